Source: an optimization exercise on an open RTL-to-GDS flow (aim: a short achievable clock period and few clock cycles). Production flows keep margins and buffers that such runs may drop.
Where RTL was checked, it was by simulation tests only, not by an equivalence proof against the original.
Order is by start time. A run may have started before the one above it ended, and the first run may already hold edits.
Some runs may be left out. An edit can pass the tests and still lose a function that they never use.
For runs 2 and 3, only the layout was checked, not whether the RTL still works.
Power is estimated from default activity; no workload was simulated.

**flow/config.mk**
```make
export PLATFORM = sky130hd
export DESIGN_NAME = mvn_cpu
export DESIGN_NICKNAME = mvn_cpu
export VERILOG_FILES = /design/flow/design.v
export SDC_FILE = /design/flow/constraint.sdc
export NUM_CORES = 4
export LEC_CHECK = 0
export CAP_MARGIN = 20
export CORE_MARGIN = 2
export CORE_UTILIZATION = 40
export PLACE_DENSITY = 0.6
export SLEW_MARGIN = 20
```
**flow/constraint.sdc**
```tcl
create_clock -name core_clock -period 7.0 [get_ports {clk}]
set_input_delay 1.4000 -clock core_clock [delete_from_list [all_inputs] [get_ports {clk}]]
set_output_delay 1.4000 -clock core_clock [all_outputs]
set_load 0.01 [all_outputs]
```
**flow/design.v**
```verilog
module mvn_cpu (
    input  wire        clk,
    input  wire        rst,
    output reg         mem_req,
    output reg         mem_we,
    output reg  [11:0] mem_addr,
    output reg  [7:0]  mem_wdata,
    input  wire        mem_ready,
    input  wire [7:0]  mem_rdata,
    output wire        in_ready,
    input  wire        in_valid,
    input  wire [11:0] in_data,
    output wire        out_valid,
    output wire [11:0] out_data,
    output wire        halted,
    input  wire        resume,
    output wire        done,
    output wire        faulted,
    output wire [3:0]  fault_code,
    output wire [12:0] pc_o,
    output wire [11:0] ac_o
);
    localparam [3:0] OP_JMP = 4'h0, OP_JZ = 4'h1, OP_JN = 4'h2, OP_LV = 4'h3,
                     OP_ADD = 4'h4, OP_SUB = 4'h5, OP_MUL = 4'h6, OP_DIV = 4'h7,
                     OP_LD  = 4'h8, OP_MM  = 4'h9, OP_SC  = 4'hA, OP_RS  = 4'hB,
                     OP_HM  = 4'hC, OP_GD  = 4'hD, OP_PD  = 4'hE, OP_OS  = 4'hF;
    localparam [3:0] E_NONE = 4'd0, E_INVALID_ADDR = 4'd5, E_OUT_OF_RANGE = 4'd6,
                     E_DIV_ZERO = 4'd7, E_OVERFLOW = 4'd8, E_UNIMPL = 4'd9;
    localparam [3:0] S_FETCH0 = 4'd0,  S_FETCH1 = 4'd1,  S_EXEC   = 4'd2,
                     S_READ0  = 4'd3,  S_READ1  = 4'd4,  S_ALU    = 4'd5,
                     S_DIV    = 4'd6,  S_WRITE0 = 4'd7,  S_WRITE1 = 4'd8,
                     S_HALT   = 4'd9,  S_GD     = 4'd10, S_DONE   = 4'd11;
    reg  [3:0]  state;
    reg  [12:0] pc;
    reg  [11:0] ac;
    reg  [15:0] ir;
    reg  [15:0] dat;
    reg         done_r;
    reg         faulted_r;
    reg  [3:0]  fault_code_r;
    reg  [12:0] div_rem;
    reg  [11:0] div_quo;
    reg  [11:0] div_dvs;
    reg  [3:0]  div_cnt;
    reg         div_neg;
    wire [3:0]  op      = ir[15:12];
    wire [11:0] opr     = ir[11:0];
    wire [11:0] opr_p1  = opr + 12'd1;
    wire [12:0] opr_p2  = {1'b0, opr} + 13'd2;
    wire        opr_end = (opr == 12'hFFF);    
    wire [11:0] d       = dat[11:0];           
    wire [11:0] ac_abs  = ac[11] ? (~ac + 12'd1) : ac;
    wire [11:0] d_abs   = d[11]  ? (~d + 12'd1)  : d;
    wire [11:0] mul_res = ac * d;
    wire [12:0] div_sh  = {div_rem[11:0], div_quo[11]};
    wire [12:0] div_sub = div_sh - {1'b0, div_dvs};
    assign in_ready   = (state == S_GD);
    assign out_valid  = (state == S_EXEC) && (op == OP_PD);
    assign out_data   = ac;
    assign halted     = (state == S_HALT);
    assign done       = done_r;
    assign faulted    = faulted_r;
    assign fault_code = fault_code_r;
    assign pc_o       = pc;
    assign ac_o       = ac;
    always @(*) begin
        mem_req   = 1'b0;
        mem_we    = 1'b0;
        mem_addr  = 12'd0;
        mem_wdata = 8'd0;
        case (state)
            S_FETCH0: begin mem_req = (pc != 13'h1000); mem_addr = pc[11:0]; end
            S_FETCH1: begin mem_req = 1'b1; mem_addr = pc[11:0] + 12'd1; end
            S_READ0:  begin mem_req = 1'b1; mem_addr = opr; end
            S_READ1:  begin mem_req = 1'b1; mem_addr = opr_p1; end
            S_WRITE0: begin
                mem_req   = 1'b1;
                mem_we    = 1'b1;
                mem_addr  = opr;
                mem_wdata = (op == OP_SC) ? {3'b000, pc[12:8]} : {{4{ac[11]}}, ac[11:8]};
            end
            S_WRITE1: begin
                mem_req   = 1'b1;
                mem_we    = 1'b1;
                mem_addr  = opr_p1;
                mem_wdata = (op == OP_SC) ? pc[7:0] : ac[7:0];
            end
            default: ;
        endcase
    end
    always @(posedge clk) begin
        if (rst) begin
            state        <= S_FETCH0;
            pc           <= 13'd0;
            ac           <= 12'd0;
            done_r       <= 1'b0;
            faulted_r    <= 1'b0;
            fault_code_r <= E_NONE;
        end else begin
            case (state)
                S_FETCH0: begin
                    if (pc == 13'h1000) begin
                        state        <= S_DONE;
                        done_r       <= 1'b1;
                        faulted_r    <= 1'b1;
                        fault_code_r <= E_OUT_OF_RANGE;
                    end else if (mem_ready) begin
                        ir[15:8] <= mem_rdata;
                        state    <= S_FETCH1;
                    end
                end
                S_FETCH1: begin
                    if (mem_ready) begin
                        ir[7:0] <= mem_rdata;
                        pc      <= pc + 13'd2;
                        state   <= S_EXEC;
                    end
                end
                S_EXEC: begin
                    state <= S_FETCH0;
                    case (op)
                        OP_JMP, OP_JZ, OP_JN: begin
                            if ((op == OP_JMP) ||
                                (op == OP_JZ && ac == 12'd0) ||
                                (op == OP_JN && ac[11])) begin
                                if (opr[0]) begin
                                    state        <= S_DONE;
                                    done_r       <= 1'b1;
                                    faulted_r    <= 1'b1;
                                    fault_code_r <= E_INVALID_ADDR;
                                end else begin
                                    pc <= {1'b0, opr};
                                end
                            end
                        end
                        OP_LV: ac <= opr;
                        OP_ADD, OP_SUB, OP_MUL, OP_DIV, OP_LD, OP_RS: begin
                            if (opr_end) begin
                                state        <= S_DONE;
                                done_r       <= 1'b1;
                                faulted_r    <= 1'b1;
                                fault_code_r <= E_OUT_OF_RANGE;
                            end else begin
                                state <= S_READ0;
                            end
                        end
                        OP_MM, OP_SC: begin
                            if (opr_end) begin
                                state        <= S_DONE;
                                done_r       <= 1'b1;
                                faulted_r    <= 1'b1;
                                fault_code_r <= E_OUT_OF_RANGE;
                            end else if (op == OP_SC && opr[0]) begin
                                state        <= S_DONE;
                                done_r       <= 1'b1;
                                faulted_r    <= 1'b1;
                                fault_code_r <= E_INVALID_ADDR;
                            end else begin
                                state <= S_WRITE0;
                            end
                        end
                        OP_HM: state <= S_HALT;
                        OP_GD: state <= S_GD;
                        OP_PD: ;   
                        OP_OS: begin
                            state  <= S_DONE;
                            done_r <= 1'b1;
                            if (opr != 12'd0) begin
                                faulted_r    <= 1'b1;
                                fault_code_r <= E_UNIMPL;
                            end
                        end
                        default: ;
                    endcase
                end
                S_READ0: begin
                    if (mem_ready) begin
                        dat[15:8] <= mem_rdata;
                        state     <= S_READ1;
                    end
                end
                S_READ1: begin
                    if (mem_ready) begin
                        dat[7:0] <= mem_rdata;
                        state    <= S_ALU;
                    end
                end
                S_ALU: begin
                    state <= S_FETCH0;
                    case (op)
                        OP_ADD: ac <= ac + d;
                        OP_SUB: ac <= ac - d;
                        OP_MUL: ac <= mul_res;
                        OP_LD:  ac <= d;
                        OP_DIV: begin
                            if (d == 12'd0) begin
                                state        <= S_DONE;
                                done_r       <= 1'b1;
                                faulted_r    <= 1'b1;
                                fault_code_r <= E_DIV_ZERO;
                            end else begin
                                div_rem <= 13'd0;
                                div_quo <= ac_abs;
                                div_dvs <= d_abs;
                                div_cnt <= 4'd0;
                                div_neg <= ac[11] ^ d[11];
                                state   <= S_DIV;
                            end
                        end
                        OP_RS: begin
                            if (dat[15:12] != 4'd0) begin
                                state        <= S_DONE;
                                done_r       <= 1'b1;
                                faulted_r    <= 1'b1;
                                fault_code_r <= E_OVERFLOW;
                            end else if (dat[0]) begin
                                state        <= S_DONE;
                                done_r       <= 1'b1;
                                faulted_r    <= 1'b1;
                                fault_code_r <= E_INVALID_ADDR;
                            end else begin
                                pc <= {1'b0, dat[11:0]};
                            end
                        end
                        default: ;
                    endcase
                end
                S_DIV: begin
                    if (!div_sub[12]) begin
                        div_rem <= div_sub;
                        div_quo <= {div_quo[10:0], 1'b1};
                    end else begin
                        div_rem <= div_sh;
                        div_quo <= {div_quo[10:0], 1'b0};
                    end
                    div_cnt <= div_cnt + 4'd1;
                    if (div_cnt == 4'd11) begin
                        ac    <= div_neg ? (~{div_quo[10:0], !div_sub[12]} + 12'd1)
                                         :   {div_quo[10:0], !div_sub[12]};
                        state <= S_FETCH0;
                    end
                end
                S_WRITE0: begin
                    if (mem_ready) state <= S_WRITE1;
                end
                S_WRITE1: begin
                    if (mem_ready) begin
                        if (op == OP_SC) pc <= opr_p2;
                        state <= S_FETCH0;
                    end
                end
                S_HALT: begin
                    if (resume) begin
                        if (opr[0]) begin
                            state        <= S_DONE;
                            done_r       <= 1'b1;
                            faulted_r    <= 1'b1;
                            fault_code_r <= E_INVALID_ADDR;
                        end else begin
                            pc    <= {1'b0, opr};
                            state <= S_FETCH0;
                        end
                    end
                end
                S_GD: begin
                    if (in_valid) begin
                        ac    <= in_data;
                        state <= S_FETCH0;
                    end
                end
                S_DONE: ;
                default: state <= S_FETCH0;
            endcase
        end
    end
endmodule
```
**flow/run.sh**
```bash
#!/bin/bash
# synth_recipe.tcl (not shown) runs the flow's synth.tcl, then flattens the netlist and writes it again
# the make line also repeats each setting of config.mk as NAME=value (left out here)
make -C /OpenROAD-flow-scripts/flow DESIGN_CONFIG=/design/flow/config.mk WORK_HOME=/design/flow/orfs CLKGATE_MAP_FILE= SYNTH_SCRIPT=/design/flow/synth_recipe.tcl finish
```
==> impl_metrics.yaml, run 1 <==
run_status:
  status: "timing/DRC/antenna clean"
finish:
  synthToLayoutAreaGrowth_pct: 12.8
  layout-drive-gt1-share_pct: 5.22
  final_core_util_pct: 45.6
  fin_nets: 1460
  diodes: 0
floorplan:
  dieArea_mm2: 0.0283
  start_util_pct: 40.4
  pin_count: 93
  die_w_um: 168
  fp.coreArea_mm2: 0.0267
  die_y_um: 168
  rows: 60
timing:
  fin_crit_ns: 5.52
  fin_tns_setup_ns: 0
  skew_ns: 0.00673
  max_slew.worst_pin.slew_ns: 0.983
  final_hold_viol_count: 0
  setup_violations: 0
  grt_setup_unrepaired: "no"
  slew_violations: 0
  hold_slack_ns: 0.477
  max_slew_margin_pct: 34.5
  post-route-period-util_pct: 78.9
  max_freq_ghz: 0.181
setup_path:
  crit_chain: "xor2_1 -> nand2_1 -> mux2i_1 -> o21ai_0 -> nand2b_1 -> nor4_1 -> xor2_1 -> o21ai_0 -> clkdlybuf4s50_1"
  cp.buffers_inverters: 1
  criticalPathCategory: "flop to output pin"
  timing.critical_path.arrival_ns: 4.12
  cp_top_family: "simple AND/OR/NAND/NOR gates"
  required_ns: 5.60
  cp_slowest_cell: "dfxtp_1"
  startpoint_type: "flop"
  slowest_delay_ns: 0.90
  critPathCaptureType: "output pin"
  crit_fanout: 28
power_and_ir_drop:
  power_frac_clock_pct: 19.2
  p_comb_share_pct: 44.0
  pwr_density_cell_mw_per_mm2: 219
  leakage_nw: 4.64
  peakVddDrop_mv: 0.206
  p_seq_share_pct: 36.8
  p_int_mw: 1.54
  switching_share_pct: 42.3
  p_sw_mw: 1.13
job:
  cap_violations: 0
yosys:
  synthMuxAreaShare_pct: 3.37
  synthSimpleGateAreaFrac_pct: 20.1
  yosysTopAreaCellShare_pct: 20.3
  ys.flop_type: "edfxtp_1"
  synth_comb_area_leader: "simple AND/OR/NAND/NOR gates"
  synth_seq_cells: 108
  yosysSeqAreaShare_pct: 26.8
  synth_area_mm2: 0.0108
  yosys_warnings: 1
  synth_edf_count: 73
  yosys.area_share.adder_pct: 14.4
  synthArstFlopShare_pct: 0
  synthCells: 1312
  yosysTopAreaCell: "edfxtp_1"
  synth_compound_area_share_pct: 19.4
  synthXorXnorAreaFrac_pct: 8.08
  synth_fp_nets: 1437
  synth_area_leaders: "edfxtp_1, fa_1, ha_1, dfxtp_1, nand2_1"
  syn_avg_cell_area_um2: 8.23
  synth_cell_type_count: 77
clock_tree:
  clkSinkCount: 108
  numCtsBuffers: 9
  post-cts-setup-buffers: 0
  cts_resized: 0
  path_clk_slew_ns: 0.08
  tritoncts: "built"
  clockBufferDepth: 2
  clk_latency_ns: 0.36
  root_buffer: "clkbuf_16"
  hold_buffers: 0
  cts_htree_levels: 3
grt:
  grt_pass1_wl_mm: 55.9
  busiest_layer: "met2"
  grt-ovfl-total: 0
  grt_util_met2_pct: 41.6
  met3_usage_pct: 4.72
  grt_pass1_vias: 9579
  antenna_found_initial: 0
  met1_usage_pct: 34.5
  grt_max_degree: 41
  track_usage_pct: 25.6
placed_design:
  place.gp.congestion: 0.960
  hpwl_mm: 26.9
  io_buffer_count: 92
routing:
  drt_iter0_drc: 1140
  avgRoutedWirePerCell_um: 21.7
  drt_pass1_iterations: 10
  avgViaCountPerCell: 6.02
  vias: 10100
  drc: 0
  detail-route-antenna-nets: 0
  finalWirelength_mm: 36.4
min_path:
  hold_path_class: "flop to flop"
## sequential cells by signal, summed over array words and instances (netlist names)
signal	flops
dat	16
div_cnt	4
pc	13
ir	16
div_dvs	12
faulted_r	1
state	4
fault_code_r	4
done_r	1
div_quo	12
div_rem	12
div_neg	1
ac	12
## path summary, 6_finish.rpt
kind	from	endpoint	slack [ns]	cells past startpoint
setup / recovery	state[3]	mem_addr[11]	1.48	9
hold / removal	faulted_r	faulted_r	0.48	2
setup reg to reg	ac[6]	ac[11]	1.63	18
hold reg to reg	faulted_r	faulted_r	0.48	2
## cells in the final DEF (no fill, tap or decap), types with 4 or more instances in the layout
cell type	instances
clkdlybuf4s50_1	92
a21o_1	4
o211ai_1	9
and3_1	4
fa_1	41
nand3_1	25
xor2_1	46
or2_2	7
nor4_1	9
nor2_1	100
nand2_1	161
o31ai_1	12
o41ai_1	6
or4_1	4
nand4_1	4
a31oi_1	12
nor2b_1	15
a211oi_1	23
a221oi_1	8
a21oi_1	62
or3_1	18
edfxtp_1	73
a22oi_1	20
and2_1	24
o21ai_0	87
o22ai_1	8
clkbuf_16	9
xnor2_1	51
a222oi_1	12
mux2i_1	33
a311oi_1	7
buf_4	24
inv_1	102
nor3b_1	4
nor3_1	29
a211o_1	4
nand2b_1	28
o21a_1	5
dfxtp_1	35
ha_1	59
## worst reg2reg max path: cells and delay by family (launching register included)
kind,cells,cell delay (ns)
flip-flops,1,0.78
XOR/XNOR,6,1.27
AO/OA/AOI/OAI,2,0.39
adder cells (fa/ha/maj),5,2.46
AND/OR/NAND/NOR,1,0.17
buffers and inverters,4,0.21
## cells by family (layout without fill, tap and decap cells)
family / Yosys count / count (layout)
compound gates: 312 / 312
xor+xnor: 98 / 98
fa+ha+maj: 100 / 100
buf+inv: 207 / 235
flops: 108 / 108
mux: 36 / 36
simple gates: 451 / 451
## layout make-up
cell class / count / area, um^2
Fill cell: 2659 / 14500
Clock buffer: 9 / 225
Timing Repair Buffer: 116 / 1100
Sequential cell: 108 / 2890
Inverter: 103 / 387
Clock inverter: 7 / 62.6
Multi-Input combinational cell: 997 / 7090
Tap cell: 341 / 427
## synth_stat cells, drive strengths merged (4+ instances only)
cell type and number:
a2111oi 4, a211o 4, a211oi 24, a21o 4, a21oi 62, a221oi 9
a222oi 12, a22oi 20, a311oi 7, a31oi 12, and2 24, and3 4
buf 31, clkbuf 73, dfxtp 35, edfxtp 73, fa 41, ha 59
inv 102, mux2i 33, nand2 161, nand2b 28, nand3 25, nand4 4
nor2 102, nor2b 15, nor3 31, nor3b 4, nor4 11, o211ai 9
o21a 5, o21ai 88, o22ai 8, o31ai 13, o41ai 6, or2 7
or3 20, or4 5, xnor2 51, xor2 46
## through the flow
step	power (mW)	setup WS, ns	std cells	area, um^2
finish	2.67	1.48	1681	12200
global route	2.82	0.982	1681	12200
CTS	2.66	1.49	1681	12200
detailed placement	2.14	1.67	1665	11900
global placement	2.13	1.77	1665	11900
floorplan	1.66	1.85	1312	10800
## power groups by stage
stage	registers (mW)	clock network, mW	logic, mW
2_1_floorplan	0.838	0	0.823
3_3_place_gp	0.983	0	1.15
3_5_place_dp	0.982	0	1.16
4_1_cts	0.968	0.520	1.17
5_1_grt	0.983	0.544	1.29
6_report	0.981	0.511	1.17
## routing by layer
layer | routed length (um) | vias to the layer above
met3 | 2680 | 74
li1 | - | 4653
met2 | 17100 | 455
met1 | 15600 | 4938
met5 | 0 | -
met4 | 1030 | 0
Testbench counts, summed over its fixed seeds: cycles 112,259.
==> inputs of run 2 (changes only) <==
==> flow/design.v (replaced) <==
module mvn_cpu (
    input  wire        clk,
    input  wire        rst,
    output reg         mem_req,
    output reg         mem_we,
    output reg  [11:0] mem_addr,
    output reg  [7:0]  mem_wdata,
    input  wire        mem_ready,
    input  wire [7:0]  mem_rdata,
    output wire        in_ready,
    input  wire        in_valid,
    input  wire [11:0] in_data,
    output wire        out_valid,
    output wire [11:0] out_data,
    output wire        halted,
    input  wire        resume,
    output wire        done,
    output wire        faulted,
    output wire [3:0]  fault_code,
    output wire [12:0] pc_o,
    output wire [11:0] ac_o
);
    localparam integer N    = 64;    
    localparam integer NB   = 6;     
    localparam integer SBD  = 4;     
    localparam integer SBB  = 2;     
    localparam integer DIVR = 3;     
    localparam integer DIVC = 12 / DIVR;
    localparam [3:0] OP_JMP = 4'h0, OP_JZ = 4'h1, OP_JN = 4'h2, OP_LV = 4'h3,
                     OP_ADD = 4'h4, OP_SUB = 4'h5, OP_MUL = 4'h6, OP_DIV = 4'h7,
                     OP_LD  = 4'h8, OP_MM  = 4'h9, OP_SC  = 4'hA, OP_RS  = 4'hB,
                     OP_HM  = 4'hC, OP_GD  = 4'hD, OP_PD  = 4'hE, OP_OS  = 4'hF;
    localparam [3:0] E_NONE = 4'd0, E_INVALID_ADDR = 4'd5, E_OUT_OF_RANGE = 4'd6,
                     E_DIV_ZERO = 4'd7, E_OVERFLOW = 4'd8, E_UNIMPL = 4'd9;
    function automatic overlap2(input [11:0] x, input [11:0] y);
        reg [11:0] df;
        begin
            df = x - y;
            overlap2 = (df == 12'h000) || (df == 12'h001) || (df == 12'hFFF);
        end
    endfunction
    reg [12:0] pcf;
    reg        f_halt;
    reg [12:0] ras;
    reg        d_v, d_ff;
    reg [15:0] d_ir;
    reg [12:0] d_pc, d_npc;
    reg        e_v, e_ff;
    reg [15:0] e_ir;
    reg [12:0] e_pc, e_npc;
    reg [15:0] e_dr;
    reg [11:0] ac;
    reg        ending, done_r, end_faulted;
    reg [3:0]  end_code;
    reg [12:0] end_pc;
    reg        div_act;
    reg [3:0]  div_cnt;
    reg [11:0] div_rem;
    reg [11:0] div_quo;
    reg [11:0] div_dvs;
    reg        div_neg;
    reg [1:0]  fs;           
    reg        f_for_d;
    reg [11:0] fa;           
    reg [11:0] fa_cur;       
    reg [7:0]  fhi;
    reg        fdirty;
    reg [11:0] sb_a [0:SBD-1];
    reg [7:0]  sb_d [0:SBD-1];
    reg [SBB-1:0] sb_head, sb_tail;
    reg [SBB:0]   sb_cnt;
    reg [10:0] c_tag [0:N-1];
    reg [15:0] c_dat [0:N-1];
    reg [N-1:0] c_val;
    reg [NB-1:0] c_ptr;
    wire [11:0] d_a = d_ir[11:0];
    reg  [N-1:0] f_m, d_m;
    reg  [15:0]  f_word_c, d_word_c;
    integer i;
    always @(*) begin
        f_word_c = 16'd0;
        d_word_c = 16'd0;
        for (i = 0; i < N; i = i + 1) begin
            f_m[i] = c_val[i] && (c_tag[i] == pcf[11:1]);
            d_m[i] = c_val[i] && (c_tag[i] == d_a[11:1]);
            f_word_c = f_word_c | (f_m[i] ? c_dat[i] : 16'd0);
            d_word_c = d_word_c | (d_m[i] ? c_dat[i] : 16'd0);
        end
    end
    wire f_hit = |f_m;
    wire d_hit = (|d_m) && !d_a[0];
    wire [3:0]  e_op   = e_ir[15:12];
    wire [11:0] e_a    = e_ir[11:0];
    wire [11:0] e_a1   = e_a + 12'd1;
    wire [12:0] e_pc2  = e_pc + 13'd2;
    wire        e_real = e_v && !e_ff && !ending;
    wire        e_aend = (e_a == 12'hFFF);
    wire [11:0] d      = e_dr[11:0];
    wire        e_isst = (e_op == OP_MM) || (e_op == OP_SC);
    wire        e_rdop = (e_op == OP_ADD) || (e_op == OP_SUB) || (e_op == OP_MUL) ||
                         (e_op == OP_DIV) || (e_op == OP_LD)  || (e_op == OP_RS);
    wire sb_room = (sb_cnt <= SBD - 2);
    wire sb_ne   = (sb_cnt != 0);
    reg  [11:0] dv_rem_n, dv_quo_n;
    reg  [12:0] dv_sh, dv_sub;
    integer k;
    always @(*) begin
        dv_rem_n = div_rem;
        dv_quo_n = div_quo;
        for (k = 0; k < DIVR; k = k + 1) begin
            dv_sh  = {dv_rem_n, dv_quo_n[11]};
            dv_sub = dv_sh - {1'b0, div_dvs};
            if (!dv_sub[12]) begin
                dv_rem_n = dv_sub[11:0];
                dv_quo_n = {dv_quo_n[10:0], 1'b1};
            end else begin
                dv_rem_n = dv_sh[11:0];
                dv_quo_n = {dv_quo_n[10:0], 1'b0};
            end
        end
    end
    wire div_last = div_act && (div_cnt == DIVC - 1);
    wire [11:0] div_res = div_neg ? (~dv_quo_n + 12'd1) : dv_quo_n;
    wire ac_zero = (ac == 12'd0);
    wire jtaken  = (e_op == OP_JMP) || (e_op == OP_JZ && ac_zero) || (e_op == OP_JN && ac[11]);
    reg        e_fault;
    reg [3:0]  e_fcode;
    reg        e_term;
    always @(*) begin
        e_fault = 1'b0;
        e_fcode = E_NONE;
        e_term  = 1'b0;
        if (e_v && !ending) begin
            if (e_ff) begin
                e_fault = 1'b1; e_fcode = E_OUT_OF_RANGE;
            end else begin
                case (e_op)
                    OP_JMP, OP_JZ, OP_JN:
                        if (jtaken && e_a[0]) begin e_fault = 1'b1; e_fcode = E_INVALID_ADDR; end
                    OP_ADD, OP_SUB, OP_MUL, OP_LD, OP_MM:
                        if (e_aend) begin e_fault = 1'b1; e_fcode = E_OUT_OF_RANGE; end
                    OP_DIV:
                        if (e_aend) begin e_fault = 1'b1; e_fcode = E_OUT_OF_RANGE; end
                        else if (!div_act && d == 12'd0) begin e_fault = 1'b1; e_fcode = E_DIV_ZERO; end
                    OP_SC:
                        if (e_aend) begin e_fault = 1'b1; e_fcode = E_OUT_OF_RANGE; end
                        else if (e_a[0]) begin e_fault = 1'b1; e_fcode = E_INVALID_ADDR; end
                    OP_RS:
                        if (e_aend) begin e_fault = 1'b1; e_fcode = E_OUT_OF_RANGE; end
                        else if (e_dr[15:12] != 4'd0) begin e_fault = 1'b1; e_fcode = E_OVERFLOW; end
                        else if (e_dr[0]) begin e_fault = 1'b1; e_fcode = E_INVALID_ADDR; end
                    OP_HM:
                        if (resume && e_a[0]) begin e_fault = 1'b1; e_fcode = E_INVALID_ADDR; end
                    OP_OS:
                        if (e_a != 12'd0) begin e_fault = 1'b1; e_fcode = E_UNIMPL; end
                        else e_term = 1'b1;
                    default: ;
                endcase
            end
        end
    end
    reg e_busy;
    always @(*) begin
        e_busy = 1'b0;
        case (e_op)
            OP_DIV: e_busy = !div_last;
            OP_MM, OP_SC: e_busy = !sb_room;
            OP_HM: e_busy = !resume;
            OP_GD: e_busy = !in_valid;
            default: ;
        endcase
    end
    wire e_end    = e_fault || e_term;
    wire e_commit = e_real && !e_busy && !e_end;
    reg [12:0] e_anpc;
    always @(*) begin
        case (e_op)
            OP_JMP, OP_JZ, OP_JN: e_anpc = jtaken ? {1'b0, e_a} : e_pc2;
            OP_SC:  e_anpc = {1'b0, e_a} + 13'd2;
            OP_RS:  e_anpc = {1'b0, e_dr[11:0]};
            OP_HM:  e_anpc = {1'b0, e_a};
            default: e_anpc = e_pc2;
        endcase
    end
    wire       st_commit = e_commit && e_isst;
    wire [7:0] st_b0 = (e_op == OP_SC) ? {3'b000, e_pc2[12:8]} : {{4{ac[11]}}, ac[11:8]};
    wire [7:0] st_b1 = (e_op == OP_SC) ? e_pc2[7:0] : ac[7:0];
    wire smc = st_commit && ((d_v && overlap2(e_a, d_pc[11:0])) ||
                             (!pcf[12] && overlap2(e_a, pcf[11:0])));
    wire flush = e_commit && ((e_anpc != e_npc) || smc);
    wire [3:0] d_op    = d_ir[15:12];
    wire       d_needs = !d_ff && (d_a != 12'hFFF) &&
                         ((d_op == OP_ADD) || (d_op == OP_SUB) || (d_op == OP_MUL) ||
                          (d_op == OP_DIV) || (d_op == OP_LD)  || (d_op == OP_RS));
    wire       d_haz   = e_v && !e_ff && e_isst && overlap2(e_a, d_a);
    wire acc    = mem_req && mem_ready;
    wire wr_now = acc && sb_ne;
    wire rd_hi  = acc && !sb_ne && (fs == 2'd1);
    wire rd_lo  = acc && !sb_ne && (fs == 2'd2);
    wire fdirty_now = fdirty || (st_commit && overlap2(e_a, fa));
    wire fdone  = rd_lo && !fdirty_now;
    wire [15:0] f_word_m = {fhi, mem_rdata};
    wire d_fill  = fdone && f_for_d;
    wire d_ready = !d_needs || (!d_haz && (d_hit || d_fill));
    wire [15:0] d_word = d_hit ? d_word_c : f_word_m;
    wire e_accept = (!e_v || e_commit) && !ending && !e_end;
    wire d_go     = d_v && d_ready && e_accept && !flush;
    wire [3:0]  f_op  = f_word_c[15:12];
    wire [11:0] f_a   = f_word_c[11:0];
    wire [12:0] pcf2  = pcf + 13'd2;
    reg  [12:0] f_pred;
    always @(*) begin
        case (f_op)
            OP_JMP, OP_HM: f_pred = f_a[0] ? pcf2 : {1'b0, f_a};
            OP_SC:         f_pred = f_a[0] ? pcf2 : ({1'b0, f_a} + 13'd2);
            OP_RS:         f_pred = ras;
            default:       f_pred = pcf2;
        endcase
    end
    wire f_ff = pcf[12];
    wire f_go = !f_halt && (f_hit || f_ff) && (!d_v || d_go) && !flush && !ending && !e_end;
    wire d_miss = d_v && d_needs && !d_hit && !d_haz;
    wire f_miss = !f_halt && !f_ff && !f_hit;
    wire f_start = (fs == 2'd0) && !flush && !ending && !e_end && (d_miss || f_miss);
    always @(*) begin
        mem_req   = sb_ne || (fs != 2'd0);
        mem_we    = sb_ne;
        mem_addr  = sb_ne ? sb_a[sb_head] : fa_cur;
        mem_wdata = sb_d[sb_head];
    end
    assign in_ready   = e_real && (e_op == OP_GD);
    assign out_valid  = e_real && (e_op == OP_PD);
    assign out_data   = ac;
    assign halted     = e_real && (e_op == OP_HM);
    assign done       = done_r;
    assign faulted    = end_faulted;
    assign fault_code = end_code;
    assign pc_o       = end_pc;
    assign ac_o       = ac;
    wire alloc = fdone && !fa[0];
    integer j;
    always @(posedge clk) begin
        if (rst) begin
            pcf         <= 13'd0;
            f_halt      <= 1'b0;
            d_v         <= 1'b0;
            e_v         <= 1'b0;
            ac          <= 12'd0;
            ending      <= 1'b0;
            done_r      <= 1'b0;
            end_faulted <= 1'b0;
            end_code    <= E_NONE;
            end_pc      <= 13'd0;
            div_act     <= 1'b0;
            fs          <= 2'd0;
            sb_head     <= {SBB{1'b0}};
            sb_tail     <= {SBB{1'b0}};
            sb_cnt      <= {(SBB+1){1'b0}};
            c_val       <= {N{1'b0}};
            c_ptr       <= {NB{1'b0}};
        end else begin
            if (flush) begin
                pcf    <= e_anpc;
                f_halt <= 1'b0;
            end else if (f_go) begin
                pcf <= f_pred;
                if (f_ff || f_op == OP_OS) f_halt <= 1'b1;
                if (f_op == OP_SC) ras <= pcf2;
            end
            if (flush) begin
                d_v <= 1'b0;
            end else if (f_go) begin
                d_v   <= 1'b1;
                d_ff  <= f_ff;
                d_ir  <= f_word_c;
                d_pc  <= pcf;
                d_npc <= f_pred;
            end else if (d_go) begin
                d_v <= 1'b0;
            end
            if (d_go) begin
                e_v   <= 1'b1;
                e_ff  <= d_ff;
                e_ir  <= d_ir;
                e_pc  <= d_pc;
                e_npc <= d_npc;
                e_dr  <= d_word;
            end else if (e_commit || e_end) begin
                e_v <= 1'b0;
            end
            if (e_commit) begin
                case (e_op)
                    OP_LV:  ac <= e_a;
                    OP_ADD: ac <= ac + d;
                    OP_SUB: ac <= ac - d;
                    OP_MUL: ac <= ac * d;
                    OP_LD:  ac <= d;
                    OP_DIV: ac <= div_res;
                    OP_GD:  ac <= in_data;
                    default: ;
                endcase
            end
            if (e_real && e_op == OP_DIV && !e_fault) begin
                if (!div_act) begin
                    div_act <= 1'b1;
                    div_cnt <= 4'd0;
                    div_rem <= 12'd0;
                    div_quo <= ac[11] ? (~ac + 12'd1) : ac;
                    div_dvs <= d[11] ? (~d + 12'd1) : d;
                    div_neg <= ac[11] ^ d[11];
                end else begin
                    div_cnt <= div_cnt + 4'd1;
                    div_rem <= dv_rem_n;
                    div_quo <= dv_quo_n;
                    if (div_last) div_act <= 1'b0;
                end
            end
            if (e_end) begin
                ending      <= 1'b1;
                end_faulted <= e_fault;
                end_code    <= e_fcode;
                end_pc      <= e_ff ? 13'h1000 : e_pc2;
            end
            if (ending && !sb_ne) done_r <= 1'b1;
            if (st_commit) begin
                sb_a[sb_tail]              <= e_a;
                sb_d[sb_tail]              <= st_b0;
                sb_a[sb_tail + 1'b1]       <= e_a1;
                sb_d[sb_tail + 1'b1]       <= st_b1;
                sb_tail                    <= sb_tail + 2'd2;
            end
            if (wr_now) sb_head <= sb_head + 1'b1;
            sb_cnt <= sb_cnt + (st_commit ? 2'd2 : 2'd0) - (wr_now ? 1'b1 : 1'b0);
            if (st_commit && (fs != 2'd0) && overlap2(e_a, fa)) fdirty <= 1'b1;
            if (flush || ending || e_end) begin
                fs <= 2'd0;
            end else if (fs == 2'd0) begin
                if (f_start) begin
                    fs      <= 2'd1;
                    f_for_d <= d_miss;
                    fa      <= d_miss ? d_a : pcf[11:0];
                    fa_cur  <= d_miss ? d_a : pcf[11:0];
                    fdirty  <= 1'b0;
                end
            end else if (rd_hi) begin
                fhi    <= mem_rdata;
                fa_cur <= fa + 12'd1;
                fs     <= 2'd2;
            end else if (rd_lo) begin
                fs <= 2'd0;
            end
            for (j = 0; j < N; j = j + 1) begin
                if (alloc && c_ptr == j) begin
                    c_tag[j]   <= fa[11:1];
                    c_dat[j]   <= f_word_m;
                    c_val[j]   <= 1'b1;
                end else if (st_commit) begin
                    if (c_tag[j] == e_a[11:1]) begin
                        if (e_a[0]) c_dat[j][7:0]  <= st_b0;
                        else        c_dat[j][15:8] <= st_b0;
                    end
                    if (c_tag[j] == e_a1[11:1]) begin
                        if (e_a1[0]) c_dat[j][7:0]  <= st_b1;
                        else         c_dat[j][15:8] <= st_b1;
                    end
                end
            end
            if (alloc) c_ptr <= c_ptr + 1'b1;
        end
    end
endmodule
==> impl_metrics.yaml, run 2 <==
clock_tree:
  numCtsBuffers: 269
  hold_buffers: 0
  cts_htree_levels: 5
  root_buffer: "clkbuf_16"
  clkSinkCount: 2121
  clockBufferDepth: 4
yosys:
  yosys_warnings: 3
  synth_seq_cells: 2121
  synth_area_mm2: 0.159
  synthArstFlopShare_pct: 0
  yosysSeqAreaShare_pct: 39.3
  yosys-top-cells-count: "xnor2_1, edfxtp_1, nor2_1"
  syn_avg_cell_area_um2: 8.68
  synthCells: 18300
  yosysTopAreaCell: "edfxtp_1"
  synth_area_leaders: "edfxtp_1, xnor2_1, a21oi_1, nor2_1, nand2_1"
  synth_cell_type_count: 103
  yosysMostFrequentCell: "xnor2_1"
  ys.flop_type: "edfxtp_1"
  yosysTopAreaCellShare_pct: 37.7
  synth_fp_nets: 18500
  synth_edf_count: 1992
grt:
  grt_pass1_vias: 174000
  grt_pass1_wl_mm: 1900
  grt_max_degree: 85
  track_usage_pct: 71.5
  grt-ovfl-total: 92
placed_design:
  place_area_mm2: 0.176
  hpwl_mm: 1070
  io_buffer_count: 92
  place.gp.congestion: 1.35
  pre_cts_ws_ns: -1.48
run_status:
  status: "stopped before the end"
  stop_stage: "global routing (5_1_grt)"
  error: "[ERROR GRT-0116] Global routing finished with congestion. Check the congestion regions in the DRC Viewer."
floorplan:
  pin_count: 93
  die_y_um: 634
  start_util_pct: 40.1
  rows: 231
  die_w_um: 634
==> run 2: changes by cell type after synthesis, sizes merged, moves of 724 or more <==
cell	before	now
xnor2	51	2543
edfxtp	73	1992
nor2	102	1849
a21oi	62	1694
clkbuf	73	1384
nand2	161	1446
nor4	11	823
o21ai	88	812
==> run 2: metal layers <==
layer	GRT overflow	GRT usage [%]
met1	0	75.7
met2	44	87.5
met3	0	53.1
met4	48	68.1
met5	0	18.8
==> run 2: what timing repair did <==
action                                  4_1_cts
endpoints found under the setup margin       25
resized for setup                            39
pin swaps                                    34
setup buffers                                13
==> run 2: how the worst max path moves through the flow <==
stage	end	slack (ns)
detailed placement	ac[10]	-1.48
floorplan	ac[4]	-0.77
CTS	ac[10]	-0.90
global placement	ac[10]	-2.09
==> run 2: power groups by stage <==
stage               clock network, mW  logic, mW  registers [mW]
floorplan                           0      0.511            14.2
global placement                    0       1.54            14.2
CTS                              14.8       1.56            13.9
detailed placement                  0       1.56            14.2
==> run 2: per-stage QoR <==
stage / hold WS [ns] / instances / TNS [ns]
4_1_cts: 0.420 / 23900 / -16.38
3_5_place_dp: 0.405 / 23400 / -30.69
3_3_place_gp: 0.401 / 23400 / -44.62
2_1_floorplan: 0.400 / 18300 / -8.50
==> run 2: logic make-up after synthesis <==
| family | synth area share [%] |
|---|---|
| compound gates | 16.9 |
| fa+ha+maj | 1.70 |
| simple gates | 17.5 |
| mux | 0.805 |
| buf+inv | 7.07 |
| flops | 39.3 |
| xor+xnor | 16.7 |
==> inputs of run 3 (changes only) <==
==> flow/design.v (replaced) <==
module mvn_cpu (
    input  wire        clk,
    input  wire        rst,
    output reg         mem_req,
    output reg         mem_we,
    output reg  [11:0] mem_addr,
    output reg  [7:0]  mem_wdata,
    input  wire        mem_ready,
    input  wire [7:0]  mem_rdata,
    output wire        in_ready,
    input  wire        in_valid,
    input  wire [11:0] in_data,
    output wire        out_valid,
    output wire [11:0] out_data,
    output wire        halted,
    input  wire        resume,
    output wire        done,
    output wire        faulted,
    output wire [3:0]  fault_code,
    output wire [12:0] pc_o,
    output wire [11:0] ac_o
);
    localparam integer NI   = 40;    
    localparam integer ND   = 20;    
    localparam integer SBD  = 4;     
    localparam integer SBB  = 2;     
    localparam integer DIVR = 2;     
    localparam [3:0] OP_JMP = 4'h0, OP_JZ = 4'h1, OP_JN = 4'h2, OP_LV = 4'h3,
                     OP_ADD = 4'h4, OP_SUB = 4'h5, OP_MUL = 4'h6, OP_DIV = 4'h7,
                     OP_LD  = 4'h8, OP_MM  = 4'h9, OP_SC  = 4'hA, OP_RS  = 4'hB,
                     OP_HM  = 4'hC, OP_GD  = 4'hD, OP_PD  = 4'hE, OP_OS  = 4'hF;
    localparam [3:0] E_NONE = 4'd0, E_INVALID_ADDR = 4'd5, E_OUT_OF_RANGE = 4'd6,
                     E_DIV_ZERO = 4'd7, E_OVERFLOW = 4'd8, E_UNIMPL = 4'd9;
    function automatic wov(input [10:0] s0, input [10:0] s1,
                           input [10:0] r0, input [10:0] r1);
        wov = (s0 == r0) || (s0 == r1) || (s1 == r0) || (s1 == r1);
    endfunction
    reg [12:0] pcf;
    reg        f_halt;
    reg [12:0] ras;
    reg        d_v, d_ff;
    reg [15:0] d_ir;
    reg [12:0] d_pc, d_pc2, d_npc;
    reg [11:0] d_a1;
    reg        e_v, e_ff;
    reg [15:0] e_ir;
    reg [12:0] e_pc2, e_npc;
    reg [11:0] e_a1;
    reg [15:0] e_dr;
    reg        e_mt, e_mnt;      
    reg [11:0] ac;
    reg        ending, done_r, end_faulted;
    reg [3:0]  end_code;
    reg [12:0] end_pc;
    reg        div_act;      
    reg        div_fin;      
    reg [2:0]  div_left;
    reg [11:0] div_rem;
    reg [11:0] div_quo;
    reg [11:0] div_dvs;
    reg        div_neg;
    reg        fs;           
    reg [11:0] fa;           
    reg [11:0] fa_cur;       
    reg [7:0]  fhi;
    reg        fdirty;
    reg [11:0] sb_a [0:SBD-1];
    reg [7:0]  sb_d [0:SBD-1];
    reg [SBB-1:0] sb_head, sb_tail;
    reg [SBB:0]   sb_cnt;
    reg        f_for_i;
    wire [11:0] d_a = d_ir[11:0];
    wire [15:0] f_word_c, d_word_c;
    wire        f_hit, d_hit_w;
    wire        d_hit = d_hit_w && !d_a[0];
    wire        st_commit;
    wire [7:0]  st_b0, st_b1;
    wire        fdone;
    wire [15:0] f_word_m;
    wire        alloc = fdone && !fa[0];
    mvn_wcache #(.N(NI)) icache (
        .clk(clk), .rst(rst), .addr(pcf[11:1]), .hit(f_hit), .word(f_word_c),
        .alloc(alloc && f_for_i), .alloc_tag(fa[11:1]), .alloc_word(f_word_m),
        .st(st_commit), .st_a0(e_a), .st_a1(e_a1), .st_b0(st_b0), .st_b1(st_b1));
    mvn_wcache #(.N(ND)) dcache (
        .clk(clk), .rst(rst), .addr(d_a[11:1]), .hit(d_hit_w), .word(d_word_c),
        .alloc(alloc && !f_for_i), .alloc_tag(fa[11:1]), .alloc_word(f_word_m),
        .st(st_commit), .st_a0(e_a), .st_a1(e_a1), .st_b0(st_b0), .st_b1(st_b1));
    wire [3:0]  e_op   = e_ir[15:12];
    wire [11:0] e_a    = e_ir[11:0];
    wire        e_real = e_v && !e_ff && !ending;
    wire        e_aend = (e_a == 12'hFFF);
    wire [11:0] d      = e_dr[11:0];
    wire        e_isst = (e_op == OP_MM) || (e_op == OP_SC);
    wire sb_room = (sb_cnt <= SBD - 2);
    wire sb_ne   = (sb_cnt != 0);
    reg  [11:0] dv_rem_n, dv_quo_n;
    reg  [12:0] dv_sh, dv_sub;
    integer k;
    always @(*) begin
        dv_rem_n = div_rem;
        dv_quo_n = div_quo;
        for (k = 0; k < DIVR; k = k + 1) begin
            dv_sh  = {dv_rem_n, dv_quo_n[11]};
            dv_sub = dv_sh - {1'b0, div_dvs};
            if (!dv_sub[12]) begin
                dv_rem_n = dv_sub[11:0];
                dv_quo_n = {dv_quo_n[10:0], 1'b1};
            end else begin
                dv_rem_n = dv_sh[11:0];
                dv_quo_n = {dv_quo_n[10:0], 1'b0};
            end
        end
    end
    wire div_last = (div_left == 3'd0);
    wire [11:0] div_res = div_neg ? (~div_quo + 12'd1) : div_quo;
    wire [11:0] dv_x = ac[11] ? (~ac + 12'd1) : ac;
    wire [11:0] dv_y = d[11]  ? (~d + 12'd1)  : d;
    wire        dv_lt0 = dv_x < dv_y;
    reg  [11:0] dv_rem0, dv_quo0;
    reg  [2:0]  dv_left0;
    integer m;
    always @(*) begin
        dv_rem0  = 12'd0;
        dv_quo0  = dv_x;
        dv_left0 = 12 / DIVR - 1;
        for (m = 12 - DIVR; m > 0; m = m - DIVR) begin
            if ((dv_x >> m) < dv_y) begin
                dv_rem0  = dv_x >> m;
                dv_quo0  = dv_x << (12 - m);
                dv_left0 = m / DIVR - 1;
            end
        end
    end
    wire ac_zero = (ac == 12'd0);
    wire jtaken  = (e_op == OP_JMP) || (e_op == OP_JZ && ac_zero) || (e_op == OP_JN && ac[11]);
    wire taken   = jtaken || (e_op == OP_SC) || (e_op == OP_RS) || (e_op == OP_HM);
    reg        e_fault;
    reg [3:0]  e_fcode;
    reg        e_term;
    always @(*) begin
        e_fault = 1'b0;
        e_fcode = E_NONE;
        e_term  = 1'b0;
        if (e_v && !ending && !div_act) begin
            if (e_ff) begin
                e_fault = 1'b1; e_fcode = E_OUT_OF_RANGE;
            end else begin
                case (e_op)
                    OP_JMP, OP_JZ, OP_JN:
                        if (jtaken && e_a[0]) begin e_fault = 1'b1; e_fcode = E_INVALID_ADDR; end
                    OP_ADD, OP_SUB, OP_MUL, OP_LD, OP_MM:
                        if (e_aend) begin e_fault = 1'b1; e_fcode = E_OUT_OF_RANGE; end
                    OP_DIV:
                        if (e_aend) begin e_fault = 1'b1; e_fcode = E_OUT_OF_RANGE; end
                        else if (d == 12'd0) begin e_fault = 1'b1; e_fcode = E_DIV_ZERO; end
                    OP_SC:
                        if (e_aend) begin e_fault = 1'b1; e_fcode = E_OUT_OF_RANGE; end
                        else if (e_a[0]) begin e_fault = 1'b1; e_fcode = E_INVALID_ADDR; end
                    OP_RS:
                        if (e_aend) begin e_fault = 1'b1; e_fcode = E_OUT_OF_RANGE; end
                        else if (e_dr[15:12] != 4'd0) begin e_fault = 1'b1; e_fcode = E_OVERFLOW; end
                        else if (e_dr[0]) begin e_fault = 1'b1; e_fcode = E_INVALID_ADDR; end
                    OP_HM:
                        if (resume && e_a[0]) begin e_fault = 1'b1; e_fcode = E_INVALID_ADDR; end
                    OP_OS:
                        if (e_a != 12'd0) begin e_fault = 1'b1; e_fcode = E_UNIMPL; end
                        else e_term = 1'b1;
                    default: ;
                endcase
            end
        end
    end
    reg e_busy;
    always @(*) begin
        e_busy = div_act;
        if (!div_act) case (e_op)
            OP_MM, OP_SC: e_busy = !sb_room;
            OP_HM:        e_busy = !resume;
            OP_GD:        e_busy = !in_valid;
            default: ;
        endcase
    end
    wire e_end    = e_fault || e_term;
    wire e_done   = e_real && !e_busy;           
    wire e_commit = e_done && !e_end;
    wire e_free   = !e_v || !e_busy || ending;
    reg [12:0] e_anpc;
    always @(*) begin
        case (e_op)
            OP_JMP, OP_JZ, OP_JN: e_anpc = jtaken ? {1'b0, e_a} : e_pc2;
            OP_SC:  e_anpc = {1'b0, e_a} + 13'd2;
            OP_RS:  e_anpc = {1'b0, e_dr[11:0]};
            OP_HM:  e_anpc = {1'b0, e_a};
            default: e_anpc = e_pc2;
        endcase
    end
    wire       st_go     = e_done && e_isst;
    assign     st_commit = e_real && !div_act && e_isst && sb_room && !e_aend &&
                           !(e_op == OP_SC && e_a[0]);
    assign     st_b0 = (e_op == OP_SC) ? {3'b000, e_pc2[12:8]} : {{4{ac[11]}}, ac[11:8]};
    assign     st_b1 = (e_op == OP_SC) ? e_pc2[7:0] : ac[7:0];
    wire       st_pend = e_v && !e_ff && e_isst;     
    wire smc = st_go && ((d_v && wov(e_a[11:1], e_a1[11:1], d_pc[11:1], d_pc[11:1])) ||
                         wov(e_a[11:1], e_a1[11:1], pcf[11:1], pcf[11:1]));
    wire mispredict = taken ? !e_mt : !e_mnt;
    wire flush = e_done && (mispredict || smc);
    wire [3:0] d_op    = d_ir[15:12];
    wire       d_needs = !d_ff && (d_a != 12'hFFF) &&
                         ((d_op == OP_ADD) || (d_op == OP_SUB) || (d_op == OP_MUL) ||
                          (d_op == OP_DIV) || (d_op == OP_LD)  || (d_op == OP_RS));
    wire       d_haz   = st_pend && wov(e_a[11:1], e_a1[11:1], d_a[11:1], d_a1[11:1]);
    wire acc    = mem_req && mem_ready;
    wire wr_now = acc && sb_ne;
    wire rd_lo  = acc && !sb_ne && fs;
    wire fdirty_now = fdirty ||
                      (st_commit && wov(e_a[11:1], e_a1[11:1], fa[11:1], fa_cur[11:1]));
    assign fdone    = rd_lo && !fdirty_now;
    assign f_word_m = {fhi, mem_rdata};
    wire d_fill  = fdone && (fa == d_a);
    wire d_ready = !d_needs || (!d_haz && (d_hit || d_fill));
    wire [15:0] d_word = d_hit ? d_word_c : f_word_m;
    wire d_go    = d_v && d_ready && e_free && !flush && !ending;
    wire d_free  = !d_v || d_go;
    reg [12:0] d_tt;
    always @(*) begin
        case (d_op)
            OP_SC:   d_tt = {1'b0, d_a} + 13'd2;
            OP_RS:   d_tt = {1'b0, d_word[11:0]};
            default: d_tt = {1'b0, d_a};
        endcase
    end
    wire        f_fill = fdone && (fa == pcf[11:0]);
    wire [15:0] f_word = f_hit ? f_word_c : f_word_m;
    wire [3:0]  f_op   = f_word[15:12];
    wire [11:0] f_a    = f_word[11:0];
    wire [12:0] pcf2   = pcf + 13'd2;
    reg  [12:0] f_pred;
    always @(*) begin
        case (f_op)
            OP_JMP, OP_HM: f_pred = f_a[0] ? pcf2 : {1'b0, f_a};
            OP_SC:         f_pred = f_a[0] ? pcf2 : ({1'b0, f_a} + 13'd2);
            OP_RS:         f_pred = ras;
            default:       f_pred = pcf2;
        endcase
    end
    wire f_ff  = pcf[12];
    wire f_ok  = !f_halt && (f_hit || f_ff || f_fill);
    wire f_adv = f_ok && d_free && !flush && !ending;
    wire d_want = d_v && d_needs && !d_haz;
    wire d_miss = d_want && !d_hit;
    wire f_miss = !f_halt && !f_ff && !f_hit;
    wire [11:0] f_req  = d_want ? d_a : pcf[11:0];
    wire [11:0] f_req1 = d_want ? d_a1 : pcf[11:0];
    wire f_start = !fs && acc && !sb_ne && !flush && !ending && (d_want ? !d_hit : f_miss);
    always @(*) begin
        mem_req   = sb_ne || !ending;
        mem_we    = sb_ne;
        mem_addr  = sb_ne ? sb_a[sb_head] : fs ? fa_cur : f_req;
        mem_wdata = sb_d[sb_head];
    end
    assign in_ready   = e_real && !div_act && (e_op == OP_GD);
    assign out_valid  = e_real && !div_act && (e_op == OP_PD);
    assign out_data   = ac;
    assign halted     = e_real && !div_act && (e_op == OP_HM);
    assign done       = done_r;
    assign faulted    = end_faulted;
    assign fault_code = end_code;
    assign pc_o       = end_pc;
    assign ac_o       = ac;
    always @(posedge clk) begin
        if (rst) begin
            pcf         <= 13'd0;
            f_halt      <= 1'b0;
            ras         <= 13'd0;
            d_v         <= 1'b0;
            e_v         <= 1'b0;
            ac          <= 12'd0;
            ending      <= 1'b0;
            done_r      <= 1'b0;
            end_faulted <= 1'b0;
            end_code    <= E_NONE;
            end_pc      <= 13'd0;
            div_act     <= 1'b0;
            div_fin     <= 1'b0;
            fs          <= 1'b0;
            sb_head     <= {SBB{1'b0}};
            sb_tail     <= {SBB{1'b0}};
            sb_cnt      <= {(SBB+1){1'b0}};
        end else begin
            if (flush) begin
                pcf    <= e_anpc;
                f_halt <= 1'b0;
            end else if (f_adv) begin
                pcf <= f_pred;
                if (f_ff || f_op == OP_OS) f_halt <= 1'b1;
                if (f_op == OP_SC) ras <= pcf2;
            end
            if (d_free) begin
                d_ff  <= f_ff;
                d_ir  <= f_word;
                d_pc  <= pcf;
                d_pc2 <= pcf2;
                d_npc <= f_pred;
                d_a1  <= f_a + 12'd1;
            end
            if (flush || ending) d_v <= 1'b0;
            else if (d_free)     d_v <= f_adv;
            if (e_free) begin
                e_ff  <= d_ff;
                e_ir  <= d_ir;
                e_pc2 <= d_pc2;
                e_npc <= d_npc;
                e_a1  <= d_a1;
                e_dr  <= d_word;
                e_mt  <= (d_npc == d_tt);
                e_mnt <= (d_npc == d_pc2);
                e_v   <= d_go;
            end
            if (e_commit) begin
                case (e_op)
                    OP_LV:  ac <= e_a;
                    OP_ADD: ac <= ac + d;
                    OP_SUB: ac <= ac - d;
                    OP_MUL: ac <= ac * d;
                    OP_LD:  ac <= d;
                    OP_DIV: if (dv_lt0) ac <= 12'd0;
                    OP_GD:  ac <= in_data;
                    default: ;
                endcase
            end
            if (div_fin) ac <= div_res;
            if (!div_act) begin
                div_fin  <= 1'b0;
                div_left <= dv_left0;
                div_rem  <= dv_rem0;
                div_quo  <= dv_quo0;
                div_dvs  <= dv_y;
                div_neg  <= ac[11] ^ d[11];
                if (e_commit && e_op == OP_DIV && !dv_lt0) div_act <= 1'b1;
            end else if (div_fin) begin
                div_act <= 1'b0;
                div_fin <= 1'b0;
            end else begin
                div_left <= div_left - 3'd1;
                div_rem  <= dv_rem_n;
                div_quo  <= dv_quo_n;
                if (div_last) div_fin <= 1'b1;
            end
            if (e_end) begin
                ending      <= 1'b1;
                end_faulted <= e_fault;
                end_code    <= e_fcode;
                end_pc      <= e_ff ? 13'h1000 : e_pc2;
            end
            if (ending && !sb_ne) done_r <= 1'b1;
            if (st_commit) begin
                sb_a[sb_tail]        <= e_a;
                sb_d[sb_tail]        <= st_b0;
                sb_a[sb_tail + 1'b1] <= e_a1;
                sb_d[sb_tail + 1'b1] <= st_b1;
                sb_tail              <= sb_tail + 2'd2;
            end
            if (wr_now) sb_head <= sb_head + 1'b1;
            sb_cnt <= sb_cnt + (st_commit ? 2'd2 : 2'd0) - (wr_now ? 1'b1 : 1'b0);
            if (st_commit && wov(e_a[11:1], e_a1[11:1], fa[11:1], fa_cur[11:1])) fdirty <= 1'b1;
            if (flush || ending) begin
                fs <= 1'b0;
            end else if (!fs) begin
                if (f_start) begin
                    fs      <= 1'b1;
                    f_for_i <= !d_want;
                    fa      <= f_req;
                    fa_cur  <= f_req + 12'd1;
                    fhi     <= mem_rdata;
                    fdirty  <= st_commit && wov(e_a[11:1], e_a1[11:1], f_req[11:1], f_req1[11:1]);
                end
            end else if (rd_lo) begin
                fs <= 1'b0;
            end
        end
    end
endmodule
module mvn_wcache #(parameter integer N = 32) (
    input  wire        clk,
    input  wire        rst,
    input  wire [10:0] addr,
    output reg         hit,
    output reg  [15:0] word,
    input  wire        alloc,
    input  wire [10:0] alloc_tag,
    input  wire [15:0] alloc_word,
    input  wire        st,
    input  wire [11:0] st_a0,
    input  wire [11:0] st_a1,
    input  wire [7:0]  st_b0,
    input  wire [7:0]  st_b1
);
    reg [10:0] tag [0:N-1];
    reg [15:0] dat [0:N-1];
    reg [N-1:0] val;
    reg [$clog2(N)-1:0] ptr;
    reg [N-1:0] m;
    integer i;
    always @(*) begin
        word = 16'd0;
        for (i = 0; i < N; i = i + 1) begin
            m[i] = val[i] && (tag[i] == addr);
            word = word | (m[i] ? dat[i] : 16'd0);
        end
        hit = |m;
    end
    integer j;
    always @(posedge clk) begin
        if (rst) begin
            val <= {N{1'b0}};
            ptr <= 0;
        end else begin
            for (j = 0; j < N; j = j + 1) begin
                if (alloc && ptr == j) begin
                    tag[j] <= alloc_tag;
                    dat[j] <= alloc_word;
                    val[j] <= 1'b1;
                end else if (st) begin
                    if (tag[j] == st_a0[11:1]) begin
                        if (st_a0[0]) dat[j][7:0]  <= st_b0;
                        else          dat[j][15:8] <= st_b0;
                    end
                    if (tag[j] == st_a1[11:1]) begin
                        if (st_a1[0]) dat[j][7:0]  <= st_b1;
                        else          dat[j][15:8] <= st_b1;
                    end
                end
            end
            if (alloc) ptr <= (ptr == N - 1) ? 0 : ptr + 1'b1;
        end
    end
endmodule
--- a/flow/config.mk
+++ b/flow/config.mk
@@ -7,6 +7,8 @@
 export LEC_CHECK = 0
+export ABC_CLOCK_PERIOD_IN_PS = 4000
 export CAP_MARGIN = 20
 export CORE_MARGIN = 2
-export CORE_UTILIZATION = 40
-export PLACE_DENSITY = 0.6
+export CORE_UTILIZATION = 20
+export PLACE_DENSITY = 0.4
+export SETUP_SLACK_MARGIN = 1.5
 export SLEW_MARGIN = 20
==> impl_metrics.yaml, run 3 <==
setup_path:
  cp.buffers_inverters: 1
  required_ns: 7.92
  timing.critical_path.arrival_ns: 6.50
  crit_fanout: 16
  cp_slowest_cell: "a2111oi_1"
  cp_top_family: "simple AND/OR/NAND/NOR gates"
  startpoint_type: "flop"
  critPathCaptureType: "flop"
  crit_chain: "buf_6 -> xnor2_1 -> and4_1 -> nand3_1 -> o2111ai_1 -> a2111oi_1 -> nand4_1 -> mux2_2 -> and3_1 -> and3_1 -> and3b_1 -> or4_4 -> a221oi_2"
  crit_path_frequent_cell: "and3_1"
  r2r_slack_ns: 1.41
  slowest_delay_ns: 0.70
  criticalPathCategory: "flop to flop"
power_and_ir_drop:
  peakVddDrop_mv: 0.174
  power_mw: 32.5
  leakage_nw: 53.7
  pwr_density_cell_mw_per_mm2: 199
clock_tree:
  clockBufferDepth: 4
  path_clk_slew_ns: 0.07
  tritoncts: "built"
  cts_htree_levels: 5
  root_buffer: "clkbuf_16"
  clk_latency_ns: 1.02
  numCtsBuffers: 277
  clkSinkCount: 2039
floorplan:
  die_y_um: 832
  dieArea_mm2: 0.692
  pin_count: 93
  fp.coreArea_mm2: 0.684
  die_w_um: 832
  rows: 304
  start_util_pct: 20.0
grt:
  grt_pass1_vias: 113000
  grt-ovfl-total: 0
  grt_max_degree: 88
  track_usage_pct: 22.1
  antenna_found_initial: 61
  grt_pass1_wl_mm: 1070
routing:
  drt_iter0_drc: 16800
  avgRoutedWirePerCell_um: 34.2
  drc: 0
  avgViaCountPerCell: 5.19
  drt_pass1_iterations: 6
  vias: 122000
  detail-route-antenna-nets: 0
  finalWirelength_mm: 803
placed_design:
  place.gp.congestion: 1.08
  place_area_mm2: 0.152
  hpwl_mm: 550
  io_buffer_count: 92
  placed_cells: 22800
run_status:
  status: "timing/DRC/antenna clean"
yosys:
  ys.flop_type: "edfxtp_1"
  yosysMostFrequentCell: "edfxtp_1"
  synth_fp_nets: 14300
  yosysTopAreaCellShare_pct: 41.5
  synth_area_mm2: 0.137
  synth_cell_type_count: 99
  yosysTopAreaCell: "edfxtp_1"
  yosys_warnings: 7
  yosys-top-cells-count: "edfxtp_1, nor2_1, a21oi_1"
  synthCells: 14100
  synthArstFlopShare_pct: 0
  synth_area_leaders: "edfxtp_1, xor2_1, xnor2_1, a21oi_1, mux2i_1"
  synth_edf_count: 1896
  synth_seq_cells: 2039
  yosysSeqAreaShare_pct: 43.6
  syn_avg_cell_area_um2: 9.71
timing:
  post-route-period-util_pct: 79.8
  grt_setup_unrepaired: "yes"
  max_slew_margin_pct: 6.17
  setup_violations: 0
  skew_ns: 0.133
  max_slew.worst_pin.slew_ns: 1.41
  fin_crit_ns: 5.59
  slew_violations: 0
  final_hold_viol_count: 0
  max_freq_ghz: 0.179
finish:
  regMostFlops: "icache.dat"
  design_area_mm2: 0.163
  largest_reg_flops: 640
  synthToLayoutAreaGrowth_pct: 19.0
  final_common_cell: "edfxtp_1"
  fin_nets: 14400
  final_cell_mix: "edfxtp_1, nor2_1, a21oi_1, xor2_1, xnor2_1"
  layout-drive-gt1-share_pct: 15.6
  reg_top3: "icache.dat: 640 flops, icache.tag: 440 flops, dcache.dat: 320 flops"
  fin_cells: 23500
job:
  cap_violations: 0
min_path:
  hold_path_class: "flop to flop"
run 3: metrics by stage:
stage | TNS (ns) | utilization (%) | hold WS [ns] | worst slack [ns]
after global routing | 0 | 23.9 | 0.458 | 1.21
after detailed placement | -6.25 | 22.2 | 0.442 | -0.344
after global placement | -18.34 | 22.2 | 0.437 | -0.346
final | 0 | 23.9 | 0.450 | 1.41
after floorplan | 0 | - | 0.400 | 1.45
after CTS | 0 | 23.7 | 0.450 | 1.37
run 3: area by class of cell:
class | instances | area, um^2
Multi-Input combinational cell | 10500 | 73200
Fill cell | 73400 | 521000
Tap cell | 9027 | 11300
Antenna cell | 32 | 80.1
Timing Repair Buffer | 981 | 8500
Inverter | 353 | 1370
Clock inverter | 133 | 1270
Clock buffer | 371 | 7660
Sequential cell | 2039 | 59800
run 3: routing by layer:
metal / vias to the layer above / GRT usage (%) / part of all wire, %
met5: - / 0 / 0.017
met2: 6769 / 34.7 / 44
met1: 62100 / 28.9 / 41
li1: 51200 / - / -
met3: 1584 / 4.22 / 8.7
met4: 22 / 11.5 / 6.4
run 3: final timing paths:
kind / from / to / cells after the start
worst min-delay path: dcache.val[3] / dcache.val[3] / 2
worst max register to register: pcf[7] / pcf[11] / 13
worst min register to register: dcache.val[3] / dcache.val[3] / 2
worst max-delay path: pcf[7] / pcf[11] / 13
run 3: what timing repair did:
item | 4_1_cts | 5_1_grt
endpoints found under the hold margin | 0 | 0
resized for setup | 162 | 131
cloned | 2 | 0
setup endpoints to repair | 1529 | 278
pin swaps | 34 | 36
setup buffers | 91 | 42
hold buffers | 0 | 0
run 3: cell families (layout without fill, tap and decap cells):
group	Yosys count	in the layout	synth area share, %
other	0	32	0
adders and majority gates	167	167	1.75
muxes	1116	1116	8.75
DFF	2039	2039	43.6
xor gates and xnor gates	2293	2293	14.6
buffers and inverters	1570	1838	4.59
and+or+nand+nor	4112	4114	14.6
AOI/OAI and AO/OA	2832	2832	12.1
run 3: power by group:
part	internal, mW	switching, mW	total [mW]	leakage (nW)
Combinational	1.14	3.06	4.20	31.0
Sequential	13.4	0.174	13.6	18.4
Clock	8.38	6.34	14.7	4.37
Total	23.0	9.57	32.5	53.7
run 3: worst min-delay path, stage by stage, from the launching register on:
cell and delay (ns):
dfxtp_1 0.31, inv_1 0.05, a21oi_1 0.05
==> inputs of run 4 (changes only) <==
--- a/flow/design.v
+++ b/flow/design.v
@@ -26,3 +26,3 @@
     localparam integer SBB  = 2;     
-    localparam integer DIVR = 2;     
+    localparam integer DIVR = 1;     
     localparam [3:0] OP_JMP = 4'h0, OP_JZ = 4'h1, OP_JN = 4'h2, OP_LV = 4'h3,
@@ -37,2 +37,31 @@
     endfunction
+    function automatic [13:0] padd(input [12:0] a, input [12:0] b, input cin);
+        reg [13:0] g, p, pp;
+        integer t, u;
+        begin
+            g = {a & b, cin};
+            p = {a ^ b, 1'b0};
+            pp = p;
+            for (t = 1; t < 14; t = t * 2)
+                for (u = 13; u >= t; u = u - 1) begin
+                    g[u] = g[u] | (p[u] & g[u-t]);
+                    p[u] = p[u] & p[u-t];
+                end
+            padd = {g[13], pp[13:1] ^ g[12:0]};
+        end
+    endfunction
+    function automatic [12:0] inc13(input [12:0] x);
+        integer t;
+        begin
+            inc13[0] = ~x[0];
+            for (t = 1; t < 13; t = t + 1) inc13[t] = x[t] ^ (&(x | ~((13'd1 << t) - 13'd1)));
+        end
+    endfunction
+    function automatic ltu12(input [11:0] a, input [11:0] b);
+        reg [13:0] r;
+        begin
+            r = padd({1'b0, a}, {1'b1, ~b}, 1'b1);
+            ltu12 = r[12];
+        end
+    endfunction
     reg [12:0] pcf;
@@ -40,3 +69,3 @@
     reg [12:0] ras;
-    reg        d_v, d_ff;
+    reg        d_v, d_ff, d_needs;
     reg [15:0] d_ir;
@@ -45,7 +74,12 @@
     reg        e_v, e_ff;
-    reg [15:0] e_ir;
-    reg [12:0] e_pc2, e_npc;
-    reg [11:0] e_a1;
-    reg [15:0] e_dr;
+    reg [11:0] e_a, e_a1;
+    reg [12:0] e_pc2, e_npc, e_tgt;
     reg        e_mt, e_mnt;      
+    reg        e_jmp, e_jz, e_jn, e_lv, e_add, e_mul, e_div, e_ld, e_sc, e_rs,
+               e_hm, e_gd, e_pd, e_os, e_st, e_st_ok, e_aend, e_odd, e_rdop;
+    reg [11:0] e_d;              
+    reg [11:0] e_dadd;           
+    reg [11:0] e_dabs;           
+    reg        e_dsgn, e_dzero, e_hibad, e_lodd;
+    reg [5:0]  e_b1, e_b2, e_bn;  
     reg [11:0] ac;
@@ -56,3 +90,3 @@
     reg        div_fin;      
-    reg [2:0]  div_left;
+    reg [3:0]  div_left;
     reg [11:0] div_rem;
@@ -62,2 +96,3 @@
     reg        fs;           
+    reg        f_for_i;      
     reg [11:0] fa;           
@@ -70,3 +105,2 @@
     reg [SBB:0]   sb_cnt;
-    reg        f_for_i;
     wire [11:0] d_a = d_ir[11:0];
@@ -78,5 +112,5 @@
     wire        fdone;
-    wire [15:0] f_word_m;
+    wire [15:0] f_word_m = {fhi, mem_rdata};
     wire        alloc = fdone && !fa[0];
-    mvn_wcache #(.N(NI)) icache (
+    mvn_wcache #(.N(NI), .B(6)) icache (
         .clk(clk), .rst(rst), .addr(pcf[11:1]), .hit(f_hit), .word(f_word_c),
@@ -84,3 +118,3 @@
         .st(st_commit), .st_a0(e_a), .st_a1(e_a1), .st_b0(st_b0), .st_b1(st_b1));
-    mvn_wcache #(.N(ND)) dcache (
+    mvn_wcache #(.N(ND), .B(5)) dcache (
         .clk(clk), .rst(rst), .addr(d_a[11:1]), .hit(d_hit_w), .word(d_word_c),
@@ -88,12 +122,32 @@
         .st(st_commit), .st_a0(e_a), .st_a1(e_a1), .st_b0(st_b0), .st_b1(st_b1));
-    wire [3:0]  e_op   = e_ir[15:12];
-    wire [11:0] e_a    = e_ir[11:0];
-    wire        e_real = e_v && !e_ff && !ending;
-    wire        e_aend = (e_a == 12'hFFF);
-    wire [11:0] d      = e_dr[11:0];
-    wire        e_isst = (e_op == OP_MM) || (e_op == OP_SC);
+    wire e_real = e_v && !e_ff && !ending;
     wire sb_room = (sb_cnt <= SBD - 2);
     wire sb_ne   = (sb_cnt != 0);
+    reg [11:0] mp_r [0:6];
+    integer q;
+    always @(*) begin
+        for (q = 0; q < 6; q = q + 1) begin
+            mp_r[q] = ((e_b1[q] ? ac : 12'd0) | (e_b2[q] ? {ac[10:0], 1'b0} : 12'd0)) ^ {12{e_bn[q]}};
+            mp_r[q] = mp_r[q] << (2 * q);
+        end
+        mp_r[6] = {1'b0, e_bn[5], 1'b0, e_bn[4], 1'b0, e_bn[3],
+                   1'b0, e_bn[2], 1'b0, e_bn[1], 1'b0, e_bn[0]};
+    end
+    wire [11:0] cs_as = mp_r[0] ^ mp_r[1] ^ mp_r[2];
+    wire [11:0] cs_ac = ((mp_r[0] & mp_r[1]) | (mp_r[0] & mp_r[2]) | (mp_r[1] & mp_r[2])) << 1;
+    wire [11:0] cs_bs = mp_r[3] ^ mp_r[4] ^ mp_r[5];
+    wire [11:0] cs_bc = ((mp_r[3] & mp_r[4]) | (mp_r[3] & mp_r[5]) | (mp_r[4] & mp_r[5])) << 1;
+    wire [11:0] cs_cs = cs_as ^ cs_ac ^ cs_bs;
+    wire [11:0] cs_cc = ((cs_as & cs_ac) | (cs_as & cs_bs) | (cs_ac & cs_bs)) << 1;
+    wire [11:0] cs_ds = cs_bc ^ mp_r[6] ^ cs_cs;
+    wire [11:0] cs_dc = ((cs_bc & mp_r[6]) | (cs_bc & cs_cs) | (mp_r[6] & cs_cs)) << 1;
+    wire [11:0] cs_es = cs_ds ^ cs_dc ^ cs_cc;
+    wire [11:0] cs_ec = ((cs_ds & cs_dc) | (cs_ds & cs_cc) | (cs_dc & cs_cc)) << 1;
+    wire [13:0] mul_sum = padd({1'b0, cs_es}, {1'b0, cs_ec}, 1'b0);
+    wire [11:0] mul_res = mul_sum[11:0];
+    wire [13:0] add_sum = padd({1'b0, ac}, {1'b0, e_dadd}, 1'b0);
+    wire [11:0] add_res = add_sum[11:0];
     reg  [11:0] dv_rem_n, dv_quo_n;
-    reg  [12:0] dv_sh, dv_sub;
+    reg  [12:0] dv_sh;
+    reg  [13:0] dv_sub;
     integer k;
@@ -104,4 +158,4 @@
             dv_sh  = {dv_rem_n, dv_quo_n[11]};
-            dv_sub = dv_sh - {1'b0, div_dvs};
-            if (!dv_sub[12]) begin
+            dv_sub = padd(dv_sh, ~{1'b0, div_dvs}, 1'b1);
+            if (dv_sub[13]) begin
                 dv_rem_n = dv_sub[11:0];
@@ -114,9 +168,10 @@
     end
-    wire div_last = (div_left == 3'd0);
-    wire [11:0] div_res = div_neg ? (~div_quo + 12'd1) : div_quo;
-    wire [11:0] dv_x = ac[11] ? (~ac + 12'd1) : ac;
-    wire [11:0] dv_y = d[11]  ? (~d + 12'd1)  : d;
-    wire        dv_lt0 = dv_x < dv_y;
+    wire div_last = (div_left == 4'd0);
+    wire [12:0] div_qn  = inc13({1'b0, ~div_quo});
+    wire [11:0] div_res = div_neg ? div_qn[11:0] : div_quo;
+    wire [12:0] ac_neg = inc13({1'b0, ~ac});
+    wire [11:0] dv_x = ac[11] ? ac_neg[11:0] : ac;
+    wire        dv_lt0 = ltu12(dv_x, e_dabs);
     reg  [11:0] dv_rem0, dv_quo0;
-    reg  [2:0]  dv_left0;
+    reg  [3:0]  dv_left0;
     integer m;
@@ -127,3 +182,3 @@
         for (m = 12 - DIVR; m > 0; m = m - DIVR) begin
-            if ((dv_x >> m) < dv_y) begin
+            if (ltu12(dv_x >> m, e_dabs)) begin
                 dv_rem0  = dv_x >> m;
@@ -135,4 +190,4 @@
     wire ac_zero = (ac == 12'd0);
-    wire jtaken  = (e_op == OP_JMP) || (e_op == OP_JZ && ac_zero) || (e_op == OP_JN && ac[11]);
-    wire taken   = jtaken || (e_op == OP_SC) || (e_op == OP_RS) || (e_op == OP_HM);
+    wire jtaken  = e_jmp || (e_jz && ac_zero) || (e_jn && ac[11]);
+    wire taken   = jtaken || e_sc || e_rs || e_hm;
     reg        e_fault;
@@ -145,27 +200,14 @@
         if (e_v && !ending && !div_act) begin
-            if (e_ff) begin
+            if (e_ff || (e_aend && (e_rdop || e_st))) begin
                 e_fault = 1'b1; e_fcode = E_OUT_OF_RANGE;
-            end else begin
-                case (e_op)
-                    OP_JMP, OP_JZ, OP_JN:
-                        if (jtaken && e_a[0]) begin e_fault = 1'b1; e_fcode = E_INVALID_ADDR; end
-                    OP_ADD, OP_SUB, OP_MUL, OP_LD, OP_MM:
-                        if (e_aend) begin e_fault = 1'b1; e_fcode = E_OUT_OF_RANGE; end
-                    OP_DIV:
-                        if (e_aend) begin e_fault = 1'b1; e_fcode = E_OUT_OF_RANGE; end
-                        else if (d == 12'd0) begin e_fault = 1'b1; e_fcode = E_DIV_ZERO; end
-                    OP_SC:
-                        if (e_aend) begin e_fault = 1'b1; e_fcode = E_OUT_OF_RANGE; end
-                        else if (e_a[0]) begin e_fault = 1'b1; e_fcode = E_INVALID_ADDR; end
-                    OP_RS:
-                        if (e_aend) begin e_fault = 1'b1; e_fcode = E_OUT_OF_RANGE; end
-                        else if (e_dr[15:12] != 4'd0) begin e_fault = 1'b1; e_fcode = E_OVERFLOW; end
-                        else if (e_dr[0]) begin e_fault = 1'b1; e_fcode = E_INVALID_ADDR; end
-                    OP_HM:
-                        if (resume && e_a[0]) begin e_fault = 1'b1; e_fcode = E_INVALID_ADDR; end
-                    OP_OS:
-                        if (e_a != 12'd0) begin e_fault = 1'b1; e_fcode = E_UNIMPL; end
-                        else e_term = 1'b1;
-                    default: ;
-                endcase
+            end else if (e_div && e_dzero) begin
+                e_fault = 1'b1; e_fcode = E_DIV_ZERO;
+            end else if (e_rs && e_hibad) begin
+                e_fault = 1'b1; e_fcode = E_OVERFLOW;
+            end else if (e_os) begin
+                if (e_a != 12'd0) begin e_fault = 1'b1; e_fcode = E_UNIMPL; end
+                else e_term = 1'b1;
+            end else if ((jtaken && e_odd) || (e_sc && e_odd) || (e_rs && e_lodd) ||
+                         (e_hm && resume && e_odd)) begin
+                e_fault = 1'b1; e_fcode = E_INVALID_ADDR;
             end
@@ -173,12 +215,3 @@
     end
-    reg e_busy;
-    always @(*) begin
-        e_busy = div_act;
-        if (!div_act) case (e_op)
-            OP_MM, OP_SC: e_busy = !sb_room;
-            OP_HM:        e_busy = !resume;
-            OP_GD:        e_busy = !in_valid;
-            default: ;
-        endcase
-    end
+    wire e_busy   = div_act || (e_st && !sb_room) || (e_hm && !resume) || (e_gd && !in_valid);
     wire e_end    = e_fault || e_term;
@@ -187,27 +220,15 @@
     wire e_free   = !e_v || !e_busy || ending;
-    reg [12:0] e_anpc;
-    always @(*) begin
-        case (e_op)
-            OP_JMP, OP_JZ, OP_JN: e_anpc = jtaken ? {1'b0, e_a} : e_pc2;
-            OP_SC:  e_anpc = {1'b0, e_a} + 13'd2;
-            OP_RS:  e_anpc = {1'b0, e_dr[11:0]};
-            OP_HM:  e_anpc = {1'b0, e_a};
-            default: e_anpc = e_pc2;
-        endcase
-    end
-    wire       st_go     = e_done && e_isst;
-    assign     st_commit = e_real && !div_act && e_isst && sb_room && !e_aend &&
-                           !(e_op == OP_SC && e_a[0]);
-    assign     st_b0 = (e_op == OP_SC) ? {3'b000, e_pc2[12:8]} : {{4{ac[11]}}, ac[11:8]};
-    assign     st_b1 = (e_op == OP_SC) ? e_pc2[7:0] : ac[7:0];
-    wire       st_pend = e_v && !e_ff && e_isst;     
-    wire smc = st_go && ((d_v && wov(e_a[11:1], e_a1[11:1], d_pc[11:1], d_pc[11:1])) ||
-                         wov(e_a[11:1], e_a1[11:1], pcf[11:1], pcf[11:1]));
-    wire mispredict = taken ? !e_mt : !e_mnt;
+    wire [12:0] e_tgt_a = e_rs ? {1'b0, e_d} : e_tgt;
+    wire [12:0] e_anpc  = taken ? e_tgt_a : e_pc2;
+    wire        e_mt_a  = e_rs ? (e_npc == {1'b0, e_d}) : e_mt;
+    assign st_commit = e_real && !div_act && e_st_ok && sb_room;
+    assign st_b0 = e_sc ? {3'b000, e_pc2[12:8]} : {{4{ac[11]}}, ac[11:8]};
+    assign st_b1 = e_sc ? e_pc2[7:0] : ac[7:0];
+    wire   st_pend = e_v && !e_ff && e_st;       
+    wire smc = st_commit && ((d_v && wov(e_a[11:1], e_a1[11:1], d_pc[11:1], d_pc[11:1])) ||
+                             wov(e_a[11:1], e_a1[11:1], pcf[11:1], pcf[11:1]));
+    wire mispredict = taken ? !e_mt_a : !e_mnt;
     wire flush = e_done && (mispredict || smc);
-    wire [3:0] d_op    = d_ir[15:12];
-    wire       d_needs = !d_ff && (d_a != 12'hFFF) &&
-                         ((d_op == OP_ADD) || (d_op == OP_SUB) || (d_op == OP_MUL) ||
-                          (d_op == OP_DIV) || (d_op == OP_LD)  || (d_op == OP_RS));
-    wire       d_haz   = st_pend && wov(e_a[11:1], e_a1[11:1], d_a[11:1], d_a1[11:1]);
+    wire [3:0] d_op  = d_ir[15:12];
+    wire       d_haz = st_pend && wov(e_a[11:1], e_a1[11:1], d_a[11:1], d_a1[11:1]);
     wire acc    = mem_req && mem_ready;
@@ -217,4 +238,3 @@
                       (st_commit && wov(e_a[11:1], e_a1[11:1], fa[11:1], fa_cur[11:1]));
-    assign fdone    = rd_lo && !fdirty_now;
-    assign f_word_m = {fhi, mem_rdata};
+    assign fdone = rd_lo && !fdirty_now;
     wire d_fill  = fdone && (fa == d_a);
@@ -224,10 +244,18 @@
     wire d_free  = !d_v || d_go;
-    reg [12:0] d_tt;
+    wire [11:0] dd     = d_word[11:0];
+    wire [12:0] dd_negw = inc13({1'b0, ~dd});
+    wire [11:0] dd_neg = dd_negw[11:0];
+    wire [12:0] dd_b   = {dd, 1'b0};
+    reg  [5:0]  db1, db2, dbn;
+    integer b;
     always @(*) begin
-        case (d_op)
-            OP_SC:   d_tt = {1'b0, d_a} + 13'd2;
-            OP_RS:   d_tt = {1'b0, d_word[11:0]};
-            default: d_tt = {1'b0, d_a};
-        endcase
+        for (b = 0; b < 6; b = b + 1) begin
+            db1[b] = dd_b[2*b] ^ dd_b[2*b+1];
+            db2[b] = (dd_b[2*b+2] && !dd_b[2*b+1] && !dd_b[2*b]) ||
+                     (!dd_b[2*b+2] && dd_b[2*b+1] && dd_b[2*b]);
+            dbn[b] = dd_b[2*b+2];
+        end
     end
+    wire [12:0] d_a2 = {inc13({2'b00, d_a[11:1]}), 1'b0};
+    wire [12:0] d_tt = (d_op == OP_SC) ? d_a2 : {1'b0, d_a};
     wire        f_fill = fdone && (fa == pcf[11:0]);
@@ -236,3 +264,5 @@
     wire [11:0] f_a    = f_word[11:0];
-    wire [12:0] pcf2   = pcf + 13'd2;
+    wire [12:0] pcf2   = {inc13({1'b0, pcf[12:1]}), 1'b0};
+    wire [12:0] f_a2   = {inc13({2'b00, f_a[11:1]}), 1'b0};
+    wire [12:0] f_a1w  = inc13({1'b0, f_a});
     reg  [12:0] f_pred;
@@ -241,3 +271,3 @@
             OP_JMP, OP_HM: f_pred = f_a[0] ? pcf2 : {1'b0, f_a};
-            OP_SC:         f_pred = f_a[0] ? pcf2 : ({1'b0, f_a} + 13'd2);
+            OP_SC:         f_pred = f_a[0] ? pcf2 : f_a2;
             OP_RS:         f_pred = ras;
@@ -246,7 +276,9 @@
     end
-    wire f_ff  = pcf[12];
-    wire f_ok  = !f_halt && (f_hit || f_ff || f_fill);
-    wire f_adv = f_ok && d_free && !flush && !ending;
-    wire d_want = d_v && d_needs && !d_haz;
-    wire d_miss = d_want && !d_hit;
+    wire f_ff    = pcf[12];
+    wire f_ok    = !f_halt && (f_hit || f_ff || f_fill);
+    wire f_adv   = f_ok && d_free && !flush && !ending;
+    wire f_needs = !f_ff && (f_a != 12'hFFF) &&
+                   ((f_op == OP_ADD) || (f_op == OP_SUB) || (f_op == OP_MUL) ||
+                    (f_op == OP_DIV) || (f_op == OP_LD)  || (f_op == OP_RS));
+    wire d_want = d_v && d_needs;
     wire f_miss = !f_halt && !f_ff && !f_hit;
@@ -254,3 +286,4 @@
     wire [11:0] f_req1 = d_want ? d_a1 : pcf[11:0];
-    wire f_start = !fs && acc && !sb_ne && !flush && !ending && (d_want ? !d_hit : f_miss);
+    wire f_start = !fs && acc && !sb_ne && !flush && !ending &&
+                   (d_want ? (!d_hit && !d_haz) : f_miss);
     always @(*) begin
@@ -261,6 +294,6 @@
     end
-    assign in_ready   = e_real && !div_act && (e_op == OP_GD);
-    assign out_valid  = e_real && !div_act && (e_op == OP_PD);
+    assign in_ready   = e_real && !div_act && e_gd;
+    assign out_valid  = e_real && !div_act && e_pd;
     assign out_data   = ac;
-    assign halted     = e_real && !div_act && (e_op == OP_HM);
+    assign halted     = e_real && !div_act && e_hm;
     assign done       = done_r;
@@ -299,8 +332,9 @@
             if (d_free) begin
-                d_ff  <= f_ff;
-                d_ir  <= f_word;
-                d_pc  <= pcf;
-                d_pc2 <= pcf2;
-                d_npc <= f_pred;
-                d_a1  <= f_a + 12'd1;
+                d_ff    <= f_ff;
+                d_needs <= f_needs;
+                d_ir    <= f_word;
+                d_pc    <= pcf;
+                d_pc2   <= pcf2;
+                d_npc   <= f_pred;
+                d_a1    <= f_a1w[11:0];
             end
@@ -309,23 +343,49 @@
             if (e_free) begin
-                e_ff  <= d_ff;
-                e_ir  <= d_ir;
-                e_pc2 <= d_pc2;
-                e_npc <= d_npc;
-                e_a1  <= d_a1;
-                e_dr  <= d_word;
-                e_mt  <= (d_npc == d_tt);
-                e_mnt <= (d_npc == d_pc2);
-                e_v   <= d_go;
+                e_v     <= d_go;
+                e_ff    <= d_ff;
+                e_a     <= d_a;
+                e_a1    <= d_a1;
+                e_pc2   <= d_pc2;
+                e_npc   <= d_npc;
+                e_tgt   <= d_tt;
+                e_mt    <= (d_npc == d_tt);
+                e_mnt   <= (d_npc == d_pc2);
+                e_jmp   <= (d_op == OP_JMP);
+                e_jz    <= (d_op == OP_JZ);
+                e_jn    <= (d_op == OP_JN);
+                e_lv    <= (d_op == OP_LV);
+                e_add   <= (d_op == OP_ADD) || (d_op == OP_SUB);
+                e_mul   <= (d_op == OP_MUL);
+                e_div   <= (d_op == OP_DIV);
+                e_ld    <= (d_op == OP_LD);
+                e_sc    <= (d_op == OP_SC);
+                e_rs    <= (d_op == OP_RS);
+                e_hm    <= (d_op == OP_HM);
+                e_gd    <= (d_op == OP_GD);
+                e_pd    <= (d_op == OP_PD);
+                e_os    <= (d_op == OP_OS);
+                e_st    <= (d_op == OP_MM) || (d_op == OP_SC);
+                e_st_ok <= ((d_op == OP_MM) || (d_op == OP_SC && !d_a[0])) && (d_a != 12'hFFF);
+                e_rdop  <= (d_op == OP_ADD) || (d_op == OP_SUB) || (d_op == OP_MUL) ||
+                           (d_op == OP_DIV) || (d_op == OP_LD)  || (d_op == OP_RS);
+                e_aend  <= (d_a == 12'hFFF);
+                e_odd   <= d_a[0];
+                e_d     <= dd;
+                e_dadd  <= (d_op == OP_SUB) ? dd_neg : dd;
+                e_dabs  <= dd[11] ? dd_neg : dd;
+                e_dsgn  <= dd[11];
+                e_dzero <= (dd == 12'd0);
+                e_hibad <= (d_word[15:12] != 4'd0);
+                e_lodd  <= d_word[0];
+                e_b1    <= db1;
+                e_b2    <= db2;
+                e_bn    <= dbn;
             end
             if (e_commit) begin
-                case (e_op)
-                    OP_LV:  ac <= e_a;
-                    OP_ADD: ac <= ac + d;
-                    OP_SUB: ac <= ac - d;
-                    OP_MUL: ac <= ac * d;
-                    OP_LD:  ac <= d;
-                    OP_DIV: if (dv_lt0) ac <= 12'd0;
-                    OP_GD:  ac <= in_data;
-                    default: ;
-                endcase
+                if (e_lv)  ac <= e_a;
+                if (e_add) ac <= add_res;
+                if (e_mul) ac <= mul_res;
+                if (e_ld)  ac <= e_d;
+                if (e_gd)  ac <= in_data;
+                if (e_div && dv_lt0) ac <= 12'd0;
             end
@@ -337,5 +397,5 @@
                 div_quo  <= dv_quo0;
-                div_dvs  <= dv_y;
-                div_neg  <= ac[11] ^ d[11];
-                if (e_commit && e_op == OP_DIV && !dv_lt0) div_act <= 1'b1;
+                div_dvs  <= e_dabs;
+                div_neg  <= ac[11] ^ e_dsgn;
+                if (e_commit && e_div && !dv_lt0) div_act <= 1'b1;
             end else if (div_fin) begin
@@ -344,3 +404,3 @@
             end else begin
-                div_left <= div_left - 3'd1;
+                div_left <= div_left - 4'd1;
                 div_rem  <= dv_rem_n;
@@ -383,3 +443,3 @@
 endmodule
-module mvn_wcache #(parameter integer N = 32) (
+module mvn_wcache #(parameter integer N = 32, parameter integer B = 5) (
     input  wire        clk,
@@ -401,3 +461,3 @@
     reg [N-1:0] val;
-    reg [$clog2(N)-1:0] ptr;
+    reg [B-1:0] ptr;
     reg [N-1:0] m;
--- a/flow/config.mk
+++ b/flow/config.mk
@@ -7,3 +7,3 @@
 export LEC_CHECK = 0
-export ABC_CLOCK_PERIOD_IN_PS = 4000
+export ABC_CLOCK_PERIOD_IN_PS = 3000
 export CAP_MARGIN = 20
@@ -12,3 +12,3 @@
 export PLACE_DENSITY = 0.4
-export SETUP_SLACK_MARGIN = 1.5
+export SETUP_SLACK_MARGIN = 3.5
 export SLEW_MARGIN = 20
==> impl_metrics.yaml, run 4 <==
placed_design:
  hpwl_mm: 578
  pre_cts_ws_ns: 0.824
  io_buffer_count: 91
  place.gp.congestion: 1.07
floorplan:
  dieArea_mm2: 0.711
  die_y_um: 843
  pin_count: 93
  die_w_um: 843
  fp.coreArea_mm2: 0.703
  start_util_pct: 20.0
  rows: 308
timing:
  max_slew.worst_pin.slew_ns: 1.61
  setup_violations: 0
  fin_tns_setup_ns: 0
  final_hold_viol_count: 0
  skew_ns: 0.0824
  slew_violations: 40
  grt_setup_unrepaired: "yes"
  max_freq_ghz: 0.202
  post-route-period-util_pct: 70.6
  fin_crit_ns: 4.95
  worst_slack_ns: 2.05
  max_slew_margin_pct: -7.23
yosys:
  yosysMostFrequentCell: "edfxtp_1"
  yosysSeqAreaShare_pct: 43.9
  synthCells: 14600
  synth_fp_nets: 14800
  yosysTopAreaCell: "edfxtp_1"
  synthArstFlopShare_pct: 0
  syn_avg_cell_area_um2: 9.64
  yosysTopAreaCellShare_pct: 41.9
  synth_area_mm2: 0.141
  synth_area_leaders: "edfxtp_1, xnor2_1, a21oi_1, xor2_1, nor2_1"
  synth_seq_cells: 2106
  synth_edf_count: 1965
  synth_cell_type_count: 89
  yosys_warnings: 8
  ys.flop_type: "edfxtp_1"
  yosys-top-cells-count: "edfxtp_1, a21oi_1, nor2_1"
min_path:
  hold_end: "e_a1[0]"
  hold_path.startpoint: "d_a1[0]"
  hold_depth: 0
  hold_path_class: "flop to flop"
finish:
  final_cell_mix: "edfxtp_1, xnor2_1, a21oi_1, nor2_1, buf_4"
  fillers: 72600
  reg_top3: "icache.dat: 640 flops, icache.tag: 440 flops, dcache.dat: 320 flops"
  regMostFlops: "icache.dat"
  final_common_cell: "edfxtp_1"
  synthToLayoutAreaGrowth_pct: 43.9
  largest_reg_flops: 640
  layout-drive-gt1-share_pct: 34.1
  fin_nets: 16300
routing:
  finalWirelength_mm: 938
  avgRoutedWirePerCell_um: 36.6
  drt_pass1_iterations: 8
  detail-route-antenna-nets: 0
  avgViaCountPerCell: 5.48
  drc: 0
  vias: 141000
  drt_iter0_drc: 21400
setup_path:
  startpoint_type: "flop"
  crit_fanout: 7
  cp_top_family: "simple AND/OR/NAND/NOR gates"
  cp_slowest_cell: "nand4_1"
  cp.buffers_inverters: 3
  critPathCaptureType: "flop"
  rr_startpoint: "pcf[9]"
  criticalPathCategory: "flop to flop"
  slowest_delay_ns: 0.60
  r2r_slack_ns: 2.05
  required_ns: 7.72
  timing.critical_path.arrival_ns: 5.67
  crit_chain: "buf_12 -> buf_16 -> xnor2_4 -> and4_4 -> nand4_1 -> nand4_1 -> nor4_4 -> nand4_1 -> buf_6 -> mux2_4 -> or3_4 -> a31oi_4 -> nor2_4 -> a22oi_2 -> nand2_1"
  crit_path_frequent_cell: "nand4_1"
  timing.rr.end: "d_npc[10]"
  reg2reg_depth: 15
clock_tree:
  cts_htree_levels: 5
  path_clk_slew_ns: 0.06
  hold_buffers: 0
  clk_latency_ns: 1.04
  tritoncts: "built"
  clkSinkCount: 2106
  root_buffer: "clkbuf_16"
  numCtsBuffers: 270
  clockBufferDepth: 4
power_and_ir_drop:
  p_comb_share_pct: 16.9
  power_mw: 34.7
  switching_share_pct: 31.0
  p_int_mw: 24.0
  p_seq_share_pct: 40.7
  power_frac_clock_pct: 42.4
  pwr_density_cell_mw_per_mm2: 171
  peakVddDrop_mv: 0.184
  leakage_nw: 67.6
  p_sw_mw: 10.8
grt:
  track_usage_pct: 24.6
  grt_max_degree: 82
  grt_pass1_wl_mm: 1200
  grt_pass1_vias: 125000
  grt-ovfl-total: 0
  antenna_found_initial: 94
run_status:
  status: "complete, but fails checks"
  so.violations: "capacitance limit, slew limit"
job:
  cap_violations: 1
## run 4: cell count changes after synthesis, moves of 124 or more
cell and change:
a21oi_1 +536, clkbuf_1 +142, mux2i_1 -190, nand2_1 -274, nor2_1 +367, o211ai_1 -124
o21ai_0 -308, xnor2_1 +315, xor2_1 -243
## run 4: through the flow
stage | area [um^2] | utilization [%] | hold slack, ns | std cells
3_3_place_gp | 155000 | 22.1 | 0.403 | 23300
3_5_place_dp | 155000 | 22.1 | 0.405 | 23300
6_report | 203000 | 28.9 | 0.421 | 25600
4_1_cts | 190000 | 27.0 | 0.423 | 25100
2_1_floorplan | 142000 | - | 0.400 | 14600
5_1_grt | 203000 | 28.8 | 0.433 | 25600
## run 4: cell type report
class / count / area (um^2) / area share (%)
clock buffers: 361 / 7430 / 3.66
diodes: 34 / 85.1 / 0.0420
repair buffers: 2503 / 31900 / 15.7
repair inverters: 2 / 15.0 / 0.00741
well taps: 9300 / 11600 / 5.74
multi-input cells: 10900 / 87100 / 43.0
clock inverters: 129 / 1310 / 0.648
flip-flops and latches: 2106 / 61900 / 30.5
inverters: 290 / 1250 / 0.617
## run 4: worst max path at each step
stage	cells past startpoint	to	slack, ns	start
3_3_place_gp	19	d_npc[10]	0.80	pcf[11]
4_1_cts	19	ac[11]	2.30	e_b1[0]
6_report	15	d_npc[10]	2.05	pcf[9]
3_5_place_dp	19	d_npc[10]	0.82	pcf[11]
5_1_grt	19	ac[11]	2.06	e_b1[1]
2_1_floorplan	20	ac[11]	2.47	e_b1[0]
## run 4: routing by layer
| metal | vias up | GRT usage, % | wire length, um |
|---|---|---|---|
| li1 | 56500 | - | - |
| met1 | 71100 | 32.4 | 366000 |
| met2 | 10400 | 35.5 | 382000 |
| met3 | 2585 | 7.29 | 117000 |
| met4 | 48 | 14.7 | 72700 |
| met5 | - | 0 | 405 |
## run 4: worst reg2reg max path, stage by stage (launching register included)
cell and delay (ns):
dfxtp_4 0.37, buf_12 0.14, buf_16 0.18, xnor2_4 0.17, and4_4 0.22, nand4_1 0.60, nand4_1 0.44, nor4_4 0.52
nand4_1 0.34, buf_6 0.25, mux2_4 0.32, or3_4 0.40, a31oi_4 0.30, nor2_4 0.11, a22oi_2 0.24, nand2_1 0.09
## run 4: timing repair
action	CTS	global route
cloned	201	65
resized for setup	2982	2114
setup buffers	1089	427
endpoints found under the setup margin	2996	2899
pin swaps	463	409
## run 4: logic make-up (layout without fill, tap and decap cells)
family / after synthesis / count (layout) / share of synthesized area, %
and+or+nand+nor: 4290 / 4321 / 14.9
buffers and inverters: 1628 / 3285 / 4.61
AOI/OAI and AO/OA: 3111 / 3116 / 12.9
DFF: 2106 / 2106 / 43.9
adders and majority gates: 191 / 191 / 1.80
xor gates and xnor gates: 2365 / 2365 / 14.7
muxes: 926 / 926 / 7.17
other: 1 / 35 / 0.00266
## run 4: power by group through the flow
stage / sequential (mW) / clock (mW) / combinational (mW)
5_1_grt: 14.1 / 15.2 / 5.94
4_1_cts: 14.1 / 14.8 / 5.45
2_1_floorplan: 14.4 / 0 / 2.08
3_3_place_gp: 14.4 / 0 / 4.50
6_report: 14.1 / 14.7 / 5.86
3_5_place_dp: 14.4 / 0 / 4.48
Testbench counts for the RTL of run 4, summed over its fixed seeds: cycles 24,682.
==> inputs of run 5 (changes only) <==
--- a/flow/config.mk
+++ b/flow/config.mk
@@ -7,3 +7,3 @@
 export LEC_CHECK = 0
-export ABC_CLOCK_PERIOD_IN_PS = 3000
+export ABC_CLOCK_PERIOD_IN_PS = 4000
 export CAP_MARGIN = 20
@@ -12,3 +12,3 @@
 export PLACE_DENSITY = 0.4
-export SETUP_SLACK_MARGIN = 3.5
+export SETUP_SLACK_MARGIN = 2.0
 export SLEW_MARGIN = 20
==> impl_metrics.yaml, run 5 <==
job:
  cap_violations: 0
clock_tree:
  numCtsBuffers: 265
  clkSinkCount: 2106
  clk_latency_ns: 1.02
  hold_buffers: 0
  tritoncts: "built"
  root_buffer: "clkbuf_16"
  cts_htree_levels: 5
  clockBufferDepth: 4
  path_clk_slew_ns: 0.06
routing:
  drt_iter0_drc: 21700
  drt_pass1_iterations: 9
  avgRoutedWirePerCell_um: 36.0
  drc: 0
  detail-route-antenna-nets: 0
  avgViaCountPerCell: 5.29
  finalWirelength_mm: 867
  vias: 128000
finish:
  final_core_util_pct: 23.8
  fin_nets: 14800
  layout-drive-gt1-share_pct: 15.3
  synthToLayoutAreaGrowth_pct: 18.8
  final_cell_mix: "edfxtp_1, a21oi_1, nor2_1, xnor2_1, xor2_1"
  multi_input_area_mm2: 0.0750
  fin_cells: 24100
  regMostFlops: "icache.dat"
  final_common_cell: "edfxtp_1"
  reg_top3: "icache.dat: 640 flops, icache.tag: 440 flops, dcache.dat: 320 flops"
  fillers: 75500
  largest_reg_flops: 640
  regArea_mm2: 0.0619
placed_design:
  placed_cells: 23400
  place.gp.congestion: 1.09
  hpwl_mm: 589
  io_buffer_count: 91
run_status:
  status: "timing/DRC/antenna clean"
timing:
  max_slew_margin_pct: 7.00
  slew_violations: 0
  max_freq_ghz: 0.192
  post-route-period-util_pct: 74.3
  fin_tns_setup_ns: 0
  grt_setup_unrepaired: "yes"
  fin_crit_ns: 5.20
  setup_violations: 0
  max_slew.worst_pin.slew_ns: 1.39
  skew_ns: 0.0809
  hold_slack_ns: 0.430
  final_hold_viol_count: 0
yosys:
  synthCells: 14600
  synth_area_mm2: 0.141
  synth_fp_nets: 14800
  synth_cell_type_count: 89
  synthArstFlopShare_pct: 0
  yosysSeqAreaShare_pct: 43.9
  yosysTopAreaCellShare_pct: 41.9
  yosys_warnings: 8
  synth_edf_count: 1965
  ys.flop_type: "edfxtp_1"
  yosys-top-cells-count: "edfxtp_1, a21oi_1, nor2_1"
  syn_avg_cell_area_um2: 9.64
  synth_seq_cells: 2106
  yosysMostFrequentCell: "edfxtp_1"
  synth_area_leaders: "edfxtp_1, xnor2_1, a21oi_1, xor2_1, nor2_1"
  yosysTopAreaCell: "edfxtp_1"
floorplan:
  die_y_um: 843
  start_util_pct: 20.0
  dieArea_mm2: 0.711
  pin_count: 93
  rows: 308
  die_w_um: 843
  fp.coreArea_mm2: 0.703
setup_path:
  critPathCaptureType: "flop"
  timing.rr.end: "d_npc[10]"
  reg2reg_depth: 22
  r2r_slack_ns: 1.80
  rr_startpoint: "pcf[8]"
  crit_fanout: 13
  required_ns: 7.71
  endpoint: "d_npc[10]"
  criticalPathCategory: "flop to flop"
  timing.critical_path.arrival_ns: 5.92
  crit_start: "pcf[8]"
  startpoint_type: "flop"
grt:
  grt_pass1_vias: 115000
  grt_pass1_wl_mm: 1130
  antenna_found_initial: 119
  grt_max_degree: 122
  track_usage_pct: 23.2
  grt-ovfl-total: 0
min_path:
  hold_path.startpoint: "d_ff"
  hold_path_class: "flop to flop"
  hold_depth: 0
power_and_ir_drop:
  power_mw: 33.2
  pwr_density_cell_mw_per_mm2: 198
  peakVddDrop_mv: 0.180
  leakage_nw: 53.7
## run 5: cell counts after synthesis
Identical to the previous run, type by type.
## run 5: through the flow
stage | instance area [um^2] | setup WS [ns]
finish | 167000 | 1.80
global route | 167000 | 1.79
CTS | 166000 | 1.83
detailed placement | 155000 | 0.629
global placement | 155000 | 0.539
floorplan | 141000 | 2.00
## run 5: power by group
part           switching, mW  leakage (nW)  internal [mW]
Sequential             0.198          19.1           13.9
Combinational           3.51          30.6           1.24
Clock                   6.33          4.08           7.96
Total                   10.0          53.7           23.1
## run 5: how the worst min path moves through the flow
stage                         end  slack, ns
after floorplan           e_a1[0]       0.40
after global placement       e_ff       0.41
after detailed placement     e_ff       0.42
after CTS                    e_ff       0.43
after global routing      e_a1[0]       0.44
final                        e_ff       0.43
## run 5: worst max-delay path: stages, from the launching register on
cell	delay [ns]
dfxtp_4	0.51
buf_16	0.21
buf_12	0.17
xnor2_1	0.10
and4_1	0.34
nand4_1	0.40
nand4_1	0.49
nor4_2	0.38
buf_4	0.18
nand4_1	0.09
buf_4	0.20
mux2_4	0.32
ha_2	0.20
inv_2	0.07
nor3_2	0.05
and2_1	0.18
ha_1	0.19
and2_1	0.14
o21ai_1	0.13
o21ai_1	0.12
a22oi_2	0.20
buf_4	0.14
nand2_1	0.05
## run 5: metal layers
metal,vias up,track usage [%],part of all wire (%)
met5,-,0,0.037
met4,46,13.2,7.0
met3,2052,5.32,11
met2,8295,34.5,42
met1,64100,30.8,40
li1,53100,-,-
## run 5: cell families after synthesis
family / synth area share (%)
other: 0.00266
buffers and inverters: 4.61
and+or+nand+nor: 14.9
xor gates and xnor gates: 14.7
DFF: 43.9
adders and majority gates: 1.80
muxes: 7.17
AOI/OAI and AO/OA: 12.9
## run 5: repair_timing
action / in CTS / in global routing
gates resized for setup: 294 / 92
cloned: 6 / 0
pin swaps: 30 / 34
endpoints found under the setup margin: 1609 / 372
setup buffers: 130 / 51
## run 5: cell type report
| class | instances | area share, % |
|---|---|---|
| multi-input cells | 10900 | 44.8 |
| flip-flops and latches | 2106 | 37.0 |
| well taps | 9300 | 6.95 |
| repair buffers | 1017 | 5.47 |
| clock buffers | 353 | 4.36 |
| inverters | 290 | 0.695 |
| clock inverters | 123 | 0.658 |
| diodes | 35 | 0.0523 |
| repair inverters | 1 | 0.00449 |
==> inputs of run 6 (changes only) <==
--- a/flow/design.v
+++ b/flow/design.v
@@ -26,3 +26,2 @@
     localparam integer SBB  = 2;     
-    localparam integer DIVR = 1;     
     localparam [3:0] OP_JMP = 4'h0, OP_JZ = 4'h1, OP_JN = 4'h2, OP_LV = 4'h3,
@@ -71,3 +70,3 @@
     reg [15:0] d_ir;
-    reg [12:0] d_pc, d_pc2, d_npc;
+    reg [12:0] d_pc, d_pc2, d_npc, d_seq;
     reg [11:0] d_a1;
@@ -75,3 +74,4 @@
     reg [11:0] e_a, e_a1;
-    reg [12:0] e_pc2, e_npc, e_tgt;
+    reg [12:0] e_pc2, e_npc, e_tgt, e_seq;
+    reg        e_fold;
     reg        e_mt, e_mnt;      
@@ -89,4 +89,4 @@
     reg        div_act;      
-    reg        div_fin;      
-    reg [3:0]  div_left;
+    reg [2:0]  div_left;
+    reg [13:0] div_d3;
     reg [11:0] div_rem;
@@ -114,6 +114,26 @@
     wire        alloc = fdone && !fa[0];
-    mvn_wcache #(.N(NI), .B(6)) icache (
+    wire [12:0] fm_pc2 = {inc13({2'b00, fa[11:1]}), 1'b0};
+    wire [12:0] fm_a2  = {inc13({2'b00, f_word_m[11:1]}), 1'b0};
+    reg  [12:0] fm_pn;
+    always @(*) begin
+        case (f_word_m[15:12])
+            OP_JMP, OP_HM: fm_pn = f_word_m[0] ? fm_pc2 : {1'b0, f_word_m[11:0]};
+            OP_SC:         fm_pn = f_word_m[0] ? fm_pc2 : fm_a2;
+            default:       fm_pn = fm_pc2;
+        endcase
+    end
+    wire        fm_pnras = (f_word_m[15:12] == OP_RS);
+    wire [12:0] f_pn;
+    wire        f_pnras, f_fold;
+    wire [NI-1:0] f_m;
+    wire        f_train;
+    reg  [NI-1:0] prev_m;
+    reg         prev_ok;
+    mvn_icache #(.N(NI), .B(6)) icache (
         .clk(clk), .rst(rst), .addr(pcf[11:1]), .hit(f_hit), .word(f_word_c),
+        .pn(f_pn), .pnras(f_pnras), .fold(f_fold), .m(f_m),
         .alloc(alloc && f_for_i), .alloc_tag(fa[11:1]), .alloc_word(f_word_m),
-        .st(st_commit), .st_a0(e_a), .st_a1(e_a1), .st_b0(st_b0), .st_b1(st_b1));
+        .alloc_pn(fm_pn), .alloc_pnras(fm_pnras),
+        .st(st_commit), .st_a0(e_a), .st_a1(e_a1),
+        .train(f_train), .train_m(prev_m), .train_tgt(f_word_c[11:0]));
     mvn_wcache #(.N(ND), .B(5)) dcache (
@@ -149,24 +169,18 @@
     wire [11:0] add_res = add_sum[11:0];
-    reg  [11:0] dv_rem_n, dv_quo_n;
-    reg  [12:0] dv_sh;
-    reg  [13:0] dv_sub;
-    integer k;
+    wire [13:0] dv_sh = {div_rem, div_quo[11:10]};
+    wire [14:0] dv_s1 = padd({1'b0, dv_sh}, ~{2'b00, div_dvs}, 1'b1);
+    wire [14:0] dv_s2 = padd({1'b0, dv_sh}, ~{1'b0, div_dvs, 1'b0}, 1'b1);
+    wire [14:0] dv_s3 = padd({1'b0, dv_sh}, ~{1'b0, div_d3}, 1'b1);
+    reg  [11:0] dv_rem_n;
+    reg  [1:0]  dv_qd;
     always @(*) begin
-        dv_rem_n = div_rem;
-        dv_quo_n = div_quo;
-        for (k = 0; k < DIVR; k = k + 1) begin
-            dv_sh  = {dv_rem_n, dv_quo_n[11]};
-            dv_sub = padd(dv_sh, ~{1'b0, div_dvs}, 1'b1);
-            if (dv_sub[13]) begin
-                dv_rem_n = dv_sub[11:0];
-                dv_quo_n = {dv_quo_n[10:0], 1'b1};
-            end else begin
-                dv_rem_n = dv_sh[11:0];
-                dv_quo_n = {dv_quo_n[10:0], 1'b0};
-            end
-        end
+        if (dv_s3[13])      begin dv_qd = 2'd3; dv_rem_n = dv_s3[11:0]; end
+        else if (dv_s2[13]) begin dv_qd = 2'd2; dv_rem_n = dv_s2[11:0]; end
+        else if (dv_s1[13]) begin dv_qd = 2'd1; dv_rem_n = dv_s1[11:0]; end
+        else                begin dv_qd = 2'd0; dv_rem_n = dv_sh[11:0]; end
     end
-    wire div_last = (div_left == 4'd0);
-    wire [12:0] div_qn  = inc13({1'b0, ~div_quo});
-    wire [11:0] div_res = div_neg ? div_qn[11:0] : div_quo;
+    wire [11:0] dv_quo_n = {div_quo[9:0], dv_qd};
+    wire div_last = (div_left == 3'd0);
+    wire [12:0] div_qn  = inc13({1'b0, ~dv_quo_n});
+    wire [11:0] div_res = div_neg ? div_qn[11:0] : dv_quo_n;
     wire [12:0] ac_neg = inc13({1'b0, ~ac});
@@ -174,4 +188,6 @@
     wire        dv_lt0 = ltu12(dv_x, e_dabs);
+    wire        dv_q1  = !dv_lt0 && ltu12(dv_x >> 1, e_dabs);    
+    wire [13:0] dv_y3  = padd({1'b0, e_dabs}, {e_dabs, 1'b0}, 1'b0);
     reg  [11:0] dv_rem0, dv_quo0;
-    reg  [3:0]  dv_left0;
+    reg  [2:0]  dv_left0;
     integer m;
@@ -180,4 +196,4 @@
         dv_quo0  = dv_x;
-        dv_left0 = 12 / DIVR - 1;
-        for (m = 12 - DIVR; m > 0; m = m - DIVR) begin
+        dv_left0 = 3'd5;
+        for (m = 10; m > 0; m = m - 2) begin
             if (ltu12(dv_x >> m, e_dabs)) begin
@@ -185,3 +201,3 @@
                 dv_quo0  = dv_x << (12 - m);
-                dv_left0 = m / DIVR - 1;
+                dv_left0 = m / 2 - 1;
             end
@@ -221,3 +237,5 @@
     wire [12:0] e_tgt_a = e_rs ? {1'b0, e_d} : e_tgt;
-    wire [12:0] e_anpc  = taken ? e_tgt_a : e_pc2;
+    wire        st_self = st_commit && e_fold &&
+                          wov(e_a[11:1], e_a1[11:1], e_pc2[11:1], e_pc2[11:1]);
+    wire [12:0] e_anpc  = taken ? e_tgt_a : st_self ? e_pc2 : e_seq;
     wire        e_mt_a  = e_rs ? (e_npc == {1'b0, e_d}) : e_mt;
@@ -227,4 +245,4 @@
     wire   st_pend = e_v && !e_ff && e_st;       
-    wire smc = st_commit && ((d_v && wov(e_a[11:1], e_a1[11:1], d_pc[11:1], d_pc[11:1])) ||
-                             wov(e_a[11:1], e_a1[11:1], pcf[11:1], pcf[11:1]));
+    wire smc = st_commit && (wov(e_a[11:1], e_a1[11:1], d_pc[11:1], d_pc2[11:1]) ||
+                             wov(e_a[11:1], e_a1[11:1], pcf[11:1], pcf2[11:1]) || st_self);
     wire mispredict = taken ? !e_mt_a : !e_mnt;
@@ -267,11 +285,7 @@
     wire [12:0] f_a1w  = inc13({1'b0, f_a});
-    reg  [12:0] f_pred;
-    always @(*) begin
-        case (f_op)
-            OP_JMP, OP_HM: f_pred = f_a[0] ? pcf2 : {1'b0, f_a};
-            OP_SC:         f_pred = f_a[0] ? pcf2 : f_a2;
-            OP_RS:         f_pred = ras;
-            default:       f_pred = pcf2;
-        endcase
-    end
+    wire [12:0] f_pred = f_hit ? (f_pnras ? ras : f_pn) : (fm_pnras ? ras : fm_pn);
+    wire        f_ctl  = (f_op == OP_JMP) || (f_op == OP_SC) || (f_op == OP_RS) ||
+                         (f_op == OP_HM) || (f_op == OP_OS);
+    wire [12:0] f_seq  = (f_hit && !f_ctl) ? f_pn : pcf2;
+    assign f_train = f_adv && f_hit && prev_ok && !alloc && (f_op == OP_JMP) && !f_a[0];
     wire f_ff    = pcf[12];
@@ -308,2 +322,3 @@
             ras         <= 13'd0;
+            prev_ok     <= 1'b0;
             d_v         <= 1'b0;
@@ -317,3 +332,2 @@
             div_act     <= 1'b0;
-            div_fin     <= 1'b0;
             fs          <= 1'b0;
@@ -323,2 +337,5 @@
         end else begin
+            if (flush || alloc) prev_ok <= 1'b0;
+            else if (f_adv) prev_ok <= f_hit && !f_ctl && !f_fold && !f_ff;
+            if (f_adv) prev_m <= f_m;
             if (flush) begin
@@ -338,2 +355,3 @@
                 d_npc   <= f_pred;
+                d_seq   <= f_seq;
                 d_a1    <= f_a1w[11:0];
@@ -351,3 +369,5 @@
                 e_mt    <= (d_npc == d_tt);
-                e_mnt   <= (d_npc == d_pc2);
+                e_mnt   <= (d_npc == d_seq);
+                e_seq   <= d_seq;
+                e_fold  <= (d_seq != d_pc2);
                 e_jmp   <= (d_op == OP_JMP);
@@ -390,6 +410,6 @@
                 if (e_div && dv_lt0) ac <= 12'd0;
+                if (e_div && dv_q1)  ac <= (ac[11] ^ e_dsgn) ? 12'hFFF : 12'h001;
             end
-            if (div_fin) ac <= div_res;
+            if (div_act && div_last) ac <= div_res;
             if (!div_act) begin
-                div_fin  <= 1'b0;
                 div_left <= dv_left0;
@@ -398,12 +418,10 @@
                 div_dvs  <= e_dabs;
+                div_d3   <= dv_y3[13:0];
                 div_neg  <= ac[11] ^ e_dsgn;
-                if (e_commit && e_div && !dv_lt0) div_act <= 1'b1;
-            end else if (div_fin) begin
-                div_act <= 1'b0;
-                div_fin <= 1'b0;
+                if (e_commit && e_div && !dv_lt0 && !dv_q1) div_act <= 1'b1;
             end else begin
-                div_left <= div_left - 4'd1;
+                div_left <= div_left - 3'd1;
                 div_rem  <= dv_rem_n;
                 div_quo  <= dv_quo_n;
-                if (div_last) div_fin <= 1'b1;
+                if (div_last) div_act <= 1'b0;
             end
@@ -415,3 +433,3 @@
             end
-            if (ending && !sb_ne) done_r <= 1'b1;
+            if ((ending || e_end) && !sb_ne) done_r <= 1'b1;
             if (st_commit) begin
@@ -492,2 +510,84 @@
                     end
+                end
+            end
+            if (alloc) ptr <= (ptr == N - 1) ? 0 : ptr + 1'b1;
+        end
+    end
+endmodule
+module mvn_icache #(parameter integer N = 32, parameter integer B = 5) (
+    input  wire         clk,
+    input  wire         rst,
+    input  wire [10:0]  addr,
+    output reg          hit,
+    output reg  [15:0]  word,
+    output reg  [12:0]  pn,
+    output reg          pnras,
+    output reg          fold,
+    output reg  [N-1:0] m,
+    input  wire         alloc,
+    input  wire [10:0]  alloc_tag,
+    input  wire [15:0]  alloc_word,
+    input  wire [12:0]  alloc_pn,
+    input  wire         alloc_pnras,
+    input  wire         st,
+    input  wire [11:0]  st_a0,
+    input  wire [11:0]  st_a1,
+    input  wire         train,
+    input  wire [N-1:0] train_m,
+    input  wire [11:0]  train_tgt
+);
+    reg [10:0] tag [0:N-1];
+    reg [15:0] dat [0:N-1];
+    reg [12:0] pnr [0:N-1];
+    reg [N-1:0] val, ras_f, fld;
+    reg [B-1:0] ptr;
+    integer i;
+    always @(*) begin
+        word  = 16'd0;
+        pn    = 13'd0;
+        pnras = 1'b0;
+        fold  = 1'b0;
+        for (i = 0; i < N; i = i + 1) begin
+            m[i]  = val[i] && (tag[i] == addr);
+            word  = word  | (m[i] ? dat[i] : 16'd0);
+            pn    = pn    | (m[i] ? pnr[i] : 13'd0);
+            pnras = pnras | (m[i] && ras_f[i]);
+            fold  = fold  | (m[i] && fld[i]);
+        end
+        hit = |m;
+    end
+    reg [N-1:0] sth;
+    integer k;
+    always @(*) begin
+        for (k = 0; k < N; k = k + 1)
+            sth[k] = st && ((tag[k] == st_a0[11:1]) || (tag[k] == st_a1[11:1]));
+    end
+    wire evict = alloc && val[ptr];
+    wire clr   = (|(sth & val)) || evict;
+    integer j;
+    always @(posedge clk) begin
+        if (rst) begin
+            val <= {N{1'b0}};
+            fld <= {N{1'b0}};
+            ptr <= 0;
+        end else begin
+            for (j = 0; j < N; j = j + 1) begin
+                if (alloc && ptr == j) begin
+                    tag[j]   <= alloc_tag;
+                    dat[j]   <= alloc_word;
+                    pnr[j]   <= alloc_pn;
+                    ras_f[j] <= alloc_pnras;
+                    val[j]   <= 1'b1;
+                    fld[j]   <= 1'b0;
+                end else begin
+                    if (sth[j]) val[j] <= 1'b0;
+                    if (clr) begin
+                        if (fld[j]) begin
+                            fld[j] <= 1'b0;
+                            pnr[j] <= {tag[j] + 11'd1, 1'b0} | {(tag[j] == 11'h7FF), 12'd0};
+                        end
+                    end else if (train && train_m[j]) begin
+                        fld[j] <= 1'b1;
+                        pnr[j] <= {1'b0, train_tgt};
+                    end
                 end
--- a/flow/config.mk
+++ b/flow/config.mk
@@ -7,4 +7,4 @@
 export LEC_CHECK = 0
-export ABC_CLOCK_PERIOD_IN_PS = 4000
-export CAP_MARGIN = 20
+export ABC_CLOCK_PERIOD_IN_PS = 3000
+export CAP_MARGIN = 35
 export CORE_MARGIN = 2
@@ -12,3 +12,3 @@
 export PLACE_DENSITY = 0.4
-export SETUP_SLACK_MARGIN = 2.0
-export SLEW_MARGIN = 20
+export SETUP_SLACK_MARGIN = 3.0
+export SLEW_MARGIN = 35
==> impl_metrics.yaml, run 6 <==
floorplan:
  dieArea_mm2: 0.809
  rows: 328
  die_y_um: 900
  die_w_um: 900
  start_util_pct: 20.1
  fp.coreArea_mm2: 0.799
  pin_count: 93
timing:
  fin_tns_setup_ns: 0
  skew_ns: 0.219
  max_slew.worst_pin.slew_ns: 1.43
  grt_setup_unrepaired: "yes"
  max_freq_ghz: 0.189
  post-route-period-util_pct: 75.7
  worst_slack_ns: 1.70
  max_slew_margin_pct: 4.87
  setup_violations: 0
  fin_crit_ns: 5.30
  slew_violations: 0
  final_hold_viol_count: 0
  hold_slack_ns: 0.429
yosys:
  yosysTopAreaCell: "edfxtp_1"
  syn_avg_cell_area_um2: 10.7
  synthCells: 15000
  yosys-top-cells-count: "edfxtp_1, xnor2_1, a21oi_1"
  synth_area_leaders: "edfxtp_1, xnor2_1, xor2_1, a21oi_1, o21ai_0"
  ys.flop_type: "edfxtp_1"
  synth_edf_count: 2604
  synth_cell_type_count: 100
  yosysMostFrequentCell: "edfxtp_1"
  synthArstFlopShare_pct: 0
  synth_fp_nets: 15300
  yosys_warnings: 9
  yosysTopAreaCellShare_pct: 48.8
  yosysSeqAreaShare_pct: 51.0
  synth_seq_cells: 2785
  synth_area_mm2: 0.160
finish:
  fin_cells: 27500
  largest_reg_flops: 640
  reg_top3: "icache.dat: 640 flops, icache.pnr: 520 flops, icache.tag: 440 flops"
  final_cell_mix: "edfxtp_1, xnor2_1, buf_4, xor2_1, nor2_1"
  synthToLayoutAreaGrowth_pct: 45.0
  fillers: 81500
  design_area_mm2: 0.233
  final_core_util_pct: 29.1
  regArea_mm2: 0.0819
  layout-drive-gt1-share_pct: 33.3
  fin_nets: 16900
  multi_input_area_mm2: 0.0866
  regMostFlops: "icache.dat"
  final_common_cell: "edfxtp_1"
run_status:
  status: "timing/DRC/antenna clean"
power_and_ir_drop:
  leakage_nw: 77.8
  power_mw: 48.0
  peakVddDrop_mv: 0.213
  pwr_density_cell_mw_per_mm2: 206
clock_tree:
  clockBufferDepth: 4
  numCtsBuffers: 347
  path_clk_slew_ns: 0.06
  tritoncts: "built"
  cts_htree_levels: 5
  clk_latency_ns: 1.16
  hold_buffers: 0
  root_buffer: "clkbuf_16"
  clkSinkCount: 2785
setup_path:
  required_ns: 7.78
  crit_chain: "buf_12 -> buf_12 -> buf_12 -> xor2_1 -> nor4_2 -> buf_4 -> nand4_1 -> o2111ai_1 -> nor4_2 -> nand4_1 -> mux2_4 -> or4_4 -> nor4_4 -> buf_12 -> buf_12 -> buf_16 -> a221o_1 -> buf_12"
  timing.critical_path.arrival_ns: 6.08
  crit_path_frequent_cell: "buf_12"
  cp_top_family: "simple AND/OR/NAND/NOR gates"
  rr_startpoint: "pcf[3]"
  r2r_slack_ns: 1.70
  criticalPathCategory: "flop to flop"
  slowest_delay_ns: 0.56
  timing.rr.end: "icache.pnr[30][4]"
  critPathCaptureType: "flop"
  cp.buffers_inverters: 8
  reg2reg_depth: 18
  crit_fanout: 13
  cp_slowest_cell: "or4_4"
  startpoint_type: "flop"
placed_design:
  placed_cells: 25100
  hpwl_mm: 661
  pre_cts_ws_ns: 0.814
  place_area_mm2: 0.178
  place.gp.congestion: 1.08
  io_buffer_count: 91
routing:
  detail-route-antenna-nets: 0
  avgViaCountPerCell: 5.46
  drt_pass1_iterations: 9
  finalWirelength_mm: 1090
  drt_iter0_drc: 24800
  vias: 150000
  drc: 0
  avgRoutedWirePerCell_um: 39.5
grt:
  track_usage_pct: 25.1
  grt_max_degree: 145
  grt_pass1_wl_mm: 1370
  grt-ovfl-total: 0
  grt_pass1_vias: 134000
  antenna_found_initial: 86
job:
  cap_violations: 0
min_path:
  hold_path.startpoint: "d_ff"
  hold_depth: 0
  hold_end: "e_ff"
  hold_path_class: "flop to flop"
run 6: changes by cell type after synthesis, sizes merged, moves of 178 or more:
cell	before	now
nor2	1760	974
a21oi	1799	1028
xnor2	1423	2087
edfxtp	1965	2604
nand3	148	643
mux2i	424	78
mux2	485	147
and3	77	361
o21ai	501	757
buf	263	461
xor2	942	749
a22oi	100	278
run 6: layer usage:
layer | vias to the layer above | wire length (um) | global-route usage, %
li1 | 58300 | - | -
met1 | 77000 | 409000 | 31.4
met2 | 11800 | 430000 | 34.9
met3 | 3106 | 149000 | 10.3
met4 | 49 | 94300 | 17.1
met5 | - | 2340 | 1.70
run 6: repair_timing:
action / 4_1_cts / 5_1_grt
endpoints found under the setup margin: 3473 / 3359
pin swaps: 504 / 406
gates resized for setup: 3261 / 1899
setup buffers: 968 / 327
cloned: 350 / 82
run 6: report_power, final:
group / internal (mW) / switching, mW / leakage [nW]
Sequential: 18.7 / 0.377 / 25.3
Clock: 10.5 / 8.29 / 5.48
Combinational: 3.49 / 6.60 / 47.0
run 6: layout make-up:
cell class | count | area share (%)
multi-input combinational | 10600 | 37.2
tap | 10600 | 5.68
antenna | 62 | 0.0667
sequential | 2785 | 35.2
timing repair buffer | 2648 | 16.5
clock inverter | 192 | 0.860
clock buffer | 443 | 3.99
inverter | 261 | 0.453
run 6: cells by family after synthesis:
family / Yosys count / share of synthesized area (%)
mux: 254 / 1.95
flops: 2785 / 51.0
fa+ha+maj: 252 / 2.06
compound gates: 2875 / 11.2
other cells: 1 / 0.00234
buf+inv: 1730 / 4.56
simple gates: 4279 / 13.8
xor+xnor: 2836 / 15.5
run 6: how the worst max path moves through the flow:
stage / start / to / slack, ns / cells past startpoint
after floorplan: fa[8] / dcache.dat[16][0] / 2.13 / 12
after global placement: pcf[5] / icache.pnr[6][5] / 0.78 / 13
after detailed placement: mem_ready / icache.pnr[16][5] / 0.81 / 13
after CTS: pcf[3] / icache.pnr[36][2] / 1.95 / 19
after global routing: pcf[10] / icache.pnr[30][4] / 1.76 / 19
final: pcf[3] / icache.pnr[30][4] / 1.70 / 18
run 6: worst register-to-register path: cells and delay by family, from the launching register on:
family	cells	cell delay, ns
simple gates	6	1.98
buf+inv	8	1.43
compound gates	2	0.58
mux	1	0.40
flops	1	0.38
xor+xnor	1	0.18
Testbench counts for the RTL of run 6, summed over its fixed seeds: cycles 22,753.
==> inputs of run 7 (changes only) <==
--- a/flow/design.v
+++ b/flow/design.v
@@ -71,3 +71,2 @@
     reg [12:0] d_pc, d_pc2, d_npc, d_seq;
-    reg [11:0] d_a1;
     reg        e_v, e_ff;
@@ -125,2 +124,14 @@
     wire        fm_pnras = (f_word_m[15:12] == OP_RS);
+    wire [3:0]  fm_op    = f_word_m[15:12];
+    wire        fm_ctl   = (fm_op == OP_JMP) || (fm_op == OP_SC) || (fm_op == OP_RS) ||
+                           (fm_op == OP_HM) || (fm_op == OP_OS);
+    wire        fm_needs = (f_word_m[11:0] != 12'hFFF) &&
+                           ((fm_op == OP_ADD) || (fm_op == OP_SUB) || (fm_op == OP_MUL) ||
+                            (fm_op == OP_DIV) || (fm_op == OP_LD)  || (fm_op == OP_RS));
+    wire        fm_jmpe  = (fm_op == OP_JMP) && !f_word_m[0];
+    wire        fm_os    = (fm_op == OP_OS);
+    wire        c_ctl, c_needs, c_jmpe, c_os;
+    reg         tr_v;
+    reg  [11:0] tr_tgt;
+    reg  [NI-1:0] tr_m;
     wire [12:0] f_pn;
@@ -134,2 +145,4 @@
         .pn(f_pn), .pnras(f_pnras), .fold(f_fold), .m(f_m),
+        .ctl(c_ctl), .needs(c_needs), .jmpe(c_jmpe), .os(c_os),
+        .alloc_ctl(fm_ctl), .alloc_needs(fm_needs), .alloc_jmpe(fm_jmpe), .alloc_os(fm_os),
         .alloc(alloc && f_for_i), .alloc_tag(fa[11:1]), .alloc_word(f_word_m),
@@ -137,3 +150,3 @@
         .st(st_commit), .st_a0(e_a), .st_a1(e_a1),
-        .train(f_train), .train_m(prev_m), .train_tgt(f_word_c[11:0]));
+        .train(tr_v), .train_m(tr_m), .train_tgt(tr_tgt));
     mvn_wcache #(.N(ND), .B(5)) dcache (
@@ -250,3 +263,3 @@
     wire [3:0] d_op  = d_ir[15:12];
-    wire       d_haz = st_pend && wov(e_a[11:1], e_a1[11:1], d_a[11:1], d_a1[11:1]);
+    wire       d_haz = st_pend && (wov(e_a[11:1], e_a1[11:1], d_a[11:1], d_a[11:1]) || d_a[0]);
     wire acc    = mem_req && mem_ready;
@@ -283,9 +296,6 @@
     wire [12:0] pcf2   = {inc13({1'b0, pcf[12:1]}), 1'b0};
-    wire [12:0] f_a2   = {inc13({2'b00, f_a[11:1]}), 1'b0};
-    wire [12:0] f_a1w  = inc13({1'b0, f_a});
     wire [12:0] f_pred = f_hit ? (f_pnras ? ras : f_pn) : (fm_pnras ? ras : fm_pn);
-    wire        f_ctl  = (f_op == OP_JMP) || (f_op == OP_SC) || (f_op == OP_RS) ||
-                         (f_op == OP_HM) || (f_op == OP_OS);
-    wire [12:0] f_seq  = (f_hit && !f_ctl) ? f_pn : pcf2;
-    assign f_train = f_adv && f_hit && prev_ok && !alloc && (f_op == OP_JMP) && !f_a[0];
+    wire        f_ctl  = f_hit ? c_ctl : fm_ctl;
+    wire [12:0] f_seq  = (f_hit && !c_ctl) ? f_pn : pcf2;
+    assign f_train = f_adv && f_hit && prev_ok && !alloc && c_jmpe;
     wire f_ff    = pcf[12];
@@ -293,5 +303,3 @@
     wire f_adv   = f_ok && d_free && !flush && !ending;
-    wire f_needs = !f_ff && (f_a != 12'hFFF) &&
-                   ((f_op == OP_ADD) || (f_op == OP_SUB) || (f_op == OP_MUL) ||
-                    (f_op == OP_DIV) || (f_op == OP_LD)  || (f_op == OP_RS));
+    wire f_needs = !f_ff && (f_hit ? c_needs : fm_needs);
     wire d_want = d_v && d_needs;
@@ -299,3 +307,2 @@
     wire [11:0] f_req  = d_want ? d_a : pcf[11:0];
-    wire [11:0] f_req1 = d_want ? d_a1 : pcf[11:0];
     wire f_start = !fs && acc && !sb_ne && !flush && !ending &&
@@ -323,2 +330,3 @@
             prev_ok     <= 1'b0;
+            tr_v        <= 1'b0;
             d_v         <= 1'b0;
@@ -338,3 +346,6 @@
             if (flush || alloc) prev_ok <= 1'b0;
-            else if (f_adv) prev_ok <= f_hit && !f_ctl && !f_fold && !f_ff;
+            else if (f_adv) prev_ok <= f_hit && !c_ctl && !f_fold && !f_ff;
+            tr_v   <= f_train;
+            tr_tgt <= f_word_c[11:0];
+            tr_m   <= prev_m;
             if (f_adv) prev_m <= f_m;
@@ -345,4 +356,3 @@
                 pcf <= f_pred;
-                if (f_ff || f_op == OP_OS) f_halt <= 1'b1;
-                if (f_op == OP_SC) ras <= pcf2;
+                if (f_ff || (f_hit ? c_os : fm_os)) f_halt <= 1'b1;
             end
@@ -356,4 +366,4 @@
                 d_seq   <= f_seq;
-                d_a1    <= f_a1w[11:0];
             end
+            if (d_v && d_op == OP_SC) ras <= d_pc2;
             if (flush || ending) d_v <= 1'b0;
@@ -364,3 +374,3 @@
                 e_a     <= d_a;
-                e_a1    <= d_a1;
+                e_a1    <= d_a + 12'd1;
                 e_pc2   <= d_pc2;
@@ -453,3 +463,3 @@
                     fhi     <= mem_rdata;
-                    fdirty  <= st_commit && wov(e_a[11:1], e_a1[11:1], f_req[11:1], f_req1[11:1]);
+                    fdirty  <= st_commit && (wov(e_a[11:1], e_a1[11:1], f_req[11:1], f_req[11:1]) || f_req[0]);
                 end
@@ -526,2 +536,10 @@
     output reg  [N-1:0] m,
+    output reg          ctl,
+    output reg          needs,
+    output reg          jmpe,
+    output reg          os,
+    input  wire         alloc_ctl,
+    input  wire         alloc_needs,
+    input  wire         alloc_jmpe,
+    input  wire         alloc_os,
     input  wire         alloc,
@@ -541,3 +559,3 @@
     reg [12:0] pnr [0:N-1];
-    reg [N-1:0] val, ras_f, fld;
+    reg [N-1:0] val, ras_f, fld, ctl_f, needs_f, jmpe_f, os_f;
     reg [B-1:0] ptr;
@@ -549,2 +567,6 @@
         fold  = 1'b0;
+        ctl   = 1'b0;
+        needs = 1'b0;
+        jmpe  = 1'b0;
+        os    = 1'b0;
         for (i = 0; i < N; i = i + 1) begin
@@ -555,2 +577,6 @@
             fold  = fold  | (m[i] && fld[i]);
+            ctl   = ctl   | (m[i] && ctl_f[i]);
+            needs = needs | (m[i] && needs_f[i]);
+            jmpe  = jmpe  | (m[i] && jmpe_f[i]);
+            os    = os    | (m[i] && os_f[i]);
         end
@@ -579,2 +605,6 @@
                     ras_f[j] <= alloc_pnras;
+                    ctl_f[j]   <= alloc_ctl;
+                    needs_f[j] <= alloc_needs;
+                    jmpe_f[j]  <= alloc_jmpe;
+                    os_f[j]    <= alloc_os;
                     val[j]   <= 1'b1;
==> impl_metrics.yaml, run 7 <==
run_status:
  status: "timing/DRC/antenna clean"
timing:
  setup_violations: 0
  hold_slack_ns: 0.301
  slew_violations: 0
  max_slew_margin_pct: 3.94
  skew_ns: 0.159
  max_slew.worst_pin.slew_ns: 1.43
  fin_crit_ns: 4.85
  grt_setup_unrepaired: "yes"
  fin_tns_setup_ns: 0
  post-route-period-util_pct: 69.2
  final_hold_viol_count: 0
  max_freq_ghz: 0.206
yosys:
  synth_area_leaders: "edfxtp_1, xnor2_1, xor2_1, a21oi_1, a22oi_1"
  synth_fp_nets: 15200
  synth_cell_type_count: 90
  syn_avg_cell_area_um2: 11.1
  ys.flop_type: "edfxtp_1"
  yosysSeqAreaShare_pct: 53.0
  synth_edf_count: 2804
  synth_area_mm2: 0.166
  yosysTopAreaCellShare_pct: 50.8
  synth_seq_cells: 2986
  yosys_warnings: 9
  yosysMostFrequentCell: "edfxtp_1"
  synthArstFlopShare_pct: 0
  yosys-top-cells-count: "edfxtp_1, xnor2_1, nor2_1"
  synthCells: 14900
  yosysTopAreaCell: "edfxtp_1"
setup_path:
  crit_chain: "buf_4 -> buf_16 -> xnor2_1 -> nand4_1 -> nor3_1 -> o211ai_1 -> o2111ai_4 -> nor4_4 -> buf_4 -> and4_4 -> buf_12 -> buf_12 -> buf_6 -> buf_6 -> nand2b_4 -> buf_12 -> buf_16 -> o211ai_1 -> o21ai_1"
  timing.rr.end: "icache.pnr[36][3]"
  slowest_delay_ns: 0.66
  crit_path_frequent_cell: "buf_12"
  reg2reg_depth: 19
  r2r_slack_ns: 2.15
  cp.buffers_inverters: 9
  timing.critical_path.arrival_ns: 5.60
  startpoint_type: "flop"
  crit_fanout: 23
  critPathCaptureType: "flop"
  criticalPathCategory: "flop to flop"
  cp_slowest_cell: "o211ai_1"
  required_ns: 7.76
  rr_startpoint: "e_a[1]"
  cp_top_family: "buffers and inverters"
grt:
  grt_max_degree: 131
  grt_pass1_vias: 134000
  grt-ovfl-total: 0
  grt_pass1_wl_mm: 1390
  antenna_found_initial: 136
  track_usage_pct: 24.7
power_and_ir_drop:
  power_mw: 46.9
  leakage_nw: 79.5
  peakVddDrop_mv: 0.217
  pwr_density_cell_mw_per_mm2: 200
floorplan:
  fp.coreArea_mm2: 0.827
  pin_count: 93
  die_w_um: 915
  rows: 334
  die_y_um: 915
  dieArea_mm2: 0.836
  start_util_pct: 20.1
placed_design:
  place_area_mm2: 0.185
  io_buffer_count: 91
  place.gp.congestion: 1.01
  hpwl_mm: 651
finish:
  reg_top3: "icache.dat: 640 flops, icache.pnr: 520 flops, icache.tag: 440 flops"
  layout-drive-gt1-share_pct: 28.6
  synthToLayoutAreaGrowth_pct: 41.5
  design_area_mm2: 0.235
  final_cell_mix: "edfxtp_1, xnor2_1, buf_4, xor2_1, nor2_1"
  final_core_util_pct: 28.4
  final_common_cell: "edfxtp_1"
  largest_reg_flops: 640
  fillers: 84500
  fin_nets: 16800
  regMostFlops: "icache.dat"
clock_tree:
  tritoncts: "built"
  root_buffer: "clkbuf_16"
  cts_htree_levels: 5
  path_clk_slew_ns: 0.07
  clockBufferDepth: 4
  clkSinkCount: 2986
  clk_latency_ns: 1.18
  numCtsBuffers: 346
routing:
  detail-route-antenna-nets: 0
  avgRoutedWirePerCell_um: 40.1
  drt_iter0_drc: 24600
  drc: 0
  avgViaCountPerCell: 5.43
  drt_pass1_iterations: 8
  vias: 151000
  finalWirelength_mm: 1120
min_path:
  hold_end: "tr_m[23]"
  hold_path.startpoint: "prev_m[23]"
  hold_path_class: "flop to flop"
  hold_depth: 0
job:
  cap_violations: 0
## run 7: cell types whose count changed in the layout (fill, tap and decap cells not counted), moves of 67 or more
cell / change
o21ai_2: -206
buf_4: +118
buf_16: -77
a21oi_2: -126
o211ai_1: +394
edfxtp_1: +200
nand4_1: -81
o21ai_1: +80
a22oi_1: +223
nand3_2: -230
mux2_2: +67
nand3_4: -140
## run 7: repair_timing
item	4_1_cts	5_1_grt
gates resized for setup	2319	1594
hold buffers	0	0
endpoints found under the setup margin	3586	3089
pin swaps	415	431
cloned	270	130
setup buffers	895	458
## run 7: metal layers
layer,routed length (um),global-route usage [%],vias to the layer above
li1,-,-,58700
met1,417000,30.8,78000
met2,473000,37.1,11500
met3,128000,6.62,3240
met4,101000,17.4,42
met5,541,0.0679,-
## run 7: kinds of logic after synthesis
logic type	Yosys count	synth area share, %
xor+xnor	2780	14.7
flops	2986	53.0
compound gates	3177	12.5
simple gates	3626	10.9
buf+inv	1713	4.19
mux	380	2.70
other cells	1	0.00226
fa+ha+maj	249	1.97
## run 7: area by class of cell
| class | count | area (um^2) | share of cell area (%) |
|---|---|---|---|
| Multi-Input combinational cell | 10200 | 81600 | 34.8 |
| Timing Repair inverter | 1 | 20.0 | 0.00853 |
| Timing Repair Buffer | 2718 | 38300 | 16.3 |
| Clock inverter | 209 | 2490 | 1.06 |
| Sequential cell | 2986 | 87900 | 37.5 |
| Inverter | 284 | 1160 | 0.494 |
| Clock buffer | 422 | 9210 | 3.92 |
| Antenna cell | 116 | 290 | 0.124 |
| Tap cell | 10900 | 13700 | 5.82 |
## run 7: worst max path at each step
stage	startpoint	end	slack, ns	cells after the start
after floorplan	e_bn[0]	ac[10]	2.24	19
after CTS	e_b1[0]	ac[10]	2.46	16
after global placement	mem_ready	icache.tag[36][6]	0.45	9
after detailed placement	mem_ready	icache.tag[1][10]	0.81	10
after global routing	e_a[6]	icache.pnr[36][3]	2.24	21
final	e_a[1]	icache.pnr[36][3]	2.15	19
## run 7: metrics by stage
stage | cells | setup slack (ns)
after floorplan | 14900 | 2.24
after global placement | 25300 | 0.450
after detailed placement | 25400 | 0.814
after CTS | 27200 | 2.46
after global routing | 27800 | 2.24
final | 27900 | 2.15
## run 7: power by group
| part | internal (mW) | leakage [nW] | switching [mW] | total [mW] |
|---|---|---|---|---|
| logic | 2.30 | 46.7 | 4.76 | 7.06 |
| registers | 19.9 | 27.1 | 0.250 | 20.1 |
| clock network | 11.0 | 5.69 | 8.65 | 19.7 |
| total | 33.2 | 79.5 | 13.7 | 46.9 |
Testbench counts for the RTL of run 7, summed over its fixed seeds: cycles 22,753.
==> inputs of run 8 (changes only) <==
--- a/flow/design.v
+++ b/flow/design.v
@@ -75,2 +75,3 @@
     reg        e_fold;
+    reg        e_sqok;       
     reg        e_mt, e_mnt;      
@@ -132,3 +133,3 @@
     wire        fm_os    = (fm_op == OP_OS);
-    wire        c_ctl, c_needs, c_jmpe, c_os;
+    wire        c_ctl, c_needs, c_jmpe, c_os, c_clr;
     reg         tr_v;
@@ -145,3 +146,3 @@
         .pn(f_pn), .pnras(f_pnras), .fold(f_fold), .m(f_m),
-        .ctl(c_ctl), .needs(c_needs), .jmpe(c_jmpe), .os(c_os),
+        .ctl(c_ctl), .needs(c_needs), .jmpe(c_jmpe), .os(c_os), .clr_pend(c_clr),
         .alloc_ctl(fm_ctl), .alloc_needs(fm_needs), .alloc_jmpe(fm_jmpe), .alloc_os(fm_os),
@@ -158,11 +159,13 @@
     wire sb_ne   = (sb_cnt != 0);
-    reg [11:0] mp_r [0:6];
+    reg [11:0] mp_r [0:5];
+    reg [1:0]  mp_t5;
     integer q;
     always @(*) begin
-        for (q = 0; q < 6; q = q + 1) begin
+        for (q = 0; q < 5; q = q + 1) begin
             mp_r[q] = ((e_b1[q] ? ac : 12'd0) | (e_b2[q] ? {ac[10:0], 1'b0} : 12'd0)) ^ {12{e_bn[q]}};
             mp_r[q] = mp_r[q] << (2 * q);
+            if (q > 0) mp_r[q] = mp_r[q] | ({11'd0, e_bn[q-1]} << (2 * q - 2));
         end
-        mp_r[6] = {1'b0, e_bn[5], 1'b0, e_bn[4], 1'b0, e_bn[3],
-                   1'b0, e_bn[2], 1'b0, e_bn[1], 1'b0, e_bn[0]};
+        mp_t5 = (((e_b1[5] ? ac[1:0] : 2'd0) | (e_b2[5] ? {ac[0], 1'b0} : 2'd0)) ^ {2{e_bn[5]}}) + {1'b0, e_bn[5]};
+        mp_r[5] = {mp_t5, 10'd0} | ({11'd0, e_bn[4]} << 8);
     end
@@ -174,7 +177,5 @@
     wire [11:0] cs_cc = ((cs_as & cs_ac) | (cs_as & cs_bs) | (cs_ac & cs_bs)) << 1;
-    wire [11:0] cs_ds = cs_bc ^ mp_r[6] ^ cs_cs;
-    wire [11:0] cs_dc = ((cs_bc & mp_r[6]) | (cs_bc & cs_cs) | (mp_r[6] & cs_cs)) << 1;
-    wire [11:0] cs_es = cs_ds ^ cs_dc ^ cs_cc;
-    wire [11:0] cs_ec = ((cs_ds & cs_dc) | (cs_ds & cs_cc) | (cs_dc & cs_cc)) << 1;
-    wire [13:0] mul_sum = padd({1'b0, cs_es}, {1'b0, cs_ec}, 1'b0);
+    wire [11:0] cs_ds = cs_cs ^ cs_cc ^ cs_bc;
+    wire [11:0] cs_dc = ((cs_cs & cs_cc) | (cs_cs & cs_bc) | (cs_cc & cs_bc)) << 1;
+    wire [13:0] mul_sum = padd({1'b0, cs_ds}, {1'b0, cs_dc}, 1'b0);
     wire [11:0] mul_res = mul_sum[11:0];
@@ -261,3 +262,4 @@
     wire mispredict = taken ? !e_mt_a : !e_mnt;
-    wire flush = e_done && (mispredict || smc);
+    wire kill  = e_done && e_sqok && jtaken;
+    wire flush = e_done && (mispredict || smc) && !kill;
     wire [3:0] d_op  = d_ir[15:12];
@@ -273,4 +275,4 @@
     wire [15:0] d_word = d_hit ? d_word_c : f_word_m;
-    wire d_go    = d_v && d_ready && e_free && !flush && !ending;
-    wire d_free  = !d_v || d_go;
+    wire d_go    = d_v && d_ready && e_free && !flush && !kill && !ending;
+    wire d_free  = !d_v || d_go || kill;
     wire [11:0] dd     = d_word[11:0];
@@ -301,3 +303,3 @@
     wire f_ff    = pcf[12];
-    wire f_ok    = !f_halt && (f_hit || f_ff || f_fill);
+    wire f_ok    = !f_halt && !c_clr && (f_hit || f_ff || f_fill);
     wire f_adv   = f_ok && d_free && !flush && !ending;
@@ -380,2 +382,5 @@
                 e_mnt   <= (d_npc == d_seq);
+                e_sqok  <= d_go && f_adv && ((d_op == OP_JZ) || (d_op == OP_JN)) &&
+                           (d_npc == d_pc2) && ({1'b0, d_a} == pcf2) && !pcf[12] &&
+                           f_hit && !c_ctl && !f_fold;
                 e_seq   <= d_seq;
@@ -540,2 +545,3 @@
     output reg          os,
+    output wire         clr_pend,
     input  wire         alloc_ctl,
@@ -591,3 +597,4 @@
     wire evict = alloc && val[ptr];
-    wire clr   = (|(sth & val)) || evict;
+    reg  clr;
+    assign clr_pend = clr;
     integer j;
@@ -597,2 +604,3 @@
             fld <= {N{1'b0}};
+            clr <= 1'b0;
             ptr <= 0;
@@ -625,2 +633,3 @@
             if (alloc) ptr <= (ptr == N - 1) ? 0 : ptr + 1'b1;
+            clr <= (|(sth & val)) || evict;
         end
==> impl_metrics.yaml, run 8 <==
timing:
  slew_violations: 0
  max_slew_margin_pct: 25.6
  hold_slack_ns: 0.415
  grt_setup_unrepaired: "yes"
  post-route-period-util_pct: 62.5
  setup_violations: 0
  skew_ns: 0.120
  max_freq_ghz: 0.229
  final_hold_viol_count: 0
  fin_crit_ns: 4.38
  max_slew.worst_pin.slew_ns: 1.12
  fin_tns_setup_ns: 0
floorplan:
  die_w_um: 918
  start_util_pct: 20.1
  dieArea_mm2: 0.843
  fp.coreArea_mm2: 0.832
  pin_count: 93
  rows: 335
  die_y_um: 918
routing:
  detail-route-antenna-nets: 0
  routed.top_layer: "met5"
  vias: 143000
  drt_iter0_drc: 22700
  avgViaCountPerCell: 5.24
  met2_length_mm: 418
  finalWirelength_mm: 1010
  avgRoutedWirePerCell_um: 36.8
  wl_met3_mm: 106
  drc: 0
  drt_pass1_iterations: 8
  wl_met1_mm: 420
job:
  cap_violations: 0
yosys:
  synthCells: 15400
  syn_avg_cell_area_um2: 10.9
  synth_edf_count: 2805
  yosysTopAreaCell: "edfxtp_1"
  synth_cell_type_count: 108
  synth_area_mm2: 0.167
  ys.flop_type: "edfxtp_1"
  yosys-top-cells-count: "edfxtp_1, xnor2_1, xor2_1"
  yosysTopAreaCellShare_pct: 50.4
  yosys_warnings: 9
  yosysMostFrequentCell: "edfxtp_1"
  synth_seq_cells: 2988
  synthArstFlopShare_pct: 0
  yosysSeqAreaShare_pct: 52.6
  synth_fp_nets: 15700
  synth_area_leaders: "edfxtp_1, xnor2_1, xor2_1, a21oi_1, a22oi_1"
finish:
  final_cell_mix: "edfxtp_1, xnor2_1, xor2_1, a21oi_1, buf_4"
  regMostFlops: "icache.dat"
  multi_input_area_mm2: 0.0772
  final_common_cell: "edfxtp_1"
  synthToLayoutAreaGrowth_pct: 25.1
  largest_reg_flops: 640
  layout-drive-gt1-share_pct: 18.5
  reg_top3: "icache.dat: 640 flops, icache.pnr: 520 flops, icache.tag: 440 flops"
  regArea_mm2: 0.0880
  fillers: 88000
  fin_nets: 16100
clock_tree:
  hold_buffers: 0
  tritoncts: "built"
  clkSinkCount: 2988
  numCtsBuffers: 366
  cts_htree_levels: 5
  root_buffer: "clkbuf_16"
  path_clk_slew_ns: 0.06
  clk_latency_ns: 1.10
  clockBufferDepth: 4
setup_path:
  required_ns: 7.92
  criticalPathCategory: "flop to flop"
  crit_path_frequent_cell: "buf_12"
  slowest_delay_ns: 0.62
  crit_fanout: 16
  cp_top_family: "simple AND/OR/NAND/NOR gates"
  timing.critical_path.arrival_ns: 5.30
  cp_slowest_cell: "or4_4"
  critPathCaptureType: "flop"
  timing.rr.end: "prev_ok"
  reg2reg_depth: 20
  crit_chain: "buf_12 -> buf_12 -> buf_12 -> buf_12 -> xnor2_1 -> nand4_1 -> nor3_4 -> buf_4 -> nor4_4 -> nand4_4 -> or4_4 -> buf_12 -> o31ai_4 -> nor4_4 -> buf_12 -> buf_16 -> buf_12 -> buf_6 -> nand2b_4 -> a211oi_2"
  cp.buffers_inverters: 10
  r2r_slack_ns: 2.62
  rr_startpoint: "pcf[7]"
  startpoint_type: "flop"
grt:
  antenna_found_initial: 100
  grt-ovfl-total: 0
  grt_pass1_wl_mm: 1300
  grt_pass1_vias: 130000
  grt_max_degree: 158
  track_usage_pct: 22.6
power_and_ir_drop:
  pwr_density_cell_mw_per_mm2: 221
  leakage_nw: 71.0
  peakVddDrop_mv: 0.196
min_path:
  hold_end: "tr_m[17]"
  hold_path_class: "flop to flop"
  hold_depth: 0
  hold_path.startpoint: "prev_m[17]"
placed_design:
  place.gp.congestion: 1.04
  hpwl_mm: 653
  io_buffer_count: 91
run_status:
  status: "timing/DRC/antenna clean"
-- run 8: changes by cell type after synthesis, moves of 87 or more --
cell / previous run / this run
a211oi_1: 83 / 175
o211ai_1: 428 / 56
and3_1: 286 / 376
mux2_2: 228 / 109
nand2_1: 646 / 930
nand4_1: 510 / 423
xor2_1: 733 / 1329
buf_1: 218 / 121
xnor2_1: 2045 / 1470
nor4_1: 210 / 385
a21oi_1: 852 / 1301
-- run 8: area by class of cell --
type	instances	share of cell area [%]
Antenna cell	52	0.0623
Clock inverter	218	0.976
Multi-Input combinational cell	10700	36.9
Timing Repair Buffer	1557	8.22
Sequential cell	2988	42.1
Inverter	233	0.445
Clock buffer	454	4.63
Tap cell	11100	6.66
-- run 8: per-layer routing --
layer,up-vias,GRT usage (%)
li1,57400,-
met1,74100,31.4
met2,9622,33.2
met3,1973,4.78
met4,14,10.7
met5,-,0
-- run 8: how the worst max path moves through the flow --
stage,start,slack [ns],cells after the start,endpoint
finish,pcf[7],2.62,20,prev_ok
global route,e_b1[0],2.53,17,ac[11]
CTS,d_ir[10],2.61,17,e_dabs[8]
detailed placement,resume,1.14,11,d_npc[6]
global placement,resume,1.08,11,d_npc[1]
floorplan,mem_ready,2.14,9,icache.ctl_f[5]
-- run 8: kinds of logic (layout without fill, tap and decap cells) --
group	Yosys count	in the layout	synth area share, %
flops	2988	2988	52.6
mux	213	213	1.59
buf+inv	1713	2462	4.44
simple gates	4038	4041	12.2
other cells	1	53	0.00224
compound gates	3395	3396	12.6
fa+ha+maj	242	242	1.90
xor+xnor	2802	2802	14.7
-- run 8: through the flow --
step,utilization (%),cells,setup slack (ns),power (mW),instance area [um^2]
floorplan,-,15400,2.14,22.9,167000
detailed placement,22.2,26000,1.14,25.9,185000
finish,25.1,27300,2.62,46.1,209000
global placement,22.2,25900,1.08,25.8,184000
global route,25.1,27300,2.53,47.0,209000
CTS,24.7,27100,2.61,45.9,205000
-- run 8: timing repair --
action / in CTS / in global routing
setup buffers: 390 / 165
gates cloned: 53 / 16
pin swaps: 200 / 195
setup endpoints to repair: 3466 / 1771
resized for setup: 867 / 344
-- run 8: power breakdown --
group | switching (mW) | internal (mW) | leakage [nW] | total, mW
Clock | 8.63 | 10.9 | 5.70 | 19.5
Combinational | 4.54 | 1.94 | 38.1 | 6.47
Sequential | 0.276 | 19.9 | 27.1 | 20.1
Total | 13.4 | 32.7 | 71.0 | 46.1
Testbench counts for the RTL of run 8, summed over its fixed seeds: cycles 22,548.
==> inputs of run 9 (changes only) <==
--- a/flow/design.v
+++ b/flow/design.v
@@ -80,4 +80,3 @@
     reg [11:0] e_d;              
-    reg [11:0] e_dadd;           
-    reg [11:0] e_dabs;           
+    reg        e_sub;            
     reg        e_dsgn, e_dzero, e_hibad, e_lodd;
@@ -113,3 +112,7 @@
     wire [15:0] f_word_m = {fhi, mem_rdata};
-    wire        alloc = fdone && !fa[0];
+    reg         pa_v, pa_i, pa_pnras, pa_ctl, pa_needs, pa_jmpe, pa_os;
+    reg  [10:0] pa_tag;
+    reg  [15:0] pa_word;
+    reg  [12:0] pa_pn;
+    wire        alloc = pa_v && !(st_commit && wov(e_a[11:1], e_a1[11:1], pa_tag, pa_tag));
     wire [12:0] fm_pc2 = {inc13({2'b00, fa[11:1]}), 1'b0};
@@ -147,5 +150,5 @@
         .ctl(c_ctl), .needs(c_needs), .jmpe(c_jmpe), .os(c_os), .clr_pend(c_clr),
-        .alloc_ctl(fm_ctl), .alloc_needs(fm_needs), .alloc_jmpe(fm_jmpe), .alloc_os(fm_os),
-        .alloc(alloc && f_for_i), .alloc_tag(fa[11:1]), .alloc_word(f_word_m),
-        .alloc_pn(fm_pn), .alloc_pnras(fm_pnras),
+        .alloc_ctl(pa_ctl), .alloc_needs(pa_needs), .alloc_jmpe(pa_jmpe), .alloc_os(pa_os),
+        .alloc(alloc && pa_i), .alloc_tag(pa_tag), .alloc_word(pa_word),
+        .alloc_pn(pa_pn), .alloc_pnras(pa_pnras),
         .st(st_commit), .st_a0(e_a), .st_a1(e_a1),
@@ -154,3 +157,3 @@
         .clk(clk), .rst(rst), .addr(d_a[11:1]), .hit(d_hit_w), .word(d_word_c),
-        .alloc(alloc && !f_for_i), .alloc_tag(fa[11:1]), .alloc_word(f_word_m),
+        .alloc(alloc && !pa_i), .alloc_tag(pa_tag), .alloc_word(pa_word),
         .st(st_commit), .st_a0(e_a), .st_a1(e_a1), .st_b0(st_b0), .st_b1(st_b1));
@@ -181,3 +184,3 @@
     wire [11:0] mul_res = mul_sum[11:0];
-    wire [13:0] add_sum = padd({1'b0, ac}, {1'b0, e_dadd}, 1'b0);
+    wire [13:0] add_sum = padd({1'b0, ac}, {1'b0, e_d ^ {12{e_sub}}}, e_sub);
     wire [11:0] add_res = add_sum[11:0];
@@ -201,2 +204,4 @@
     wire [11:0] dv_x = ac[11] ? ac_neg[11:0] : ac;
+    wire [12:0] d_negw = inc13({1'b0, ~e_d});
+    wire [11:0] e_dabs = e_dsgn ? d_negw[11:0] : e_d;      
     wire        dv_lt0 = ltu12(dv_x, e_dabs);
@@ -278,4 +283,2 @@
     wire [11:0] dd     = d_word[11:0];
-    wire [12:0] dd_negw = inc13({1'b0, ~dd});
-    wire [11:0] dd_neg = dd_negw[11:0];
     wire [12:0] dd_b   = {dd, 1'b0};
@@ -343,2 +346,3 @@
             fs          <= 1'b0;
+            pa_v        <= 1'b0;
             sb_head     <= {SBB{1'b0}};
@@ -408,4 +412,3 @@
                 e_d     <= dd;
-                e_dadd  <= (d_op == OP_SUB) ? dd_neg : dd;
-                e_dabs  <= dd[11] ? dd_neg : dd;
+                e_sub   <= (d_op == OP_SUB);
                 e_dsgn  <= dd[11];
@@ -458,17 +461,24 @@
             sb_cnt <= sb_cnt + (st_commit ? 2'd2 : 2'd0) - (wr_now ? 1'b1 : 1'b0);
-            if (st_commit && wov(e_a[11:1], e_a1[11:1], fa[11:1], fa_cur[11:1])) fdirty <= 1'b1;
-            if (flush || ending) begin
-                fs <= 1'b0;
-            end else if (!fs) begin
-                if (f_start) begin
-                    fs      <= 1'b1;
-                    f_for_i <= !d_want;
-                    fa      <= f_req;
-                    fa_cur  <= f_req + 12'd1;
-                    fhi     <= mem_rdata;
-                    fdirty  <= st_commit && (wov(e_a[11:1], e_a1[11:1], f_req[11:1], f_req[11:1]) || f_req[0]);
-                end
-            end else if (rd_lo) begin
-                fs <= 1'b0;
+            if (!fs) begin
+                f_for_i <= !d_want;
+                fa      <= f_req;
+                fa_cur  <= f_req + 12'd1;
+                fhi     <= mem_rdata;
+                fdirty  <= st_commit && (wov(e_a[11:1], e_a1[11:1], f_req[11:1], f_req[11:1]) || f_req[0]);
+            end else if (st_commit && wov(e_a[11:1], e_a1[11:1], fa[11:1], fa_cur[11:1])) begin
+                fdirty  <= 1'b1;
             end
+            if (flush || ending) fs <= 1'b0;
+            else if (!fs)        fs <= f_start;
+            else if (rd_lo)      fs <= 1'b0;
+            pa_v     <= fdone && !fa[0];
+            pa_i     <= f_for_i;
+            pa_tag   <= fa[11:1];
+            pa_word  <= f_word_m;
+            pa_pn    <= fm_pn;
+            pa_pnras <= fm_pnras;
+            pa_ctl   <= fm_ctl;
+            pa_needs <= fm_needs;
+            pa_jmpe  <= fm_jmpe;
+            pa_os    <= fm_os;
         end
==> impl_metrics.yaml, run 9 <==
setup_path:
  slowest_delay_ns: 0.58
  timing.critical_path.arrival_ns: 5.26
  crit_fanout: 5
  crit_chain: "a22oi_2 -> xor2_2 -> fa_1 -> fa_1 -> inv_2 -> fa_1 -> ha_4 -> inv_4 -> o21bai_4 -> a21oi_2 -> o21ai_1 -> xnor2_1 -> o22ai_1 -> o31ai_1 -> a21oi_1 -> nor4_1"
  crit_path_frequent_cell: "fa_1"
  startpoint_type: "flop"
  critPathCaptureType: "flop"
  rr_startpoint: "e_b1[1]"
  cp.buffers_inverters: 2
  crit_start: "e_b1[1]"
  required_ns: 7.95
  criticalPathCategory: "flop to flop"
  cp_top_family: "adder cells"
  cp_slowest_cell: "fa_1"
job:
  cap_violations: 0
power_and_ir_drop:
  power_frac_clock_pct: 42.7
  pwr_density_cell_mw_per_mm2: 217
  p_sw_mw: 12.4
  p_comb_share_pct: 12.0
  peakVddDrop_mv: 0.232
  p_seq_share_pct: 45.3
  p_int_mw: 32.4
  leakage_nw: 70.7
  switching_share_pct: 27.7
  power_mw: 44.9
yosys:
  synthArstFlopShare_pct: 0
  yosys_warnings: 9
  synth_cell_type_count: 103
  syn_avg_cell_area_um2: 11.5
  yosysSeqAreaShare_pct: 52.9
  yosysTopAreaCellShare_pct: 50.7
  yosysTopAreaCell: "edfxtp_1"
  synth_edf_count: 2829
  yosysMostFrequentCell: "edfxtp_1"
  synth_area_leaders: "edfxtp_1, xnor2_1, xor2_1, a21oi_1, dfxtp_1"
  synth_area_mm2: 0.168
  synthCells: 14600
  synth_seq_cells: 3013
  synth_fp_nets: 14900
  ys.flop_type: "edfxtp_1"
  yosys-top-cells-count: "edfxtp_1, xnor2_1, xor2_1"
timing:
  max_slew_margin_pct: 26.1
  fin_tns_setup_ns: 0
  grt_setup_unrepaired: "yes"
  skew_ns: 0.123
  max_slew.worst_pin.slew_ns: 1.10
  hold_slack_ns: 0.366
  post-route-period-util_pct: 61.5
  setup_violations: 0
  worst_slack_ns: 2.69
  slew_violations: 0
  max_freq_ghz: 0.232
  fin_crit_ns: 4.31
  final_hold_viol_count: 0
routing:
  avgViaCountPerCell: 5.13
  vias: 136000
  drc: 0
  finalWirelength_mm: 957
  drt_iter0_drc: 20300
  avgRoutedWirePerCell_um: 36.2
  detail-route-antenna-nets: 0
  drt_pass1_iterations: 9
min_path:
  hold_path_class: "flop to flop"
  hold_path.startpoint: "prev_m[38]"
clock_tree:
  clk_latency_ns: 1.07
  root_buffer: "clkbuf_16"
  cts_htree_levels: 5
  path_clk_slew_ns: 0.06
  tritoncts: "built"
  numCtsBuffers: 352
  clkSinkCount: 3013
  hold_buffers: 0
  clockBufferDepth: 4
floorplan:
  fp.coreArea_mm2: 0.836
  rows: 336
  die_y_um: 920
  die_w_um: 920
  dieArea_mm2: 0.846
  pin_count: 93
  start_util_pct: 20.0
finish:
  synthToLayoutAreaGrowth_pct: 23.5
  fin_nets: 15200
  layout-drive-gt1-share_pct: 19.3
  final_common_cell: "edfxtp_1"
  final_cell_mix: "edfxtp_1, xnor2_1, xor2_1, buf_4, a21oi_1"
  largest_reg_flops: 640
  reg_top3: "icache.dat: 640 flops, icache.pnr: 520 flops, icache.tag: 440 flops"
  fin_cells: 26400
  regMostFlops: "icache.dat"
  fillers: 87700
grt:
  grt_max_degree: 127
  grt_pass1_wl_mm: 1240
  track_usage_pct: 21.4
  grt_pass1_vias: 125000
  antenna_found_initial: 92
  grt-ovfl-total: 0
placed_design:
  place.gp.congestion: 1.03
  hpwl_mm: 613
  io_buffer_count: 91
  placed_cells: 25200
  pre_cts_ws_ns: 1.28
run_status:
  status: "timing/DRC/antenna clean"
-- run 9: cell count changes after synthesis, moves of 199 or more --
cell	before	now
o21ai_0	705	336
nand2_1	930	582
a211oi_1	175	479
a22oi_1	567	368
a21oi_1	1301	770
mux2_2	109	311
a21o_1	26	387
-- run 9: worst register-to-register path, delay by kind of cell (launching register included) --
| kind | cells | cell delay (ns) |
|---|---|---|
| AOI/OAI and AO/OA | 7 | 1.12 |
| xor gates and xnor gates | 2 | 0.46 |
| adders and majority gates | 4 | 1.80 |
| buffers and inverters | 2 | 0.10 |
| DFF | 1 | 0.53 |
| and+or+nand+nor | 1 | 0.22 |
-- run 9: cell type report --
class | count | area (um^2) | share of cell area [%]
antenna | 36 | 90.1 | 0.0435
clock buffer | 469 | 9570 | 4.62
timing repair buffer | 1401 | 14700 | 7.12
inverter | 248 | 993 | 0.480
sequential | 3013 | 88700 | 42.9
tap | 11200 | 14000 | 6.74
clock inverter | 175 | 1900 | 0.920
timing repair inverter | 1 | 7.51 | 0.00363
multi-input combinational | 9950 | 77000 | 37.2
-- run 9: logic make-up after synthesis --
group,Yosys count,synth area share (%)
AOI/OAI and AO/OA,3130,12.8
adders and majority gates,241,1.88
other,1,0.00224
DFF,3013,52.9
and+or+nand+nor,3225,9.86
buffers and inverters,1684,4.19
muxes,504,3.46
xor gates and xnor gates,2843,14.9
-- run 9: metrics by stage --
| step | instance area, um^2 | utilization [%] |
|---|---|---|
| finish | 207000 | 24.8 |
| global route | 207000 | 24.7 |
| CTS | 203000 | 24.3 |
| detailed placement | 184000 | 22.1 |
| global placement | 184000 | 22.0 |
| floorplan | 168000 | - |
-- run 9: timing repair --
action                                   CTS  global route
endpoints found under the hold margin      0             0
gates cloned                              35            13
gates resized for setup                  700           390
setup buffers                            386           174
endpoints found under the setup margin  3013           662
pin swaps                                158           216
-- run 9: path summary, 6_finish.rpt --
| check | to | slack (ns) | cells after the start |
|---|---|---|---|
| worst max register to register | ac[11] | 2.69 | 16 |
| worst min-delay path | tr_m[38] | 0.37 | 0 |
| worst min register to register | tr_m[38] | 0.37 | 0 |
| worst max-delay path | ac[11] | 2.69 | 16 |
-- run 9: per-layer routing --
metal | global-route usage (%) | up-vias | part of all wire [%]
li1 | - | 54900 | -
met1 | 28.4 | 70600 | 41
met2 | 33.1 | 8229 | 44
met3 | 4.50 | 1968 | 9.6
met4 | 10.5 | 28 | 6.1
met5 | 0 | - | 0.018
-- run 9: power by group through the flow --
stage	registers (mW)	clock network (mW)	logic [mW]
2_1_floorplan	20.6	0	2.45
3_3_place_gp	20.7	0	4.59
3_5_place_dp	20.7	0	4.62
4_1_cts	20.3	19.4	5.15
5_1_grt	20.3	20.0	5.55
6_report	20.3	19.2	5.38
Testbench counts for the RTL of run 9, summed over its fixed seeds: cycles 22,549.
==> inputs of run 10 (changes only) <==
--- a/flow/config.mk
+++ b/flow/config.mk
@@ -10,4 +10,4 @@
 export CORE_MARGIN = 2
-export CORE_UTILIZATION = 20
-export PLACE_DENSITY = 0.4
+export CORE_UTILIZATION = 30
+export PLACE_DENSITY = 0.55
 export SETUP_SLACK_MARGIN = 3.0
==> impl_metrics.yaml, run 10 <==
clock_tree:
  cts_htree_levels: 5
  clockBufferDepth: 4
  clk_latency_ns: 1.07
  tritoncts: "built"
  root_buffer: "clkbuf_16"
  clkSinkCount: 3013
  path_clk_slew_ns: 0.06
  numCtsBuffers: 329
job:
  cap_violations: 0
finish:
  regMostFlops: "icache.dat"
  fin_nets: 15000
  layout-drive-gt1-share_pct: 17.3
  design_area_mm2: 0.199
  final_common_cell: "edfxtp_1"
  synthToLayoutAreaGrowth_pct: 18.5
  largest_reg_flops: 640
  reg_top3: "icache.dat: 640 flops, icache.pnr: 520 flops, icache.tag: 440 flops"
  fillers: 54500
  regArea_mm2: 0.0887
  final_cell_mix: "edfxtp_1, xnor2_1, xor2_1, buf_4, a21oi_1"
  multi_input_area_mm2: 0.0760
power_and_ir_drop:
  pwr_density_cell_mw_per_mm2: 223
  p_sw_mw: 12.0
  p_int_mw: 32.2
  leakage_nw: 69.0
  power_frac_clock_pct: 42.6
  peakVddDrop_mv: 0.228
  p_comb_share_pct: 11.5
  switching_share_pct: 27.2
  p_seq_share_pct: 45.9
yosys:
  synth_area_mm2: 0.168
  yosysSeqAreaShare_pct: 52.9
  ys.flop_type: "edfxtp_1"
  yosysTopAreaCell: "edfxtp_1"
  yosys-top-cells-count: "edfxtp_1, xnor2_1, xor2_1"
  synth_area_leaders: "edfxtp_1, xnor2_1, xor2_1, a21oi_1, dfxtp_1"
  synth_fp_nets: 14900
  synthArstFlopShare_pct: 0
  synth_seq_cells: 3013
  synth_cell_type_count: 103
  syn_avg_cell_area_um2: 11.5
  yosysMostFrequentCell: "edfxtp_1"
  synthCells: 14600
  synth_edf_count: 2829
  yosysTopAreaCellShare_pct: 50.7
  yosys_warnings: 9
setup_path:
  worst-path-stages: 16
  rr_startpoint: "e_b1[2]"
  timing.rr.end: "ac[11]"
  endpoint: "ac[11]"
  crit_start: "e_b1[2]"
  crit_path_frequent_cell: "fa_1"
  cp_slowest_cell: "edfxtp_1"
  crit_chain: "buf_4 -> a22oi_1 -> xnor2_1 -> fa_1 -> fa_1 -> inv_1 -> fa_1 -> inv_1 -> ha_1 -> nand2_1 -> o21ai_1 -> xnor2_1 -> o22ai_2 -> o31ai_2 -> a21oi_1 -> nor4_1"
  r2r_slack_ns: 2.72
  slowest_delay_ns: 0.54
  crit_fanout: 7
  startpoint_type: "flop"
  cp.buffers_inverters: 3
  critPathCaptureType: "flop"
  required_ns: 7.93
  reg2reg_depth: 16
  timing.critical_path.arrival_ns: 5.21
  cp_top_family: "adder cells"
  criticalPathCategory: "flop to flop"
min_path:
  hold_path.startpoint: "prev_m[32]"
  hold_path_class: "flop to flop"
placed_design:
  place.gp.congestion: 1.09
  hpwl_mm: 540
  place_area_mm2: 0.179
  io_buffer_count: 91
routing:
  finalWirelength_mm: 853
  drt_pass1_iterations: 8
  drt_iter0_drc: 23000
  vias: 137000
  avgViaCountPerCell: 6.07
  drc: 0
  detail-route-antenna-nets: 0
  avgRoutedWirePerCell_um: 37.9
timing:
  grt_setup_unrepaired: "yes"
  max_slew.worst_pin.slew_ns: 1.04
  final_hold_viol_count: 0
  post-route-period-util_pct: 61.1
  fin_tns_setup_ns: 0
  max_slew_margin_pct: 30.3
  setup_violations: 0
  skew_ns: 0.129
  fin_crit_ns: 4.28
  max_freq_ghz: 0.234
  slew_violations: 0
floorplan:
  dieArea_mm2: 0.565
  die_y_um: 752
  start_util_pct: 30.1
  pin_count: 93
  rows: 274
  die_w_um: 752
  fp.coreArea_mm2: 0.557
run_status:
  status: "timing/DRC/antenna clean"
grt:
  grt-ovfl-total: 0
  track_usage_pct: 28.6
  antenna_found_initial: 70
  grt_pass1_wl_mm: 1120
  grt_max_degree: 191
  grt_pass1_vias: 124000
run 10: power groups by stage:
stage	logic, mW	registers, mW	clock network [mW]
2_1_floorplan	2.45	20.6	0
6_report	5.08	20.3	18.9
5_1_grt	5.21	20.3	19.5
3_5_place_dp	4.42	20.7	0
3_3_place_gp	4.35	20.7	0
4_1_cts	4.72	20.3	18.9
run 10: final cells by class:
class                   count  share of cell area [%]
inverters                 248                   0.488
clock inverters           207                    1.30
repair buffers           1176                    6.11
multi-input cells        9949                    38.3
flip-flops and latches   3013                    44.7
well taps                7452                    4.69
diodes                     48                  0.0605
clock buffers             398                    4.38
run 10: stage by stage:
stage	hold slack, ns	std cells	power [mW]	utilization [%]	worst slack [ns]
final	0.403	22500	44.3	35.7	2.72
after global placement	0.401	21400	25.0	32.0	1.45
after floorplan	0.400	14600	23.0	-	2.07
after global routing	0.404	22400	45.0	35.7	2.55
after CTS	0.401	22300	43.9	35.1	2.75
after detailed placement	0.405	21400	25.1	32.2	1.70
run 10: worst min-delay path by stage:
| stage | to | slack (ns) | cells after the start |
|---|---|---|---|
| 2_1_floorplan | e_ff | 0.40 | 0 |
| 3_3_place_gp | tr_m[25] | 0.40 | 0 |
| 3_5_place_dp | tr_m[25] | 0.40 | 0 |
| 4_1_cts | tr_m[32] | 0.40 | 0 |
| 5_1_grt | tr_m[38] | 0.40 | 0 |
| 6_report | tr_m[32] | 0.40 | 0 |
run 10: cells by family (layout without fill, tap and decap cells):
kind of cell    after synthesis  count (layout)  synth area share (%)
compound gates             3130            3131                  12.8
xor+xnor                   2843            2843                  14.9
fa+ha+maj                   241             241                  1.88
buf+inv                    1684            2029                  4.19
flops                      3013            3013                  52.9
mux                         504             504                  3.46
other cells                   1              49               0.00224
simple gates               3225            3229                  9.86
run 10: what timing repair did:
item                                    4_1_cts  5_1_grt
setup buffers                               220      166
hold buffers                                  0        0
cloned                                       22       20
pin swaps                                    77      129
endpoints found under the setup margin     2572      342
gates resized for setup                     486      325
run 10: worst register-to-register path, stage by stage, from the launching register on:
cell and delay [ns]:
edfxtp_1 0.54, buf_4 0.21, a22oi_1 0.20, xnor2_1 0.18, fa_1 0.47, fa_1 0.50, inv_1 0.05, fa_1 0.48
inv_1 0.05, ha_1 0.35, nand2_1 0.07, o21ai_1 0.17, xnor2_1 0.17, o22ai_2 0.13, o31ai_2 0.25, a21oi_1 0.09
nor4_1 0.26
run 10: metal layers:
layer | vias up | wire length [um] | global-route usage (%)
met5 | - | 169 | 0
met4 | 28 | 68600 | 18.1
met3 | 2510 | 107000 | 7.17
met2 | 10700 | 358000 | 42.4
met1 | 68900 | 319000 | 37.3
li1 | 54400 | - | -
==> inputs of run 11 (changes only) <==
--- a/flow/config.mk
+++ b/flow/config.mk
@@ -7,8 +7,8 @@
 export LEC_CHECK = 0
-export ABC_CLOCK_PERIOD_IN_PS = 3000
+export ABC_CLOCK_PERIOD_IN_PS = 2500
 export CAP_MARGIN = 35
 export CORE_MARGIN = 2
-export CORE_UTILIZATION = 30
-export PLACE_DENSITY = 0.55
-export SETUP_SLACK_MARGIN = 3.0
+export CORE_UTILIZATION = 25
+export PLACE_DENSITY = 0.45
+export SETUP_SLACK_MARGIN = 3.2
 export SLEW_MARGIN = 35
==> impl_metrics.yaml, run 11 <==
finish:
  fin_nets: 15300
  regMostFlops: "icache.dat"
  final_cell_mix: "edfxtp_1, xnor2_1, xor2_1, buf_4, a21oi_1"
  synthToLayoutAreaGrowth_pct: 23.9
  reg_top3: "icache.dat: 640 flops, icache.pnr: 520 flops, icache.tag: 440 flops"
  largest_reg_flops: 640
  layout-drive-gt1-share_pct: 20.5
  final_common_cell: "edfxtp_1"
power_and_ir_drop:
  peakVddDrop_mv: 0.214
  leakage_nw: 72.3
  pwr_density_cell_mw_per_mm2: 217
floorplan:
  rows: 300
  start_util_pct: 25.1
  dieArea_mm2: 0.677
  fp.coreArea_mm2: 0.668
  die_y_um: 823
  pin_count: 93
  die_w_um: 823
routing:
  detail-route-antenna-nets: 0
  drt_iter0_drc: 21000
  finalWirelength_mm: 946
  drt_pass1_iterations: 8
  routed.top_layer: "met5"
  met2_length_mm: 401
  drc: 0
  avgViaCountPerCell: 5.66
  vias: 137000
  avgRoutedWirePerCell_um: 38.9
  wl_met1_mm: 367
  wl_met3_mm: 103
setup_path:
  critPathCaptureType: "output pin"
  required_ns: 5.60
  slowest_delay_ns: 0.54
  cp_top_family: "flip-flops"
  cp.buffers_inverters: 2
  timing.critical_path.arrival_ns: 2.93
  crit_fanout: 6
  cp_slowest_cell: "edfxtp_1"
  criticalPathCategory: "flop to output pin"
  crit_chain: "nand2_4 -> buf_4 -> mux2i_4 -> nor2_2 -> a21oi_4 -> o21ai_2 -> buf_2"
  startpoint_type: "flop"
placed_design:
  io_buffer_count: 91
  hpwl_mm: 578
  place.gp.congestion: 1.09
  pre_cts_ws_ns: 1.72
timing:
  post-route-period-util_pct: 61.8
  slew_violations: 0
  max_freq_ghz: 0.231
  final_hold_viol_count: 0
  skew_ns: 0.122
  max_slew.worst_pin.slew_ns: 1.05
  fin_crit_ns: 4.33
  setup_violations: 0
  grt_setup_unrepaired: "yes"
  worst_slack_ns: 2.67
  max_slew_margin_pct: 29.4
  fin_tns_setup_ns: 0
clock_tree:
  cts_htree_levels: 5
  clk_latency_ns: 1.09
  hold_buffers: 0
  root_buffer: "clkbuf_16"
  numCtsBuffers: 346
  clkSinkCount: 3013
  path_clk_slew_ns: 0.06
  tritoncts: "built"
  clockBufferDepth: 4
min_path:
  hold_path_class: "flop to flop"
grt:
  grt_max_degree: 190
  grt_pass1_vias: 126000
  antenna_found_initial: 76
  track_usage_pct: 26.5
  grt-ovfl-total: 0
  grt_pass1_wl_mm: 1230
yosys:
  synth_area_leaders: "edfxtp_1, xnor2_1, xor2_1, a21oi_1, dfxtp_1"
  yosysSeqAreaShare_pct: 52.9
  synth_area_mm2: 0.168
  synth_cell_type_count: 103
  synthCells: 14600
  ys.flop_type: "edfxtp_1"
  yosysMostFrequentCell: "edfxtp_1"
  synthArstFlopShare_pct: 0
  syn_avg_cell_area_um2: 11.5
  synth_edf_count: 2829
  yosysTopAreaCellShare_pct: 50.7
  yosys_warnings: 9
  synth_seq_cells: 3013
  yosysTopAreaCell: "edfxtp_1"
  synth_fp_nets: 14900
  yosys-top-cells-count: "edfxtp_1, xnor2_1, xor2_1"
run_status:
  status: "timing/DRC/antenna clean"
job:
  cap_violations: 0
[run 11: worst paths after layout]
check | startpoint | endpoint | slack, ns | cells after the start
max | d_needs | mem_addr[6] | 2.67 | 7
min reg2reg | prev_m[12] | tr_m[12] | 0.37 | 0
max reg2reg | e_b1[0] | ac[7] | 2.79 | 17
min | prev_m[12] | tr_m[12] | 0.37 | 0
[run 11: routing by layer]
| metal | global-route usage (%) | vias to the layer above |
|---|---|---|
| met5 | 0 | - |
| met4 | 16.9 | 26 |
| met3 | 6.41 | 2346 |
| met2 | 39.6 | 9596 |
| met1 | 34.4 | 70300 |
| li1 | - | 55200 |
[run 11: power breakdown]
part	total [mW]	switching [mW]	internal (mW)
Clock	19.1	8.44	10.7
Combinational	5.67	3.75	1.91
Sequential	20.3	0.307	20.0
[run 11: logic make-up after synthesis]
kind of cell | after synthesis | synth area share (%)
muxes | 504 | 3.46
DFF | 3013 | 52.9
and+or+nand+nor | 3225 | 9.86
adders and majority gates | 241 | 1.88
xor gates and xnor gates | 2843 | 14.9
buffers and inverters | 1684 | 4.19
AOI/OAI and AO/OA | 3130 | 12.8
other | 1 | 0.00224
[run 11: repair_timing]
item,4_1_cts,5_1_grt
resized for setup,1043,399
pin swaps,253,244
gates cloned,63,16
setup buffers,505,164
setup endpoints to repair,2748,776
[run 11: stage by stage]
stage / area [um^2] / std cells / util [%] / power [mW] / hold slack (ns)
after floorplan: 168000 / 14600 / - / 23.0 / 0.400
after global placement: 181000 / 22800 / 27.1 / 25.2 / 0.401
after detailed placement: 182000 / 22900 / 27.2 / 25.2 / 0.405
after CTS: 204000 / 24100 / 30.5 / 44.8 / 0.384
after global routing: 208000 / 24300 / 31.1 / 45.9 / 0.423
final: 208000 / 24300 / 31.1 / 45.1 / 0.373
[run 11: cell type report]
cell class,count,area (um^2)
timing repair buffer,1504,17300
timing repair inverter,1,7.51
inverter,248,987
sequential,3013,88700
clock inverter,198,2230
antenna,44,110
clock buffer,431,9220
tap,8909,11100
multi-input combinational,9948,78000
fill,67200,460000

separate check: timing with driven ports:
In the flow no input, the clock included, has a driving cell. The finished layouts below were timed again as built, in two steps. Step 1 sets driving cells, clkbuf_16 on the clock port and buf_2 on the other inputs (assumed; they add their load-dependent delay and slew). Step 2 adds t to the input delays and takes it off the output delays; t is the mean of the earliest and latest rising clock arrival at the registers after step 1. Input paths then give back, and output paths get back, about the clock's delay inside the block. a / b / c = ideal / step 1 / step 2; a / b = the first two.
| run | t, ns | setup WS [ns] | slew at the worst register clock pin (ns) | pins driven straight from the clock port |
|---|---|---|---|---|
| run 1 | 0.403 | 1.477 / 1.430 / 1.626 | 0.08 / 0.08 | 1 |
| run 3 | 1.095 | 1.411 / 1.337 / 1.106 | 0.07 / 0.07 | 1 |
| run 4 | 1.127 | 2.055 / 2.055 / 2.055 | 0.08 / 0.08 | 1 |
| run 5 | 1.128 | 1.796 / 1.796 / 1.305 | 0.07 / 0.07 | 1 |
| run 6 | 1.183 | 1.702 / 1.702 / 1.379 | 0.08 / 0.08 | 1 |
| run 7 | 1.252 | 2.154 / 2.154 / 1.625 | 0.08 / 0.08 | 1 |
| run 8 | 1.183 | 2.624 / 2.616 / 1.865 | 0.07 / 0.07 | 1 |
| run 9 | 1.151 | 2.692 / 2.573 / 1.918 | 0.07 / 0.07 | 1 |
| run 10 | 1.145 | 2.723 / 2.670 / 2.122 | 0.07 / 0.07 | 1 |
| run 11 | 1.172 | 2.671 / 2.528 / 1.936 | 0.07 / 0.07 | 1 |
For run 9, which loses most, drivers alone change the setup slack by -0.119 ns; drivers and shift together by -0.774 ns.
